Source: an optimization exercise on an open RTL-to-GDS flow (aim: small area, a short achievable clock period and few clock cycles). Production flows keep margins and buffers that such runs may drop. Only simulation tests tie the RTL to the original design; equivalence was not proved. Runs are listed by start time; runs that overlapped did not see each other's results, and the first one shown may already differ from the original design. The series may have gaps, and a smaller design here may also do less where the tests do not look.

**flow/design.v**
```verilog
module gdc_dbuf (
    input  wire        clk,
    input  wire        rst,           
    input  wire        ep_valid,
    output wire        ep_ready,
    input  wire [31:0] ep_data,
    input  wire        in_valid,
    output wire        in_ready,
    input  wire [15:0] in_data,
    output reg         resp_valid,
    input  wire        resp_ready,
    output reg  [31:0] resp_data,
    output reg         err_valid,
    output reg  [1:0]  err_cause,     
    output reg  [7:0]  err_opc
);
    localparam integer C   = 96;
    localparam integer W   = 24;
    localparam integer FS  = 44100;
    localparam integer N16 = C / 2;    
    localparam integer N8  = C;        
    localparam [7:0] OP_NOP      = 8'h00,
                     OP_ENCODE   = 8'h08,
                     OP_DECODE   = 8'h09,
                     OP_WRBLK    = 8'h10,
                     OP_RDSMP    = 8'h11,
                     OP_SETWH    = 8'h12,
                     OP_SETBD    = 8'h13,
                     OP_DRATIO   = 8'h14,
                     OP_DMS      = 8'h15;
    localparam [1:0] S_HDR = 2'd0,    
                     S_OPA = 2'd1,    
                     S_WR  = 2'd2,    
                     S_RSP = 2'd3;    
    function [1:0] clamp_depth;
        input [31:0] r;
        begin
            if (r <= 32'd5)       clamp_depth = 2'd0;
            else if (r <= 32'd9)  clamp_depth = 2'd1;
            else if (r <= 32'd13) clamp_depth = 2'd2;
            else                  clamp_depth = 2'd3;
        end
    endfunction
    function [15:0] encode;
        input [15:0] s;
        input [1:0]  d;
        begin
            case (d)
                2'd0: encode = {8'h00, {4{s[15]}}, s[15:12]};
                2'd1: encode = {8'h00, s[15:8]};
                2'd2: encode = {{4{s[15]}}, s[15:4]};
                default: encode = s;
            endcase
        end
    endfunction
    function [15:0] decode;
        input [15:0] v;
        input [1:0]  d;
        begin
            case (d)
                2'd0: decode = {v[3:0], 12'h000};
                2'd1: decode = {v[7:0], 8'h00};
                2'd2: decode = {v[11:0], 4'h0};
                default: decode = v;
            endcase
        end
    endfunction
    reg [8*C-1:0] arena;              
    reg [1:0]  depth;
    reg [6:0]  wh;
    reg [4:0]  wfade;
    reg [1:0]  state;
    reg [31:0] hdr;
    reg [15:0] wr_left;
    wire       bps2   = depth[1];                  
    wire [6:0] nslots = bps2 ? N16[6:0] : N8[6:0];
    wire [7:0]  h_opc  = ep_data[31:24];
    wire [3:0]  h_head = ep_data[23:20];
    wire [3:0]  h_rsv  = ep_data[19:16];
    wire [15:0] h_imm  = ep_data[15:0];
    reg h_known, h_two, h_imm_used;
    always @(*) begin
        h_known = 1'b1; h_two = 1'b0; h_imm_used = 1'b0;
        case (h_opc)
            OP_NOP:    ;
            OP_ENCODE: begin h_two = 1'b1; h_imm_used = 1'b1; end
            OP_DECODE: begin h_two = 1'b1; h_imm_used = 1'b1; end
            OP_WRBLK:  h_imm_used = 1'b1;
            OP_RDSMP:  h_two = 1'b1;
            OP_SETWH:  h_two = 1'b1;
            OP_SETBD:  h_imm_used = 1'b1;
            OP_DRATIO: h_imm_used = 1'b1;
            OP_DMS:    h_two = 1'b1;
            default:   h_known = 1'b0;
        endcase
    end
    wire h_resv_bad = (h_rsv != 4'd0) || (h_head != 4'd0) ||
                      (!h_imm_used && h_imm != 16'd0);
    wire [7:0]  opc  = hdr[31:24];
    wire [31:0] opa  = ep_data;
    wire signed [31:0] opa_s = opa;
    wire signed [31:0] m16 = opa_s % N16;
    wire signed [31:0] m8  = opa_s % N8;
    wire [6:0] wrap16 = (m16 < 0) ? m16 + N16 : m16;
    wire [6:0] wrap8  = (m8  < 0) ? m8  + N8  : m8;
    wire [6:0] opa_wrapped = bps2 ? wrap16 : wrap8;
    wire [6:0] rd_slot = (state == S_WR) ? wh : opa_wrapped;
    wire [7:0] rd_addr = bps2 ? {rd_slot, 1'b0} : {1'b0, rd_slot};
    wire [7:0] rd_lo   = arena[8*rd_addr +: 8];
    wire [7:0] rd_hi   = bps2 ? arena[8*(rd_addr + 8'd1) +: 8] : 8'h00;
    wire [15:0] rd_sample = decode({rd_hi, rd_lo}, depth);
    wire signed [15:0] bl_o = rd_sample;
    wire signed [15:0] bl_n = in_data;
    wire signed [6:0]  bl_r = {2'b00, wfade};
    wire signed [6:0]  bl_q = W - bl_r;
    wire signed [23:0] bl_num = bl_o * bl_r + bl_n * bl_q;
    wire signed [23:0] bl_trunc = bl_num / W;
    wire signed [23:0] bl_floor = (bl_num < 0 && bl_trunc * W != bl_num) ?
                                  bl_trunc - 1 : bl_trunc;
    wire [15:0] wr_sample = (wfade != 5'd0) ? bl_floor[15:0] : in_data;
    wire [15:0] wr_code   = encode(wr_sample, depth);
    wire [7:0]  wr_addr   = bps2 ? {wh, 1'b0} : {1'b0, wh};
    wire [6:0]  wh_next   = (wh == nslots - 7'd1) ? 7'd0 : wh + 7'd1;
    wire [1:0]  opa_depth = clamp_depth(opa);
    wire [15:0] enc_code  = encode(hdr[15:0], opa_depth);
    wire [15:0] dec_smp   = decode(hdr[15:0], opa_depth);
    wire [1:0]  bd_new    = clamp_depth({16'd0, h_imm});
    wire [6:0]  wh_after_bd = (bd_new[1] && wh >= N16) ? wh - N16 : wh;
    wire [23:0] dr_prod   = h_imm * nslots;
    wire [31:0] dr_val    = {24'd0, dr_prod[23:16]};
    wire        ms_long   = (opa >= 32'd1000);
    wire [25:0] ms_prod   = opa[9:0] * FS;
    wire [25:0] ms_div    = ms_prod / 1000;
    wire [6:0]  ms_max    = nslots - 7'd1;
    wire [31:0] ms_val    = (ms_long || ms_div > {19'd0, ms_max}) ?
                            {25'd0, ms_max} : {6'd0, ms_div};
    assign ep_ready = (state == S_HDR) || (state == S_OPA);
    assign in_ready = (state == S_WR);
    wire hdr_fire = ep_valid && (state == S_HDR);
    wire opa_fire = ep_valid && (state == S_OPA);
    wire wr_fire  = in_valid && (state == S_WR);
    integer i;
    always @(posedge clk) begin
        if (rst) begin
            arena      <= {8*C{1'b0}};
            depth      <= 2'd3;
            wh         <= 7'd0;
            wfade      <= 5'd0;
            state      <= S_HDR;
            hdr        <= 32'd0;
            wr_left    <= 16'd0;
            resp_valid <= 1'b0;
            resp_data  <= 32'd0;
            err_valid  <= 1'b0;
            err_cause  <= 2'd0;
            err_opc    <= 8'd0;
        end else begin
            err_valid <= 1'b0;
            case (state)
            S_HDR: if (hdr_fire) begin
                hdr <= ep_data;
                if (!h_known) begin
                    err_valid <= 1'b1; err_cause <= 2'd1; err_opc <= h_opc;
                end else if (h_resv_bad) begin
                    err_valid <= 1'b1; err_cause <= 2'd2; err_opc <= h_opc;
                    if (h_two) state <= S_OPA;
                end else if (h_two) begin
                    state <= S_OPA;
                end else begin
                    case (h_opc)
                    OP_WRBLK: if (h_imm != 16'd0) begin
                        wr_left <= h_imm;
                        state   <= S_WR;
                    end
                    OP_SETBD: if (bd_new != depth) begin
                        depth <= bd_new;
                        wh    <= wh_after_bd;
                    end
                    OP_DRATIO: begin
                        resp_data  <= dr_val;
                        resp_valid <= 1'b1;
                        state      <= S_RSP;
                    end
                    default: ;    
                    endcase
                end
            end
            S_OPA: if (opa_fire) begin
                state <= S_HDR;
                if (hdr[19:16] != 4'd0 || hdr[23:20] != 4'd0 ||
                    ((opc == OP_RDSMP || opc == OP_SETWH || opc == OP_DMS) &&
                     hdr[15:0] != 16'd0)) begin
                end else begin
                    case (opc)
                    OP_ENCODE: begin
                        resp_data  <= {16'd0, enc_code};
                        resp_valid <= 1'b1;
                        state      <= S_RSP;
                    end
                    OP_DECODE: begin
                        resp_data  <= {{16{dec_smp[15]}}, dec_smp};
                        resp_valid <= 1'b1;
                        state      <= S_RSP;
                    end
                    OP_RDSMP: begin
                        resp_data  <= {{16{rd_sample[15]}}, rd_sample};
                        resp_valid <= 1'b1;
                        state      <= S_RSP;
                    end
                    OP_SETWH: begin
                        wh    <= opa_wrapped;
                        wfade <= W[4:0];
                    end
                    OP_DMS: begin
                        resp_data  <= ms_val;
                        resp_valid <= 1'b1;
                        state      <= S_RSP;
                    end
                    default: ;
                    endcase
                end
            end
            S_WR: if (wr_fire) begin
                for (i = 0; i < C; i = i + 1) begin
                    if (i == wr_addr)
                        arena[8*i +: 8] <= wr_code[7:0];
                    if (bps2 && i == wr_addr + 8'd1)
                        arena[8*i +: 8] <= wr_code[15:8];
                end
                if (wfade != 5'd0) wfade <= wfade - 5'd1;
                wh      <= wh_next;
                wr_left <= wr_left - 16'd1;
                if (wr_left == 16'd1) state <= S_HDR;
            end
            S_RSP: if (resp_ready) begin
                resp_valid <= 1'b0;
                state      <= S_HDR;
            end
            endcase
        end
    end
endmodule
```
**flow/run.sh**
```bash
#!/bin/bash
# synth_recipe.tcl (not shown) runs the flow's synth.tcl, then flattens the netlist and writes it again
# the make line also repeats each setting of config.mk as NAME=value (left out here)
make -C /OpenROAD-flow-scripts/flow DESIGN_CONFIG=/design/flow/config.mk WORK_HOME=/design/flow/orfs CLKGATE_MAP_FILE= SYNTH_SCRIPT=/design/flow/synth_recipe.tcl finish
```
**flow/config.mk**
```make
export PLATFORM = sky130hd
export DESIGN_NAME = gdc_dbuf
export DESIGN_NICKNAME = gdc_dbuf
export VERILOG_FILES = /design/flow/design.v
export SDC_FILE = /design/flow/constraint.sdc
export NUM_CORES = 4
export LEC_CHECK = 0
export CAP_MARGIN = 20
export CORE_MARGIN = 2
export CORE_UTILIZATION = 40
export PLACE_DENSITY = 0.6
export SLEW_MARGIN = 20
```
**flow/constraint.sdc**
```tcl
create_clock -name core_clock -period 45.0 [get_ports {clk}]
set_input_delay 9.0000 -clock core_clock [delete_from_list [all_inputs] [get_ports {clk}]]
set_output_delay 9.0000 -clock core_clock [all_outputs]
set_load 0.01 [all_outputs]
```
==> out/qor.yml, run 1 <==
slew_violations: 0
ys.flop_type: "dfxtp_1"
critical_path.startpoint_type: "primary input"
synthTopCellsByCount: "2206 x nand2_1, 1096 x nor2_1, 864 x a21oi_1"
finalHoldViolCount: 0
initial_core_util_pct: 40.3
num_io_pins: 99
cts_root_buf: "clkbuf_16"
seq_area_frac_synth_pct: 23.6
worst-path-buf-inv: 20
firstDrtPassIters: 10
cts_made_buffers: 100
top_regs: "arena x768, hdr x32, resp_data x18"
slowest_delay_ps: 650
cts_resized: 0
cp.required_ps: 45660
synth_most_common_cell: "nand2_1"
min_from: "arena[680]$_SDFFE_PP0P_"
crit_path_start: "ep_data[0]"
die_h_um: 431
cts_tree: "done"
fin_crit_sh_pct: 94.2
clkSinkCount: 862
cp-end-kind: "flip-flop"
cpMostUsedCell: "o21ai_0"
drt-initial-drc-count: 9512
areaGrowthSynthToFinish_pct: 9.37
fill_cells: 18371
drt-total-wl_mm: 299
clockBufferDepth: 3
grt_max_degree: 171
drc: 0
relSlewSlack_pct: 16.1
antenna_found_initial: 13
holdBufCountCts: 0
yosys_warnings: 1
htree_num_levels: 3
grt_usage_pct: 30.7
synth_edf_count: 0
status: "finished clean"
worst_slew_pin_slew_ps: 1250
die_w_um: 431
drive_gt1_share_pct: 6.30
io_buffers: 98
arrival_ps: 43030
fin_crit_ps: 42370
yosysTopAreaCell: "dfxtp_1"
grt_first_pass_wirelength_mm: 448
gp_congestion: 1.07
ys_types: 143
netlist_area_um2: 73000
avgSynthCellArea_um2: 6.90
fin_tns_setup_ps: 0
top_register: "arena"
grt_setup_unrepaired: "no"
die_area_um2: 186000
setup_viol: 0
hpwl_mm: 205
cp_max_fo: 45
hp-class: "reg2reg"
critPathSlowestCell: "clkdlybuf4s50_1"
wl_per_cell_um: 23.6
core.rowCount: 156
largest_reg_flops: 768
r2r-start: "state[0]$_SDFFE_PP0P_"
synth_top_cells_by_area: "dfxtp_1 24%, nand2_1 11%, a21oi_1 5.9%, nor2_1 5.6%, fa_1 5.3%"
drt.antenna.violating_nets: 0
postCtsSetupBuffers: 0
maxCapViolCount: 0
num-nets-final: 10724
ys_ff_latch: 862
netlist.area_leader.share_pct: 23.6
cp_top_family: "compound AO/OA/AOI/OAI gates"
async_reset_ff_share_pct: 0
gr-total-overflow: 0
skew_ps: 93.8
worst-setup-path-type: "in2reg"
clk_latency_ps: 800
syn_nets: 11113
finalInstanceArea_um2: 79800
synth_cells: 10576
core_um2: 181000
place_area_um2: 75900
grt_pass1_vias: 71467
vias: 78306
max_clock_freq_mhz: 23.6
avgViaCountPerCell: 6.19
clkTransAtPathRegs_ps: 60
==> metrics by stage <==
stage	setup slack, ps	std cells	util (%)	hold WS [ps]
2_1_floorplan	5160	10576	-	431
3_3_place_gp	1290	12453	41.9	437
3_5_place_dp	79.4	12453	41.9	446
4_1_cts	679	12637	44.0	453
5_1_grt	55.8	12640	44.1	472
6_report	2630	12644	44.1	453
==> placed cells by master, fill, tap and decap left out, types with 289 or more instances in the layout <==
cell type | Yosys | layout
o21ai_0 | 672 | 670
inv_1 | 426 | 425
a211oi_1 | 294 | 294
a21oi_1 | 864 | 850
ha_1 | 291 | 289
dfxtp_1 | 862 | 861
nand2_1 | 2206 | 2201
nand3_1 | 511 | 510
nor2_1 | 1096 | 1084
mux2i_1 | 295 | 289
==> path summary, 6_finish.rpt <==
path                                                 to  slack, ps  cells after the start
worst min-delay path            arena[680]$_SDFFE_PP0P_        450                      2
worst min register to register  arena[680]$_SDFFE_PP0P_        450                      2
worst max register to register  arena[190]$_SDFFE_PP0P_      15800                    113
worst max-delay path            arena[190]$_SDFFE_PP0P_       2630                    144
==> tightest hold or removal path, delay by kind of cell (launching register included) <==
family	cells	cell delay (ps)
DFF	1	310
AOI/OAI and AO/OA	1	50
and+or+nand+nor	1	50
==> layer usage <==
metal	up-vias	global-route usage [%]	part of all wire, %
met4	18	13.8	5.0
met3	738	5.33	10
li1	36049	-	-
met2	4181	47.0	43
met1	37320	42.1	42
met5	-	0.416	0.074
==> cell families (layout without fill, tap and decap cells) <==
family | count (synthesis) | in the layout | share of synthesized area, %
adder cells (fa/ha/maj) | 487 | 487 | 10.3
buffers and inverters | 1224 | 916 | 6.51
AO/OA/AOI/OAI | 2733 | 2733 | 23.9
other | 0 | 5 | 0
flip-flops | 862 | 862 | 23.6
multiplexers | 324 | 324 | 4.52
XOR/XNOR | 261 | 261 | 3.20
AND/OR/NAND/NOR | 4685 | 4686 | 27.9
==> area by class of cell <==
| class | count | area [um2] | share of cell area (%) |
|---|---|---|---|
| timing repair buffer | 301 | 2780 | 3.49 |
| inverter | 431 | 1630 | 2.04 |
| clock inverter | 50 | 838 | 1.05 |
| clock buffer | 134 | 2860 | 3.59 |
| sequential | 862 | 17300 | 21.6 |
| antenna | 5 | 12.5 | 0.0157 |
| multi-input combinational | 8491 | 51500 | 64.5 |
| tap | 2370 | 2970 | 3.72 |
Testbench counts, summed over its fixed seeds: cycles 47,823.
Power of run 1 is left out: the tool's default activity adds up to more than one toggle a clock period on the data nets, which glitch-free logic cannot reach.
==> run 2: changes to the inputs <==
==> flow/design.v (replaced) <==
module gdc_dbuf (
    input  wire        clk,
    input  wire        rst,           
    input  wire        ep_valid,
    output wire        ep_ready,
    input  wire [31:0] ep_data,
    input  wire        in_valid,
    output wire        in_ready,
    input  wire [15:0] in_data,
    output reg         resp_valid,
    input  wire        resp_ready,
    output wire [31:0] resp_data,
    output reg         err_valid,
    output reg  [1:0]  err_cause,     
    output reg  [7:0]  err_opc
);
    localparam [7:0] OP_NOP      = 8'h00,
                     OP_ENCODE   = 8'h08,
                     OP_DECODE   = 8'h09,
                     OP_WRBLK    = 8'h10,
                     OP_RDSMP    = 8'h11,
                     OP_SETWH    = 8'h12,
                     OP_SETBD    = 8'h13,
                     OP_DRATIO   = 8'h14,
                     OP_DMS      = 8'h15;
    function [1:0] clamp_depth;
        input [31:0] r;
        begin
            if (r[31:4] != 28'd0)      clamp_depth = 2'd3;
            else if (r[3:0] <= 4'd5)   clamp_depth = 2'd0;
            else if (r[3:0] <= 4'd9)   clamp_depth = 2'd1;
            else if (r[3:0] <= 4'd13)  clamp_depth = 2'd2;
            else                       clamp_depth = 2'd3;
        end
    endfunction
    function [15:0] encode;
        input [15:0] s;
        input [1:0]  d;
        begin
            case (d)
                2'd0: encode = {8'h00, {4{s[15]}}, s[15:12]};
                2'd1: encode = {8'h00, s[15:8]};
                2'd2: encode = {{4{s[15]}}, s[15:4]};
                default: encode = s;
            endcase
        end
    endfunction
    function [15:0] decode;
        input [15:0] v;
        input [1:0]  d;
        begin
            case (d)
                2'd0: decode = {v[3:0], 12'h000};
                2'd1: decode = {v[7:0], 8'h00};
                2'd2: decode = {v[11:0], 4'h0};
                default: decode = v;
            endcase
        end
    endfunction
    function [1:0] add3;
        input [1:0] a;
        input [1:0] b;
        reg [2:0] s;
        begin
            s = a + b;
            add3 = (s >= 3'd3) ? s - 3'd3 : s[1:0];
        end
    endfunction
    reg [767:0] mem;                  
    reg [1:0]  depth;
    reg [6:0]  wh;
    reg [4:0]  wfade;
    reg [15:0] wr_left;               
    reg        wr_busy;               
    reg [15:0] o_reg;                 
    reg        ep_bv;                 
    reg [31:0] ep_w;
    reg        in_bv;                 
    reg [15:0] in_w;
    reg        ph_op;                 
    reg        k_enc, k_dec, k_rd, k_swh, k_dms;    
    reg [15:0] op_imm;                
    reg        resp_sx;               
    reg [15:0] resp_lo;
    assign resp_data = {{16{resp_sx}}, resp_lo};
    wire bps2 = depth[1];             
    wire [7:0]  h_opc  = ep_w[31:24];
    wire [15:0] h_imm  = ep_w[15:0];
    reg h_known, h_two, h_imm_used;
    always @(*) begin
        h_known = 1'b1; h_two = 1'b0; h_imm_used = 1'b0;
        case (h_opc)
            OP_NOP:    ;
            OP_ENCODE: begin h_two = 1'b1; h_imm_used = 1'b1; end
            OP_DECODE: begin h_two = 1'b1; h_imm_used = 1'b1; end
            OP_WRBLK:  h_imm_used = 1'b1;
            OP_RDSMP:  h_two = 1'b1;
            OP_SETWH:  h_two = 1'b1;
            OP_SETBD:  h_imm_used = 1'b1;
            OP_DRATIO: h_imm_used = 1'b1;
            OP_DMS:    h_two = 1'b1;
            default:   h_known = 1'b0;
        endcase
    end
    wire h_resv_bad = (ep_w[23:16] != 8'd0) || (!h_imm_used && h_imm != 16'd0);
    wire h_ok   = h_known && !h_resv_bad;
    wire h_wb   = h_ok && (h_opc == OP_WRBLK);
    wire h_sbd  = h_ok && (h_opc == OP_SETBD);
    wire h_dr   = h_ok && (h_opc == OP_DRATIO);
    reg [1:0]  m3;
    reg [63:0] m3t;                   
    integer j;
    always @(*) begin
        for (j = 0; j < 32; j = j + 1)
            m3t[2*j +: 2] = !ep_w[j] ? 2'd0 : (j % 2 == 0 || j == 31) ? 2'd1 : 2'd2;
        for (j = 0; j < 16; j = j + 1) m3t[2*j +: 2] = add3(m3t[4*j +: 2], m3t[4*j+2 +: 2]);
        for (j = 0; j < 8; j = j + 1)  m3t[2*j +: 2] = add3(m3t[4*j +: 2], m3t[4*j+2 +: 2]);
        for (j = 0; j < 4; j = j + 1)  m3t[2*j +: 2] = add3(m3t[4*j +: 2], m3t[4*j+2 +: 2]);
        for (j = 0; j < 2; j = j + 1)  m3t[2*j +: 2] = add3(m3t[4*j +: 2], m3t[4*j+2 +: 2]);
        m3 = add3(m3t[1:0], m3t[3:2]);
    end
    wire [1:0] l16m3 = (ep_w[3:0] % 3);
    wire [1:0] l32m3 = (ep_w[4:0] % 3);
    wire [1:0] k16 = add3(m3, (l16m3 == 2'd0) ? 2'd0 : (l16m3 == 2'd1) ? 2'd2 : 2'd1);
    wire [1:0] d32 = add3(m3, (l32m3 == 2'd0) ? 2'd0 : (l32m3 == 2'd1) ? 2'd2 : 2'd1);
    wire [1:0] k32 = (d32 == 2'd0) ? 2'd0 : (d32 == 2'd1) ? 2'd2 : 2'd1;
    wire [6:0] opa_wrapped = bps2 ? {1'b0, k16, ep_w[3:0]} : {k32, ep_w[4:0]};
    wire wr_last = wr_busy && (wr_left == 16'd1) && in_bv;
    wire writing = wr_busy && in_bv;
    wire op_resp = k_enc || k_dec || k_dms || k_rd;
    wire take_hdr = !ph_op && (
                      (h_opc == OP_WRBLK  && h_ok) ? (!wr_busy || wr_last) :
                      (h_opc == OP_SETBD  && h_ok) ? !wr_busy :
                      (h_opc == OP_DRATIO && h_ok) ? !resp_valid :
                      1'b1);
    wire take_op  = ph_op && !((k_rd || k_swh) && wr_busy) && !(op_resp && resp_valid);
    wire take     = ep_bv && (take_hdr || take_op);
    assign ep_ready = !ep_bv || take_hdr || take_op;
    assign in_ready = !in_bv || wr_busy;
    wire [6:0] wh_next = (wh == (bps2 ? 7'd47 : 7'd95)) ? 7'd0 : wh + 7'd1;
    wire       rd_cmd  = ph_op && k_rd && !wr_busy;
    wire [6:0] rd_slot = rd_cmd ? opa_wrapped : (writing ? wh_next : wh);
    wire [5:0] rd_word = bps2 ? rd_slot[5:0] : rd_slot[6:1];
    reg  [15:0] rd_w;
    integer r;
    always @(*) begin
        rd_w = 16'd0;
        for (r = 0; r < 48; r = r + 1)
            rd_w = rd_w | (mem[16*r +: 16] & {16{rd_word == r}});
    end
    wire [15:0] rd_raw = bps2 ? rd_w : {8'h00, rd_slot[0] ? rd_w[15:8] : rd_w[7:0]};
    wire [15:0] rd_sample = decode(rd_raw, depth);
    wire signed [16:0] bl_d = {o_reg[15], o_reg} - {in_w[15], in_w};
    wire signed [5:0]  bl_r = {1'b0, wfade};
    wire signed [21:0] bl_p = bl_d * bl_r;
    wire [19:0] bl_u = {1'b1, ~bl_p[21], bl_p[20:3]};
    reg [2*21*6-1:0] sfx;
    reg [15:0] bl_q;
    integer a, b;
    always @(*) begin
        sfx = {2*21*6{1'b0}};
        for (a = 0; a < 20; a = a + 1)
            sfx[2*a +: 2] = {1'b0, bl_u[a]};
        for (a = 0; a < 20; a = a + 1)
            sfx[2*(21+a) +: 2] = add3(sfx[2*a +: 2], {sfx[2*(a+1)], 1'b0});
        for (b = 1; b < 5; b = b + 1)
            for (a = 0; a < 20; a = a + 1)
                sfx[2*(21*(b+1)+a) +: 2] = (a + (1 << b) < 20) ?
                    add3(sfx[2*(21*b+a) +: 2], sfx[2*(21*b+a+(1 << b)) +: 2]) :
                    sfx[2*(21*b+a) +: 2];
        for (a = 0; a < 16; a = a + 1)
            bl_q[a] = (sfx[2*(21*5+a+1) +: 2] == 2'd2) ||
                      (sfx[2*(21*5+a+1) +: 2] == 2'd1 && bl_u[a]);
    end
    wire [15:0] wr_sample = (wfade != 5'd0) ? in_w + bl_q : in_w;
    wire [15:0] wr_code   = encode(wr_sample, depth);
    wire [5:0] wr_word = bps2 ? wh[5:0] : wh[6:1];
    wire       wr_lo   = writing && (bps2 || !wh[0]);
    wire       wr_hi   = writing && (bps2 ||  wh[0]);
    wire [7:0] wd_lo   = rst ? 8'h00 : wr_code[7:0];
    wire [7:0] wd_hi   = rst ? 8'h00 : (bps2 ? wr_code[15:8] : wr_code[7:0]);
    integer k;
    always @(posedge clk) begin
        for (k = 0; k < 48; k = k + 1) begin
            if (rst || (wr_lo && wr_word == k)) mem[16*k +: 8]     <= wd_lo;
            if (rst || (wr_hi && wr_word == k)) mem[16*k + 8 +: 8] <= wd_hi;
        end
    end
    wire [1:0]  opa_depth = clamp_depth(ep_w);
    wire [15:0] enc_code  = encode(op_imm, opa_depth);
    wire [15:0] dec_smp   = decode(op_imm, opa_depth);
    wire [1:0]  bd_new    = clamp_depth({16'd0, h_imm});
    wire [6:0]  wh_after_bd = (bd_new[1] && wh >= 7'd48) ? wh - 7'd48 : wh;
    wire [17:0] dr_3v     = {2'b00, h_imm} + {1'b0, h_imm, 1'b0};
    wire [6:0]  dr_val    = bps2 ? {1'b0, dr_3v[17:12]} : dr_3v[17:11];
    wire        ms_hi     = (ep_w[31:2] != 30'd0);
    wire [6:0]  ms_max    = bps2 ? 7'd47 : 7'd95;
    wire [6:0]  ms_val    = ms_hi ? ms_max :
                            (ep_w[1:0] == 2'd0) ? 7'd0 :
                            (ep_w[1:0] == 2'd1) ? 7'd44 :
                            (ep_w[1:0] == 2'd2) ? (bps2 ? 7'd47 : 7'd88) : ms_max;
    always @(posedge clk) begin
        if (rst) begin
            depth      <= 2'd3;
            wh         <= 7'd0;
            wfade      <= 5'd0;
            wr_left    <= 16'd0;
            wr_busy    <= 1'b0;
            ep_bv      <= 1'b0;
            in_bv      <= 1'b0;
            ph_op      <= 1'b0;
            resp_valid <= 1'b0;
            err_valid  <= 1'b0;
        end else begin
            err_valid <= 1'b0;
            if (resp_valid && resp_ready) resp_valid <= 1'b0;
            if (ep_ready) begin
                ep_bv <= ep_valid;
                ep_w  <= ep_data;
            end
            if (in_ready) begin
                in_bv <= in_valid;
                in_w  <= in_data;
            end
            if (writing) begin
                if (wfade != 5'd0) wfade <= wfade - 5'd1;
                wh      <= wh_next;
                wr_left <= wr_left - 16'd1;
                if (wr_left == 16'd1) wr_busy <= 1'b0;
            end
            if (take && !ph_op) begin
                if (!h_known) begin
                    err_valid <= 1'b1; err_cause <= 2'd1; err_opc <= h_opc;
                end else if (h_resv_bad) begin
                    err_valid <= 1'b1; err_cause <= 2'd2; err_opc <= h_opc;
                end
                if (h_known && h_two) ph_op <= 1'b1;
                k_enc  <= h_ok && (h_opc == OP_ENCODE);
                k_dec  <= h_ok && (h_opc == OP_DECODE);
                k_rd   <= h_ok && (h_opc == OP_RDSMP);
                k_swh  <= h_ok && (h_opc == OP_SETWH);
                k_dms  <= h_ok && (h_opc == OP_DMS);
                op_imm <= h_imm;
                if (h_wb && h_imm != 16'd0) begin
                    wr_left <= h_imm;
                    wr_busy <= 1'b1;
                end
                if (h_sbd && bd_new != depth) begin
                    depth <= bd_new;
                    wh    <= wh_after_bd;
                end
                if (h_dr) begin
                    resp_valid <= 1'b1;
                    resp_sx    <= 1'b0;
                    resp_lo    <= {9'd0, dr_val};
                end
            end
            if (take && ph_op) begin
                ph_op <= 1'b0;
                if (k_enc) begin
                    resp_valid <= 1'b1;
                    resp_sx    <= 1'b0;
                    resp_lo    <= enc_code;
                end
                if (k_dec) begin
                    resp_valid <= 1'b1;
                    resp_sx    <= dec_smp[15];
                    resp_lo    <= dec_smp;
                end
                if (k_rd) begin
                    resp_valid <= 1'b1;
                    resp_sx    <= rd_sample[15];
                    resp_lo    <= rd_sample;
                end
                if (k_dms) begin
                    resp_valid <= 1'b1;
                    resp_sx    <= 1'b0;
                    resp_lo    <= {9'd0, ms_val};
                end
                if (k_swh) begin
                    wh    <= opa_wrapped;
                    wfade <= 5'd24;
                end
            end
        end
    end
    always @(posedge clk) o_reg <= rd_sample;
endmodule
==> out/qor.yml, run 2 <==
die_h_um: 354
worst-path-buf-inv: 11
seq_area_frac_synth_pct: 55.2
ys_types: 101
ys_ff_latch: 919
cts_made_buffers: 96
wl_per_cell_um: 28.9
synth_top_cells_by_area: "edfxtp_1 53%, ha_1 6.3%, fa_1 4.6%, nand2_1 3.0%, o21ai_0 2.4%"
top_regs: "mem x768, ep_w x32"
drt-total-wl_mm: 174
cts_resized: 0
crit_path_start: "in_w[1]$_DFFE_PP_"
slew_violations: 0
core_um2: 122000
drive_gt1_share_pct: 8.97
grt_usage_pct: 27.1
final_cell_mix: "864 x edfxtp_1, 393 x nand2_1, 293 x inv_1"
skew_ps: 30.3
maxCapViolCount: 0
met3_length_mm: 20.8
drt-initial-drc-count: 5296
firstDrtPassIters: 7
hpwl_mm: 118
die_area_um2: 125000
fin_crit_ps: 17140
finalHoldViolCount: 0
setup_ws_ps: 27860
netlist_area_um2: 49000
cts_tree: "done"
areaGrowthSynthToFinish_pct: 13.9
met2_length_mm: 77.9
grt_first_pass_wirelength_mm: 247
avgSynthCellArea_um2: 11.8
reg2reg_depth: 69
cp.required_ps: 45340
max_clock_freq_mhz: 58.4
fill_cells: 10975
gp_congestion: 0.971
cp_top_family: "adder cells"
postCtsSetupBuffers: 0
cp.depth: 69
cp_max_fo: 48
initial_core_util_pct: 40.3
syn_nets: 4567
antenna_found_initial: 5
clkTransAtPathRegs_ps: 60
cp-end-kind: "flip-flop"
setup_viol: 0
synth_most_common_cell: "edfxtp_1"
critPathSlowestCell: "nor2_4"
ys.flop_type: "edfxtp_1"
num_io_pins: 99
worst_slew_pin_slew_ps: 1270
gr-total-overflow: 0
clk_latency_ps: 720
num-nets-final: 4701
arrival_ps: 17480
fin_crit_sh_pct: 38.1
holdBufCountCts: 0
synthTopCellsByCount: "864 x edfxtp_1, 396 x nand2_1, 294 x inv_1"
worst-setup-path-type: "reg2reg"
netlist.area_leader.share_pct: 52.9
grt_pass1_vias: 34968
met1_length_mm: 66.1
r2r-start: "in_w[1]$_DFFE_PP_"
async_reset_ff_share_pct: 0
yosysTopAreaCell: "edfxtp_1"
drt.antenna.violating_nets: 0
min_from: "ep_w[31]$_DFFE_PP_"
yosys_warnings: 1
grt_setup_unrepaired: "no"
synth_cells: 4155
place_inst: 5813
place_worst_setup_slack_ps: 28000
fin_hold_ws_ps: 514
critical_path.startpoint_type: "flip-flop"
drc: 0
cts_root_buf: "clkbuf_16"
status: "finished clean"
io_buffers: 98
reg2reg_slack_ps: 27860
largest_reg_flops: 768
avgViaCountPerCell: 6.18
vias: 37087
hp-class: "reg2reg"
clockBufferDepth: 3
clkSinkCount: 919
slowest_delay_ps: 920
top_register: "mem"
fin_tns_setup_ps: 0
final_common_cell: "edfxtp_1"
htree_num_levels: 3
r2r_end: "mem[671]$_DFFE_PP_"
endpoint: "mem[671]$_DFFE_PP_"
die_w_um: 354
cpMostUsedCell: "inv_1"
grt_max_degree: 95
relSlewSlack_pct: 15.6
routed.top_layer: "met5"
core.rowCount: 128
synth_edf_count: 864
stdcell_count: 6002
run 2: cell types whose count changed in the layout (fill, tap and decap cells not counted), sizes merged, moves of 248 or more:
cell / previous run / this run
nand3: 512 / 108
o21ai: 695 / 238
a21oi: 866 / 185
mux2i: 298 / 47
dfxtp: 862 / 55
a211oi: 299 / 51
nand2: 2207 / 397
edfxtp: 0 / 864
nor2: 1099 / 203
run 2: worst min-delay path by stage:
stage / endpoint / slack (ps) / cells after the start
final: err_opc[7]$_DFFE_PP_ / 510 / 0
after global routing: err_opc[7]$_DFFE_PP_ / 520 / 0
after CTS: err_opc[7]$_DFFE_PP_ / 500 / 0
after detailed placement: err_opc[7]$_DFFE_PP_ / 490 / 0
after global placement: err_opc[7]$_DFFE_PP_ / 490 / 0
after floorplan: err_opc[7]$_DFFE_PP_ / 450 / 0
run 2: cell families after synthesis:
group           synth area share (%)
xor+xnor                        1.21
mux                             1.43
simple gates                    12.0
flops                           55.2
fa+ha+maj                       10.9
compound gates                  15.2
buf+inv                         4.05
run 2: layout make-up:
| class | count | area [um2] | share of cell area (%) |
|---|---|---|---|
| timing repair buffer | 230 | 2020 | 3.62 |
| sequential | 919 | 27000 | 48.5 |
| tap | 1625 | 2030 | 3.64 |
| multi-input combinational | 2742 | 20400 | 36.5 |
| inverter | 300 | 1130 | 2.02 |
| clock buffer | 122 | 2500 | 4.48 |
| clock inverter | 57 | 696 | 1.25 |
| antenna | 7 | 17.5 | 0.0314 |
run 2: worst reg2reg max path: cells and delay by family, from the launching register on:
| family | cells | cell delay [ps] |
|---|---|---|
| and+or+nand+nor | 14 | 3460 |
| muxes | 2 | 1020 |
| AOI/OAI and AO/OA | 25 | 5210 |
| buffers and inverters | 11 | 710 |
| DFF | 1 | 380 |
| xor gates and xnor gates | 2 | 500 |
| adders and majority gates | 15 | 5460 |
run 2: layer usage:
layer,vias to the layer above,GRT usage [%]
li1,16012,-
met1,18249,35.2
met2,2327,42.2
met3,491,7.21
met4,8,12.3
met5,-,0.491
run 2: per-stage QoR:
step                      util (%)  area (um2)
after floorplan                  -       49000
after global placement        43.1       52500
after detailed placement      43.1       52500
after CTS                     45.8       55700
after global routing          45.8       55800
final                         45.9       55800
Testbench counts for the RTL of run 2, summed over its fixed seeds: cycles 43,190.
Power of run 2 is not shown: the default activity estimate is doubtful for this run.
==> run 3: changes to the inputs <==
--- a/flow/design.v
+++ b/flow/design.v
@@ -57,13 +57,26 @@
             endcase
         end
     endfunction
-    function [1:0] add3;
-        input [1:0] a;
-        input [1:0] b;
-        reg [2:0] s;
+    function [2:0] add3;
+        input [2:0] a;
+        input [2:0] b;
         begin
-            s = a + b;
-            add3 = (s >= 3'd3) ? s - 3'd3 : s[1:0];
+            add3[0] = (a[0] & b[0]) | (a[1] & b[2]) | (a[2] & b[1]);
+            add3[1] = (a[0] & b[1]) | (a[1] & b[0]) | (a[2] & b[2]);
+            add3[2] = (a[0] & b[2]) | (a[2] & b[0]) | (a[1] & b[1]);
+        end
+    endfunction
+    function [2:0] bit3;
+        input x;
+        input w2;
+        begin
+            bit3 = !x ? 3'b001 : w2 ? 3'b100 : 3'b010;
+        end
+    endfunction
+    function [2:0] neg3;
+        input [2:0] a;
+        begin
+            neg3 = {a[1], a[2], a[0]};
         end
     endfunction
     reg [767:0] mem;                  
@@ -72,11 +85,15 @@
     reg [4:0]  wfade;
     reg [15:0] wr_left;               
     reg        wr_busy;               
-    reg [15:0] o_reg;                 
-    reg        ep_bv;                 
-    reg [31:0] ep_w;
+    reg        wr_one;                
+    reg        e1_v, e0_v;            
+    reg [31:0] e1_w, e0_w;
+    reg        ep_rdy;
     reg        in_bv;                 
     reg [15:0] in_w;
+    reg        r_v;                   
+    reg [15:0] r_n;                   
+    reg [16:0] r_d;                   
     reg        ph_op;                 
     reg        k_enc, k_dec, k_rd, k_swh, k_dms;    
     reg [15:0] op_imm;                
@@ -84,8 +101,8 @@
     reg [15:0] resp_lo;
     assign resp_data = {{16{resp_sx}}, resp_lo};
     wire bps2 = depth[1];             
-    wire [7:0]  h_opc  = ep_w[31:24];
-    wire [15:0] h_imm  = ep_w[15:0];
+    wire [7:0]  h_opc  = e1_w[31:24];
+    wire [15:0] h_imm  = e1_w[15:0];
     reg h_known, h_two, h_imm_used;
     always @(*) begin
         h_known = 1'b1; h_two = 1'b0; h_imm_used = 1'b0;
@@ -102,43 +119,59 @@
             default:   h_known = 1'b0;
         endcase
     end
-    wire h_resv_bad = (ep_w[23:16] != 8'd0) || (!h_imm_used && h_imm != 16'd0);
+    wire h_resv_bad = (e1_w[23:16] != 8'd0) || (!h_imm_used && h_imm != 16'd0);
     wire h_ok   = h_known && !h_resv_bad;
     wire h_wb   = h_ok && (h_opc == OP_WRBLK);
     wire h_sbd  = h_ok && (h_opc == OP_SETBD);
     wire h_dr   = h_ok && (h_opc == OP_DRATIO);
-    reg [1:0]  m3;
-    reg [63:0] m3t;                   
+    reg [2:0]  m3;
+    reg [95:0] m3t;                   
     integer j;
     always @(*) begin
         for (j = 0; j < 32; j = j + 1)
-            m3t[2*j +: 2] = !ep_w[j] ? 2'd0 : (j % 2 == 0 || j == 31) ? 2'd1 : 2'd2;
-        for (j = 0; j < 16; j = j + 1) m3t[2*j +: 2] = add3(m3t[4*j +: 2], m3t[4*j+2 +: 2]);
-        for (j = 0; j < 8; j = j + 1)  m3t[2*j +: 2] = add3(m3t[4*j +: 2], m3t[4*j+2 +: 2]);
-        for (j = 0; j < 4; j = j + 1)  m3t[2*j +: 2] = add3(m3t[4*j +: 2], m3t[4*j+2 +: 2]);
-        for (j = 0; j < 2; j = j + 1)  m3t[2*j +: 2] = add3(m3t[4*j +: 2], m3t[4*j+2 +: 2]);
-        m3 = add3(m3t[1:0], m3t[3:2]);
-    end
-    wire [1:0] l16m3 = (ep_w[3:0] % 3);
-    wire [1:0] l32m3 = (ep_w[4:0] % 3);
-    wire [1:0] k16 = add3(m3, (l16m3 == 2'd0) ? 2'd0 : (l16m3 == 2'd1) ? 2'd2 : 2'd1);
-    wire [1:0] d32 = add3(m3, (l32m3 == 2'd0) ? 2'd0 : (l32m3 == 2'd1) ? 2'd2 : 2'd1);
-    wire [1:0] k32 = (d32 == 2'd0) ? 2'd0 : (d32 == 2'd1) ? 2'd2 : 2'd1;
-    wire [6:0] opa_wrapped = bps2 ? {1'b0, k16, ep_w[3:0]} : {k32, ep_w[4:0]};
-    wire wr_last = wr_busy && (wr_left == 16'd1) && in_bv;
-    wire writing = wr_busy && in_bv;
+            m3t[3*j +: 3] = bit3(e1_w[j], (j % 2 == 1) && (j != 31));
+        for (j = 0; j < 16; j = j + 1) m3t[3*j +: 3] = add3(m3t[6*j +: 3], m3t[6*j+3 +: 3]);
+        for (j = 0; j < 8; j = j + 1)  m3t[3*j +: 3] = add3(m3t[6*j +: 3], m3t[6*j+3 +: 3]);
+        for (j = 0; j < 4; j = j + 1)  m3t[3*j +: 3] = add3(m3t[6*j +: 3], m3t[6*j+3 +: 3]);
+        for (j = 0; j < 2; j = j + 1)  m3t[3*j +: 3] = add3(m3t[6*j +: 3], m3t[6*j+3 +: 3]);
+        m3 = add3(m3t[2:0], m3t[5:3]);
+    end
+    reg [2:0] l16m3, l32m3;
+    always @(*) begin
+        case (e1_w[3:0] % 3)
+            0: l16m3 = 3'b001;
+            1: l16m3 = 3'b010;
+            default: l16m3 = 3'b100;
+        endcase
+        case (e1_w[4:0] % 3)
+            0: l32m3 = 3'b001;
+            1: l32m3 = 3'b010;
+            default: l32m3 = 3'b100;
+        endcase
+    end
+    wire [2:0] k16 = add3(m3, neg3(l16m3));
+    wire [2:0] k32 = neg3(add3(m3, neg3(l32m3)));
+    wire [6:0] opa_wrapped = bps2 ? {1'b0, k16[2], k16[1], e1_w[3:0]}
+                                  : {k32[2], k32[1], e1_w[4:0]};
+    wire writing = wr_busy && r_v;
+    wire wr_last = wr_one && r_v;             
+    wire wr_done = !wr_busy || wr_last;       
     wire op_resp = k_enc || k_dec || k_dms || k_rd;
     wire take_hdr = !ph_op && (
-                      (h_opc == OP_WRBLK  && h_ok) ? (!wr_busy || wr_last) :
-                      (h_opc == OP_SETBD  && h_ok) ? !wr_busy :
+                      (h_opc == OP_WRBLK  && h_ok) ? wr_done :
+                      (h_opc == OP_SETBD  && h_ok) ? wr_done :
                       (h_opc == OP_DRATIO && h_ok) ? !resp_valid :
                       1'b1);
-    wire take_op  = ph_op && !((k_rd || k_swh) && wr_busy) && !(op_resp && resp_valid);
-    wire take     = ep_bv && (take_hdr || take_op);
-    assign ep_ready = !ep_bv || take_hdr || take_op;
-    assign in_ready = !in_bv || wr_busy;
+    wire take_op  = ph_op && !(op_resp && resp_valid) &&
+                    !(k_swh && !wr_done) &&
+                    !(k_rd && !(!wr_busy || (wr_last && opa_wrapped != wh)));
+    wire take     = e1_v && (take_hdr || take_op);
+    wire ep_push = ep_valid && ep_rdy;
+    wire e1_free = !e1_v || take;
+    assign ep_ready = ep_rdy;
+    assign in_ready = !in_bv || !r_v || wr_busy;
     wire [6:0] wh_next = (wh == (bps2 ? 7'd47 : 7'd95)) ? 7'd0 : wh + 7'd1;
-    wire       rd_cmd  = ph_op && k_rd && !wr_busy;
+    wire       rd_cmd  = ph_op && k_rd && wr_done;    
     wire [6:0] rd_slot = rd_cmd ? opa_wrapped : (writing ? wh_next : wh);
     wire [5:0] rd_word = bps2 ? rd_slot[5:0] : rd_slot[6:1];
     reg  [15:0] rd_w;
@@ -150,29 +183,32 @@
     end
     wire [15:0] rd_raw = bps2 ? rd_w : {8'h00, rd_slot[0] ? rd_w[15:8] : rd_w[7:0]};
     wire [15:0] rd_sample = decode(rd_raw, depth);
-    wire signed [16:0] bl_d = {o_reg[15], o_reg} - {in_w[15], in_w};
+    wire        r_load = in_bv && (!r_v || writing);
+    wire [15:0] r_n_nx = r_load ? in_w : r_n;
+    wire [16:0] r_d_nx = {rd_sample[15], rd_sample} - {r_n_nx[15], r_n_nx};
+    wire signed [16:0] bl_d = r_d;
     wire signed [5:0]  bl_r = {1'b0, wfade};
     wire signed [21:0] bl_p = bl_d * bl_r;
     wire [19:0] bl_u = {1'b1, ~bl_p[21], bl_p[20:3]};
-    reg [2*21*6-1:0] sfx;
+    reg [3*21*6-1:0] sfx;
     reg [15:0] bl_q;
     integer a, b;
     always @(*) begin
-        sfx = {2*21*6{1'b0}};
-        for (a = 0; a < 20; a = a + 1)
-            sfx[2*a +: 2] = {1'b0, bl_u[a]};
-        for (a = 0; a < 20; a = a + 1)
-            sfx[2*(21+a) +: 2] = add3(sfx[2*a +: 2], {sfx[2*(a+1)], 1'b0});
+        sfx = {3*21*6{1'b0}};
+        for (a = 0; a <= 20; a = a + 1)
+            sfx[3*a +: 3] = bit3((a < 20) ? bl_u[a] : 1'b0, 1'b0);
+        for (a = 0; a <= 20; a = a + 1)
+            sfx[3*(21+a) +: 3] = (a < 20) ? add3(sfx[3*a +: 3], bit3((a < 19) ? bl_u[a+1] : 1'b0, 1'b1))
+                                          : sfx[3*a +: 3];
         for (b = 1; b < 5; b = b + 1)
-            for (a = 0; a < 20; a = a + 1)
-                sfx[2*(21*(b+1)+a) +: 2] = (a + (1 << b) < 20) ?
-                    add3(sfx[2*(21*b+a) +: 2], sfx[2*(21*b+a+(1 << b)) +: 2]) :
-                    sfx[2*(21*b+a) +: 2];
+            for (a = 0; a <= 20; a = a + 1)
+                sfx[3*(21*(b+1)+a) +: 3] = (a + (1 << b) <= 20) ?
+                    add3(sfx[3*(21*b+a) +: 3], sfx[3*(21*b+a+(1 << b)) +: 3]) :
+                    sfx[3*(21*b+a) +: 3];
         for (a = 0; a < 16; a = a + 1)
-            bl_q[a] = (sfx[2*(21*5+a+1) +: 2] == 2'd2) ||
-                      (sfx[2*(21*5+a+1) +: 2] == 2'd1 && bl_u[a]);
+            bl_q[a] = sfx[3*(21*5+a+1) + 2] || (sfx[3*(21*5+a+1) + 1] && bl_u[a]);
     end
-    wire [15:0] wr_sample = (wfade != 5'd0) ? in_w + bl_q : in_w;
+    wire [15:0] wr_sample = (wfade != 5'd0) ? r_n + bl_q : r_n;
     wire [15:0] wr_code   = encode(wr_sample, depth);
     wire [5:0] wr_word = bps2 ? wh[5:0] : wh[6:1];
     wire       wr_lo   = writing && (bps2 || !wh[0]);
@@ -186,19 +222,20 @@
             if (rst || (wr_hi && wr_word == k)) mem[16*k + 8 +: 8] <= wd_hi;
         end
     end
-    wire [1:0]  opa_depth = clamp_depth(ep_w);
+    wire [1:0]  opa_depth = clamp_depth(e1_w);
     wire [15:0] enc_code  = encode(op_imm, opa_depth);
     wire [15:0] dec_smp   = decode(op_imm, opa_depth);
     wire [1:0]  bd_new    = clamp_depth({16'd0, h_imm});
-    wire [6:0]  wh_after_bd = (bd_new[1] && wh >= 7'd48) ? wh - 7'd48 : wh;
+    wire [6:0]  wh_cur    = writing ? wh_next : wh;
+    wire [6:0]  wh_after_bd = (bd_new[1] && wh_cur >= 7'd48) ? wh_cur - 7'd48 : wh_cur;
     wire [17:0] dr_3v     = {2'b00, h_imm} + {1'b0, h_imm, 1'b0};
     wire [6:0]  dr_val    = bps2 ? {1'b0, dr_3v[17:12]} : dr_3v[17:11];
-    wire        ms_hi     = (ep_w[31:2] != 30'd0);
+    wire        ms_hi     = (e1_w[31:2] != 30'd0);
     wire [6:0]  ms_max    = bps2 ? 7'd47 : 7'd95;
     wire [6:0]  ms_val    = ms_hi ? ms_max :
-                            (ep_w[1:0] == 2'd0) ? 7'd0 :
-                            (ep_w[1:0] == 2'd1) ? 7'd44 :
-                            (ep_w[1:0] == 2'd2) ? (bps2 ? 7'd47 : 7'd88) : ms_max;
+                            (e1_w[1:0] == 2'd0) ? 7'd0 :
+                            (e1_w[1:0] == 2'd1) ? 7'd44 :
+                            (e1_w[1:0] == 2'd2) ? (bps2 ? 7'd47 : 7'd88) : ms_max;
     always @(posedge clk) begin
         if (rst) begin
             depth      <= 2'd3;
@@ -206,27 +243,47 @@
             wfade      <= 5'd0;
             wr_left    <= 16'd0;
             wr_busy    <= 1'b0;
-            ep_bv      <= 1'b0;
+            wr_one     <= 1'b0;
+            e1_v       <= 1'b0;
+            e0_v       <= 1'b0;
+            ep_rdy     <= 1'b0;
             in_bv      <= 1'b0;
+            r_v        <= 1'b0;
             ph_op      <= 1'b0;
             resp_valid <= 1'b0;
             err_valid  <= 1'b0;
         end else begin
             err_valid <= 1'b0;
             if (resp_valid && resp_ready) resp_valid <= 1'b0;
-            if (ep_ready) begin
-                ep_bv <= ep_valid;
-                ep_w  <= ep_data;
+            if (e1_free) begin
+                if (e0_v) begin
+                    e1_v <= 1'b1;
+                    e1_w <= e0_w;
+                    e0_v <= ep_push;
+                    e0_w <= ep_data;
+                end else begin
+                    e1_v <= ep_push;
+                    e1_w <= ep_data;
+                end
+            end else if (ep_push) begin
+                e0_v <= 1'b1;
+                e0_w <= ep_data;
             end
+            ep_rdy <= !(e1_free ? (e0_v && ep_push) : (e0_v || ep_push));
             if (in_ready) begin
                 in_bv <= in_valid;
                 in_w  <= in_data;
             end
+            if (r_load) r_v <= 1'b1;
+            else if (writing) r_v <= 1'b0;
+            r_n <= r_n_nx;
+            r_d <= r_d_nx;
             if (writing) begin
                 if (wfade != 5'd0) wfade <= wfade - 5'd1;
                 wh      <= wh_next;
                 wr_left <= wr_left - 16'd1;
-                if (wr_left == 16'd1) wr_busy <= 1'b0;
+                wr_one  <= (wr_left == 16'd2);
+                if (wr_one) wr_busy <= 1'b0;
             end
             if (take && !ph_op) begin
                 if (!h_known) begin
@@ -244,6 +301,7 @@
                 if (h_wb && h_imm != 16'd0) begin
                     wr_left <= h_imm;
                     wr_busy <= 1'b1;
+                    wr_one  <= (h_imm == 16'd1);
                 end
                 if (h_sbd && bd_new != depth) begin
                     depth <= bd_new;
@@ -284,5 +342,4 @@
             end
         end
     end
-    always @(posedge clk) o_reg <= rd_sample;
 endmodule
==> out/qor.yml, run 3 <==
status: "finished clean"
final_common_cell: "edfxtp_1"
grt_pass1_vias: 34742
num-nets-final: 4514
setup_viol: 0
gp_congestion: 0.931
cp.depth: 47
synth_most_common_cell: "edfxtp_1"
whs_path_depth: 1
reg2reg_depth: 47
slew_violations: 0
hold-path-endpoint: "e1_w[4]$_DFFE_PP_"
final_cell_mix: "929 x edfxtp_1, 397 x nand2_1, 270 x nor2_1"
min_from: "e0_w[4]$_DFFE_PP_"
wl_per_cell_um: 27.8
io_buffers: 98
reg2reg_slack_ps: 32780
yosysTopAreaCell: "edfxtp_1"
r2r-start: "wfade[2]$_SDFF_PP0_"
netlist_area_um2: 49400
cts_root_buf: "clkbuf_16"
cts_resized: 0
avgViaCountPerCell: 6.26
num_io_pins: 99
synth_edf_count: 929
cp_top_family: "compound AO/OA/AOI/OAI gates"
firstDrtPassIters: 9
die_h_um: 356
ys_ff_latch: 972
max_clock_freq_mhz: 81.9
cts_made_buffers: 101
clkTransAtPathRegs_ps: 60
cp-end-kind: "flip-flop"
worst-setup-path-type: "reg2reg"
critical_path.startpoint_type: "flip-flop"
grt_max_degree: 57
synth_top_cells_by_area: "edfxtp_1 56%, ha_1 4.7%, a222oi_1 3.6%, nand2_1 3.0%, nor2_1 2.2%"
fin_crit_sh_pct: 27.1
antenna_found_initial: 1
postCtsSetupBuffers: 0
multi_input_area_um2: 19200
die_w_um: 356
arrival_ps: 12640
areaGrowthSynthToFinish_pct: 13.9
clk_latency_ps: 750
vias: 37147
synthTopCellsByCount: "929 x edfxtp_1, 397 x nand2_1, 285 x nor2_1"
core.rowCount: 128
drc: 0
avgSynthCellArea_um2: 12.0
grt_setup_unrepaired: "no"
drt-total-wl_mm: 165
hp-class: "reg2reg"
gr-total-overflow: 0
drive_gt1_share_pct: 9.52
die_area_um2: 126000
async_reset_ff_share_pct: 0
r2r_end: "mem[383]$_DFFE_PP_"
ys.flop_type: "edfxtp_1"
slowest_delay_ps: 810
fin_tns_setup_ps: 0
fill_cells: 10897
top_regs: "mem x768, e0_w x32, e1_w x32"
finalHoldViolCount: 0
ff_latch_area_um2: 28800
cp.required_ps: 45430
htree_num_levels: 3
synth_cells: 4125
relSlewSlack_pct: 13.0
grt_first_pass_wirelength_mm: 239
clkSinkCount: 972
seq_area_frac_synth_pct: 58.2
critPathSlowestCell: "dfxtp_1"
yosys_warnings: 1
holdBufCountCts: 0
core_um2: 122000
syn_nets: 4417
cts_tree: "done"
worst_slew_pin_slew_ps: 1300
drt-initial-drc-count: 5470
netlist.area_leader.share_pct: 56.4
clockBufferDepth: 3
drt.antenna.violating_nets: 0
worst-path-buf-inv: 7
ys_types: 95
cpMostUsedCell: "o21ai_0"
hpwl_mm: 110
fin_crit_ps: 12220
skew_ps: 62.7
initial_core_util_pct: 40.4
largest_reg_flops: 768
fin_hold_ws_ps: 505
grt_usage_pct: 25.5
top_register: "mem"
cp_max_fo: 31
maxCapViolCount: 0
## run 3: worst max-delay path by stage
stage / startpoint / endpoint / slack, ps
3_3_place_gp: wfade[2]$_SDFF_PP0_ / mem[43]$_DFFE_PP_ / 33050
6_report: wfade[2]$_SDFF_PP0_ / mem[383]$_DFFE_PP_ / 32780
2_1_floorplan: rst / mem[101]$_DFFE_PP_ / 32540
5_1_grt: wfade[2]$_SDFF_PP0_ / mem[290]$_DFFE_PP_ / 31790
3_5_place_dp: wfade[2]$_SDFF_PP0_ / mem[82]$_DFFE_PP_ / 32850
4_1_cts: wfade[2]$_SDFF_PP0_ / mem[419]$_DFFE_PP_ / 32770
## run 3: kinds of logic after synthesis
| group | count (synthesis) | share of synthesized area, % |
|---|---|---|
| compound gates | 1122 | 16.6 |
| buf+inv | 456 | 3.66 |
| flops | 972 | 58.2 |
| simple gates | 1148 | 10.9 |
| fa+ha+maj | 239 | 6.86 |
| mux | 118 | 2.52 |
| xor+xnor | 70 | 1.24 |
## run 3: area by class of cell
class / instances / share of cell area [%]
diodes: 3 / 0.0133
flip-flops and latches: 972 / 51.1
clock buffers: 119 / 4.63
inverters: 217 / 1.45
repair buffers: 233 / 3.77
multi-input cells: 2697 / 34.1
clock inverters: 69 / 1.38
well taps: 1625 / 3.61
## run 3: through the flow
stage | utilization [%] | area [um2] | instances | setup WS [ps]
after global placement | 43.1 | 52700 | 5736 | 33050
final | 46.1 | 56300 | 5935 | 32780
after CTS | 46.0 | 56200 | 5929 | 32770
after global routing | 46.1 | 56300 | 5932 | 31790
after detailed placement | 43.2 | 52800 | 5741 | 32850
after floorplan | - | 49400 | 4125 | 32540
## run 3: metal layers
metal  vias up  global-route usage (%)  part of all wire [%]
met5         -                       0                     0
met4         0                    9.22                   3.6
met3       308                    5.13                    10
met2      2137                    39.7                    45
met1     18472                    35.3                    41
li1      16230                       -                     -
Testbench counts for the RTL of run 3, summed over its fixed seeds: cycles 42,259.
Power of run 3 is not shown: the default activity estimate is doubtful for this run.
==> run 4: changes to the inputs <==
--- a/flow/design.v
+++ b/flow/design.v
@@ -186,19 +186,38 @@
     wire        r_load = in_bv && (!r_v || writing);
     wire [15:0] r_n_nx = r_load ? in_w : r_n;
     wire [16:0] r_d_nx = {rd_sample[15], rd_sample} - {r_n_nx[15], r_n_nx};
-    wire signed [16:0] bl_d = r_d;
-    wire signed [5:0]  bl_r = {1'b0, wfade};
-    wire signed [21:0] bl_p = bl_d * bl_r;
-    wire [19:0] bl_u = {1'b1, ~bl_p[21], bl_p[20:3]};
+    wire [20:0] d_x = {{4{r_d[16]}}, r_d};
+    wire [20:0] cs_a0 = wfade[0] ? d_x        : 21'd0;
+    wire [20:0] cs_a1 = wfade[1] ? d_x << 1   : 21'd0;
+    wire [20:0] cs_a2 = wfade[2] ? d_x << 2   : 21'd0;
+    wire [20:0] cs_a3 = wfade[3] ? d_x << 3   : 21'd0;
+    wire [20:0] cs_a4 = wfade[4] ? d_x << 4   : 21'd0;
+    wire [20:0] cs_a5 = {{2{r_n[15]}}, r_n, 3'd0};
+    wire [20:0] cs_a6 = {r_n[15], r_n, 4'd0};
+    wire [20:0] s1 = cs_a0 ^ cs_a1 ^ cs_a2;
+    wire [20:0] c1 = {(cs_a0[19:0] & cs_a1[19:0]) | (cs_a0[19:0] & cs_a2[19:0]) |
+                      (cs_a1[19:0] & cs_a2[19:0]), 1'b0};
+    wire [20:0] s2 = cs_a3 ^ cs_a4 ^ cs_a5;
+    wire [20:0] c2 = {(cs_a3[19:0] & cs_a4[19:0]) | (cs_a3[19:0] & cs_a5[19:0]) |
+                      (cs_a4[19:0] & cs_a5[19:0]), 1'b0};
+    wire [20:0] s3 = s1 ^ c1 ^ s2;
+    wire [20:0] c3 = {(s1[19:0] & c1[19:0]) | (s1[19:0] & s2[19:0]) | (c1[19:0] & s2[19:0]), 1'b0};
+    wire [20:0] s4 = s3 ^ c3 ^ c2;
+    wire [20:0] c4 = {(s3[19:0] & c3[19:0]) | (s3[19:0] & c2[19:0]) | (c3[19:0] & c2[19:0]), 1'b0};
+    wire [20:0] s5 = s4 ^ c4 ^ cs_a6;
+    wire [20:0] c5 = {(s4[19:0] & c4[19:0]) | (s4[19:0] & cs_a6[19:0]) |
+                      (c4[19:0] & cs_a6[19:0]), 1'b0};
+    wire [20:0] bl_s = s5 + c5;
+    wire [18:0] bl_u = {1'b1, ~bl_s[20], bl_s[19:3]};
     reg [3*21*6-1:0] sfx;
     reg [15:0] bl_q;
     integer a, b;
     always @(*) begin
         sfx = {3*21*6{1'b0}};
         for (a = 0; a <= 20; a = a + 1)
-            sfx[3*a +: 3] = bit3((a < 20) ? bl_u[a] : 1'b0, 1'b0);
+            sfx[3*a +: 3] = bit3((a < 19) ? bl_u[a] : 1'b0, 1'b0);
         for (a = 0; a <= 20; a = a + 1)
-            sfx[3*(21+a) +: 3] = (a < 20) ? add3(sfx[3*a +: 3], bit3((a < 19) ? bl_u[a+1] : 1'b0, 1'b1))
+            sfx[3*(21+a) +: 3] = (a < 19) ? add3(sfx[3*a +: 3], bit3((a < 18) ? bl_u[a+1] : 1'b0, 1'b1))
                                           : sfx[3*a +: 3];
         for (b = 1; b < 5; b = b + 1)
             for (a = 0; a <= 20; a = a + 1)
@@ -208,18 +227,20 @@
         for (a = 0; a < 16; a = a + 1)
             bl_q[a] = sfx[3*(21*5+a+1) + 2] || (sfx[3*(21*5+a+1) + 1] && bl_u[a]);
     end
-    wire [15:0] wr_sample = (wfade != 5'd0) ? r_n + bl_q : r_n;
+    wire [15:0] wr_sample = bl_q;
     wire [15:0] wr_code   = encode(wr_sample, depth);
     wire [5:0] wr_word = bps2 ? wh[5:0] : wh[6:1];
     wire       wr_lo   = writing && (bps2 || !wh[0]);
     wire       wr_hi   = writing && (bps2 ||  wh[0]);
-    wire [7:0] wd_lo   = rst ? 8'h00 : wr_code[7:0];
-    wire [7:0] wd_hi   = rst ? 8'h00 : (bps2 ? wr_code[15:8] : wr_code[7:0]);
+    reg        rst_q;
+    always @(posedge clk) rst_q <= rst;
+    wire [7:0] wd_lo   = rst_q ? 8'h00 : wr_code[7:0];
+    wire [7:0] wd_hi   = rst_q ? 8'h00 : (bps2 ? wr_code[15:8] : wr_code[7:0]);
     integer k;
     always @(posedge clk) begin
         for (k = 0; k < 48; k = k + 1) begin
-            if (rst || (wr_lo && wr_word == k)) mem[16*k +: 8]     <= wd_lo;
-            if (rst || (wr_hi && wr_word == k)) mem[16*k + 8 +: 8] <= wd_hi;
+            if (rst_q || (wr_lo && wr_word == k)) mem[16*k +: 8]     <= wd_lo;
+            if (rst_q || (wr_hi && wr_word == k)) mem[16*k + 8 +: 8] <= wd_hi;
         end
     end
     wire [1:0]  opa_depth = clamp_depth(e1_w);
@@ -253,31 +274,22 @@
             resp_valid <= 1'b0;
             err_valid  <= 1'b0;
         end else begin
-            err_valid <= 1'b0;
+            err_valid <= take && !ph_op && !h_ok;
             if (resp_valid && resp_ready) resp_valid <= 1'b0;
             if (e1_free) begin
                 if (e0_v) begin
                     e1_v <= 1'b1;
-                    e1_w <= e0_w;
                     e0_v <= ep_push;
-                    e0_w <= ep_data;
                 end else begin
                     e1_v <= ep_push;
-                    e1_w <= ep_data;
                 end
             end else if (ep_push) begin
                 e0_v <= 1'b1;
-                e0_w <= ep_data;
             end
             ep_rdy <= !(e1_free ? (e0_v && ep_push) : (e0_v || ep_push));
-            if (in_ready) begin
-                in_bv <= in_valid;
-                in_w  <= in_data;
-            end
+            if (in_ready) in_bv <= in_valid;
             if (r_load) r_v <= 1'b1;
             else if (writing) r_v <= 1'b0;
-            r_n <= r_n_nx;
-            r_d <= r_d_nx;
             if (writing) begin
                 if (wfade != 5'd0) wfade <= wfade - 5'd1;
                 wh      <= wh_next;
@@ -286,18 +298,7 @@
                 if (wr_one) wr_busy <= 1'b0;
             end
             if (take && !ph_op) begin
-                if (!h_known) begin
-                    err_valid <= 1'b1; err_cause <= 2'd1; err_opc <= h_opc;
-                end else if (h_resv_bad) begin
-                    err_valid <= 1'b1; err_cause <= 2'd2; err_opc <= h_opc;
-                end
                 if (h_known && h_two) ph_op <= 1'b1;
-                k_enc  <= h_ok && (h_opc == OP_ENCODE);
-                k_dec  <= h_ok && (h_opc == OP_DECODE);
-                k_rd   <= h_ok && (h_opc == OP_RDSMP);
-                k_swh  <= h_ok && (h_opc == OP_SETWH);
-                k_dms  <= h_ok && (h_opc == OP_DMS);
-                op_imm <= h_imm;
                 if (h_wb && h_imm != 16'd0) begin
                     wr_left <= h_imm;
                     wr_busy <= 1'b1;
@@ -307,34 +308,11 @@
                     depth <= bd_new;
                     wh    <= wh_after_bd;
                 end
-                if (h_dr) begin
-                    resp_valid <= 1'b1;
-                    resp_sx    <= 1'b0;
-                    resp_lo    <= {9'd0, dr_val};
-                end
+                if (h_dr) resp_valid <= 1'b1;
             end
             if (take && ph_op) begin
                 ph_op <= 1'b0;
-                if (k_enc) begin
-                    resp_valid <= 1'b1;
-                    resp_sx    <= 1'b0;
-                    resp_lo    <= enc_code;
-                end
-                if (k_dec) begin
-                    resp_valid <= 1'b1;
-                    resp_sx    <= dec_smp[15];
-                    resp_lo    <= dec_smp;
-                end
-                if (k_rd) begin
-                    resp_valid <= 1'b1;
-                    resp_sx    <= rd_sample[15];
-                    resp_lo    <= rd_sample;
-                end
-                if (k_dms) begin
-                    resp_valid <= 1'b1;
-                    resp_sx    <= 1'b0;
-                    resp_lo    <= {9'd0, ms_val};
-                end
+                if (op_resp) resp_valid <= 1'b1;
                 if (k_swh) begin
                     wh    <= opa_wrapped;
                     wfade <= 5'd24;
@@ -342,4 +320,38 @@
             end
         end
     end
+    always @(posedge clk) begin
+        if (e1_free)          e1_w <= e0_v ? e0_w : ep_data;
+        if (e1_free || !e0_v) e0_w <= ep_data;
+        if (in_ready)         in_w <= in_data;
+        r_n <= r_n_nx;
+        r_d <= r_d_nx;
+        if (take && !ph_op) begin
+            err_cause <= h_known ? 2'd2 : 2'd1;
+            err_opc   <= h_opc;
+            k_enc  <= h_ok && (h_opc == OP_ENCODE);
+            k_dec  <= h_ok && (h_opc == OP_DECODE);
+            k_rd   <= h_ok && (h_opc == OP_RDSMP);
+            k_swh  <= h_ok && (h_opc == OP_SETWH);
+            k_dms  <= h_ok && (h_opc == OP_DMS);
+            op_imm <= h_imm;
+        end
+        if (take && !ph_op && h_dr) begin
+            resp_sx <= 1'b0;
+            resp_lo <= {9'd0, dr_val};
+        end
+        if (take && ph_op && op_resp) begin
+            resp_sx <= 1'b0;
+            resp_lo <= {9'd0, ms_val};
+            if (k_enc) resp_lo <= enc_code;
+            if (k_dec) begin
+                resp_sx <= dec_smp[15];
+                resp_lo <= dec_smp;
+            end
+            if (k_rd) begin
+                resp_sx <= rd_sample[15];
+                resp_lo <= rd_sample;
+            end
+        end
+    end
 endmodule
==> out/qor.yml, run 4 <==
final_cell_mix: "896 x edfxtp_1, 248 x inv_1, 243 x nor2_1"
reg2reg_depth: 45
multi_input_area_um2: 18300
critical_path.startpoint_type: "flip-flop"
yosys_warnings: 1
cts_resized: 0
clk_latency_ps: 720
hpwl_mm: 94.2
max_clock_freq_mhz: 86.8
fin_tns_setup_ps: 0
min_from: "e0_v$_SDFFE_PP0P_"
cts_root_buf: "clkbuf_16"
reg2reg_slack_ps: 33570
r2r-start: "e1_w[2]$_DFFE_PN_"
final_common_cell: "edfxtp_1"
cp.required_ps: 36000
holdBufCountCts: 0
core_um2: 120000
netlist.area_leader.share_pct: 55.7
grt_first_pass_wirelength_mm: 213
fin_crit_sh_pct: 25.6
vias: 33765
critPathSlowestCell: "clkdlybuf4s50_1"
skew_ps: 55.1
syn_nets: 4134
n_antenna_cell: 0
slew_violations: 0
top_register: "mem"
slowest_delay_ps: 660
relSlewSlack_pct: 23.1
finalInstanceArea_um2: 54900
cp-end-kind: "output pin"
cp_top_family: "simple AND/OR/NAND/NOR gates"
drt-initial-drc-count: 3904
drive_gt1_share_pct: 9.90
worst-setup-path-type: "reg2out"
async_reset_ff_share_pct: 0
status: "finished clean"
setup_viol: 0
grt_pass1_vias: 32454
grt_setup_unrepaired: "no"
cts_made_buffers: 103
die_w_um: 352
clockBufferDepth: 3
antenna_found_initial: 1
gr-total-overflow: 0
worst-path-buf-inv: 1
num_io_pins: 99
yosysTopAreaCell: "edfxtp_1"
areaGrowthSynthToFinish_pct: 13.6
hp-class: "reg2reg"
drt.antenna.violating_nets: 0
core.rowCount: 127
fin_crit_ps: 11520
ff_latch_area_um2: 28500
finalHoldViolCount: 0
grt_usage_pct: 23.1
io_buffers: 98
seq_area_frac_synth_pct: 58.8
num-nets-final: 4214
top_regs: "mem x768, e0_w x32, e1_w x32"
clkTransAtPathRegs_ps: 60
drt-total-wl_mm: 144
htree_num_levels: 3
ys.flop_type: "edfxtp_1"
clkSinkCount: 973
arrival_ps: 2520
worst_slew_pin_slew_ps: 1150
place_area_um2: 51300
synth_most_common_cell: "edfxtp_1"
netlist_area_um2: 48300
synthTopCellsByCount: "896 x edfxtp_1, 262 x nor2_1, 248 x inv_1"
whs_path_depth: 2
hold-path-endpoint: "e1_v$_SDFFE_PP0N_"
die_area_um2: 124000
cp_max_fo: 17
synth_top_cells_by_area: "edfxtp_1 56%, ha_1 3.9%, a22oi_1 3.5%, fa_1 3.5%, dfxtp_1 3.2%"
gp_congestion: 0.893
ys_types: 119
firstDrtPassIters: 12
drc: 0
die_h_um: 352
largest_reg_flops: 768
r2r_end: "r_d[15]$_DFF_P_"
ys_ff_latch: 973
avgViaCountPerCell: 6.00
crit_chain: "nor2b_1 -> nand2_1 -> clkdlybuf4s50_1"
avgSynthCellArea_um2: 12.6
synth_edf_count: 896
cts_tree: "done"
fill_cells: 10759
wl_per_cell_um: 25.6
initial_core_util_pct: 40.3
grt_max_degree: 98
maxCapViolCount: 0
synth_cells: 3847
postCtsSetupBuffers: 0
-- run 4: cell types whose count changed in the layout (fill, tap and decap cells not counted), moves of 41 or more --
cell      delta
o21bai_1    +52
a221oi_1    +53
a222oi_1   -118
o21ai_0     -85
a21oi_1     -41
a22o_1      +68
and2_1      -45
buf_4       -42
a22oi_1    +128
nand2_1    -165
-- run 4: tightest hold or removal path, delay by kind of cell (launching register included) --
family	cells	cell delay [ps]
AOI/OAI and AO/OA	1	50
buffers and inverters	1	60
DFF	1	330
-- run 4: kinds of logic after synthesis --
family          Yosys count  synth area share, %
compound gates         1120                 17.6
xor+xnor                 61                 1.12
fa+ha+maj               234                 7.36
buf+inv                 461                 3.87
flops                   973                 58.8
mux                     103                 2.31
simple gates            895                 8.86
-- run 4: worst max path at each step --
stage	cells after the start	from	slack (ps)	end
6_report	3	r_v$_SDFFE_PP0P_	33480	in_ready
5_1_grt	45	e1_w[2]$_DFFE_PN_	32660	r_d[15]$_DFF_P_
4_1_cts	3	r_v$_SDFFE_PP0P_	33390	in_ready
3_5_place_dp	45	e1_w[2]$_DFFE_PN_	33720	r_d[15]$_DFF_P_
3_3_place_gp	45	e1_w[2]$_DFFE_PN_	33910	r_d[15]$_DFF_P_
2_1_floorplan	33	wfade[3]$_SDFF_PP0_	32450	mem[113]$_DFFE_PP_
-- run 4: final cells by class --
| type | count | area share, % |
|---|---|---|
| sequential | 973 | 51.8 |
| multi-input combinational | 2413 | 33.4 |
| clock buffer | 123 | 4.87 |
| tap | 1612 | 3.67 |
| timing repair buffer | 186 | 3.06 |
| inverter | 250 | 1.71 |
| clock inverter | 67 | 1.54 |
-- run 4: routing by layer --
| layer | vias up | part of all wire, % | track usage, % |
|---|---|---|---|
| li1 | 15044 | - | - |
| met1 | 17020 | 42 | 31.7 |
| met2 | 1474 | 47 | 37.8 |
| met3 | 225 | 8.3 | 3.98 |
| met4 | 2 | 2.6 | 6.30 |
| met5 | - | 0.0090 | 0 |
-- run 4: stage by stage --
stage	setup slack (ps)	utilization [%]	std cells	hold WS, ps
6_report	33480	45.8	5624	485
5_1_grt	32660	45.8	5624	509
4_1_cts	33390	45.7	5622	488
3_5_place_dp	33720	42.8	5432	473
3_3_place_gp	33910	42.8	5431	475
2_1_floorplan	32450	-	3847	447
Testbench counts for the RTL of run 4, summed over its fixed seeds: cycles 42,259.
Power of run 4 is not shown: the default activity estimate is doubtful for this run.
==> run 5: changes to the inputs <==
--- a/flow/config.mk
+++ b/flow/config.mk
@@ -8,5 +8,6 @@
 export CAP_MARGIN = 20
 export CORE_MARGIN = 2
 export CORE_UTILIZATION = 40
+export CTS_BUF_LIST = sky130_fd_sc_hd__clkbuf_4 sky130_fd_sc_hd__clkbuf_8
 export PLACE_DENSITY = 0.6
 export SLEW_MARGIN = 20
==> out/qor.yml, run 5 <==
status: "finished clean"
slew_violations: 0
clkTransAtPathRegs_ps: 60
cp_top_family: "simple AND/OR/NAND/NOR gates"
cts_resized: 0
muxShareOfSynthArea_pct: 2.31
synth_edf_count: 896
synth-simple-area-share_pct: 8.86
final_common_cell: "edfxtp_1"
syn_nets: 4134
seq_area_frac_synth_pct: 58.8
clkSinkCount: 973
met1_length_mm: 61.3
die_w_um: 352
postCtsSetupBuffers: 0
critical_path.startpoint_type: "flip-flop"
fin_crit_sh_pct: 26.0
place_inst: 5432
crit_chain: "nor2b_1 -> nand2_1 -> clkdlybuf4s50_1"
critPathSlowestCell: "clkdlybuf4s50_1"
fill_cells: 10885
hp-class: "reg2reg"
ys_types: 119
hpwl_mm: 94.2
grt_usage_pct: 23.4
top_register: "mem"
worst_slew_pin_slew_ps: 1160
max_clock_freq_mhz: 85.3
fin_tns_setup_ps: 0
clockBufferDepth: 3
fin_crit_ps: 11720
synth_xor_area_share_pct: 1.12
routed.top_layer: "met4"
synth_most_common_cell: "edfxtp_1"
cp.required_ps: 36000
core_um2: 120000
htree_num_levels: 4
initial_core_util_pct: 40.3
synth_compound_area_share_pct: 17.6
synth_fa_ha_area_share_pct: 7.36
grt_pass1_vias: 32963
drive_gt1_share_pct: 12.4
areaGrowthSynthToFinish_pct: 13.2
maxCapViolCount: 0
worst-path-buf-inv: 1
grt_max_degree: 98
cp-end-kind: "output pin"
avgViaCountPerCell: 5.92
worst-setup-path-type: "reg2out"
core.rowCount: 127
netlist_area_um2: 48300
grt_setup_unrepaired: "no"
num-nets-final: 4274
ys_ff_latch: 973
async_reset_ff_share_pct: 0
drc: 0
die_h_um: 352
firstDrtPassIters: 8
met3_length_mm: 12.2
synth_comb_area_leader: "compound AO/OA/AOI/OAI gates"
cts_root_buf: "clkbuf_8"
die_area_um2: 124000
synth_cells: 3847
io_buffers: 98
skew_ps: 38.0
num_io_pins: 99
drt-initial-drc-count: 3931
cts_tree: "done"
drt.antenna.violating_nets: 0
gr-total-overflow: 0
antenna_found_initial: 2
gp_congestion: 0.893
cts_made_buffers: 163
cp_max_fo: 17
avgSynthCellArea_um2: 12.6
finalHoldViolCount: 0
final_cell_mix: "896 x edfxtp_1, 248 x inv_1, 243 x nor2_1"
vias: 33982
grt_first_pass_wirelength_mm: 215
largest_reg_flops: 768
holdBufCountCts: 0
synth_top_cells_by_area: "edfxtp_1 56%, ha_1 3.9%, a22oi_1 3.5%, fa_1 3.5%, dfxtp_1 3.2%"
arrival_ps: 2720
netlist.area_leader.share_pct: 55.7
slowest_delay_ps: 670
wl_per_cell_um: 25.3
relSlewSlack_pct: 22.5
ys.flop_type: "edfxtp_1"
synthTopCellsByCount: "896 x edfxtp_1, 262 x nor2_1, 248 x inv_1"
top_regs: "mem x768, e0_w x32, e1_w x32"
yosysTopAreaCell: "edfxtp_1"
reg2reg_slack_ps: 33580
drt-total-wl_mm: 145
yosys_warnings: 1
clk_latency_ps: 880
stdcell_count: 5737
met2_length_mm: 67.8
setup_viol: 0
[run 5: worst paths after layout]
check,endpoint,from,cells past startpoint
setup / recovery,in_ready,r_v$_SDFFE_PP0P_,3
hold / removal,err_opc[7]$_DFFE_PP_,e1_w[31]$_DFFE_PN_,0
setup reg to reg,r_d[15]$_DFF_P_,e1_w[2]$_DFFE_PN_,45
hold reg to reg,err_opc[7]$_DFFE_PP_,e1_w[31]$_DFFE_PN_,0
[run 5: layout make-up]
| type | instances | area, um2 | share of cell area, % |
|---|---|---|---|
| diodes | 2 | 5.00 | 0.00915 |
| multi-input cells | 2413 | 18300 | 33.5 |
| repair buffers | 186 | 1680 | 3.07 |
| flip-flops and latches | 973 | 28500 | 52.0 |
| clock buffers | 233 | 2830 | 5.16 |
| well taps | 1612 | 2020 | 3.69 |
| inverters | 250 | 938 | 1.72 |
| clock inverters | 68 | 454 | 0.830 |
[run 5: cells by family (layout without fill, tap and decap cells)]
logic type               after synthesis  count (layout)
AO/OA/AOI/OAI                       1120            1120
XOR/XNOR                              61              61
adder cells (fa/ha/maj)              234             234
buffers and inverters                461             737
flip-flops                           973             973
multiplexers                         103             103
other                                  0               2
AND/OR/NAND/NOR                      895             895
[run 5: through the flow]
step	worst slack, ps	hold WS (ps)	utilization [%]	instance area, um2
3_5_place_dp	33720	473	42.8	51300
2_1_floorplan	32450	447	-	48300
3_3_place_gp	33910	475	42.8	51300
4_1_cts	33220	487	45.5	54600
5_1_grt	32620	512	45.6	54700
6_report	33280	482	45.6	54700
[run 5: per-layer routing]
metal  GRT usage (%)  vias up
met5               0        -
met4            7.14        0
met3            4.49      237
met2            37.9     1526
met1            31.8    17011
li1                -    15208
Power of run 5 is not shown: the default activity estimate is doubtful for this run.
==> run 6: changes to the inputs <==
--- a/flow/design.v
+++ b/flow/design.v
@@ -93,7 +93,7 @@
     reg [15:0] in_w;
     reg        r_v;                   
     reg [15:0] r_n;                   
-    reg [16:0] r_d;                   
+    reg [15:0] r_o;                   
     reg        ph_op;                 
     reg        k_enc, k_dec, k_rd, k_swh, k_dms;    
     reg [15:0] op_imm;                
@@ -156,22 +156,31 @@
     wire writing = wr_busy && r_v;
     wire wr_last = wr_one && r_v;             
     wire wr_done = !wr_busy || wr_last;       
+    wire [7:0] rd_dist0 = {1'b0, opa_wrapped} - {1'b0, wh};
+    wire [6:0] rd_dist  = rd_dist0[7] ? rd_dist0[6:0] + (bps2 ? 7'd48 : 7'd96) : rd_dist0[6:0];
+    wire       rd_free  = (wr_left[15:7] == 9'd0) && (rd_dist >= wr_left[6:0]) &&
+                          (wr_done || wfade == 5'd0);
+    reg        resp_hold;             
     wire op_resp = k_enc || k_dec || k_dms || k_rd;
+    wire resp_busy = resp_valid || resp_hold;
     wire take_hdr = !ph_op && (
                       (h_opc == OP_WRBLK  && h_ok) ? wr_done :
                       (h_opc == OP_SETBD  && h_ok) ? wr_done :
-                      (h_opc == OP_DRATIO && h_ok) ? !resp_valid :
+                      (h_opc == OP_DRATIO && h_ok) ? !resp_busy :
                       1'b1);
-    wire take_op  = ph_op && !(op_resp && resp_valid) &&
+    wire take_op  = ph_op && !(op_resp && resp_busy) &&
                     !(k_swh && !wr_done) &&
-                    !(k_rd && !(!wr_busy || (wr_last && opa_wrapped != wh)));
+                    !(k_rd && !rd_free);
     wire take     = e1_v && (take_hdr || take_op);
+    wire x_wb  = e1_v && !ph_op && h_wb  && wr_done;
+    wire x_sbd = e1_v && !ph_op && h_sbd && wr_done;
+    wire x_swh = e1_v &&  ph_op && k_swh && wr_done;
     wire ep_push = ep_valid && ep_rdy;
     wire e1_free = !e1_v || take;
     assign ep_ready = ep_rdy;
     assign in_ready = !in_bv || !r_v || wr_busy;
     wire [6:0] wh_next = (wh == (bps2 ? 7'd47 : 7'd95)) ? 7'd0 : wh + 7'd1;
-    wire       rd_cmd  = ph_op && k_rd && wr_done;    
+    wire       rd_cmd  = ph_op && k_rd && (wr_done || wfade == 5'd0);
     wire [6:0] rd_slot = rd_cmd ? opa_wrapped : (writing ? wh_next : wh);
     wire [5:0] rd_word = bps2 ? rd_slot[5:0] : rd_slot[6:1];
     reg  [15:0] rd_w;
@@ -185,29 +194,36 @@
     wire [15:0] rd_sample = decode(rd_raw, depth);
     wire        r_load = in_bv && (!r_v || writing);
     wire [15:0] r_n_nx = r_load ? in_w : r_n;
-    wire [16:0] r_d_nx = {rd_sample[15], rd_sample} - {r_n_nx[15], r_n_nx};
-    wire [20:0] d_x = {{4{r_d[16]}}, r_d};
-    wire [20:0] cs_a0 = wfade[0] ? d_x        : 21'd0;
-    wire [20:0] cs_a1 = wfade[1] ? d_x << 1   : 21'd0;
-    wire [20:0] cs_a2 = wfade[2] ? d_x << 2   : 21'd0;
-    wire [20:0] cs_a3 = wfade[3] ? d_x << 3   : 21'd0;
-    wire [20:0] cs_a4 = wfade[4] ? d_x << 4   : 21'd0;
-    wire [20:0] cs_a5 = {{2{r_n[15]}}, r_n, 3'd0};
-    wire [20:0] cs_a6 = {r_n[15], r_n, 4'd0};
-    wire [20:0] s1 = cs_a0 ^ cs_a1 ^ cs_a2;
-    wire [20:0] c1 = {(cs_a0[19:0] & cs_a1[19:0]) | (cs_a0[19:0] & cs_a2[19:0]) |
-                      (cs_a1[19:0] & cs_a2[19:0]), 1'b0};
-    wire [20:0] s2 = cs_a3 ^ cs_a4 ^ cs_a5;
-    wire [20:0] c2 = {(cs_a3[19:0] & cs_a4[19:0]) | (cs_a3[19:0] & cs_a5[19:0]) |
-                      (cs_a4[19:0] & cs_a5[19:0]), 1'b0};
-    wire [20:0] s3 = s1 ^ c1 ^ s2;
-    wire [20:0] c3 = {(s1[19:0] & c1[19:0]) | (s1[19:0] & s2[19:0]) | (c1[19:0] & s2[19:0]), 1'b0};
-    wire [20:0] s4 = s3 ^ c3 ^ c2;
-    wire [20:0] c4 = {(s3[19:0] & c3[19:0]) | (s3[19:0] & c2[19:0]) | (c3[19:0] & c2[19:0]), 1'b0};
-    wire [20:0] s5 = s4 ^ c4 ^ cs_a6;
-    wire [20:0] c5 = {(s4[19:0] & c4[19:0]) | (s4[19:0] & cs_a6[19:0]) |
-                      (c4[19:0] & cs_a6[19:0]), 1'b0};
-    wire [20:0] bl_s = s5 + c5;
+    wire [4:0]  w_o = wfade;
+    wire [4:0]  w_n = 5'd24 - wfade;
+    wire [20:0] o_x = {{5{r_o[15]}}, r_o};
+    wire [20:0] n_x = {{5{r_n[15]}}, r_n};
+    wire [20:0] p0 = w_o[0] ? o_x      : 21'd0;
+    wire [20:0] p1 = w_o[1] ? o_x << 1 : 21'd0;
+    wire [20:0] p2 = w_o[2] ? o_x << 2 : 21'd0;
+    wire [20:0] p3 = w_o[3] ? o_x << 3 : 21'd0;
+    wire [20:0] p4 = w_o[4] ? o_x << 4 : 21'd0;
+    wire [20:0] p5 = w_n[0] ? n_x      : 21'd0;
+    wire [20:0] p6 = w_n[1] ? n_x << 1 : 21'd0;
+    wire [20:0] p7 = w_n[2] ? n_x << 2 : 21'd0;
+    wire [20:0] p8 = w_n[3] ? n_x << 3 : 21'd0;
+    wire [20:0] p9 = w_n[4] ? n_x << 4 : 21'd0;
+    function [41:0] csa;
+        input [20:0] x, y, z;
+        begin
+            csa[20:0]  = x ^ y ^ z;
+            csa[41:21] = {(x[19:0] & y[19:0]) | (x[19:0] & z[19:0]) | (y[19:0] & z[19:0]), 1'b0};
+        end
+    endfunction
+    wire [41:0] t1 = csa(p0, p1, p2);
+    wire [41:0] t2 = csa(p3, p4, p5);
+    wire [41:0] t3 = csa(p6, p7, p8);
+    wire [41:0] t4 = csa(t1[20:0], t1[41:21], t2[20:0]);
+    wire [41:0] t5 = csa(t2[41:21], t3[20:0], t3[41:21]);
+    wire [41:0] t6 = csa(t4[20:0], t4[41:21], t5[20:0]);
+    wire [41:0] t7 = csa(t5[41:21], p9, t6[20:0]);
+    wire [41:0] t8 = csa(t6[41:21], t7[20:0], t7[41:21]);
+    wire [20:0] bl_s = t8[20:0] + t8[41:21];
     wire [18:0] bl_u = {1'b1, ~bl_s[20], bl_s[19:3]};
     reg [3*21*6-1:0] sfx;
     reg [15:0] bl_q;
@@ -272,8 +288,13 @@
             r_v        <= 1'b0;
             ph_op      <= 1'b0;
             resp_valid <= 1'b0;
+            resp_hold  <= 1'b0;
             err_valid  <= 1'b0;
         end else begin
+            if (resp_hold && wr_done) begin
+                resp_hold  <= 1'b0;
+                resp_valid <= 1'b1;
+            end
             err_valid <= take && !ph_op && !h_ok;
             if (resp_valid && resp_ready) resp_valid <= 1'b0;
             if (e1_free) begin
@@ -297,26 +318,27 @@
                 wr_one  <= (wr_left == 16'd2);
                 if (wr_one) wr_busy <= 1'b0;
             end
+            if (x_wb && h_imm != 16'd0) begin
+                wr_left <= h_imm;
+                wr_busy <= 1'b1;
+                wr_one  <= (h_imm == 16'd1);
+            end
+            if (x_sbd && bd_new != depth) begin
+                depth <= bd_new;
+                wh    <= wh_after_bd;
+            end
+            if (x_swh) begin
+                wh    <= opa_wrapped;
+                wfade <= 5'd24;
+            end
             if (take && !ph_op) begin
                 if (h_known && h_two) ph_op <= 1'b1;
-                if (h_wb && h_imm != 16'd0) begin
-                    wr_left <= h_imm;
-                    wr_busy <= 1'b1;
-                    wr_one  <= (h_imm == 16'd1);
-                end
-                if (h_sbd && bd_new != depth) begin
-                    depth <= bd_new;
-                    wh    <= wh_after_bd;
-                end
                 if (h_dr) resp_valid <= 1'b1;
             end
             if (take && ph_op) begin
                 ph_op <= 1'b0;
-                if (op_resp) resp_valid <= 1'b1;
-                if (k_swh) begin
-                    wh    <= opa_wrapped;
-                    wfade <= 5'd24;
-                end
+                if (k_rd && !wr_done) resp_hold <= 1'b1;
+                else if (op_resp) resp_valid <= 1'b1;
             end
         end
     end
@@ -325,7 +347,7 @@
         if (e1_free || !e0_v) e0_w <= ep_data;
         if (in_ready)         in_w <= in_data;
         r_n <= r_n_nx;
-        r_d <= r_d_nx;
+        r_o <= rd_sample;
         if (take && !ph_op) begin
             err_cause <= h_known ? 2'd2 : 2'd1;
             err_opc   <= h_opc;
--- a/flow/config.mk
+++ b/flow/config.mk
@@ -8,6 +8,5 @@
 export CAP_MARGIN = 20
 export CORE_MARGIN = 2
 export CORE_UTILIZATION = 40
-export CTS_BUF_LIST = sky130_fd_sc_hd__clkbuf_4 sky130_fd_sc_hd__clkbuf_8
 export PLACE_DENSITY = 0.6
 export SLEW_MARGIN = 20
==> out/qor.yml, run 6 <==
die_area_um2: 127000
synth_fa_ha_area_share_pct: 9.28
fin_crit_ps: 11480
top_register: "mem"
finalHoldViolCount: 0
synth_comb_area_leader: "compound AO/OA/AOI/OAI gates"
final_common_cell: "edfxtp_1"
reg2reg_slack_ps: 34010
drive_gt1_share_pct: 9.22
cts_made_buffers: 97
clkTransAtPathRegs_ps: 60
core_um2: 123000
fin_crit_sh_pct: 25.5
ys_types: 102
crit_chain: "nor2b_1 -> nand2_1 -> clkdlybuf4s50_1"
n_antenna_cell: 0
fill_cells: 11046
antenna_found_initial: 1
worst-path-buf-inv: 1
cts_root_buf: "clkbuf_16"
place_worst_setup_slack_ps: 34050
r2r-start: "wfade[1]$_SDFFE_PP0P_"
holdBufCountCts: 0
grt_first_pass_wirelength_mm: 220
final_core_util_pct: 45.4
cp_max_fo: 17
core.rowCount: 129
worst-setup-path-type: "reg2out"
synth_edf_count: 912
cts_tree: "done"
gr-total-overflow: 0
die_h_um: 356
num_io_pins: 99
synth_xor_area_share_pct: 0.969
critical_path.startpoint_type: "flip-flop"
initial_core_util_pct: 40.3
postCtsSetupBuffers: 0
final_cell_mix: "912 x edfxtp_1, 297 x inv_1, 216 x nor2_1"
max_clock_freq_mhz: 87.1
fin_tns_setup_ps: 0
setup_viol: 0
critPathSlowestCell: "clkdlybuf4s50_1"
drt-initial-drc-count: 4623
hp-class: "reg2reg"
synth-simple-area-share_pct: 8.99
grt_usage_pct: 23.1
ys.flop_type: "edfxtp_1"
maxCapViolCount: 0
arrival_ps: 2480
min_from: "in_w[9]$_DFFE_PP_"
cp.required_ps: 36000
num-nets-final: 4383
drt.antenna.violating_nets: 0
cp-end-kind: "output pin"
synth_most_common_cell: "edfxtp_1"
areaGrowthSynthToFinish_pct: 12.8
synth_cells: 3945
slew_violations: 0
hold-path-endpoint: "r_n[9]$_DFFE_PP_"
avgViaCountPerCell: 6.03
synth_compound_area_share_pct: 17.4
yosysTopAreaCell: "edfxtp_1"
whs_path_depth: 0
relSlewSlack_pct: 19.5
yosys_warnings: 1
top_regs: "mem x768, e0_w x32, e1_w x32"
wl_per_cell_um: 25.8
skew_ps: 26.8
syn_nets: 4287
status: "finished clean"
grt_max_degree: 105
synth_top_cells_by_area: "edfxtp_1 55%, fa_1 5.4%, ha_1 3.9%, dfxtp_1 2.5%, a22oi_1 2.4%"
grt_pass1_vias: 33334
die_w_um: 356
clk_latency_ps: 710
netlist.area_leader.share_pct: 55.1
largest_reg_flops: 768
drc: 0
seq_area_frac_synth_pct: 57.6
gp_congestion: 0.913
vias: 34704
clockBufferDepth: 3
avgSynthCellArea_um2: 12.6
cp_top_family: "simple AND/OR/NAND/NOR gates"
setup_ws_ps: 33520
io_buffers: 98
grt_setup_unrepaired: "no"
muxShareOfSynthArea_pct: 1.74
hpwl_mm: 97.0
clkSinkCount: 973
synthTopCellsByCount: "912 x edfxtp_1, 297 x inv_1, 239 x nor2_1"
firstDrtPassIters: 10
ys_ff_latch: 973
netlist_area_um2: 49700
reg2reg_depth: 34
worst_slew_pin_slew_ps: 1210
cts_resized: 0
drt-total-wl_mm: 148
async_reset_ff_share_pct: 0
slowest_delay_ps: 640
r2r_end: "mem[178]$_DFFE_PP_"
htree_num_levels: 3
[run 6: layout make-up]
type                       instances  area [um2]  area share [%]
multi-input combinational       2460       19400            34.6
clock inverter                    51         495           0.883
sequential                       973       28600            51.0
clock buffer                     127        2550            4.55
inverter                         303        1140            2.03
tap                             1637        2050            3.65
timing repair buffer             206        1860            3.32
[run 6: through the flow]
| stage | cells | hold WS [ps] | cell area [um2] |
|---|---|---|---|
| after CTS | 5749 | 418 | 55900 |
| final | 5757 | 415 | 56100 |
| after floorplan | 3945 | 400 | 49700 |
| after global placement | 5569 | 402 | 52800 |
| after detailed placement | 5571 | 405 | 52900 |
| after global routing | 5757 | 428 | 56100 |
[run 6: cells by family (layout without fill, tap and decap cells)]
logic type      count (synthesis)  after routing
mux                            77             77
buf+inv                       512            687
flops                         973            973
compound gates               1139           1139
fa+ha+maj                     289            289
simple gates                  900            900
xor+xnor                       55             55
[run 6: worst register-to-register path, delay by kind of cell (launching register included)]
family,cells,cell delay [ps]
simple gates,2,450
compound gates,16,4090
fa+ha+maj,8,3670
mux,3,1100
buf+inv,5,620
flops,1,730
[run 6: how the worst max path moves through the flow]
stage / startpoint / end / slack, ps / cells past startpoint
5_1_grt: r_v$_SDFFE_PP0P_ / in_ready / 33260 / 3
3_3_place_gp: wfade[1]$_SDFFE_PP0P_ / mem[162]$_DFFE_PP_ / 34200 / 34
2_1_floorplan: wfade[1]$_SDFFE_PP0P_ / mem[115]$_DFFE_PP_ / 31920 / 38
6_report: r_v$_SDFFE_PP0P_ / in_ready / 33520 / 3
4_1_cts: r_v$_SDFFE_PP0P_ / in_ready / 33430 / 3
3_5_place_dp: wfade[1]$_SDFFE_PP0P_ / mem[130]$_DFFE_PP_ / 34050 / 34
[run 6: per-layer routing]
layer  vias up  track usage [%]  wire (um)
met4         0             6.25       4050
met2      1549             37.1      68800
met5         -                0          0
met1     17561             32.5      63500
li1      15385                -          -
met3       209             3.74      12100
Testbench counts for the RTL of run 6, summed over its fixed seeds: cycles 41,934.
Power of run 6 is not shown: the default activity estimate is doubtful for this run.
==> run 7: changes to the inputs <==
--- a/flow/config.mk
+++ b/flow/config.mk
@@ -7,6 +7,7 @@
 export LEC_CHECK = 0
 export CAP_MARGIN = 20
 export CORE_MARGIN = 2
-export CORE_UTILIZATION = 40
-export PLACE_DENSITY = 0.6
+export CORE_UTILIZATION = 60
+export CTS_BUF_LIST = sky130_fd_sc_hd__clkbuf_4 sky130_fd_sc_hd__clkbuf_8
+export PLACE_DENSITY = 0.75
 export SLEW_MARGIN = 20
==> out/qor.yml, run 7 <==
fin_hold_ws_ps: 418
grt_first_pass_wirelength_mm: 206
reg2reg_depth: 36
postCtsSetupBuffers: 0
cts_made_buffers: 147
antenna_found_initial: 4
drc: 0
grtUsageMet3_pct: 7.19
netlist.area_leader.share_pct: 55.1
seq_area_frac_synth_pct: 57.6
die_area_um2: 85200
gp_congestion: 0.931
slew_violations: 0
grt_util_met1_pct: 43.4
die_w_um: 292
clkTransAtPathRegs_ps: 60
holdBufCountCts: 0
cp_max_fo: 17
wl_per_cell_um: 26.2
cts_tree: "done"
final_cell_mix: "912 x edfxtp_1, 297 x inv_1, 216 x nor2_1"
fin_crit_ps: 11610
htree_num_levels: 4
whs_path_depth: 0
avgSynthCellArea_um2: 12.6
cts_root_buf: "clkbuf_8"
relSlewSlack_pct: 16.7
setup_viol: 0
core.rowCount: 105
clk_latency_ps: 840
final_common_cell: "edfxtp_1"
grt_usage_pct: 32.1
stdcell_count: 5247
async_reset_ff_share_pct: 0
max_clock_freq_mhz: 86.1
fin_crit_sh_pct: 25.8
num-nets-final: 4406
place_inst: 4980
hpwl_mm: 90.0
drt-initial-drc-count: 4853
synth_edf_count: 912
io_buffers: 98
top_regs: "mem x768, e0_w x32, e1_w x32"
synthTopCellsByCount: "912 x edfxtp_1, 297 x inv_1, 239 x nor2_1"
largest_reg_flops: 768
use_met2_pct: 51.2
skew_ps: 35.9
hp-class: "reg2reg"
maxCapViolCount: 0
ys.flop_type: "edfxtp_1"
drive_gt1_share_pct: 10.8
yosys_warnings: 1
die_h_um: 292
top_register: "mem"
finalHoldViolCount: 0
slowest_delay_ps: 650
cts_resized: 0
cp.required_ps: 36000
synth_cells: 3945
initial_core_util_pct: 60.5
clkSinkCount: 973
num_io_pins: 99
worst_slew_pin_slew_ps: 1250
status: "finished clean"
yosysTopAreaCell: "edfxtp_1"
cp-end-kind: "output pin"
grt_busiest_layer: "met2"
clockBufferDepth: 3
fin_tns_setup_ps: 0
gr-total-overflow: 0
syn_nets: 4287
grt_max_degree: 97
core_um2: 82100
grt_setup_unrepaired: "no"
netlist_area_um2: 49700
synth_most_common_cell: "edfxtp_1"
critPathSlowestCell: "clkdlybuf4s50_1"
worst-setup-path-type: "reg2out"
synth_top_cells_by_area: "edfxtp_1 55%, fa_1 5.4%, ha_1 3.9%, dfxtp_1 2.5%, a22oi_1 2.4%"
drt.antenna.violating_nets: 0
crit_chain: "nor2b_1 -> nand2_1 -> clkdlybuf4s50_1"
firstDrtPassIters: 11
fill_cells: 5764
avgViaCountPerCell: 6.67
arrival_ps: 2610
drt-total-wl_mm: 137
ys_types: 102
vias: 34995
critical_path.startpoint_type: "flip-flop"
areaGrowthSynthToFinish_pct: 10.6
grt_pass1_vias: 33866
ys_ff_latch: 973
==> run 7: cell count changes in the layout (fill, tap and decap cells not counted), sizes merged <==
cell / delta
diode: +1
clkbuf: +78
inv: +5
dlymetal6s2s: -1
bufinv: -5
clkinvlp: -1
buf: -26
clkinv: +6
==> run 7: critical path: cells and delay by family (launching register included) <==
family	cells	cell delay, ps
buffers and inverters	1	650
DFF	1	390
and+or+nand+nor	2	760
==> run 7: logic make-up after synthesis <==
group           after synthesis  synth area share [%]
mux                          77                  1.74
flops                       973                  57.6
fa+ha+maj                   289                  9.28
compound gates             1139                  17.4
simple gates                900                  8.99
buf+inv                     512                  4.06
xor+xnor                     55                 0.969
==> run 7: layout make-up <==
| class | count | area (um2) | share of cell area, % |
|---|---|---|---|
| well taps | 1070 | 1340 | 2.44 |
| repair buffers | 179 | 1630 | 2.97 |
| inverters | 303 | 1140 | 2.07 |
| diodes | 1 | 2.50 | 0.00455 |
| flip-flops and latches | 973 | 28600 | 52.0 |
| clock inverters | 56 | 414 | 0.753 |
| clock buffers | 205 | 2480 | 4.51 |
| multi-input cells | 2460 | 19400 | 35.2 |
==> run 7: layer usage <==
layer  part of all wire, %  up-vias
met5                 0.027        -
met4                   3.7        6
met3                    11      331
li1                      -    15437
met1                    39    17179
met2                    47     2042
==> run 7: through the flow <==
stage / utilization, % / setup slack (ps) / cell area, um2
final: 67.0 / 33390 / 55000
after global routing: 67.0 / 33200 / 55000
after CTS: 66.8 / 33330 / 54800
after detailed placement: 63.3 / 34140 / 52000
after global placement: 63.2 / 34250 / 51900
after floorplan: - / 31920 / 49700
==> run 7: worst paths after layout <==
path | start | to | slack, ps
worst min register to register | in_w[13]$_DFFE_PP_ | r_n[13]$_DFFE_PP_ | 420
worst max register to register | wfade[1]$_SDFFE_PP0P_ | mem[260]$_DFFE_PP_ | 34420
worst min-delay path | in_w[13]$_DFFE_PP_ | r_n[13]$_DFFE_PP_ | 420
worst max-delay path | r_v$_SDFFE_PP0P_ | in_ready | 33390
Power of run 7 is not shown: the default activity estimate is doubtful for this run.
==> run 8: changes to the inputs <==
--- a/flow/design.v
+++ b/flow/design.v
@@ -178,7 +178,8 @@
     wire ep_push = ep_valid && ep_rdy;
     wire e1_free = !e1_v || take;
     assign ep_ready = ep_rdy;
-    assign in_ready = !in_bv || !r_v || wr_busy;
+    reg  in_rdy;
+    assign in_ready = in_rdy;
     wire [6:0] wh_next = (wh == (bps2 ? 7'd47 : 7'd95)) ? 7'd0 : wh + 7'd1;
     wire       rd_cmd  = ph_op && k_rd && (wr_done || wfade == 5'd0);
     wire [6:0] rd_slot = rd_cmd ? opa_wrapped : (writing ? wh_next : wh);
@@ -285,6 +286,7 @@
             e0_v       <= 1'b0;
             ep_rdy     <= 1'b0;
             in_bv      <= 1'b0;
+            in_rdy     <= 1'b1;
             r_v        <= 1'b0;
             ph_op      <= 1'b0;
             resp_valid <= 1'b0;
@@ -311,6 +313,8 @@
             if (in_ready) in_bv <= in_valid;
             if (r_load) r_v <= 1'b1;
             else if (writing) r_v <= 1'b0;
+            in_rdy <= !(in_ready ? in_valid : in_bv) || !(r_load || (r_v && !writing)) ||
+                      (x_wb && h_imm != 16'd0) || (wr_busy && !(writing && wr_one));
             if (writing) begin
                 if (wfade != 5'd0) wfade <= wfade - 5'd1;
                 wh      <= wh_next;
--- a/flow/config.mk
+++ b/flow/config.mk
@@ -7,7 +7,6 @@
 export LEC_CHECK = 0
 export CAP_MARGIN = 20
 export CORE_MARGIN = 2
-export CORE_UTILIZATION = 60
-export CTS_BUF_LIST = sky130_fd_sc_hd__clkbuf_4 sky130_fd_sc_hd__clkbuf_8
-export PLACE_DENSITY = 0.75
+export CORE_UTILIZATION = 40
+export PLACE_DENSITY = 0.6
 export SLEW_MARGIN = 20
==> out/qor.yml, run 8 <==
status: "finished clean"
cts_tree: "done"
routed.top_layer: "met4"
crit_path_start: "wfade[1]$_SDFFE_PP0P_"
core_um2: 124000
cp_top_family: "compound AO/OA/AOI/OAI gates"
n_antenna_cell: 0
synth_edf_count: 912
grt_max_degree: 99
cp_max_fo: 48
critical_path.startpoint_type: "flip-flop"
seq_area_frac_synth_pct: 57.3
worst-setup-path-type: "reg2reg"
fin_hold_ws_ps: 419
r2r_end: "mem[160]$_DFFE_PP_"
place_worst_setup_slack_ps: 34200
reg2reg_slack_ps: 33970
firstDrtPassIters: 9
htree_num_levels: 3
top_regs: "mem x768, e0_w x32, e1_w x32"
num-nets-final: 4417
slew_violations: 0
critPathSlowestCell: "a222oi_1"
min_from: "in_w[7]$_DFFE_PP_"
hpwl_mm: 102
grt_pass1_vias: 34161
synth_top_cells_by_area: "edfxtp_1 55%, fa_1 5.3%, ha_1 3.9%, a22oi_1 3.0%, dfxtp_1 2.5%"
wl_per_cell_um: 26.3
ys.flop_type: "edfxtp_1"
fin_tns_setup_ps: 0
drive_gt1_share_pct: 9.53
hp-class: "reg2reg"
drt.antenna.violating_nets: 0
die_area_um2: 128000
endpoint: "mem[160]$_DFFE_PP_"
initial_core_util_pct: 40.4
ys_types: 95
drt-initial-drc-count: 4405
final_cell_mix: "912 x edfxtp_1, 312 x inv_1, 252 x nand2_1"
core.rowCount: 129
gp_congestion: 0.926
grt_usage_pct: 23.6
postCtsSetupBuffers: 0
synthTopCellsByCount: "912 x edfxtp_1, 312 x inv_1, 252 x nand2_1"
io_buffers: 98
grt_first_pass_wirelength_mm: 226
clk_latency_ps: 730
die_h_um: 357
cts_root_buf: "clkbuf_16"
reg2reg_depth: 38
cp.required_ps: 45400
fin_crit_ps: 11030
avgSynthCellArea_um2: 12.5
stdcell_count: 5793
synth_cells: 3997
avgViaCountPerCell: 6.09
top_register: "mem"
met1_length_mm: 63.8
areaGrowthSynthToFinish_pct: 13.0
fin_crit_sh_pct: 24.5
ys_ff_latch: 974
vias: 35251
clkTransAtPathRegs_ps: 60
yosys_warnings: 1
async_reset_ff_share_pct: 0
gr-total-overflow: 0
maxCapViolCount: 0
die_w_um: 357
setup_ws_ps: 33970
clkSinkCount: 974
final_common_cell: "edfxtp_1"
grt_setup_unrepaired: "no"
netlist_area_um2: 50000
cp-end-kind: "flip-flop"
skew_ps: 43.8
relSlewSlack_pct: 20.6
slowest_delay_ps: 900
cp.depth: 38
met2_length_mm: 69.4
place_inst: 5598
worst-path-buf-inv: 5
synth_most_common_cell: "edfxtp_1"
yosysTopAreaCell: "edfxtp_1"
finalHoldViolCount: 0
cts_made_buffers: 102
clockBufferDepth: 3
netlist.area_leader.share_pct: 54.8
worst_slew_pin_slew_ps: 1180
cpMostUsedCell: "o21ai_0"
setup_viol: 0
holdBufCountCts: 0
num_io_pins: 99
fill_cells: 11082
cts_resized: 0
max_clock_freq_mhz: 90.7
syn_nets: 4338
drc: 0
drt-total-wl_mm: 152
largest_reg_flops: 768
antenna_found_initial: 1
arrival_ps: 11430
r2r-start: "wfade[1]$_SDFFE_PP0P_"
met3_length_mm: 13.4
-- run 8: cell types whose count changed after synthesis, sizes merged, moves of 13 or more --
| cell | previous run | this run |
|---|---|---|
| mux2 | 44 | 65 |
| nand2b | 15 | 30 |
| a22o | 123 | 63 |
| nand4 | 59 | 44 |
| a222oi | 63 | 91 |
| a211oi | 26 | 43 |
| a221oi | 126 | 87 |
| inv | 299 | 312 |
| o221ai | 29 | 9 |
| a22oi | 160 | 203 |
| mux2i | 30 | 50 |
| nor2 | 239 | 211 |
| nand3 | 75 | 88 |
| nand2 | 200 | 253 |
-- run 8: cell families (layout without fill, tap and decap cells) --
logic type	Yosys count	after routing	synth area share, %
simple gates	920	920	8.98
mux	118	118	2.60
buf+inv	535	694	4.28
compound gates	1108	1108	16.7
xor+xnor	54	54	0.961
flops	974	974	57.3
fa+ha+maj	288	288	9.21
-- run 8: worst min-delay path by stage --
stage	to	slack, ps	depth (start not counted)
2_1_floorplan	r_n[0]$_DFFE_PP_	400	0
6_report	r_n[7]$_DFFE_PP_	420	0
3_5_place_dp	r_n[0]$_DFFE_PP_	410	0
4_1_cts	r_n[2]$_DFFE_PP_	420	0
3_3_place_gp	r_n[2]$_DFFE_PP_	410	0
5_1_grt	r_n[2]$_DFFE_PP_	430	0
-- run 8: worst reg2reg max path: cells and delay by family, from the launching register on --
kind / cells / cell delay [ps]
compound gates: 18 / 4190
xor+xnor: 1 / 340
fa+ha+maj: 8 / 3780
buf+inv: 5 / 650
flops: 1 / 690
simple gates: 6 / 1000
-- run 8: through the flow --
stage	cell area (um2)	util, %
after floorplan	50000	-
after global placement	52900	42.8
after detailed placement	53000	42.8
after CTS	56200	45.4
after global routing	56500	45.6
final	56500	45.6
-- run 8: final cells by class --
type / count / area, um2 / area share, %
clock inverters: 52 / 512 / 0.906
flip-flops and latches: 974 / 28600 / 50.7
inverters: 314 / 1180 / 2.09
clock buffers: 132 / 2680 / 4.74
repair buffers: 196 / 1850 / 3.28
multi-input cells: 2488 / 19600 / 34.6
well taps: 1637 / 2050 / 3.63
-- run 8: metal layers --
layer	GRT usage (%)	up-vias
met5	0	-
met4	8.55	0
met3	4.03	291
met2	37.3	1703
met1	32.8	17788
li1	-	15469
Testbench counts for the RTL of run 8, summed over its fixed seeds: cycles 41,934.
Power of run 8 is not shown: the default activity estimate is doubtful for this run.
==> run 9: changes to the inputs <==
--- a/flow/design.v
+++ b/flow/design.v
@@ -91,8 +91,6 @@
     reg        ep_rdy;
     reg        in_bv;                 
     reg [15:0] in_w;
-    reg        r_v;                   
-    reg [15:0] r_n;                   
     reg [15:0] r_o;                   
     reg        ph_op;                 
     reg        k_enc, k_dec, k_rd, k_swh, k_dms;    
@@ -153,8 +151,8 @@
     wire [2:0] k32 = neg3(add3(m3, neg3(l32m3)));
     wire [6:0] opa_wrapped = bps2 ? {1'b0, k16[2], k16[1], e1_w[3:0]}
                                   : {k32[2], k32[1], e1_w[4:0]};
-    wire writing = wr_busy && r_v;
-    wire wr_last = wr_one && r_v;             
+    wire writing = wr_busy && in_bv;
+    wire wr_last = wr_one && in_bv;            
     wire wr_done = !wr_busy || wr_last;       
     wire [7:0] rd_dist0 = {1'b0, opa_wrapped} - {1'b0, wh};
     wire [6:0] rd_dist  = rd_dist0[7] ? rd_dist0[6:0] + (bps2 ? 7'd48 : 7'd96) : rd_dist0[6:0];
@@ -193,12 +191,10 @@
     end
     wire [15:0] rd_raw = bps2 ? rd_w : {8'h00, rd_slot[0] ? rd_w[15:8] : rd_w[7:0]};
     wire [15:0] rd_sample = decode(rd_raw, depth);
-    wire        r_load = in_bv && (!r_v || writing);
-    wire [15:0] r_n_nx = r_load ? in_w : r_n;
     wire [4:0]  w_o = wfade;
     wire [4:0]  w_n = 5'd24 - wfade;
     wire [20:0] o_x = {{5{r_o[15]}}, r_o};
-    wire [20:0] n_x = {{5{r_n[15]}}, r_n};
+    wire [20:0] n_x = {{5{in_w[15]}}, in_w};
     wire [20:0] p0 = w_o[0] ? o_x      : 21'd0;
     wire [20:0] p1 = w_o[1] ? o_x << 1 : 21'd0;
     wire [20:0] p2 = w_o[2] ? o_x << 2 : 21'd0;
@@ -287,7 +283,6 @@
             ep_rdy     <= 1'b0;
             in_bv      <= 1'b0;
             in_rdy     <= 1'b1;
-            r_v        <= 1'b0;
             ph_op      <= 1'b0;
             resp_valid <= 1'b0;
             resp_hold  <= 1'b0;
@@ -311,9 +306,7 @@
             end
             ep_rdy <= !(e1_free ? (e0_v && ep_push) : (e0_v || ep_push));
             if (in_ready) in_bv <= in_valid;
-            if (r_load) r_v <= 1'b1;
-            else if (writing) r_v <= 1'b0;
-            in_rdy <= !(in_ready ? in_valid : in_bv) || !(r_load || (r_v && !writing)) ||
+            in_rdy <= !(in_ready ? in_valid : in_bv) ||
                       (x_wb && h_imm != 16'd0) || (wr_busy && !(writing && wr_one));
             if (writing) begin
                 if (wfade != 5'd0) wfade <= wfade - 5'd1;
@@ -350,7 +343,6 @@
         if (e1_free)          e1_w <= e0_v ? e0_w : ep_data;
         if (e1_free || !e0_v) e0_w <= ep_data;
         if (in_ready)         in_w <= in_data;
-        r_n <= r_n_nx;
         r_o <= rd_sample;
         if (take && !ph_op) begin
             err_cause <= h_known ? 2'd2 : 2'd1;
==> out/qor.yml, run 9 <==
slowest_delay_ps: 900
num_io_pins: 99
postCtsSetupBuffers: 0
cts_resized: 0
top_register: "mem"
die_h_um: 356
worst-path-buf-inv: 1
grt_setup_unrepaired: "no"
die_area_um2: 127000
core_um2: 123000
yosysTopAreaCell: "edfxtp_1"
hpwl_mm: 98.3
synth_edf_count: 896
clkSinkCount: 957
n_antenna_cell: 0
arrival_ps: 2280
grt_pass1_vias: 33697
slew_violations: 0
die_w_um: 356
cts_tree: "done"
cts_root_buf: "clkbuf_16"
worst-setup-path-type: "reg2out"
max_clock_freq_mhz: 88.6
wl_per_cell_um: 25.7
critical_path.startpoint_type: "flip-flop"
grt_first_pass_wirelength_mm: 222
holdBufCountCts: 0
grt_max_degree: 110
drc: 0
vias: 34908
drt-total-wl_mm: 149
io_buffers: 98
grt_usage_pct: 23.3
htree_num_levels: 3
gr-total-overflow: 0
drt.antenna.violating_nets: 0
cp_top_family: "flip-flops"
clkTransAtPathRegs_ps: 60
ys_ff_latch: 957
clk_latency_ps: 720
place_inst: 5608
skew_ps: 39.8
critPathSlowestCell: "dfxtp_1"
cp.required_ps: 36000
antenna_found_initial: 0
crit_chain: "clkdlybuf4s50_1"
cp-end-kind: "output pin"
status: "finished clean"
setup_viol: 0
finalHoldViolCount: 0
synth_cells: 3993
netlist.area_leader.share_pct: 54.4
avgSynthCellArea_um2: 12.4
initial_core_util_pct: 40.2
gp_congestion: 0.921
cts_made_buffers: 99
final_common_cell: "edfxtp_1"
fin_crit_sh_pct: 25.1
yosys_warnings: 1
synth_top_cells_by_area: "edfxtp_1 54%, fa_1 5.4%, ha_1 3.9%, a22oi_1 2.9%, dfxtp_1 2.5%"
clockBufferDepth: 3
avgViaCountPerCell: 6.02
netlist_area_um2: 49500
drive_gt1_share_pct: 9.61
synthTopCellsByCount: "896 x edfxtp_1, 292 x inv_1, 278 x nand2_1"
worst_slew_pin_slew_ps: 1160
cp_max_fo: 18
largest_reg_flops: 768
top_regs: "mem x768, e0_w x32, e1_w x32"
fin_hold_ws_ps: 491
relSlewSlack_pct: 22.2
maxCapViolCount: 0
core.rowCount: 129
seq_area_frac_synth_pct: 56.8
areaGrowthSynthToFinish_pct: 13.1
ys.flop_type: "edfxtp_1"
fin_crit_ps: 11280
final_cell_mix: "896 x edfxtp_1, 292 x inv_1, 278 x nand2_1"
stdcell_count: 5799
drt-initial-drc-count: 4578
firstDrtPassIters: 10
hp-class: "reg2reg"
ys_types: 110
syn_nets: 4335
fin_tns_setup_ps: 0
num-nets-final: 4423
async_reset_ff_share_pct: 0
fill_cells: 11037
synth_most_common_cell: "edfxtp_1"
-- run 9: changes by cell type in the layout (fill, tap and decap cells not counted), moves of 17 or more --
cell / previous run / this run
a221oi_1: 86 / 69
nor2_1: 186 / 218
inv_1: 312 / 292
nor3_1: 54 / 72
mux2i_1: 50 / 26
nand2_1: 252 / 278
-- run 9: logic make-up after synthesis --
| family | count (synthesis) | share of synthesized area (%) |
|---|---|---|
| AND/OR/NAND/NOR | 1007 | 9.83 |
| adder cells (fa/ha/maj) | 289 | 9.32 |
| multiplexers | 78 | 1.78 |
| XOR/XNOR | 60 | 1.09 |
| AO/OA/AOI/OAI | 1093 | 17.0 |
| flip-flops | 957 | 56.8 |
| buffers and inverters | 509 | 4.12 |
-- run 9: per-stage QoR --
stage | setup slack, ps | utilization, % | instance area, um2
after floorplan | 33930 | - | 49500
after global placement | 34210 | 42.7 | 52600
after detailed placement | 34190 | 42.7 | 52600
after CTS | 33630 | 45.3 | 55800
after global routing | 33260 | 45.5 | 56000
final | 33720 | 45.5 | 56000
-- run 9: final cells by class --
cell class	count	area [um2]	share of cell area (%)
clock inverter	55	457	0.816
clock buffer	127	2680	4.78
timing repair buffer	200	1850	3.31
sequential	957	28100	50.2
tap	1637	2050	3.66
multi-input combinational	2527	19700	35.2
inverter	296	1110	1.98
-- run 9: per-layer routing --
metal / global-route usage, % / up-vias / part of all wire, %
li1: - / 15465 / -
met1: 32.4 / 17496 / 42
met2: 37.0 / 1691 / 46
met3: 4.19 / 256 / 9.1
met4: 7.18 / 0 / 3.1
met5: 0 / - / 0
-- run 9: path summary, 6_finish.rpt --
check                             start                    to  slack (ps)  depth (start not counted)
hold reg to reg    resp_hold$_SDFF_PP0_  resp_hold$_SDFF_PP0_         490                          2
setup reg to reg  wfade[1]$_SDFFE_PP0P_    mem[560]$_DFFE_PP_       34200                         37
setup / recovery      in_rdy$_SDFF_PP1_              in_ready       33720                          1
hold / removal     resp_hold$_SDFF_PP0_  resp_hold$_SDFF_PP0_         490                          2
-- run 9: worst register-to-register path, delay by kind of cell (launching register included) --
family	cells	cell delay [ps]
simple gates	5	920
flops	1	740
fa+ha+maj	8	3740
buf+inv	6	700
compound gates	17	4020
xor+xnor	1	320
Testbench counts for the RTL of run 9, summed over its fixed seeds: cycles 41,934.
Power of run 9 is not shown: the default activity estimate is doubtful for this run.
==> run 10: changes to the inputs <==
--- a/flow/design.v
+++ b/flow/design.v
@@ -83,6 +83,7 @@
     reg [1:0]  depth;
     reg [6:0]  wh;
     reg [4:0]  wfade;
+    reg [4:0]  wfade_n;               
     reg [15:0] wr_left;               
     reg        wr_busy;               
     reg        wr_one;                
@@ -192,7 +193,7 @@
     wire [15:0] rd_raw = bps2 ? rd_w : {8'h00, rd_slot[0] ? rd_w[15:8] : rd_w[7:0]};
     wire [15:0] rd_sample = decode(rd_raw, depth);
     wire [4:0]  w_o = wfade;
-    wire [4:0]  w_n = 5'd24 - wfade;
+    wire [4:0]  w_n = wfade_n;
     wire [20:0] o_x = {{5{r_o[15]}}, r_o};
     wire [20:0] n_x = {{5{in_w[15]}}, in_w};
     wire [20:0] p0 = w_o[0] ? o_x      : 21'd0;
@@ -220,7 +221,19 @@
     wire [41:0] t6 = csa(t4[20:0], t4[41:21], t5[20:0]);
     wire [41:0] t7 = csa(t5[41:21], p9, t6[20:0]);
     wire [41:0] t8 = csa(t6[41:21], t7[20:0], t7[41:21]);
-    wire [20:0] bl_s = t8[20:0] + t8[41:21];
+    reg  [20:0] ks_g, ks_p, bl_s;
+    integer ks_i, ks_l;
+    always @(*) begin
+        ks_g = t8[20:0] & t8[41:21];
+        ks_p = t8[20:0] ^ t8[41:21];
+        for (ks_l = 1; ks_l < 21; ks_l = ks_l * 2)
+            for (ks_i = 20; ks_i >= 0; ks_i = ks_i - 1)
+                if (ks_i >= ks_l) begin
+                    ks_g[ks_i] = ks_g[ks_i] | (ks_p[ks_i] & ks_g[ks_i - ks_l]);
+                    ks_p[ks_i] = ks_p[ks_i] & ks_p[ks_i - ks_l];
+                end
+        bl_s = (t8[20:0] ^ t8[41:21]) ^ {ks_g[19:0], 1'b0};
+    end
     wire [18:0] bl_u = {1'b1, ~bl_s[20], bl_s[19:3]};
     reg [3*21*6-1:0] sfx;
     reg [15:0] bl_q;
@@ -275,6 +288,7 @@
             depth      <= 2'd3;
             wh         <= 7'd0;
             wfade      <= 5'd0;
+            wfade_n    <= 5'd24;
             wr_left    <= 16'd0;
             wr_busy    <= 1'b0;
             wr_one     <= 1'b0;
@@ -309,7 +323,10 @@
             in_rdy <= !(in_ready ? in_valid : in_bv) ||
                       (x_wb && h_imm != 16'd0) || (wr_busy && !(writing && wr_one));
             if (writing) begin
-                if (wfade != 5'd0) wfade <= wfade - 5'd1;
+                if (wfade != 5'd0) begin
+                    wfade   <= wfade - 5'd1;
+                    wfade_n <= wfade_n + 5'd1;
+                end
                 wh      <= wh_next;
                 wr_left <= wr_left - 16'd1;
                 wr_one  <= (wr_left == 16'd2);
@@ -327,6 +344,7 @@
             if (x_swh) begin
                 wh    <= opa_wrapped;
                 wfade <= 5'd24;
+                wfade_n <= 5'd0;
             end
             if (take && !ph_op) begin
                 if (h_known && h_two) ph_op <= 1'b1;
==> out/qor.yml, run 10 <==
status: "finished clean"
drt-total-wl_mm: 150
die_w_um: 357
grt_pass1_vias: 34098
async_reset_ff_share_pct: 0
initial_core_util_pct: 40.3
top_regs: "mem x768, e0_w x32, e1_w x32"
hpwl_mm: 98.4
netlist.area_leader.share_pct: 54.0
grt_setup_unrepaired: "no"
crit_chain: "clkdlybuf4s50_1"
fin_crit_ps: 11220
holdBufCountCts: 0
max_clock_freq_mhz: 89.1
grt_usage_pct: 23.1
ys.flop_type: "edfxtp_1"
seq_area_frac_synth_pct: 56.7
min_from: "e1_w[29]$_DFFE_PN_"
slowest_delay_ps: 850
cp_max_fo: 18
netlist_area_um2: 49800
cts_root_buf: "clkbuf_16"
largest_reg_flops: 768
arrival_ps: 2220
num-nets-final: 4483
gr-total-overflow: 0
ys_types: 110
cp-end-kind: "output pin"
skew_ps: 48.0
worst-path-buf-inv: 1
critical_path.startpoint_type: "flip-flop"
cp_top_family: "flip-flops"
clk_latency_ps: 720
fin_crit_sh_pct: 24.9
n_antenna_cell: 0
final_common_cell: "edfxtp_1"
relSlewSlack_pct: 13.5
yosysTopAreaCell: "edfxtp_1"
num_io_pins: 99
cp.required_ps: 36000
core_um2: 124000
drive_gt1_share_pct: 8.99
vias: 35390
reg2reg_slack_ps: 34710
fin_hold_ws_ps: 516
synth_edf_count: 896
r2r_end: "resp_lo[6]$_DFFE_PP_"
core.rowCount: 129
drt.antenna.violating_nets: 0
areaGrowthSynthToFinish_pct: 12.9
htree_num_levels: 3
gp_congestion: 0.926
avgSynthCellArea_um2: 12.3
finalHoldViolCount: 0
synth_most_common_cell: "edfxtp_1"
worst-setup-path-type: "reg2out"
hp-class: "reg2reg"
cts_made_buffers: 103
cts_resized: 0
grt_max_degree: 102
yosys_warnings: 1
clkTransAtPathRegs_ps: 60
drc: 0
setup_viol: 0
r2r-start: "e1_w[1]$_DFFE_PN_"
maxCapViolCount: 0
cts_tree: "done"
die_h_um: 357
antenna_found_initial: 0
syn_nets: 4397
hold-path-endpoint: "err_opc[5]$_DFFE_PP_"
reg2reg_depth: 35
final_core_util_pct: 45.5
synth_cells: 4055
clockBufferDepth: 3
drt-initial-drc-count: 4007
wl_per_cell_um: 25.5
whs_path_depth: 0
worst_slew_pin_slew_ps: 1290
io_buffers: 98
slew_violations: 0
ys_ff_latch: 962
die_area_um2: 127000
firstDrtPassIters: 7
postCtsSetupBuffers: 0
grt_first_pass_wirelength_mm: 222
top_register: "mem"
clkSinkCount: 962
final_cell_mix: "896 x edfxtp_1, 321 x nand2_1, 308 x inv_1"
fin_tns_setup_ps: 0
synthTopCellsByCount: "896 x edfxtp_1, 322 x nand2_1, 308 x inv_1"
synth_top_cells_by_area: "edfxtp_1 54%, fa_1 5.3%, ha_1 3.9%, a22oi_1 3.0%, dfxtp_1 2.7%"
avgViaCountPerCell: 6.04
critPathSlowestCell: "dfxtp_1"
[run 10: area by class of cell]
cell class                      count  area [um2]
Inverter                          312        1170
Multi-Input combinational cell   2569       19800
Fill cell                       11187       67400
Clock inverter                     60         510
Clock buffer                      131        2720
Sequential cell                   962       28200
Timing Repair Buffer              193        1770
Tap cell                         1637        2050
[run 10: through the flow]
step           setup slack, ps  instances  area (um2)
6_report                 33780       5864       56200
5_1_grt                  33640       5864       56200
4_1_cts                  33680       5859       56100
3_5_place_dp             34210       5668       52800
3_3_place_gp             34160       5668       52800
2_1_floorplan            32500       4055       49800
[run 10: cell families after synthesis]
kind of cell             count (synthesis)  synth area share, %
AO/OA/AOI/OAI                         1083                 16.5
XOR/XNOR                                63                 1.11
adder cells (fa/ha/maj)                290                 9.29
buffers and inverters                  524                 4.25
flip-flops                             962                 56.7
multiplexers                            75                 1.69
AND/OR/NAND/NOR                       1058                 10.4
[run 10: worst max-delay path by stage]
stage                               start            endpoint  slack (ps)  cells past startpoint
CTS                     in_rdy$_SDFF_PP1_            in_ready       33680                      1
detailed placement            ep_data[25]           flip-flop       34210                      8
floorplan           wfade[3]$_SDFFE_PP0P_  mem[114]$_DFFE_PP_       32500                     35
finish                  in_rdy$_SDFF_PP1_            in_ready       33780                      1
global route            in_rdy$_SDFF_PP1_            in_ready       33640                      1
global placement              ep_data[25]           flip-flop       34160                      8
[run 10: routing by layer]
| layer | global-route usage, % | routed length [um] |
|---|---|---|
| met1 | 31.3 | 62200 |
| met2 | 37.7 | 69500 |
| met3 | 4.11 | 13300 |
| met4 | 7.50 | 4700 |
| met5 | 0.296 | 51 |
Testbench counts for the RTL of run 10, summed over its fixed seeds: cycles 41,934.
Power of run 10 is not shown: the default activity estimate is doubtful for this run.
==> run 11: changes to the inputs <==
--- a/flow/config.mk
+++ b/flow/config.mk
@@ -8,5 +8,7 @@
 export CAP_MARGIN = 20
 export CORE_MARGIN = 2
 export CORE_UTILIZATION = 40
+export CTS_CLUSTER_DIAMETER = 100
+export CTS_CLUSTER_SIZE = 28
 export PLACE_DENSITY = 0.6
 export SLEW_MARGIN = 20
==> out/qor.yml, run 11 <==
synth_compound_area_share_pct: 16.5
fin_tns_setup_ps: 0
avgSynthCellArea_um2: 12.3
postCtsSetupBuffers: 0
top_regs: "mem x768, e0_w x32, e1_w x32"
grt_pass1_vias: 33518
drc: 0
worst_slew_pin_slew_ps: 1330
firstDrtPassIters: 9
initial_core_util_pct: 40.3
worst-setup-path-type: "reg2out"
slowest_delay_ps: 860
grt_setup_unrepaired: "no"
avgViaCountPerCell: 6.07
die_w_um: 357
clkTransAtPathRegs_ps: 100
core.rowCount: 129
fin_crit_sh_pct: 24.9
final_cell_mix: "896 x edfxtp_1, 321 x nand2_1, 308 x inv_1"
ys_types: 110
antenna_found_initial: 0
gp_congestion: 0.926
cts_made_buffers: 47
max_clock_freq_mhz: 89.1
synth-simple-area-share_pct: 10.4
async_reset_ff_share_pct: 0
ys.flop_type: "edfxtp_1"
synth_fa_ha_area_share_pct: 9.29
skew_ps: 60.4
cts_tree: "done"
synth_comb_area_leader: "compound AO/OA/AOI/OAI gates"
yosys_warnings: 1
critical_path.startpoint_type: "flip-flop"
holdBufCountCts: 0
wl_per_cell_um: 25.8
status: "finished clean"
syn_nets: 4397
gr-total-overflow: 0
ys_ff_latch: 962
io_buffers: 98
die_area_um2: 127000
yosysTopAreaCell: "edfxtp_1"
seq_area_frac_synth_pct: 56.7
drt.antenna.violating_nets: 0
num-nets-final: 4427
place_worst_setup_slack_ps: 34210
drive_gt1_share_pct: 7.36
largest_reg_flops: 768
htree_num_levels: 2
setup_viol: 0
worst-path-buf-inv: 1
hpwl_mm: 98.4
fill_cells: 11285
grt_usage_pct: 22.8
synth_edf_count: 896
cts_resized: 0
cp-end-kind: "output pin"
final_core_util_pct: 44.1
hp-class: "reg2reg"
netlist.area_leader.share_pct: 54.0
clk_latency_ps: 710
slew_violations: 0
synth_cells: 4055
setup_ws_ps: 33780
drt-total-wl_mm: 148
synthTopCellsByCount: "896 x edfxtp_1, 322 x nand2_1, 308 x inv_1"
maxCapViolCount: 0
grt_max_degree: 102
netlist_area_um2: 49800
areaGrowthSynthToFinish_pct: 9.42
arrival_ps: 2220
n_antenna_cell: 0
relSlewSlack_pct: 10.9
num_io_pins: 99
clockBufferDepth: 3
synth_top_cells_by_area: "edfxtp_1 54%, fa_1 5.3%, ha_1 3.9%, a22oi_1 3.0%, dfxtp_1 2.7%"
finalHoldViolCount: 0
final_common_cell: "edfxtp_1"
synth_most_common_cell: "edfxtp_1"
synth_xor_area_share_pct: 1.11
cp.required_ps: 36000
cp_top_family: "flip-flops"
clkSinkCount: 962
core_um2: 124000
fin_crit_ps: 11220
drt-initial-drc-count: 3997
muxShareOfSynthArea_pct: 1.69
top_register: "mem"
grt_first_pass_wirelength_mm: 220
critPathSlowestCell: "dfxtp_1"
crit_chain: "clkdlybuf4s50_1"
cp_max_fo: 18
vias: 34838
die_h_um: 357
cts_root_buf: "clkbuf_16"
run 11: cell types whose count changed in the layout (fill, tap and decap cells not counted), moves of 3 or more:
cell / before / now
bufinv_16: 6 / 0
clkbuf_1: 25 / 0
clkbuf_16: 104 / 48
clkinv_1: 25 / 2
clkinv_16: 0 / 3
clkinv_2: 14 / 1
clkinv_4: 4 / 0
clkinv_8: 1 / 4
inv_6: 6 / 0
run 11: path summary, 6_finish.rpt:
kind,endpoint,slack [ps],cells past startpoint,from
hold / removal,err_opc[5]$_DFFE_PP_,540,0,e1_w[29]$_DFFE_PN_
setup reg to reg,resp_lo[6]$_DFFE_PP_,34670,35,e1_w[1]$_DFFE_PN_
hold reg to reg,err_opc[5]$_DFFE_PP_,540,0,e1_w[29]$_DFFE_PN_
setup / recovery,in_ready,33780,1,in_rdy$_SDFF_PP1_
run 11: cell families after synthesis:
kind of cell / Yosys count
compound gates: 1083
simple gates: 1058
flops: 962
buf+inv: 524
fa+ha+maj: 290
mux: 75
xor+xnor: 63
run 11: through the flow:
step           hold WS [ps]  cells  area (um2)
6_report                539   5739       54500
2_1_floorplan           454   4055       49800
5_1_grt                 565   5739       54500
3_3_place_gp            510   5668       52800
4_1_cts                 541   5734       54400
3_5_place_dp            512   5668       52800
run 11: cell type report:
class / instances / area, um2 / share of cell area [%]
clock buffer: 48 / 1200 / 2.20
timing repair buffer: 193 / 1770 / 3.24
sequential: 962 / 28200 / 51.8
inverter: 312 / 1170 / 2.15
clock inverter: 18 / 310 / 0.570
multi-input combinational: 2569 / 19800 / 36.3
tap: 1637 / 2050 / 3.76
run 11: metal layers:
metal  routed length (um)  global-route usage (%)  vias to the layer above
met1                62400                    31.3                    17631
met4                 4620                    6.87                        2
met2                69000                    37.5                     1496
li1                     -                       -                    15479
met3                12100                    3.49                      230
met5                   57                   0.296                        -
Power of run 11 is not shown: the default activity estimate is doubtful for this run.
==> run 12: changes to the inputs <==
--- a/flow/config.mk
+++ b/flow/config.mk
@@ -9,6 +9,6 @@
 export CORE_MARGIN = 2
 export CORE_UTILIZATION = 40
 export CTS_CLUSTER_DIAMETER = 100
-export CTS_CLUSTER_SIZE = 28
+export CTS_CLUSTER_SIZE = 22
 export PLACE_DENSITY = 0.6
 export SLEW_MARGIN = 20
==> out/qor.yml, run 12 <==
initial_core_util_pct: 40.3
grt_max_degree: 102
vias: 34818
async_reset_ff_share_pct: 0
status: "finished clean"
ys_types: 110
critical_path.startpoint_type: "flip-flop"
areaGrowthSynthToFinish_pct: 9.63
max_clock_freq_mhz: 89.1
ys.flop_type: "edfxtp_1"
yosys_warnings: 1
netlist.area_leader.share_pct: 54.0
critPathSlowestCell: "dfxtp_1"
drc: 0
worst-setup-path-type: "reg2out"
firstDrtPassIters: 9
cp-end-kind: "output pin"
grt_setup_unrepaired: "no"
fin_crit_ps: 11220
cp.required_ps: 36000
clk_latency_ps: 720
drt-initial-drc-count: 4123
yosysTopAreaCell: "edfxtp_1"
netlist_area_um2: 49800
cp_max_fo: 18
synth_edf_count: 896
largest_reg_flops: 768
relSlewSlack_pct: 14.8
antenna_found_initial: 0
num-nets-final: 4434
synth_cells: 4055
seq_area_frac_synth_pct: 56.7
synthTopCellsByCount: "896 x edfxtp_1, 322 x nand2_1, 308 x inv_1"
final_cell_mix: "896 x edfxtp_1, 321 x nand2_1, 308 x inv_1"
cts_resized: 0
skew_ps: 48.9
core.rowCount: 129
hp-class: "reg2reg"
n_antenna_cell: 0
top_regs: "mem x768, e0_w x32, e1_w x32"
final_common_cell: "edfxtp_1"
slowest_delay_ps: 860
cts_root_buf: "clkbuf_16"
grt_pass1_vias: 33536
wl_per_cell_um: 25.8
die_area_um2: 127000
finalHoldViolCount: 0
drive_gt1_share_pct: 7.45
fin_crit_sh_pct: 24.9
setup_viol: 0
num_io_pins: 99
ff_latch_area_um2: 28200
top_register: "mem"
grt_first_pass_wirelength_mm: 220
clkSinkCount: 962
die_w_um: 357
die_h_um: 357
worst_slew_pin_slew_ps: 1270
synth_most_common_cell: "edfxtp_1"
postCtsSetupBuffers: 0
cp_top_family: "flip-flops"
gp_congestion: 0.926
gr-total-overflow: 0
arrival_ps: 2220
holdBufCountCts: 0
ys_ff_latch: 962
avgSynthCellArea_um2: 12.3
cts_made_buffers: 54
multi_input_area_um2: 19700
hpwl_mm: 98.4
drt.antenna.violating_nets: 0
drt-total-wl_mm: 148
grt_usage_pct: 22.9
syn_nets: 4397
slew_violations: 0
fin_tns_setup_ps: 0
worst-path-buf-inv: 1
io_buffers: 98
maxCapViolCount: 0
clockBufferDepth: 3
synth_top_cells_by_area: "edfxtp_1 54%, fa_1 5.3%, ha_1 3.9%, a22oi_1 3.0%, dfxtp_1 2.7%"
crit_chain: "clkdlybuf4s50_1"
core_um2: 124000
htree_num_levels: 2
fill_cells: 11283
cts_tree: "done"
clkTransAtPathRegs_ps: 90
avgViaCountPerCell: 6.06
[run 12: cell count changes in the layout (fill, tap and decap cells not counted), moves of 2 or more]
cell,previous run,this run
inv_16,4,1
clkbuf_1,0,2
clkinv_8,4,2
inv_6,0,3
clkbuf_16,48,55
clkinvlp_4,2,0
[run 12: cell type report]
type,count,area share (%)
clock buffer,58,2.56
clock inverter,16,0.413
inverter,312,2.15
multi-input combinational,2569,36.2
sequential,962,51.7
tap,1637,3.75
timing repair buffer,193,3.24
[run 12: path summary, 6_finish.rpt]
kind | slack, ps | endpoint | from | cells after the start
setup reg to reg | 34700 | resp_lo[6]$_DFFE_PP_ | e1_w[1]$_DFFE_PN_ | 35
hold reg to reg | 530 | err_opc[5]$_DFFE_PP_ | e1_w[29]$_DFFE_PN_ | 0
hold / removal | 530 | err_opc[5]$_DFFE_PP_ | e1_w[29]$_DFFE_PN_ | 0
setup / recovery | 33780 | in_ready | in_rdy$_SDFF_PP1_ | 1
[run 12: cell families (layout without fill, tap and decap cells)]
family / Yosys count / in the layout / synth area share, %
AND/OR/NAND/NOR: 1058 / 1058 / 10.4
AO/OA/AOI/OAI: 1083 / 1083 / 16.5
adder cells (fa/ha/maj): 290 / 290 / 9.29
flip-flops: 962 / 962 / 56.7
XOR/XNOR: 63 / 63 / 1.11
multiplexers: 75 / 75 / 1.69
buffers and inverters: 524 / 579 / 4.25
[run 12: metrics by stage]
stage               setup slack, ps  utilization (%)  cell area, um2  instances  hold WS (ps)
floorplan                     32500                -           49800       4055           454
global placement              34160             42.7           52800       5668           510
detailed placement            34210             42.7           52800       5668           512
CTS                           33680             44.1           54500       5742           539
global route                  33650             44.2           54600       5747           563
finish                        33780             44.2           54600       5747           527
[run 12: routing by layer]
| metal | up-vias | track usage [%] | wire [um] |
|---|---|---|---|
| met5 | - | 0.296 | 56 |
| met4 | 2 | 6.49 | 4390 |
| met3 | 215 | 3.35 | 12500 |
| met2 | 1576 | 37.7 | 69500 |
| met1 | 17522 | 31.5 | 62000 |
| li1 | 15503 | - | - |
Power of run 12 is not shown: the default activity estimate is doubtful for this run.
==> run 13: changes to the inputs <==
--- a/flow/config.mk
+++ b/flow/config.mk
@@ -7,8 +7,8 @@
 export LEC_CHECK = 0
 export CAP_MARGIN = 20
 export CORE_MARGIN = 2
-export CORE_UTILIZATION = 40
+export CORE_UTILIZATION = 55
 export CTS_CLUSTER_DIAMETER = 100
 export CTS_CLUSTER_SIZE = 22
-export PLACE_DENSITY = 0.6
+export PLACE_DENSITY = 0.7
 export SLEW_MARGIN = 20
==> out/qor.yml, run 13 <==
status: "finished clean"
reg2reg_depth: 35
async_reset_ff_share_pct: 0
grt_max_degree: 99
yosysTopAreaCell: "edfxtp_1"
vias: 35142
cts_tree: "done"
cp.required_ps: 36000
cp_top_family: "buffers and inverters"
slew_violations: 0
ys_ff_latch: 962
r2r-start: "e1_w[1]$_DFFE_PN_"
cts_made_buffers: 52
synth_edf_count: 896
largest_reg_flops: 768
final_cell_mix: "896 x edfxtp_1, 321 x nand2_1, 308 x inv_1"
worst-path-buf-inv: 1
skew_ps: 57.9
initial_core_util_pct: 55.4
gp_congestion: 0.941
clk_latency_ps: 700
fin_crit_sh_pct: 24.2
grt_first_pass_wirelength_mm: 214
whs_path_depth: 0
r2r_end: "resp_sx$_SDFFCE_PN0P_"
relSlewSlack_pct: 15.3
core_um2: 89900
maxCapViolCount: 0
yosys_warnings: 1
antenna_found_initial: 0
die_area_um2: 93000
avgViaCountPerCell: 6.66
die_h_um: 305
grt_pass1_vias: 33298
ff_latch_area_um2: 28200
areaGrowthSynthToFinish_pct: 8.24
fin_hold_ws_ps: 514
max_clock_freq_mhz: 91.8
netlist.area_leader.share_pct: 54.0
drt.antenna.violating_nets: 0
core.rowCount: 110
cp-end-kind: "output pin"
firstDrtPassIters: 10
slowest_delay_ps: 630
worst_slew_pin_slew_ps: 1270
num-nets-final: 4427
io_buffers: 98
clkTransAtPathRegs_ps: 100
cts_root_buf: "clkbuf_16"
arrival_ps: 1900
stdcell_count: 5279
setup_viol: 0
drc: 0
seq_area_frac_synth_pct: 56.7
synth_cells: 4055
netlist_area_um2: 49800
synth_most_common_cell: "edfxtp_1"
synthTopCellsByCount: "896 x edfxtp_1, 322 x nand2_1, 308 x inv_1"
finalHoldViolCount: 0
hp-class: "reg2reg"
ys.flop_type: "edfxtp_1"
die_w_um: 305
cp_max_fo: 16
final_common_cell: "edfxtp_1"
reg2reg_slack_ps: 34670
drive_gt1_share_pct: 7.17
avgSynthCellArea_um2: 12.3
critical_path.startpoint_type: "flip-flop"
critPathSlowestCell: "clkdlybuf4s50_1"
syn_nets: 4397
clockBufferDepth: 3
drt-total-wl_mm: 143
grt_usage_pct: 30.3
min_from: "e1_w[31]$_DFFE_PN_"
hold-path-endpoint: "err_opc[7]$_DFFE_PP_"
fin_tns_setup_ps: 0
drt-initial-drc-count: 4952
cts_resized: 0
top_register: "mem"
fin_crit_ps: 10900
crit_chain: "clkdlybuf4s50_1"
holdBufCountCts: 0
gr-total-overflow: 0
ys_types: 110
place_inst: 5200
top_regs: "mem x768, e0_w x32, e1_w x32"
grt_setup_unrepaired: "no"
wl_per_cell_um: 27.1
htree_num_levels: 2
hpwl_mm: 94.0
worst-setup-path-type: "reg2out"
synth_top_cells_by_area: "edfxtp_1 54%, fa_1 5.3%, ha_1 3.9%, a22oi_1 3.0%, dfxtp_1 2.7%"
multi_input_area_um2: 19800
num_io_pins: 99
fill_cells: 7080
postCtsSetupBuffers: 0
clkSinkCount: 962
run 13: metal layers:
metal  GRT usage (%)  up-vias  wire length, um
li1                -    15474                -
met1            41.9    17457            57000
met2            48.3     1916            66000
met3            5.62      295            14300
met4            10.7        0             5500
met5               0        -                0
run 13: kinds of logic (layout without fill, tap and decap cells):
family	after synthesis	after routing	share of synthesized area [%]
AO/OA/AOI/OAI	1083	1083	16.5
AND/OR/NAND/NOR	1058	1058	10.4
flip-flops	962	962	56.7
buffers and inverters	524	571	4.25
adder cells (fa/ha/maj)	290	290	9.29
multiplexers	75	75	1.69
XOR/XNOR	63	63	1.11
other	0	1	0
run 13: worst reg2reg max path, delay by kind of cell, from the launching register on:
family                     cells  cell delay [ps]
AOI/OAI and AO/OA             18             4510
adders and majority gates      5             1720
buffers and inverters          2              760
DFF                            1              370
muxes                          1              350
and+or+nand+nor                9             2430
run 13: layout make-up:
| type | instances | share of cell area [%] |
|---|---|---|
| diodes | 1 | 0.00464 |
| clock buffers | 61 | 2.48 |
| clock inverters | 10 | 0.302 |
| inverters | 312 | 2.17 |
| multi-input cells | 2569 | 36.7 |
| flip-flops and latches | 962 | 52.4 |
| well taps | 1176 | 2.73 |
| repair buffers | 188 | 3.27 |
run 13: how the worst max path moves through the flow:
stage	startpoint	to	slack, ps	cells past startpoint
final	resp_sx$_SDFFCE_PN0P_	resp_data[20]	34100	1
after floorplan	wfade[3]$_SDFFE_PP0P_	mem[114]$_DFFE_PP_	32500	35
after global placement	ep_data[25]	flip-flop	34210	8
after global routing	resp_sx$_SDFFCE_PN0P_	resp_data[20]	33980	1
after CTS	resp_sx$_SDFFCE_PN0P_	resp_data[20]	34020	1
after detailed placement	ep_data[25]	flip-flop	34160	8
run 13: per-stage QoR:
step           worst slack (ps)  instance area (um2)  utilization, %
6_report                  34100                53900            60.0
4_1_cts                   34020                53700            59.8
5_1_grt                   33980                53900            60.0
2_1_floorplan             32500                49800               -
3_3_place_gp              34210                52200            58.1
3_5_place_dp              34160                52200            58.1
Power of run 13 is not shown: the default activity estimate is doubtful for this run.
==> run 14: changes to the inputs <==
--- a/flow/config.mk
+++ b/flow/config.mk
@@ -7,8 +7,8 @@
 export LEC_CHECK = 0
 export CAP_MARGIN = 20
 export CORE_MARGIN = 2
-export CORE_UTILIZATION = 55
+export CORE_UTILIZATION = 65
 export CTS_CLUSTER_DIAMETER = 100
 export CTS_CLUSTER_SIZE = 22
-export PLACE_DENSITY = 0.7
+export PLACE_DENSITY = 0.8
 export SLEW_MARGIN = 20
==> out/qor.yml, run 14 <==
status: "finished clean"
die_h_um: 281
worst-path-buf-inv: 1
grt_util_met1_pct: 47.2
cp.required_ps: 36000
worst_slew_pin_slew_ps: 1230
syn_nets: 4397
num-nets-final: 4406
synth_most_common_cell: "edfxtp_1"
final_core_util_pct: 70.5
holdBufCountCts: 0
synth_top_cells_by_area: "edfxtp_1 54%, fa_1 5.3%, ha_1 3.9%, a22oi_1 3.0%, dfxtp_1 2.7%"
firstDrtPassIters: 9
top_regs: "mem x768, e0_w x32, e1_w x32"
drc: 0
crit_chain: "clkdlybuf4s50_1"
grtUsageMet3_pct: 7.44
slowest_delay_ps: 640
cts_resized: 0
cts_tree: "done"
netlist.area_leader.share_pct: 54.0
critical_path.startpoint_type: "flip-flop"
initial_core_util_pct: 65.6
fin_crit_ps: 10900
async_reset_ff_share_pct: 0
synth_compound_area_share_pct: 16.5
seq_area_frac_synth_pct: 56.7
worst-setup-path-type: "reg2out"
max_clock_freq_mhz: 91.8
ys_ff_latch: 962
netlist_area_um2: 49800
num_io_pins: 99
finalHoldViolCount: 0
vias: 35495
core.rowCount: 101
io_buffers: 98
yosysTopAreaCell: "edfxtp_1"
critPathSlowestCell: "clkdlybuf4s50_1"
cp-end-kind: "output pin"
hp-class: "reg2reg"
synth-simple-area-share_pct: 10.4
die_area_um2: 78800
drt-initial-drc-count: 5340
drive_gt1_share_pct: 6.76
wl_per_cell_um: 27.1
final_cell_mix: "896 x edfxtp_1, 321 x nand2_1, 308 x inv_1"
final_common_cell: "edfxtp_1"
relSlewSlack_pct: 17.2
core_um2: 75900
areaGrowthSynthToFinish_pct: 7.52
slew_violations: 0
synthTopCellsByCount: "896 x edfxtp_1, 322 x nand2_1, 308 x inv_1"
cp_top_family: "buffers and inverters"
cts_root_buf: "clkbuf_16"
hpwl_mm: 90.9
synth_fa_ha_area_share_pct: 9.29
use_met2_pct: 54.6
synth_cells: 4055
clkTransAtPathRegs_ps: 90
clockBufferDepth: 3
ys.flop_type: "edfxtp_1"
grt_first_pass_wirelength_mm: 207
cts_made_buffers: 51
fin_tns_setup_ps: 0
top_register: "mem"
grt_max_degree: 104
grt_setup_unrepaired: "no"
gr-total-overflow: 0
synth_comb_area_leader: "compound AO/OA/AOI/OAI gates"
setup_viol: 0
synth_xor_area_share_pct: 1.11
reg2reg_slack_ps: 34930
gp_congestion: 0.976
ys_types: 110
antenna_found_initial: 2
htree_num_levels: 2
drt.antenna.violating_nets: 0
n_antenna_cell: 0
avgViaCountPerCell: 6.94
fin_hold_ws_ps: 521
clkSinkCount: 962
grt_usage_pct: 35.1
grt_busiest_layer: "met2"
synth_edf_count: 896
postCtsSetupBuffers: 0
largest_reg_flops: 768
maxCapViolCount: 0
drt-total-wl_mm: 139
yosys_warnings: 1
clk_latency_ps: 680
grt_pass1_vias: 33854
muxShareOfSynthArea_pct: 1.69
fin_crit_sh_pct: 24.2
cp_max_fo: 16
arrival_ps: 1900
die_w_um: 281
skew_ps: 44.4
avgSynthCellArea_um2: 12.3
## run 14: metal layers
layer,share of wire [%],wire length [um]
met5,0.020,28
met4,5.1,7100
met3,12,16700
met2,45,62900
met1,37,52000
## run 14: area by class of cell
type                            instances  area (um2)
Fill cell                            5223       22400
Clock buffer                           63        1330
Sequential cell                       962       28200
Tap cell                             1030        1290
Multi-Input combinational cell       2569       19800
Inverter                              312        1170
Timing Repair Buffer                  168        1590
Clock inverter                          9         151
## run 14: stage by stage
stage               instance area (um2)  worst slack, ps  instances
floorplan                         49800            32500       4055
global placement                  51900            34210       5034
detailed placement                51900            34210       5035
CTS                               53400            34040       5107
global route                      53500            33990       5113
finish                            53500            34100       5113
## run 14: worst paths after layout
path / endpoint / depth (start not counted) / start
setup reg to reg: mem[164]$_DFFE_PP_ / 36 / wfade[3]$_SDFFE_PP0P_
hold / removal: err_opc[7]$_DFFE_PP_ / 0 / e1_w[31]$_DFFE_PN_
setup / recovery: resp_data[23] / 1 / resp_sx$_SDFFCE_PN0P_
hold reg to reg: err_opc[7]$_DFFE_PP_ / 0 / e1_w[31]$_DFFE_PN_
## run 14: kinds of logic after synthesis
logic type	after synthesis
mux	75
simple gates	1058
fa+ha+maj	290
xor+xnor	63
compound gates	1083
flops	962
buf+inv	524
Power of run 14 is not shown: the default activity estimate is doubtful for this run.

==> port drivers added, routing unchanged <==
The results above use ideal ports. As a check the final layouts listed here were re-extracted and re-timed, cells and wires unchanged. Step 1 (the two cells are an assumption about what drives the block):
set clk [get_ports {clk}]
set_driving_cell -lib_cell sky130_fd_sc_hd__clkbuf_16 $clk
set_driving_cell -lib_cell sky130_fd_sc_hd__buf_2 [delete_from_list [all_inputs] $clk]
Step 2 moves the port delays by t, midway between the first and last clock arrival at a register: inputs arrive t later, outputs are due t later. That takes back most of the time a late clock gives input paths. Three values: ideal, step 1, step 2; two values: the first two.
run | shift t [ns] | slack for setup (ns) | latest minus earliest clock arrival (ns)
run 1 | 0.847 | 2.630 / 2.677 / 1.830 | 0.094 / 0.094
run 2 | 0.780 | 27.863 / 27.863 / 27.863 | 0.031 / 0.031
run 3 | 0.791 | 32.784 / 32.784 / 32.784 | 0.065 / 0.064
run 4 | 0.770 | 33.477 / 33.400 / 33.572 | 0.056 / 0.056
run 5 | 0.928 | 33.283 / 33.214 / 33.584 | 0.038 / 0.038
run 6 | 0.770 | 33.515 / 33.444 / 34.010 | 0.029 / 0.029
run 7 | 0.879 | 33.391 / 33.330 / 34.086 | 0.045 / 0.045
run 8 | 0.784 | 33.971 / 33.971 / 33.971 | 0.045 / 0.045
run 9 | 0.770 | 33.718 / 33.644 / 34.196 | 0.040 / 0.040
run 10 | 0.766 | 33.778 / 33.703 / 34.185 | 0.048 / 0.048
run 11 | 0.760 | 33.775 / 33.698 / 34.198 | 0.060 / 0.061
run 12 | 0.776 | 33.783 / 33.702 / 34.165 | 0.050 / 0.051
run 13 | 0.741 | 34.102 / 34.032 / 34.164 | 0.058 / 0.058
run 14 | 0.730 | 34.102 / 34.030 / 34.193 | 0.045 / 0.045
After both steps setup and hold are still met in every run listed. For run 1, which loses most, drivers alone change the setup slack by +0.047 ns; drivers and shift together by -0.800 ns.
